This design comes from an exercise in tuning for small area on the open sky130 flow, not from production work. At most, simulation tests tie the RTL to the original design; equivalence was not proved. Runs are listed by start time; runs that overlapped did not see each other's results, and the first one shown may already differ from the original design. The series may have gaps, and a smaller design here may also do less where the tests do not look. Only the layout flow was run in runs 1, 3, 4 and 7; the RTL was not checked for function there. The flow treats the clock pin as an ideal source, which a real chip does not have.

[flow/config.mk]
export PLATFORM = sky130hd
export DESIGN_NAME = mcc
export DESIGN_NICKNAME = mcc
export VERILOG_FILES = /design/flow/design.v
export SDC_FILE = /design/flow/constraint.sdc
export NUM_CORES = 4
export LEC_CHECK = 0
export CAP_MARGIN = 20
export CORE_MARGIN = 2
export CORE_UTILIZATION = 40
export PLACE_DENSITY = 0.6
export SLEW_MARGIN = 20
[flow/constraint.sdc]
create_clock -name core_clock -period 10.0 [get_ports {clk}]
set_input_delay 2.0000 -clock core_clock [delete_from_list [all_inputs] [get_ports {clk}]]
set_output_delay 2.0000 -clock core_clock [all_outputs]
set_load 0.01 [all_outputs]
[flow/design.v]
module mcc (
    input  wire        clk,
    input  wire        rst_n,           
    input  wire [3:0]  cfg_slot,        
    input  wire        cmd_valid,
    output wire        cmd_ready,
    input  wire [7:0]  cmd,
    input  wire [7:0]  op_dir,
    input  wire [7:0]  op_mid,
    input  wire [7:0]  op_mt,
    input  wire [7:0]  op_midx,
    input  wire [8:0]  op_len,
    input  wire        op_delay_en,
    input  wire [15:0] op_delay,
    input  wire        op_bufsel,
    input  wire        op_level,
    input  wire [23:0] op_idexp,
    input  wire [8:0]  op_probelen,
    output reg         done,
    output reg  [7:0]  status,
    output reg  [7:0]  res,
    output reg  [1:0]  phase,
    output reg         ident_valid,
    output reg  [23:0] ident_id,
    output reg  [2:0]  setup,
    output reg  [1:0]  reset_out,
    input  wire        txb_we,
    input  wire [5:0]  txb_addr,
    input  wire [7:0]  txb_wdata,
    input  wire        rb_sel,
    input  wire [5:0]  rb_addr,
    output wire [7:0]  rb_data,
    output wire        lnk_tx_valid,
    output wire [7:0]  lnk_tx_data,
    input  wire        lnk_rx_valid,
    input  wire [7:0]  lnk_rx_data,
    input  wire        lnk_err,
    output wire        rst_drive,
    output wire        rst_level,
    input  wire        rst_fail,
    output wire        rdy_sample,
    input  wire        rdy_in,
    input  wire        rdy_fail
);
    localparam FRAME_CAP = 64;
    localparam [7:0] PROBE_CMD = 8'd19;
    localparam [5:0] T_RST = 6'd32;
    localparam [7:0] C_CHK = 8'h01, C_WRH = 8'h02, C_VAL = 8'h03, C_ECHO = 8'h04;
    localparam [7:0] C_ESC = 8'h10, C_XCHG = 8'h11, C_WR = 8'h12, C_SRST = 8'h13;
    localparam [7:0] C_RRDY = 8'h14, C_XCHGE = 8'h15;
    localparam [7:0] C_RESET = 8'h20, C_BUILD = 8'h21, C_DEGRADE = 8'h22, C_ABANDON = 8'h23;
    localparam [7:0] R_OK = 8'h00, R_CHANNEL = 8'h01, R_RESETLINE = 8'h02, R_READYLINE = 8'h03;
    localparam [7:0] R_UNAVAIL = 8'h10, R_CKSUM = 8'h11, R_SERDE = 8'h12, R_IDMISMATCH = 8'h13;
    localparam [7:0] R_UNKNOWN = 8'h20, R_WRONGPHASE = 8'h21, R_SETUPFAILED = 8'h24;
    localparam [7:0] R_BADLEN = 8'h25, R_BADDIR = 8'h26, R_BADMT = 8'h27, R_NOTHING = 8'h29;
    localparam [1:0] PH_UNID = 2'd0, PH_RESET = 2'd1, PH_BOUND = 2'd2;
    localparam [3:0] S_IDLE  = 4'd0, S_HDR  = 4'd1, S_SUM   = 4'd2, S_SUMEND = 4'd3,
                     S_GATE  = 4'd4, S_DELAY = 4'd5, S_XFER = 4'd6, S_RDRV   = 4'd7,
                     S_RDLY  = 4'd8;
    localparam [2:0] P_CHK = 3'd0, P_VAL = 3'd1, P_WRH = 3'd2, P_FRAME = 3'd3,
                     P_RXCHK = 3'd4, P_PROBECHK = 3'd5;
    reg [7:0]  txbuf [0:FRAME_CAP-1];
    reg [7:0]  rxbuf [0:FRAME_CAP-1];
    reg [3:0]  slot;
    reg [3:0]  state;
    reg [2:0]  purpose;
    reg        sum_rx;         
    reg        in_probe;       
    reg        build_cfg;      
    reg [5:0]  idx;
    reg [7:0]  acc;
    reg [6:0]  cur_len;        
    reg [15:0] dcnt;
    reg        rst_lvl;        
    reg [7:0]  o_cmd, o_dir, o_mid, o_mt, o_midx;
    reg [6:0]  o_len, o_plen;
    reg        o_delay_en, o_bufsel, o_level;
    reg [15:0] o_delay;
    reg [23:0] o_idexp;
    wire len_ok   = (op_len >= 9'd7) && (op_len <= FRAME_CAP);
    wire plen_ok  = (op_probelen >= 9'd7) && (op_probelen <= FRAME_CAP);
    wire bplen_ok = (op_probelen >= 9'd10) && (op_probelen <= FRAME_CAP);
    wire dir_any  = (op_dir == 8'd1) || (op_dir == 8'd2);
    wire dir_to   = (op_dir == 8'd1);
    wire mt_ok    = (op_mt >= 8'd1) && (op_mt <= 8'd4);
    wire unid     = (phase == PH_UNID);
    wire bound    = (phase == PH_BOUND);
    reg [7:0] refuse;
    always @(*) begin
        refuse = R_OK;
        if (setup != 3'd0)
            refuse = R_SETUPFAILED;
        else begin
            case (cmd)
                C_CHK, C_VAL: if (!len_ok) refuse = R_BADLEN;
                C_WRH: begin
                    if (!len_ok)       refuse = R_BADLEN;
                    else if (!dir_any) refuse = R_BADDIR;
                    else if (!mt_ok)   refuse = R_BADMT;
                end
                C_ECHO, C_RRDY: refuse = R_OK;
                C_ESC: begin
                    if (!unid)         refuse = R_WRONGPHASE;
                    else if (!plen_ok) refuse = R_BADLEN;
                end
                C_XCHG, C_WR, C_XCHGE: begin
                    if (!bound)        refuse = R_WRONGPHASE;
                    else if (!len_ok)  refuse = R_BADLEN;
                    else if (!dir_to)  refuse = R_BADDIR;
                    else if (!mt_ok)   refuse = R_BADMT;
                end
                C_SRST, C_RESET: if (!unid) refuse = R_WRONGPHASE;
                C_BUILD: begin
                    if (!unid)                  refuse = R_WRONGPHASE;
                    else if (!bplen_ok || !len_ok) refuse = R_BADLEN;
                    else if (!dir_to)           refuse = R_BADDIR;
                    else if (!mt_ok)            refuse = R_BADMT;
                end
                C_DEGRADE: if (!bound) refuse = R_WRONGPHASE;
                C_ABANDON: refuse = R_NOTHING;
                default:   refuse = R_UNKNOWN;
            endcase
        end
    end
    wire [7:0] sum_byte  = sum_rx ? rxbuf[idx] : txbuf[idx];
    wire [7:0] last_byte = sum_rx ? rxbuf[cur_len - 7'd1] : txbuf[cur_len - 7'd1];
    wire [7:0] acc_next  = acc + sum_byte;
    wire [7:0] probe_cks  = PROBE_CMD + {1'b0, cur_len} - 8'd1 + PROBE_CMD;
    reg  [7:0] probe_byte;
    always @(*) begin
        if (idx == 6'd0 || idx == 6'd2)
            probe_byte = PROBE_CMD;
        else if (idx == 6'd1)
            probe_byte = {1'b0, cur_len} - 8'd1;
        else if ({1'b0, idx} == cur_len - 7'd1)
            probe_byte = probe_cks;
        else
            probe_byte = 8'd0;
    end
    wire [7:0] b_hdr1 = sum_rx ? rxbuf[1] : txbuf[1];
    wire [7:0] b_hdr2 = sum_rx ? rxbuf[2] : txbuf[2];
    wire echo_ok = (rxbuf[2] == 8'd2) && (rxbuf[3] == o_mid) &&
                   (rxbuf[4] == o_mt) && (rxbuf[5] == o_midx);
    assign cmd_ready    = (state == S_IDLE);
    assign lnk_tx_valid = (state == S_XFER);
    assign lnk_tx_data  = in_probe ? probe_byte : txbuf[idx];
    assign rst_drive    = (state == S_RDRV);
    assign rst_level    = rst_lvl;
    assign rdy_sample   = (state == S_GATE);
    assign rb_data      = rb_sel ? rxbuf[rb_addr] : txbuf[rb_addr];
    always @(posedge clk) begin
        if (state == S_IDLE && txb_we && !cmd_valid)
            txbuf[txb_addr] <= txb_wdata;
        if (state == S_HDR) begin
            txbuf[0] <= {4'd0, slot};
            txbuf[1] <= {1'b0, cur_len} - 8'd1;
            txbuf[2] <= o_dir;
            txbuf[3] <= o_mid;
            txbuf[4] <= o_mt;
            txbuf[5] <= o_midx;
        end
        if (state == S_SUMEND && !sum_rx && (purpose == P_WRH || purpose == P_FRAME))
            txbuf[cur_len - 7'd1] <= acc;
        if (state == S_XFER && lnk_rx_valid && !lnk_err)
            rxbuf[idx] <= lnk_rx_data;
    end
    always @(posedge clk) begin
        if (!rst_n) begin
            slot        <= cfg_slot;
            setup       <= (cfg_slot >= 4'd1 && cfg_slot <= 4'd8) ? 3'd0 : 3'd5;
            state       <= S_IDLE;
            done        <= 1'b0;
            status      <= R_OK;
            phase       <= PH_UNID;
            ident_valid <= 1'b0;
            reset_out   <= 2'd0;
            in_probe    <= 1'b0;
            build_cfg   <= 1'b0;
        end else begin
            done <= 1'b0;
            case (state)
                S_IDLE: begin
                    if (cmd_valid) begin
                        o_cmd      <= cmd;
                        o_dir      <= op_dir;
                        o_mid      <= op_mid;
                        o_mt       <= op_mt;
                        o_midx     <= op_midx;
                        o_len      <= op_len[6:0];
                        o_plen     <= op_probelen[6:0];
                        o_delay_en <= op_delay_en;
                        o_delay    <= op_delay;
                        o_bufsel   <= op_bufsel;
                        o_level    <= op_level;
                        o_idexp    <= op_idexp;
                        in_probe   <= 1'b0;
                        build_cfg  <= 1'b0;
                        idx        <= 6'd0;
                        acc        <= 8'd0;
                        if (refuse != R_OK) begin
                            done   <= 1'b1;
                            status <= refuse;
                        end else begin
                            case (cmd)
                                C_CHK, C_VAL: begin
                                    purpose <= (cmd == C_CHK) ? P_CHK : P_VAL;
                                    sum_rx  <= op_bufsel;
                                    cur_len <= op_len[6:0];
                                    state   <= S_SUM;
                                end
                                C_WRH, C_XCHG, C_WR, C_XCHGE: begin
                                    purpose <= (cmd == C_WRH) ? P_WRH : P_FRAME;
                                    sum_rx  <= 1'b0;
                                    cur_len <= op_len[6:0];
                                    state   <= S_HDR;
                                end
                                C_ECHO: begin
                                    res    <= {7'd0, (op_bufsel ? rxbuf[2] : txbuf[2]) == 8'd2 &&
                                               (op_bufsel ? rxbuf[3] : txbuf[3]) == op_mid &&
                                               (op_bufsel ? rxbuf[4] : txbuf[4]) == op_mt &&
                                               (op_bufsel ? rxbuf[5] : txbuf[5]) == op_midx};
                                    done   <= 1'b1;
                                    status <= R_OK;
                                end
                                C_ESC, C_BUILD: begin
                                    in_probe <= 1'b1;
                                    cur_len  <= op_probelen[6:0];
                                    state    <= S_XFER;
                                end
                                C_SRST: begin
                                    rst_lvl <= op_level;
                                    state   <= S_RDRV;
                                end
                                C_RESET: begin
                                    rst_lvl <= 1'b0;
                                    phase   <= PH_RESET;
                                    state   <= S_RDRV;
                                end
                                C_RRDY: state <= S_GATE;
                                C_DEGRADE: begin
                                    phase       <= PH_UNID;
                                    ident_valid <= 1'b0;
                                    done        <= 1'b1;
                                    status      <= R_OK;
                                end
                                default: ;
                            endcase
                        end
                    end
                end
                S_HDR: state <= S_SUM;
                S_SUM: begin
                    acc <= acc_next;
                    idx <= idx + 6'd1;
                    if ({1'b0, idx} == cur_len - 7'd2)
                        state <= S_SUMEND;
                end
                S_SUMEND: begin
                    state <= S_IDLE;
                    done  <= 1'b1;
                    case (purpose)
                        P_CHK: begin
                            res    <= acc;
                            status <= R_OK;
                        end
                        P_VAL: begin
                            res    <= {7'd0, (last_byte == acc) &&
                                      (b_hdr1 == {1'b0, cur_len} - 8'd1) && (b_hdr2 == 8'd2)};
                            status <= R_OK;
                        end
                        P_WRH: status <= R_OK;
                        P_FRAME: begin
                            done  <= 1'b0;
                            state <= S_GATE;
                        end
                        P_RXCHK: begin
                            if (last_byte != acc || b_hdr1 != {1'b0, cur_len} - 8'd1)
                                status <= R_CKSUM;
                            else if (b_hdr2 != 8'd2)
                                status <= R_SERDE;
                            else if (o_cmd == C_XCHGE && !echo_ok)
                                status <= R_SERDE;
                            else begin
                                status <= R_OK;
                                if (build_cfg) begin
                                    phase       <= PH_BOUND;
                                    ident_valid <= 1'b1;
                                    ident_id    <= o_idexp;
                                end
                            end
                        end
                        P_PROBECHK: begin
                            if (last_byte != acc)
                                status <= R_CKSUM;
                            else if (rxbuf[6] != o_idexp[7:0] || rxbuf[7] != o_idexp[15:8] ||
                                     rxbuf[8] != o_idexp[23:16])
                                status <= R_IDMISMATCH;
                            else begin
                                done      <= 1'b0;
                                build_cfg <= 1'b1;
                                in_probe  <= 1'b0;
                                purpose   <= P_FRAME;
                                sum_rx    <= 1'b0;
                                cur_len   <= o_len;
                                idx       <= 6'd0;
                                acc       <= 8'd0;
                                state     <= S_HDR;
                            end
                        end
                        default: status <= R_OK;
                    endcase
                end
                S_GATE: begin
                    if (rdy_fail) begin
                        state  <= S_IDLE;
                        done   <= 1'b1;
                        status <= R_READYLINE;
                    end else if (o_cmd == C_RRDY) begin
                        state  <= S_IDLE;
                        done   <= 1'b1;
                        status <= R_OK;
                        res    <= {7'd0, rdy_in};
                    end else if (!rdy_in) begin
                        state  <= S_IDLE;
                        done   <= 1'b1;
                        status <= R_UNAVAIL;
                    end else begin
                        idx   <= 6'd0;
                        dcnt  <= o_delay;
                        state <= o_delay_en ? S_DELAY : S_XFER;
                    end
                end
                S_DELAY: begin
                    if (dcnt == 16'd0)
                        state <= S_XFER;
                    else
                        dcnt <= dcnt - 16'd1;
                end
                S_XFER: begin
                    if (lnk_rx_valid) begin
                        if (lnk_err) begin
                            state  <= S_IDLE;
                            done   <= 1'b1;
                            status <= R_CHANNEL;
                        end else if ({1'b0, idx} == cur_len - 7'd1) begin
                            idx <= 6'd0;
                            acc <= 8'd0;
                            if (o_cmd == C_ESC || o_cmd == C_WR) begin
                                state  <= S_IDLE;
                                done   <= 1'b1;
                                status <= R_OK;
                            end else begin
                                sum_rx  <= 1'b1;
                                purpose <= in_probe ? P_PROBECHK : P_RXCHK;
                                state   <= S_SUM;
                            end
                        end else
                            idx <= idx + 6'd1;
                    end
                end
                S_RDRV: begin
                    if (rst_fail) begin
                        reset_out <= 2'd0;
                        state     <= S_IDLE;
                        done      <= 1'b1;
                        status    <= R_RESETLINE;
                        if (o_cmd == C_RESET)
                            phase <= PH_UNID;
                    end else begin
                        reset_out <= rst_lvl ? 2'd2 : 2'd1;
                        if (o_cmd == C_SRST) begin
                            state  <= S_IDLE;
                            done   <= 1'b1;
                            status <= R_OK;
                        end else begin
                            dcnt  <= {10'd0, T_RST};
                            state <= S_RDLY;
                        end
                    end
                end
                S_RDLY: begin
                    if (dcnt == 16'd0) begin
                        if (!rst_lvl) begin
                            rst_lvl <= 1'b1;
                            state   <= S_RDRV;
                        end else begin
                            phase  <= PH_UNID;
                            state  <= S_IDLE;
                            done   <= 1'b1;
                            status <= R_OK;
                        end
                    end else
                        dcnt <= dcnt - 16'd1;
                end
                default: state <= S_IDLE;
            endcase
        end
    end
endmodule
[flow/run.sh]
#!/bin/bash
# synth_recipe.tcl (not shown) runs the flow's synth.tcl, then flattens the netlist and writes it again
# the make line also repeats each setting of config.mk as NAME=value (left out here)
make -C /OpenROAD-flow-scripts/flow DESIGN_CONFIG=/design/flow/config.mk WORK_HOME=/design/flow/orfs CLKGATE_MAP_FILE= SYNTH_SCRIPT=/design/flow/synth_recipe.tcl finish
==> flow_summary.json, run 1 <==
{
  "critical_path.startpoint": "cur_len[0]",
  "outcome": "timing/DRC/antenna clean",
  "postRouteAntennaNets": 0,
  "skew_ns": 0.0387,
  "grt_util_all_layers_pct": 29.2,
  "final-setup-viol-count": 0,
  "synth-edff-count": 1187,
  "worstMarginPinSlew_ns": 1.25,
  "area_delta_synth_final_pct": 14.5,
  "synth-seq-cells": 1215,
  "fmax_ghz": 0.122,
  "slew_violations": 0,
  "crit_arrival_ns": 6.22,
  "drt_first_pass_iters": 6,
  "syn-instance-count": 3884,
  "clk_transition_reported_paths_ns": 0.06,
  "drive_gt1_share_pct": 33.1,
  "worstSetupPathType": "register to output port",
  "r2r-end": "sum_rx",
  "finalHoldViolations": 0,
  "min_path_type": "register to register",
  "startpoint_type": "register",
  "cts_tree": "done",
  "core-area_um2": 167000,
  "r2r_cells": 14,
  "nNetsFinal": 4251,
  "place.port_buffers": 209,
  "synthDistinctLibCells": 91,
  "fin_crit_ns": 8.22,
  "die_area_um2": 171000,
  "layout_commonest_cell": "edfxtp_1",
  "crit_path_cell_trace": "buf_4 -> clkinv_1 -> ha_4 -> xor2_4 -> xnor2_1 -> nand3_1 -> nor2_1 -> nand4_1 -> nand2b_1 -> inv_1 -> and3_1 -> a21oi_1 -> a21oi_1 -> o32a_1 -> clkdlybuf4s50_1",
  "grt_overflow": 0,
  "vias": 44800,
  "hold_depth": 2,
  "cts_setup_buffers": 0,
  "ys.flop_type": "edfxtp_1",
  "max_stage_delay_ns": 0.71,
  "fp.dieW_um": 414,
  "finalCoreUtilization_pct": 46.0,
  "htreeDepth": 4,
  "maxCapViolCount": 0,
  "wl_per_cell_um": 39.2,
  "drc": 0,
  "critPathRequiredTime_ns": 8.00,
  "drt_iter0_markers": 7787,
  "vias_per_cell": 6.99,
  "root_buffer": "clkbuf_16",
  "r2r_slack_ns": 1.91,
  "die_y_um": 414,
  "cts_made_buffers": 139,
  "mostFrequentLayoutCells": "1187 x edfxtp_1, 926 x mux4_2, 252 x nand2_1, 196 x clkdlybuf4s50_1, 183 x nor2_1",
  "grt_pass1_vias": 42500,
  "seq_area_frac_synth_pct": 53.9,
  "post_cts_resized": 0,
  "cts_hold_buf": 0,
  "syn_avg_cell_area_um2": 17.3,
  "crit_fanout": 26,
  "synthArstFlopShare_pct": 0,
  "grt_max_degree": 129,
  "row_count": 150,
  "min_from": "status[5]",
  "gp_congestion": 0.964,
  "clk_path_buf_depth": 3,
  "r2r-start": "cur_len[0]",
  "io_pins": 213,
  "yosys_warnings": 1,
  "relSlewSlack_pct": 16.5,
  "cp_top_family": "buffers and inverters",
  "start_util_pct": 40.2,
  "place_hpwl_mm": 170,
  "cts_num_sinks": 1215,
  "tns_ns": 0,
  "totalWireLength_mm": 252,
  "fill_cells": 14300,
  "hold-worst-slack_ns": 0.461,
  "min_period_over_period_pct": 82.2,
  "slowest_stage": "clkinv_1",
  "grt_pass1_wl_mm": 343,
  "crit_buf_inv": 4,
  "worst_setup_path_end_kind": "output port",
  "cpMostUsedCell": "a21oi_1",
  "insertion_delay_ns": 0.82,
  "antenna_found_initial": 15,
  "rsz0062_at_grt": "no",
  "synth_area_um2": 67200,
  "hold_end": "status[5]"
}
cell type report:
type | instances | area, um^2 | share of cell area, %
clock inverter | 84 | 845 | 1.10
clock buffer | 170 | 3650 | 4.74
multi-input combinational | 2322 | 29800 | 38.7
antenna | 6 | 15.0 | 0.0195
timing repair buffer | 367 | 3460 | 4.49
tap | 2204 | 2760 | 3.59
inverter | 45 | 169 | 0.220
sequential | 1215 | 36200 | 47.1
logic make-up after synthesis:
group / share of synthesized area [%]
AO/OA/AOI/OAI: 3.44
XOR/XNOR: 1.71
adder cells (fa/ha/maj): 0.361
buffers and inverters: 2.14
flip-flops: 53.9
multiplexers: 33.0
other: 0.00558
AND/OR/NAND/NOR: 5.43
synthesized netlist by cell type (all sizes together) (10+ instances only):
cell	number	share of area (%)
a211oi	18	0.20
a21boi	11	0.12
a21oi	44	0.34
a311oi	10	0.13
a31oi	20	0.19
a32oi	16	0.21
and2	17	0.16
buf	147	1.0
clkbuf	157	0.88
dfxtp	28	0.83
edfxtp	1187	53
ha	17	0.32
inv	42	0.23
mux2	20	0.34
mux2i	111	1.7
mux4	926	31
nand2	253	1.4
nand2b	19	0.18
nand3	80	0.60
nand4	34	0.33
nor2	228	1.3
nor2b	23	0.21
nor3	43	0.33
nor4	25	0.26
o21a	34	0.38
o21ai	77	0.59
o22ai	11	0.10
o31ai	15	0.17
or3	13	0.12
xnor2	72	0.95
xor2	58	0.76
layer usage:
| metal | GRT usage [%] | up-vias | part of all wire, % |
|---|---|---|---|
| met1 | 39.7 | 23700 | 37 |
| li1 | - | 16900 | - |
| met2 | 42.3 | 3656 | 44 |
| met5 | 0 | - | 0.010 |
| met3 | 10.5 | 556 | 14 |
| met4 | 13.0 | 4 | 5.1 |
worst reg2reg max path: cells and delay by family (launching register included):
family / cells / cell delay, ns
multiplexers: 2 / 0.80
buffers and inverters: 4 / 2.06
adder cells (fa/ha/maj): 1 / 0.98
flip-flops: 1 / 0.35
XOR/XNOR: 1 / 0.10
AND/OR/NAND/NOR: 4 / 2.34
AO/OA/AOI/OAI: 2 / 1.06
stage by stage:
stage | instance area (um^2) | worst slack (ns) | cells
6_report | 76900 | 1.78 | 6413
5_1_grt | 76900 | 1.79 | 6407
4_1_cts | 76900 | 1.96 | 6405
3_5_place_dp | 72400 | 2.30 | 6151
3_3_place_gp | 72300 | 2.32 | 6150
2_1_floorplan | 67200 | 3.11 | 3886
how the worst max path moves through the flow:
stage | end | slack (ns) | cells past startpoint
floorplan | rb_data[0] | 3.11 | 7
global placement | rb_data[6] | 2.32 | 7
detailed placement | cur_len[5] | 2.30 | 13
CTS | lnk_tx_data[4] | 1.96 | 15
global route | lnk_tx_data[4] | 1.79 | 15
finish | lnk_tx_data[4] | 1.78 | 15
sequential cells by signal (all words and copies together) (netlist names), 4 cells and up, named ones only:
name      count
rxbuf       512
txbuf       512
ident_id     24
o_idexp      24
dcnt         16
o_delay      16
acc           8
o_cmd         8
o_dir         8
o_mid         8
o_midx        8
o_mt          8
res           8
cur_len       7
o_len         7
idx           6
status        6
slot          4
state         4
Power of run 1 is not shown: the default activity estimate is doubtful for this run.
==> inputs of run 2 (changes only) <==
==> flow/design.v (replaced) <==
module mcc (
    input  wire        clk,
    input  wire        rst_n,           
    input  wire [3:0]  cfg_slot,        
    input  wire        cmd_valid,
    output wire        cmd_ready,
    input  wire [7:0]  cmd,
    input  wire [7:0]  op_dir,
    input  wire [7:0]  op_mid,
    input  wire [7:0]  op_mt,
    input  wire [7:0]  op_midx,
    input  wire [8:0]  op_len,
    input  wire        op_delay_en,
    input  wire [15:0] op_delay,
    input  wire        op_bufsel,
    input  wire        op_level,
    input  wire [23:0] op_idexp,
    input  wire [8:0]  op_probelen,
    output reg         done,
    output reg  [7:0]  status,
    output wire [7:0]  res,
    output wire [1:0]  phase,
    output wire        ident_valid,
    output reg  [23:0] ident_id,
    output wire [2:0]  setup,
    output reg  [1:0]  reset_out,
    input  wire        txb_we,
    input  wire [5:0]  txb_addr,
    input  wire [7:0]  txb_wdata,
    input  wire        rb_sel,
    input  wire [5:0]  rb_addr,
    output wire [7:0]  rb_data,
    output wire        lnk_tx_valid,
    output wire [7:0]  lnk_tx_data,
    input  wire        lnk_rx_valid,
    input  wire [7:0]  lnk_rx_data,
    input  wire        lnk_err,
    output wire        rst_drive,
    output wire        rst_level,
    input  wire        rst_fail,
    output wire        rdy_sample,
    input  wire        rdy_in,
    input  wire        rdy_fail
);
    localparam FRAME_CAP = 64;
    localparam [7:0] C_CHK = 8'h01, C_WRH = 8'h02, C_VAL = 8'h03, C_ECHO = 8'h04;
    localparam [7:0] C_ESC = 8'h10, C_XCHG = 8'h11, C_WR = 8'h12, C_SRST = 8'h13;
    localparam [7:0] C_RRDY = 8'h14, C_XCHGE = 8'h15;
    localparam [7:0] C_RESET = 8'h20, C_BUILD = 8'h21, C_DEGRADE = 8'h22, C_ABANDON = 8'h23;
    localparam [7:0] R_OK = 8'h00, R_CHANNEL = 8'h01, R_RESETLINE = 8'h02, R_READYLINE = 8'h03;
    localparam [7:0] R_UNAVAIL = 8'h10, R_CKSUM = 8'h11, R_SERDE = 8'h12, R_IDMISMATCH = 8'h13;
    localparam [7:0] R_UNKNOWN = 8'h20, R_WRONGPHASE = 8'h21, R_SETUPFAILED = 8'h24;
    localparam [7:0] R_BADLEN = 8'h25, R_BADDIR = 8'h26, R_BADMT = 8'h27, R_NOTHING = 8'h29;
    localparam [2:0] S_IDLE = 3'd0, S_HDR = 3'd1, S_SCAN = 3'd2, S_GATE = 3'd3,
                     S_DELAY = 3'd4, S_XFER = 3'd5, S_RDRV = 3'd6, S_RWAIT = 3'd7;
    localparam [3:0] K_CHK = 4'd0, K_VAL = 4'd1, K_ECHO = 4'd2, K_WRH = 4'd3,
                     K_XCHG = 4'd4, K_WR = 4'd5, K_XCHGE = 4'd6, K_ESC = 4'd7,
                     K_BUILD = 4'd8, K_SRST = 4'd9, K_RESET = 4'd10, K_RRDY = 4'd11;
    reg [7:0]  txbuf [0:FRAME_CAP-1];
    reg [7:0]  rxbuf [0:FRAME_CAP-1];
    reg [3:0]  slot;
    reg [2:0]  st;
    reg [3:0]  cls;
    reg        sel;           
    reg        bcfg;          
    reg        bound;
    reg [5:0]  idx;
    reg [5:0]  lm1;           
    reg [5:0]  blen;          
    reg [7:0]  acc;           
    reg [15:0] dcnt;
    reg        rlvl;
    reg        f_ck, f_sd, f_ec;
    reg        dir2;
    reg [7:0]  b_mid, b_mt, b_midx;
    wire slot_bad = (slot == 4'd0) || (slot > 4'd8);
    assign setup       = {slot_bad, 1'b0, slot_bad};
    assign ident_valid = bound;
    wire len_ok   = (op_len >= 9'd7) && (op_len <= FRAME_CAP);
    wire plen_ok  = (op_probelen >= 9'd7) && (op_probelen <= FRAME_CAP);
    wire bplen_ok = (op_probelen >= 9'd10) && (op_probelen <= FRAME_CAP);
    wire dir_any  = (op_dir == 8'd1) || (op_dir == 8'd2);
    wire dir_to   = (op_dir == 8'd1);
    wire mt_ok    = (op_mt >= 8'd1) && (op_mt <= 8'd4);
    wire unid     = !bound;
    reg [7:0] refuse;
    always @(*) begin
        refuse = R_OK;
        if (slot_bad)
            refuse = R_SETUPFAILED;
        else begin
            case (cmd)
                C_CHK, C_VAL: if (!len_ok) refuse = R_BADLEN;
                C_WRH: begin
                    if (!len_ok)       refuse = R_BADLEN;
                    else if (!dir_any) refuse = R_BADDIR;
                    else if (!mt_ok)   refuse = R_BADMT;
                end
                C_ECHO, C_RRDY: refuse = R_OK;
                C_ESC: begin
                    if (!unid)         refuse = R_WRONGPHASE;
                    else if (!plen_ok) refuse = R_BADLEN;
                end
                C_XCHG, C_WR, C_XCHGE: begin
                    if (!bound)        refuse = R_WRONGPHASE;
                    else if (!len_ok)  refuse = R_BADLEN;
                    else if (!dir_to)  refuse = R_BADDIR;
                    else if (!mt_ok)   refuse = R_BADMT;
                end
                C_SRST, C_RESET: if (!unid) refuse = R_WRONGPHASE;
                C_BUILD: begin
                    if (!unid)                     refuse = R_WRONGPHASE;
                    else if (!bplen_ok || !len_ok) refuse = R_BADLEN;
                    else if (!dir_to)              refuse = R_BADDIR;
                    else if (!mt_ok)               refuse = R_BADMT;
                end
                C_DEGRADE: if (!bound) refuse = R_WRONGPHASE;
                C_ABANDON: refuse = R_NOTHING;
                default:   refuse = R_UNKNOWN;
            endcase
        end
    end
    wire       idle = (st == S_IDLE);
    wire [5:0] ra   = idle ? rb_addr : idx;
    wire       rs   = idle ? rb_sel : sel;
    wire [7:0]   plo = 8'd1 << ra[2:0];
    wire [15:0]  phi = 16'd1 << {rs, ra[5:3]};
    wire [127:0] rsel;
    wire [7:0]   rd;
    genvar gk, gb;
    generate
        for (gk = 0; gk < 128; gk = gk + 1) begin : g_sel
            mcc_nor2 u_sel (.a(~plo[gk % 8]), .b(~phi[gk / 8]), .y(rsel[gk]));
        end
        for (gb = 0; gb < 8; gb = gb + 1) begin : g_rd
            wire [127:0] d;
            for (gk = 0; gk < 64; gk = gk + 1) begin : g_d
                assign d[gk]      = txbuf[gk][gb];
                assign d[64 + gk] = rxbuf[gk][gb];
            end
            mcc_rdbit u_rd (.d(d), .s(rsel), .y(rd[gb]));
        end
    endgenerate
    assign rb_data = rd;
    assign res     = acc;
    wire probe   = (cls == K_ESC) || (cls == K_BUILD && !bcfg);
    wire is_last = (idx == lm1);
    reg [7:0] probe_byte;
    always @(*) begin
        if (idx == 6'd0 || idx == 6'd2)
            probe_byte = 8'd19;
        else if (idx == 6'd1)
            probe_byte = {2'b00, lm1};
        else if (is_last)
            probe_byte = {2'b00, lm1} + 8'd38;
        else
            probe_byte = 8'd0;
    end
    reg [7:0] hdr_byte;
    always @(*) begin
        case (idx[2:0])
            3'd0:    hdr_byte = {4'd0, slot};
            3'd1:    hdr_byte = {2'b00, lm1};
            3'd2:    hdr_byte = {6'd0, dir2, !dir2};
            3'd3:    hdr_byte = b_mid;
            3'd4:    hdr_byte = b_mt;
            default: hdr_byte = b_midx;
        endcase
    end
    reg [7:0] exp_byte;
    always @(*) begin
        case (idx[3:0])
            4'd1:    exp_byte = {2'b00, lm1};
            4'd2:    exp_byte = 8'd2;
            4'd3:    exp_byte = b_mid;
            4'd4:    exp_byte = b_mt;
            4'd5:    exp_byte = b_midx;
            4'd6:    exp_byte = ident_id[7:0];
            4'd7:    exp_byte = ident_id[15:8];
            default: exp_byte = ident_id[23:16];
        endcase
    end
    wire [7:0] cmp_byte = is_last ? acc : exp_byte;
    wire       mism     = (rd != cmp_byte);
    wire       hi0      = (idx[5:4] == 2'b00);
    wire       at1      = hi0 && (idx[3:0] == 4'd1);
    wire       at2      = hi0 && (idx[3:0] == 4'd2);
    wire       at345    = hi0 && (idx[3:0] == 4'd3 || idx[3:0] == 4'd4 || idx[3:0] == 4'd5);
    wire       at678    = hi0 && (idx[3:0] == 4'd6 || idx[3:0] == 4'd7 || idx[3:0] == 4'd8);
    assign cmd_ready    = idle;
    assign lnk_tx_valid = (st == S_XFER);
    assign lnk_tx_data  = !lnk_tx_valid ? 8'd0 : (probe ? probe_byte : rd);
    assign rst_drive    = (st == S_RDRV);
    assign rst_level    = rlvl;
    assign rdy_sample   = (st == S_GATE);
    assign phase        = {bound, (cls == K_RESET) && (st == S_RDRV || st == S_RWAIT)};
    wire tx_host = idle && txb_we && !cmd_valid;
    wire tx_hdr  = (st == S_HDR);
    wire tx_ck   = (st == S_SCAN) && is_last && !sel &&
                   (cls == K_WRH || cls == K_XCHG || cls == K_WR || cls == K_XCHGE || cls == K_BUILD);
    wire [5:0] wa = idle ? txb_addr : idx;
    wire [7:0] wd = idle ? txb_wdata : (tx_hdr ? hdr_byte : acc);
    always @(posedge clk) begin
        if (tx_host || tx_hdr || tx_ck)
            txbuf[wa] <= wd;
        if (st == S_XFER && lnk_rx_valid && !lnk_err)
            rxbuf[idx] <= lnk_rx_data;
    end
    always @(posedge clk) begin
        if (!rst_n)
            slot <= cfg_slot;
        if (idle && cmd_valid) begin
            b_mid  <= op_mid;
            b_mt   <= op_mt;
            b_midx <= op_midx;
            dir2   <= op_dir[1];
            blen   <= op_len[5:0] - 6'd1;
            if (!bound)
                ident_id <= op_idexp;
        end
    end
    always @(posedge clk) begin
        if (!rst_n) begin
            st        <= S_IDLE;
            done      <= 1'b0;
            status    <= R_OK;
            bound     <= 1'b0;
            reset_out <= 2'd0;
        end else begin
            done <= 1'b0;
            case (st)
                S_IDLE: begin
                    if (cmd_valid) begin
                        idx  <= 6'd0;
                        acc  <= 8'd0;
                        f_ck <= 1'b0;
                        f_sd <= 1'b0;
                        f_ec <= 1'b0;
                        bcfg <= 1'b0;
                        sel  <= op_bufsel;
                        lm1  <= op_len[5:0] - 6'd1;
                        dcnt <= op_delay_en ? op_delay : 16'd0;
                        rlvl <= op_level;
                        if (refuse != R_OK) begin
                            done   <= 1'b1;
                            status <= refuse;
                        end else begin
                            case (cmd)
                                C_CHK: begin cls <= K_CHK; st <= S_SCAN; end
                                C_VAL: begin cls <= K_VAL; st <= S_SCAN; end
                                C_ECHO: begin
                                    cls <= K_ECHO;
                                    lm1 <= 6'd6;
                                    st  <= S_SCAN;
                                end
                                C_WRH:   begin cls <= K_WRH;   sel <= 1'b0; st <= S_HDR; end
                                C_XCHG:  begin cls <= K_XCHG;  sel <= 1'b0; st <= S_HDR; end
                                C_WR:    begin cls <= K_WR;    sel <= 1'b0; st <= S_HDR; end
                                C_XCHGE: begin cls <= K_XCHGE; sel <= 1'b0; st <= S_HDR; end
                                C_ESC: begin
                                    cls <= K_ESC;
                                    lm1 <= op_probelen[5:0] - 6'd1;
                                    st  <= S_XFER;
                                end
                                C_BUILD: begin
                                    cls <= K_BUILD;
                                    lm1 <= op_probelen[5:0] - 6'd1;
                                    st  <= S_XFER;
                                end
                                C_SRST: begin cls <= K_SRST; st <= S_RDRV; end
                                C_RESET: begin
                                    cls  <= K_RESET;
                                    rlvl <= 1'b0;
                                    st   <= S_RDRV;
                                end
                                C_RRDY: begin cls <= K_RRDY; st <= S_GATE; end
                                default: begin    
                                    bound  <= 1'b0;
                                    done   <= 1'b1;
                                    status <= R_OK;
                                end
                            endcase
                        end
                    end
                end
                S_HDR: begin
                    idx <= idx + 6'd1;
                    if (idx == 6'd5) begin
                        idx <= 6'd0;
                        st  <= S_SCAN;
                    end
                end
                S_SCAN: begin
                    if (!is_last) begin
                        acc <= acc + rd;
                        idx <= idx + 6'd1;
                        if (probe) begin
                            if (at678 && mism) f_ec <= 1'b1;
                        end else begin
                            if (at1 && mism)   f_ck <= 1'b1;
                            if (at2 && mism)   f_sd <= 1'b1;
                            if (at345 && mism) f_ec <= 1'b1;
                        end
                    end else begin
                        done   <= 1'b1;
                        status <= R_OK;
                        st     <= S_IDLE;
                        case (cls)
                            K_CHK: ;
                            K_VAL:  acc <= {7'd0, !(f_ck || mism || f_sd)};
                            K_ECHO: acc <= {7'd0, !(f_sd || f_ec)};
                            K_WRH:  ;
                            default: begin
                                if (!sel) begin
                                    done <= 1'b0;
                                    st   <= S_GATE;
                                end else if (probe) begin
                                    if (mism)
                                        status <= R_CKSUM;
                                    else if (f_ec)
                                        status <= R_IDMISMATCH;
                                    else begin
                                        done <= 1'b0;
                                        bcfg <= 1'b1;
                                        sel  <= 1'b0;
                                        lm1  <= blen;
                                        idx  <= 6'd0;
                                        acc  <= 8'd0;
                                        st   <= S_HDR;
                                    end
                                end else begin
                                    if (f_ck || mism)
                                        status <= R_CKSUM;
                                    else if (f_sd || (cls == K_XCHGE && f_ec))
                                        status <= R_SERDE;
                                    else if (cls == K_BUILD)
                                        bound <= 1'b1;
                                end
                            end
                        endcase
                    end
                end
                S_GATE: begin
                    done <= 1'b1;
                    st   <= S_IDLE;
                    if (rdy_fail)
                        status <= R_READYLINE;
                    else if (cls == K_RRDY) begin
                        status <= R_OK;
                        acc    <= {7'd0, rdy_in};
                    end else if (!rdy_in)
                        status <= R_UNAVAIL;
                    else begin
                        done <= 1'b0;
                        idx  <= 6'd0;
                        st   <= S_DELAY;
                    end
                end
                S_DELAY: begin
                    if (dcnt == 16'd0)
                        st <= S_XFER;
                    else
                        dcnt <= dcnt - 16'd1;
                end
                S_XFER: begin
                    if (lnk_rx_valid) begin
                        idx <= idx + 6'd1;
                        if (lnk_err) begin
                            st     <= S_IDLE;
                            done   <= 1'b1;
                            status <= R_CHANNEL;
                        end else if (is_last) begin
                            idx  <= 6'd0;
                            acc  <= 8'd0;
                            f_ck <= 1'b0;
                            f_sd <= 1'b0;
                            f_ec <= 1'b0;
                            if (cls == K_ESC || cls == K_WR) begin
                                st     <= S_IDLE;
                                done   <= 1'b1;
                                status <= R_OK;
                            end else begin
                                sel <= 1'b1;
                                st  <= S_SCAN;
                            end
                        end
                    end
                end
                S_RDRV: begin
                    idx <= 6'd0;
                    if (rst_fail) begin
                        reset_out <= 2'd0;
                        st        <= S_IDLE;
                        done      <= 1'b1;
                        status    <= R_RESETLINE;
                    end else begin
                        reset_out <= rlvl ? 2'd2 : 2'd1;
                        if (cls == K_SRST) begin
                            st     <= S_IDLE;
                            done   <= 1'b1;
                            status <= R_OK;
                        end else
                            st <= S_RWAIT;
                    end
                end
                default: begin    
                    idx <= idx + 6'd1;
                    if (idx[5]) begin
                        if (!rlvl) begin
                            rlvl <= 1'b1;
                            st   <= S_RDRV;
                        end else begin
                            st     <= S_IDLE;
                            done   <= 1'b1;
                            status <= R_OK;
                        end
                    end
                end
            endcase
        end
    end
endmodule
module mcc_rdbit (
    input  wire [127:0] d,
    input  wire [127:0] s,
    output wire         y
);
    wire [42:0] g;
    genvar k;
    generate
        for (k = 0; k < 42; k = k + 1) begin : g_grp
            mcc_aoi222 u (.a(d[3*k]), .sa(s[3*k]), .b(d[3*k+1]), .sb(s[3*k+1]),
                          .c(d[3*k+2]), .sc(s[3*k+2]), .y(g[k]));
        end
    endgenerate
    mcc_aoi22 u_last (.a(d[126]), .sa(s[126]), .b(d[127]), .sb(s[127]), .y(g[42]));
    assign y = ~&g;
endmodule
module mcc_aoi222 (input wire a, input wire sa, input wire b, input wire sb,
                   input wire c, input wire sc, output wire y);
    assign y = ~((a & sa) | (b & sb) | (c & sc));
endmodule
module mcc_aoi22 (input wire a, input wire sa, input wire b, input wire sb, output wire y);
    assign y = ~((a & sa) | (b & sb));
endmodule
module mcc_nor2 (input wire a, input wire b, output wire y);
    assign y = ~(a | b);
endmodule
--- a/flow/config.mk
+++ b/flow/config.mk
@@ -12 +12,3 @@
 export SLEW_MARGIN = 20
+export SYNTH_HIERARCHICAL = 1
+export SYNTH_MINIMUM_KEEP_SIZE = 0
==> run 2 against run 1 <==
- still clean
- fmax fell by 12%
- first-iteration DRC count fell by 36%
- sequential share of layout area rose by 18 points
- core utilization rose by 1.4 points
- via count fell by 34%
- synthesized cell count fell by 28%
- critical path depth fell by 4
- global-route usage fell by 6.8 points
- non-clock buffer count fell by 97
- worst hold slack got worse by 0.0040 ns
- die area fell by 33%
- critical path type is now primary input to output port
- critical endpoint is now lnk_tx_data[5]
- highest routed layer unchanged
==> flow_summary.json, run 2 <==
{
  "worstSetupPathType": "primary input to output port",
  "synth-seq-cells": 1142,
  "cts_tree": "done",
  "syn-instance-count": 2796,
  "vias": 29400,
  "critPathRequiredTime_ns": 8.00,
  "drt_first_pass_iters": 13,
  "root_buffer": "clkbuf_16",
  "fill_cells": 9450,
  "yosys_warnings": 7,
  "grt_overflow": 0,
  "syn_avg_cell_area_um2": 16.0,
  "top_regs": "rxbuf: 512 flops, txbuf: 512 flops, ident_id: 24 flops",
  "outcome": "timing/DRC/antenna clean",
  "final-setup-viol-count": 0,
  "die_area_um2": 115000,
  "clk_path_buf_depth": 3,
  "mostFrequentLayoutCells": "1129 x edfxtp_1, 352 x nor2_1, 341 x a222oi_1, 201 x clkdlybuf4s50_1, 138 x nand2_1",
  "crit_arrival_ns": 7.33,
  "grt_pass1_vias": 28300,
  "synthDistinctLibCells": 90,
  "insertion_delay_ns": 0.71,
  "min_period_over_period_pct": 93.3,
  "place.port_buffers": 209,
  "nNetsFinal": 3275,
  "worst_setup_path_end_kind": "output port",
  "drt_iter0_markers": 5021,
  "synth_common_cells": "1129 x edfxtp_1, 353 x nor2_1, 341 x a222oi_1",
  "min_path_type": "register to register",
  "synth.most_common_cell": "edfxtp_1",
  "synth_area_um2": 44800,
  "htreeDepth": 3,
  "crit_fanout": 9,
  "core-area_um2": 111000,
  "tns_ns": 0,
  "rsz0062_at_grt": "no",
  "cts_made_buffers": 112,
  "finalHoldViolations": 0,
  "slew_violations": 0,
  "drc": 0,
  "die_y_um": 339,
  "grt_max_degree": 65,
  "cts_setup_buffers": 0,
  "startpoint_type": "primary input",
  "grt_pass1_wl_mm": 192,
  "yosysTopAreaCell": "edfxtp_1",
  "start_util_pct": 40.4,
  "gp_congestion": 0.917,
  "seq_area_frac_synth_pct": 76.2,
  "fmax_ghz": 0.107,
  "relSlewSlack_pct": 26.4,
  "grt_util_all_layers_pct": 22.5,
  "totalWireLength_mm": 133,
  "row_count": 122,
  "synth_area_leaders": "edfxtp_1 76%, a222oi_1 7.6%, nor2_1 3.0%, nand4_1 1.3%, nand2_1 1.2%",
  "fin_crit_ns": 9.33,
  "worstMarginPinSlew_ns": 1.09,
  "place_hpwl_mm": 89.2,
  "seqCellArea_um2": 34200,
  "wl_per_cell_um": 28.3,
  "ys.flop_type": "edfxtp_1",
  "cts_hold_buf": 0,
  "layout_commonest_cell": "edfxtp_1",
  "vias_per_cell": 6.25,
  "synth-edff-count": 1129,
  "postRouteAntennaNets": 0,
  "cts_num_sinks": 1142,
  "io_pins": 213,
  "area_delta_synth_final_pct": 17.5,
  "synthArstFlopShare_pct": 0,
  "synth_top_area_share_pct": 75.6,
  "post_cts_resized": 0,
  "maxCapViolCount": 0,
  "antenna_found_initial": 9,
  "multi_input_area_um2": 10300,
  "fp.dieW_um": 339,
  "skew_ns": 0.0389,
  "clk_transition_reported_paths_ns": 0.06,
  "drive_gt1_share_pct": 8.54
}
[run 2: cell count changes in the layout (fill, tap and decap cells not counted), sizes merged, moves of 17 or more]
cell,delta
a21oi,+18
a222oi,+340
buf,-101
clkbuf,-37
edfxtp,-58
inv,-17
mux2i,-103
mux4,-926
nand2,-112
nand4,+57
nor2,+126
o21a,-31
xnor2,-45
xor2,-38
[run 2: Yosys stat by module, one instance, submodules excluded]
module	flops+latches	cell area, um^2	copies in the design	cells
mcc	1142	40200	1	2204
mcc_nor2	0	3.75	128	1
mcc_aoi222	0	10.0	336	1
mcc_rdbit	0	90.1	8	15
mcc_aoi22	0	12.5	8	1
[run 2: logic make-up (layout without fill, tap and decap cells)]
family	Yosys count	after routing	share of synthesized area (%)
buffers and inverters	108	517	0.991
xor gates and xnor gates	47	47	0.918
muxes	14	14	0.329
and+or+nand+nor	823	823	8.66
adders and majority gates	22	22	0.648
other	1	4	0.00836
DFF	1142	1142	76.2
AOI/OAI and AO/OA	639	639	12.2
[run 2: worst paths after layout]
check / from / end / slack (ns) / cells past startpoint
worst max-delay path: rb_addr[1] / lnk_tx_data[5] / 0.67 / 11
worst min-delay path: status[3] / status[3] / 0.46 / 2
worst max register to register: st[1] / acc[2] / 1.60 / 18
worst min register to register: status[3] / status[3] / 0.46 / 2
[run 2: layout make-up]
| class | count | area share, % |
|---|---|---|
| Antenna cell | 1 | 0.00475 |
| Clock buffer | 134 | 5.56 |
| Clock inverter | 77 | 1.39 |
| Inverter | 36 | 0.257 |
| Multi-Input combinational cell | 1548 | 19.6 |
| Sequential cell | 1142 | 64.9 |
| Tap cell | 1488 | 3.53 |
| Timing Repair Buffer | 270 | 4.76 |
[run 2: routing by layer]
metal,global-route usage [%],part of all wire (%),vias to the layer above
met4,7.49,3.1,14
met5,0,0.069,-
met3,5.08,11,268
li1,-,-,12500
met1,31.0,40,14800
met2,35.3,46,1775
[run 2: per-stage QoR]
step | worst slack, ns | hold slack (ns) | std cells | utilization [%] | area, um^2
floorplan | 3.29 | 0.463 | 2798 | - | 44800
global placement | 0.787 | 0.444 | 4483 | 44.2 | 49000
detailed placement | 0.850 | 0.452 | 4484 | 44.2 | 49000
CTS | 0.981 | 0.459 | 4695 | 47.5 | 52700
global route | 0.736 | 0.487 | 4695 | 47.5 | 52700
finish | 0.674 | 0.457 | 4696 | 47.5 | 52700
[run 2: critical path, stage by stage]
cell	delay, ns
clkdlybuf4s50_1	0.54
a31o_2	0.31
nand2_1	0.71
nor2_1	0.33
a222oi_1	0.63
nand4_1	0.33
nor4_1	0.90
nand3_1	0.65
a22oi_1	0.32
nor2_1	0.06
clkdlybuf4s50_1	0.53
Power of run 2 is not shown: the default activity estimate is doubtful for this run.
==> inputs of run 3 (changes only) <==
--- a/flow/design.v
+++ b/flow/design.v
@@ -55,5 +55,5 @@
                      S_DELAY = 3'd4, S_XFER = 3'd5, S_RDRV = 3'd6, S_RWAIT = 3'd7;
-    localparam [3:0] K_CHK = 4'd0, K_VAL = 4'd1, K_ECHO = 4'd2, K_WRH = 4'd3,
-                     K_XCHG = 4'd4, K_WR = 4'd5, K_XCHGE = 4'd6, K_ESC = 4'd7,
-                     K_BUILD = 4'd8, K_SRST = 4'd9, K_RESET = 4'd10, K_RRDY = 4'd11;
+    localparam [3:0] K_CHK = 4'd0, K_VAL = 4'd1, K_ECHO = 4'd2, K_RRDY = 4'd3,
+                     K_WRH = 4'd4, K_XCHG = 4'd5, K_WR = 4'd6, K_XCHGE = 4'd7,
+                     K_ESC = 4'd8, K_BUILD = 4'd9, K_SRST = 4'd10, K_RESET = 4'd11;
     reg [7:0]  txbuf [0:FRAME_CAP-1];
@@ -71,2 +71,3 @@
     reg [15:0] dcnt;
+    reg        den;
     reg        rlvl;
@@ -146,48 +147,30 @@
     wire probe   = (cls == K_ESC) || (cls == K_BUILD && !bcfg);
+    wire pr      = probe && !sel;             
     wire is_last = (idx == lm1);
-    reg [7:0] probe_byte;
-    always @(*) begin
-        if (idx == 6'd0 || idx == 6'd2)
-            probe_byte = 8'd19;
-        else if (idx == 6'd1)
-            probe_byte = {2'b00, lm1};
-        else if (is_last)
-            probe_byte = {2'b00, lm1} + 8'd38;
-        else
-            probe_byte = 8'd0;
-    end
-    reg [7:0] hdr_byte;
-    always @(*) begin
-        case (idx[2:0])
-            3'd0:    hdr_byte = {4'd0, slot};
-            3'd1:    hdr_byte = {2'b00, lm1};
-            3'd2:    hdr_byte = {6'd0, dir2, !dir2};
-            3'd3:    hdr_byte = b_mid;
-            3'd4:    hdr_byte = b_mt;
-            default: hdr_byte = b_midx;
-        endcase
-    end
-    reg [7:0] exp_byte;
+    wire hi0     = (idx[5:4] == 2'b00);
+    reg [7:0] g_lo;
     always @(*) begin
         case (idx[3:0])
-            4'd1:    exp_byte = {2'b00, lm1};
-            4'd2:    exp_byte = 8'd2;
-            4'd3:    exp_byte = b_mid;
-            4'd4:    exp_byte = b_mt;
-            4'd5:    exp_byte = b_midx;
-            4'd6:    exp_byte = ident_id[7:0];
-            4'd7:    exp_byte = ident_id[15:8];
-            default: exp_byte = ident_id[23:16];
+            4'd0:    g_lo = pr ? 8'd19 : {4'd0, slot};
+            4'd1:    g_lo = {2'b00, lm1};
+            4'd2:    g_lo = pr ? 8'd19 : ((st == S_HDR) ? {6'd0, dir2, !dir2} : 8'd2);
+            4'd3:    g_lo = b_mid;
+            4'd4:    g_lo = b_mt;
+            4'd5:    g_lo = b_midx;
+            4'd6:    g_lo = ident_id[7:0];
+            4'd7:    g_lo = ident_id[15:8];
+            4'd8:    g_lo = ident_id[23:16];
+            default: g_lo = 8'd0;
         endcase
     end
-    wire [7:0] cmp_byte = is_last ? acc : exp_byte;
-    wire       mism     = (rd != cmp_byte);
-    wire       hi0      = (idx[5:4] == 2'b00);
-    wire       at1      = hi0 && (idx[3:0] == 4'd1);
-    wire       at2      = hi0 && (idx[3:0] == 4'd2);
-    wire       at345    = hi0 && (idx[3:0] == 4'd3 || idx[3:0] == 4'd4 || idx[3:0] == 4'd5);
-    wire       at678    = hi0 && (idx[3:0] == 4'd6 || idx[3:0] == 4'd7 || idx[3:0] == 4'd8);
+    wire [7:0] gen = is_last ? (pr ? {2'b00, lm1} + 8'd38 : acc) :
+                     (!hi0 || (pr && idx[3:0] > 4'd2)) ? 8'd0 : g_lo;
+    wire mism  = (rd != gen);
+    wire at1   = hi0 && (idx[3:0] == 4'd1);
+    wire at2   = hi0 && (idx[3:0] == 4'd2);
+    wire at345 = hi0 && (idx[3:0] == 4'd3 || idx[3:0] == 4'd4 || idx[3:0] == 4'd5);
+    wire at678 = hi0 && (idx[3:0] == 4'd6 || idx[3:0] == 4'd7 || idx[3:0] == 4'd8);
     assign cmd_ready    = idle;
     assign lnk_tx_valid = (st == S_XFER);
-    assign lnk_tx_data  = !lnk_tx_valid ? 8'd0 : (probe ? probe_byte : rd);
+    assign lnk_tx_data  = !lnk_tx_valid ? 8'd0 : (pr ? gen : rd);
     assign rst_drive    = (st == S_RDRV);
@@ -196,8 +179,8 @@
     assign phase        = {bound, (cls == K_RESET) && (st == S_RDRV || st == S_RWAIT)};
+    wire frame   = (cls == K_WRH || cls == K_XCHG || cls == K_WR || cls == K_XCHGE || cls == K_BUILD);
     wire tx_host = idle && txb_we && !cmd_valid;
     wire tx_hdr  = (st == S_HDR);
-    wire tx_ck   = (st == S_SCAN) && is_last && !sel &&
-                   (cls == K_WRH || cls == K_XCHG || cls == K_WR || cls == K_XCHGE || cls == K_BUILD);
+    wire tx_ck   = (st == S_SCAN) && is_last && !sel && frame;
     wire [5:0] wa = idle ? txb_addr : idx;
-    wire [7:0] wd = idle ? txb_wdata : (tx_hdr ? hdr_byte : acc);
+    wire [7:0] wd = idle ? txb_wdata : gen;
     always @(posedge clk) begin
@@ -208,2 +191,6 @@
     end
+    wire is_pcmd = (cmd == C_ESC) || (cmd == C_BUILD);
+    wire [5:0] len_src = idle ? ((cmd == C_ECHO) ? 6'd0 : (is_pcmd ? op_probelen[5:0] : op_len[5:0]))
+                              : blen;
+    wire [5:0] len_m1  = len_src - 6'd1;
     always @(posedge clk) begin
@@ -216,6 +203,9 @@
             dir2   <= op_dir[1];
-            blen   <= op_len[5:0] - 6'd1;
+            blen   <= op_len[5:0];
+            dcnt   <= op_delay;
+            den    <= op_delay_en;
             if (!bound)
                 ident_id <= op_idexp;
-        end
+        end else if (st == S_DELAY)
+            dcnt <= dcnt - 16'd1;
     end
@@ -239,6 +229,5 @@
                         bcfg <= 1'b0;
-                        sel  <= op_bufsel;
-                        lm1  <= op_len[5:0] - 6'd1;
-                        dcnt <= op_delay_en ? op_delay : 16'd0;
-                        rlvl <= op_level;
+                        sel  <= op_bufsel && (cmd == C_CHK || cmd == C_VAL || cmd == C_ECHO);
+                        lm1  <= len_m1;
+                        rlvl <= op_level && (cmd != C_RESET);
                         if (refuse != R_OK) begin
@@ -248,30 +237,14 @@
                             case (cmd)
-                                C_CHK: begin cls <= K_CHK; st <= S_SCAN; end
-                                C_VAL: begin cls <= K_VAL; st <= S_SCAN; end
-                                C_ECHO: begin
-                                    cls <= K_ECHO;
-                                    lm1 <= 6'd6;
-                                    st  <= S_SCAN;
-                                end
-                                C_WRH:   begin cls <= K_WRH;   sel <= 1'b0; st <= S_HDR; end
-                                C_XCHG:  begin cls <= K_XCHG;  sel <= 1'b0; st <= S_HDR; end
-                                C_WR:    begin cls <= K_WR;    sel <= 1'b0; st <= S_HDR; end
-                                C_XCHGE: begin cls <= K_XCHGE; sel <= 1'b0; st <= S_HDR; end
-                                C_ESC: begin
-                                    cls <= K_ESC;
-                                    lm1 <= op_probelen[5:0] - 6'd1;
-                                    st  <= S_XFER;
-                                end
-                                C_BUILD: begin
-                                    cls <= K_BUILD;
-                                    lm1 <= op_probelen[5:0] - 6'd1;
-                                    st  <= S_XFER;
-                                end
-                                C_SRST: begin cls <= K_SRST; st <= S_RDRV; end
-                                C_RESET: begin
-                                    cls  <= K_RESET;
-                                    rlvl <= 1'b0;
-                                    st   <= S_RDRV;
-                                end
-                                C_RRDY: begin cls <= K_RRDY; st <= S_GATE; end
+                                C_CHK:   begin cls <= K_CHK;   st <= S_SCAN; end
+                                C_VAL:   begin cls <= K_VAL;   st <= S_SCAN; end
+                                C_ECHO:  begin cls <= K_ECHO;  st <= S_SCAN; end
+                                C_WRH:   begin cls <= K_WRH;   st <= S_HDR;  end
+                                C_XCHG:  begin cls <= K_XCHG;  st <= S_HDR;  end
+                                C_WR:    begin cls <= K_WR;    st <= S_HDR;  end
+                                C_XCHGE: begin cls <= K_XCHGE; st <= S_HDR;  end
+                                C_ESC:   begin cls <= K_ESC;   st <= S_XFER; end
+                                C_BUILD: begin cls <= K_BUILD; st <= S_XFER; end
+                                C_SRST:  begin cls <= K_SRST;  st <= S_RDRV; end
+                                C_RESET: begin cls <= K_RESET; st <= S_RDRV; end
+                                C_RRDY:  begin cls <= K_RRDY;  st <= S_GATE; end
                                 default: begin    
@@ -325,3 +298,3 @@
                                         sel  <= 1'b0;
-                                        lm1  <= blen;
+                                        lm1  <= len_m1;
                                         idx  <= 6'd0;
@@ -355,3 +328,3 @@
                         idx  <= 6'd0;
-                        st   <= S_DELAY;
+                        st   <= den ? S_DELAY : S_XFER;
                     end
@@ -361,4 +334,2 @@
                         st <= S_XFER;
-                    else
-                        dcnt <= dcnt - 16'd1;
                 end
--- a/flow/config.mk
+++ b/flow/config.mk
@@ -9,4 +9,6 @@
 export CORE_MARGIN = 2
-export CORE_UTILIZATION = 40
-export PLACE_DENSITY = 0.6
+export CORE_UTILIZATION = 55
+export CTS_CLUSTER_DIAMETER = 100
+export CTS_CLUSTER_SIZE = 30
+export PLACE_DENSITY = 0.7
 export SLEW_MARGIN = 20
==> run 3 against run 2 <==
- final area shrank 6.6%
- cell count fell by 14%
- via count is 2.3% lower
- flip-flop and latch count up 1
- register-to-register slack worse by 0.30 ns
- sequential share of layout area rose by 4.6 points
- area after synthesis decreased by 0.72%
- worst hold slack gained 0.056 ns
- synthesized cell count is 2.4% lower
- core utilization rose by 14 points
- largest cell class unchanged
- highest routed layer is now met4
==> flow_summary.json, run 3 <==
{
  "hold_depth": 2,
  "synthDistinctLibCells": 99,
  "ys.flop_type": "edfxtp_1",
  "grt_overflow": 0,
  "r2r_slack_ns": 1.30,
  "htreeDepth": 2,
  "rsz0062_at_grt": "no",
  "multi_input_area_um2": 9980,
  "io_pins": 213,
  "grt_util_all_layers_pct": 29.4,
  "mostFrequentLayoutCells": "1130 x edfxtp_1, 371 x nor2_1, 339 x a222oi_1, 201 x clkdlybuf4s50_1, 119 x nand2_1",
  "final-setup-viol-count": 0,
  "relSlewSlack_pct": 19.1,
  "synth_common_cells": "1130 x edfxtp_1, 374 x nor2_1, 339 x a222oi_1",
  "root_buffer": "clkbuf_16",
  "vias_per_cell": 7.13,
  "synth_area_leaders": "edfxtp_1 76%, a222oi_1 7.6%, nor2_1 3.2%, nand4_1 1.2%, nand2_1 1.0%",
  "area_delta_synth_final_pct": 10.5,
  "fmax_ghz": 0.106,
  "synth-seq-cells": 1143,
  "nNetsFinal": 3119,
  "antenna_found_initial": 1,
  "min_path_type": "register to register",
  "critPathRequiredTime_ns": 8.00,
  "r2r_cells": 20,
  "layout_commonest_cell": "edfxtp_1",
  "finalHoldViolations": 0,
  "crit_path_cell_trace": "clkdlybuf4s50_1 -> nand3b_1 -> o31ai_1 -> nand2_1 -> nor2_1 -> a222oi_1 -> nand4_1 -> nor4_1 -> nand3_1 -> nor2_1 -> a211oi_1 -> clkdlybuf4s50_1",
  "grt_pass1_vias": 27300,
  "clk_path_buf_depth": 3,
  "seqCellArea_um2": 34200,
  "synth-edff-count": 1130,
  "min_period_over_period_pct": 94.0,
  "place_hpwl_mm": 83.6,
  "r2r-end": "lm1[5]",
  "maxCapViolCount": 0,
  "skew_ns": 0.0280,
  "post_cts_resized": 0,
  "hold_end": "status[5]",
  "drt_first_pass_iters": 15,
  "place.port_buffers": 209,
  "crit_fanout": 12,
  "synth.most_common_cell": "edfxtp_1",
  "yosysTopAreaCell": "edfxtp_1",
  "slew_violations": 0,
  "clk_transition_reported_paths_ns": 0.09,
  "slowest_stage": "nand2_1",
  "wl_per_cell_um": 30.8,
  "drc": 0,
  "layout.cells.non_filler": 4025,
  "fill_cells": 5734,
  "fp.dieW_um": 288,
  "r2r-start": "st[0]",
  "die_y_um": 288,
  "start_util_pct": 55.4,
  "insertion_delay_ns": 0.64,
  "synthArstFlopShare_pct": 0,
  "worst_setup_path_end_kind": "output port",
  "outcome": "timing/DRC/antenna clean",
  "crit_arrival_ns": 7.40,
  "syn-instance-count": 2728,
  "grt_max_degree": 65,
  "core-area_um2": 80300,
  "gp_congestion": 0.944,
  "seq_area_frac_synth_pct": 76.8,
  "route.met3.wl_mm": 15.4,
  "synth_top_area_share_pct": 76.2,
  "grt_pass1_wl_mm": 180,
  "min_from": "status[5]",
  "drive_gt1_share_pct": 5.09,
  "row_count": 104,
  "totalWireLength_mm": 124,
  "yosys_warnings": 7,
  "dr.max_layer_used": "met4",
  "syn_avg_cell_area_um2": 16.3,
  "wl_met1_mm": 45.7,
  "max_stage_delay_ns": 0.92,
  "dr_wl_met2_mm": 57.4,
  "cts_hold_buf": 0,
  "worstSetupPathType": "primary input to output port",
  "drt_iter0_markers": 5709,
  "die_area_um2": 83200,
  "dp_cells": 3974,
  "tns_ns": 0,
  "vias": 28700,
  "synth_area_um2": 44500,
  "cts_made_buffers": 44,
  "cts_setup_buffers": 0,
  "fin_crit_ns": 9.40,
  "worstMarginPinSlew_ns": 1.21,
  "startpoint_type": "primary input",
  "cts_num_sinks": 1143,
  "postRouteAntennaNets": 0,
  "cts_tree": "done",
  "top_regs": "rxbuf: 512 flops, txbuf: 512 flops, ident_id: 24 flops"
}
-- run 3: cell count changes after synthesis, moves of 8 or more --
cell	before	now
a21oi_1	62	74
clkbuf_1	52	35
mux2i_1	8	19
nand2_1	140	121
nand3_1	64	45
nor2_1	353	374
nor2b_1	26	10
nor3_1	41	33
o21ai_0	64	47
xor2_1	20	10
-- run 3: kinds of logic (layout without fill, tap and decap cells) --
logic type / after synthesis / after routing / synth area share (%)
AOI/OAI and AO/OA: 625 / 625 / 12.1
xor gates and xnor gates: 42 / 42 / 0.826
adders and majority gates: 17 / 17 / 0.506
buffers and inverters: 97 / 331 / 0.978
DFF: 1143 / 1143 / 76.8
muxes: 19 / 19 / 0.427
other: 1 / 4 / 0.00843
and+or+nand+nor: 784 / 784 / 8.33
-- run 3: layout make-up --
| type | instances | area share, % |
|---|---|---|
| clock inverter | 3 | 0.109 |
| tap | 1060 | 2.70 |
| clock buffer | 47 | 2.35 |
| multi-input combinational | 1490 | 20.3 |
| timing repair buffer | 250 | 4.82 |
| antenna | 1 | 0.00509 |
| sequential | 1143 | 69.5 |
| inverter | 31 | 0.237 |
-- run 3: critical path: cells and delay by family --
kind / cells / cell delay [ns]
compound gates: 3 / 0.71
buf+inv: 2 / 1.04
simple gates: 7 / 3.62
-- run 3: how the worst max path moves through the flow --
stage / cells after the start / to / startpoint / slack [ns]
floorplan: 10 / lnk_tx_data[1] / rb_addr[0] / 3.90
global placement: 12 / lnk_tx_data[5] / rb_addr[0] / 0.73
detailed placement: 16 / lm1[5] / rb_addr[2] / 0.80
CTS: 12 / lnk_tx_data[5] / rb_addr[0] / 0.81
global route: 16 / lnk_tx_data[1] / st[1] / 0.52
finish: 12 / lnk_tx_data[1] / rb_addr[1] / 0.60
-- run 3: per-stage QoR --
step	worst slack (ns)	cell area, um^2	hold slack, ns	util, %
5_1_grt	0.519	49200	0.565	61.3
2_1_floorplan	3.90	44500	0.489	-
4_1_cts	0.808	49200	0.517	61.3
3_5_place_dp	0.805	48000	0.488	59.8
6_report	0.601	49200	0.512	61.3
3_3_place_gp	0.730	48000	0.486	59.8
-- run 3: modules after synthesis, one instance, submodules excluded --
module,times used,cells inside,flip-flops and latches,cell area (um^2)
mcc,1,2136,1143,39800
mcc_rdbit,8,15,0,90.1
mcc_aoi22,8,1,0,12.5
mcc_aoi222,336,1,0,10.0
mcc_nor2,128,1,0,3.75
-- run 3: layer usage --
layer / global-route usage, % / up-vias
met5: 0 / -
met4: 11.1 / 0
met3: 6.17 / 275
met2: 45.9 / 2166
met1: 41.3 / 14200
li1: - / 12000
Power of run 3 is not shown: the default activity estimate is doubtful for this run.
==> inputs of run 4 (changes only) <==
==> flow/flow/run.sh (new file) <==
#!/bin/bash
# Layout flow: the standard ORFS flow (standard.sh, unchanged synthesis),
# with two tool options changed:
#  - port buffers use the smallest buffer cell instead of the default choice;
#  - clock tree: larger sink clusters and no dummy loads.
# Every port still gets its buffer, and the clock tree is built by CTS as usual.
set -euo pipefail
export BUFFER_PORTS_ARGS="-buffer_cell sky130_fd_sc_hd__buf_1"
export CTS_ARGS="-sink_clustering_enable -repair_clock_nets -sink_clustering_size 30 -sink_clustering_max_diameter 100 -dont_use_dummy_load"
bash standard.sh > standard_flow.log 2>&1
==> flow/standard.sh (new file) <==
#!/bin/bash
# synth_recipe.tcl (not shown) runs the flow's synth.tcl, then flattens the netlist and writes it again
# the make line also repeats each setting of config.mk as NAME=value (left out here)
make -C /OpenROAD-flow-scripts/flow DESIGN_CONFIG=/design/flow/config.mk WORK_HOME=/design/flow/orfs CLKGATE_MAP_FILE= SYNTH_SCRIPT=/design/flow/synth_recipe.tcl "${@:-finish}"
--- a/flow/config.mk
+++ b/flow/config.mk
@@ -10,4 +10,2 @@
 export CORE_UTILIZATION = 55
-export CTS_CLUSTER_DIAMETER = 100
-export CTS_CLUSTER_SIZE = 30
 export PLACE_DENSITY = 0.7
removed: flow/run.sh
==> run 4 against run 3 <==
- via count decreased by 0.22%
- synthesized cell count unchanged
- flip-flop and latch count stayed put
- wire length down 1.2%
- critical path depth stayed put
- worst hold slack better by 0.0012 ns
- fmax up 9.9%
- sequential share of layout area up 2.1 points
- critical endpoint unchanged
- non-clock buffer count down 7
- core utilization is 1.8 points lower
- cell count down 0.30%
- first-iteration DRC count fell by 2.6%
==> flow_summary.json, run 4 <==
{
  "outcome": "timing/DRC/antenna clean",
  "gp_congestion": 0.991,
  "cts_made_buffers": 44,
  "startpoint_type": "primary input",
  "synth.most_common_cell": "edfxtp_1",
  "clk_path_buf_depth": 3,
  "cts_setup_buffers": 0,
  "seq_area_frac_synth_pct": 76.8,
  "area_delta_synth_final_pct": 7.33,
  "synth_area_um2": 44500,
  "start_util_pct": 55.4,
  "min_path_type": "register to register",
  "tns_ns": 0,
  "synthXorXnorAreaFrac_pct": 0.826,
  "fin_crit_ns": 8.55,
  "fp.dieW_um": 288,
  "place.port_buffers": 209,
  "grt_pass1_vias": 27700,
  "synthArstFlopShare_pct": 0,
  "r2r-end": "lm1[3]",
  "min_period_over_period_pct": 85.5,
  "drt_iter0_markers": 5561,
  "worst_setup_path_end_kind": "output port",
  "crit_arrival_ns": 6.55,
  "postRouteAntennaNets": 0,
  "cts_num_sinks": 1143,
  "antenna_found_initial": 1,
  "place_hpwl_mm": 82.3,
  "synthDistinctLibCells": 99,
  "row_count": 104,
  "r2r_cells": 19,
  "skew_ns": 0.0892,
  "synth_compound_area_share_pct": 12.1,
  "hold_end": "reset_out[0]",
  "r2r_slack_ns": 1.78,
  "synth_comb_area_leader": "compound AO/OA/AOI/OAI gates",
  "vias_per_cell": 7.13,
  "die_y_um": 288,
  "maxCapViolCount": 0,
  "syn-instance-count": 2728,
  "critPathRequiredTime_ns": 8.00,
  "post_cts_resized": 0,
  "root_buffer": "clkbuf_16",
  "yosys_warnings": 7,
  "crit_fanout": 12,
  "drt_first_pass_iters": 14,
  "insertion_delay_ns": 0.65,
  "finalHoldViolations": 0,
  "min_from": "reset_out[0]",
  "yosysTopAreaCell": "edfxtp_1",
  "mostFrequentLayoutCells": "1130 x edfxtp_1, 371 x nor2_1, 339 x a222oi_1, 201 x buf_1, 117 x nand2_1",
  "worstSetupPathType": "primary input to output port",
  "grt_overflow": 0,
  "synth_top_area_share_pct": 76.2,
  "wl_per_cell_um": 30.5,
  "syn_avg_cell_area_um2": 16.3,
  "nNetsFinal": 3112,
  "synth-simple-area-share_pct": 8.33,
  "drc": 0,
  "synth-seq-cells": 1143,
  "worstMarginPinSlew_ns": 1.18,
  "drive_gt1_share_pct": 4.74,
  "core-area_um2": 80300,
  "synth-edff-count": 1130,
  "grt_util_all_layers_pct": 29.1,
  "die_area_um2": 83200,
  "vias": 28600,
  "htreeDepth": 2,
  "cts_hold_buf": 0,
  "io_pins": 213,
  "relSlewSlack_pct": 20.9,
  "ys.flop_type": "edfxtp_1",
  "final-setup-viol-count": 0,
  "slew_violations": 0,
  "clk_transition_reported_paths_ns": 0.08,
  "synth_common_cells": "1130 x edfxtp_1, 374 x nor2_1, 339 x a222oi_1",
  "rsz0062_at_grt": "no",
  "fill_cells": 5860,
  "synth_mux_area_share_pct": 0.427,
  "synth_area_leaders": "edfxtp_1 76%, a222oi_1 7.6%, nor2_1 3.2%, nand4_1 1.2%, nand2_1 1.0%",
  "grt_pass1_wl_mm": 179,
  "top_regs": "rxbuf: 512 flops, txbuf: 512 flops, ident_id: 24 flops",
  "cts_tree": "done",
  "synth_fa_ha_area_share_pct": 0.506,
  "r2r-start": "st[2]",
  "hold_depth": 2,
  "layout_commonest_cell": "edfxtp_1",
  "totalWireLength_mm": 122,
  "grt_max_degree": 65,
  "fmax_ghz": 0.117
}
-- run 4: cell counts after synthesis --
No cell type changed its count.
-- run 4: cells by family (layout without fill, tap and decap cells) --
family / Yosys count / in the layout
DFF: 1143 / 1143
and+or+nand+nor: 784 / 784
AOI/OAI and AO/OA: 625 / 625
buffers and inverters: 97 / 318
xor gates and xnor gates: 42 / 42
muxes: 19 / 19
adders and majority gates: 17 / 17
other: 1 / 5
-- run 4: how the worst max path moves through the flow --
stage                     depth (start not counted)        from             end  slack, ns
after floorplan                                  10  rb_addr[0]  lnk_tx_data[1]       3.90
after global placement                           16  rb_addr[1]          idx[5]       1.59
after detailed placement                         16  rb_addr[1]          idx[1]       1.41
after CTS                                        14       st[2]  lnk_tx_data[0]       1.63
after global routing                             14       st[2]  lnk_tx_data[0]       1.20
final                                            12  rb_addr[1]  lnk_tx_data[1]       1.45
-- run 4: metal layers --
layer | vias to the layer above | track usage, % | part of all wire (%)
met5 | - | 0 | 0
met4 | 0 | 11.3 | 4.5
met3 | 311 | 5.47 | 12
met2 | 2193 | 46.3 | 47
met1 | 14100 | 40.1 | 37
li1 | 12000 | - | -
-- run 4: area by class of cell --
cell class | instances | area (um^2) | share of cell area, %
well taps | 1060 | 1330 | 2.78
flip-flops and latches | 1143 | 34200 | 71.6
clock buffers | 44 | 1100 | 2.30
repair buffers | 243 | 1050 | 2.20
multi-input cells | 1490 | 9980 | 20.9
inverters | 31 | 116 | 0.244
diodes | 2 | 5.00 | 0.0105
-- run 4: critical path, cell delays in order --
cell      delay [ns]
buf_1           0.34
nor3_1          0.11
a31o_2          0.25
nand2_1         0.79
nor2_1          0.37
a222oi_1        0.45
nand4_1         0.26
nor4_1          0.84
nand3_1         0.58
nor2_1          0.25
a211oi_1        0.10
buf_1           0.19
-- run 4: Yosys stat by module, one instance, submodules excluded --
module | times used | cells inside | flops+latches
mcc | 1 | 2136 | 1143
mcc_rdbit | 8 | 15 | 0
mcc_aoi22 | 8 | 1 | 0
mcc_aoi222 | 336 | 1 | 0
mcc_nor2 | 128 | 1 | 0
-- run 4: stage by stage --
stage | area [um^2] | hold slack [ns] | std cells | setup WS, ns | util (%)
2_1_floorplan | 44500 | 0.489 | 2730 | 3.90 | -
3_3_place_gp | 46700 | 0.493 | 3967 | 1.59 | 58.1
3_5_place_dp | 46700 | 0.497 | 3967 | 1.41 | 58.1
4_1_cts | 47800 | 0.516 | 4011 | 1.63 | 59.5
5_1_grt | 47800 | 0.532 | 4011 | 1.20 | 59.5
6_report | 47800 | 0.514 | 4013 | 1.45 | 59.5
Power of run 4 is not shown: the default activity estimate is doubtful for this run.
==> inputs of run 5 (changes only) <==
--- a/flow/design.v
+++ b/flow/design.v
@@ -150,24 +150,54 @@
     wire hi0     = (idx[5:4] == 2'b00);
-    reg [7:0] g_lo;
-    always @(*) begin
-        case (idx[3:0])
-            4'd0:    g_lo = pr ? 8'd19 : {4'd0, slot};
-            4'd1:    g_lo = {2'b00, lm1};
-            4'd2:    g_lo = pr ? 8'd19 : ((st == S_HDR) ? {6'd0, dir2, !dir2} : 8'd2);
-            4'd3:    g_lo = b_mid;
-            4'd4:    g_lo = b_mt;
-            4'd5:    g_lo = b_midx;
-            4'd6:    g_lo = ident_id[7:0];
-            4'd7:    g_lo = ident_id[15:8];
-            4'd8:    g_lo = ident_id[23:16];
-            default: g_lo = 8'd0;
-        endcase
-    end
-    wire [7:0] gen = is_last ? (pr ? {2'b00, lm1} + 8'd38 : acc) :
-                     (!hi0 || (pr && idx[3:0] > 4'd2)) ? 8'd0 : g_lo;
+    wire hdr  = (st == S_HDR);
+    wire [8:0] at;                
+    genvar gi;
+    generate
+        for (gi = 0; gi < 9; gi = gi + 1) begin : g_at
+            assign at[gi] = hi0 && (idx[3:0] == gi) && !is_last;
+        end
+    endgenerate
+    wire e_acc  = is_last && !pr;
+    wire e_pck  = is_last && pr;
+    wire e_slot = at[0] && !pr;
+    wire e_lm1  = at[1];
+    wire e_19   = (at[0] || at[2]) && pr;
+    wire e_dir  = at[2] && !pr && hdr;
+    wire e_2    = at[2] && !pr && !hdr;
+    wire e_mid  = at[3] && !pr;
+    wire e_mt   = at[4] && !pr;
+    wire e_midx = at[5] && !pr;
+    wire e_id0  = at[6] && !pr;
+    wire e_id1  = at[7] && !pr;
+    wire e_id2  = at[8] && !pr;
+    wire [7:0] pck = {2'b00, lm1} + 8'd38;    
+    wire [7:0] gen;
+    mcc_aoi_or #(12) u_g0 (.y(gen[0]),
+        .d({acc[0], pck[0], slot[0], lm1[0], e_19, !dir2, b_mid[0], b_mt[0], b_midx[0], ident_id[0], ident_id[8], ident_id[16]}),
+        .s({e_acc,  e_pck,  e_slot,  e_lm1,  e_19, e_dir,  e_mid,    e_mt,    e_midx,    e_id0,       e_id1,       e_id2}));
+    mcc_aoi_or #(13) u_g1 (.y(gen[1]),
+        .d({acc[1], pck[1], slot[1], lm1[1], e_19, dir2,  e_2, b_mid[1], b_mt[1], b_midx[1], ident_id[1], ident_id[9], ident_id[17]}),
+        .s({e_acc,  e_pck,  e_slot,  e_lm1,  e_19, e_dir, e_2, e_mid,    e_mt,    e_midx,    e_id0,       e_id1,       e_id2}));
+    mcc_aoi_or #(10) u_g2 (.y(gen[2]),
+        .d({acc[2], pck[2], slot[2], lm1[2], b_mid[2], b_mt[2], b_midx[2], ident_id[2], ident_id[10], ident_id[18]}),
+        .s({e_acc,  e_pck,  e_slot,  e_lm1,  e_mid,    e_mt,    e_midx,    e_id0,       e_id1,        e_id2}));
+    mcc_aoi_or #(10) u_g3 (.y(gen[3]),
+        .d({acc[3], pck[3], slot[3], lm1[3], b_mid[3], b_mt[3], b_midx[3], ident_id[3], ident_id[11], ident_id[19]}),
+        .s({e_acc,  e_pck,  e_slot,  e_lm1,  e_mid,    e_mt,    e_midx,    e_id0,       e_id1,        e_id2}));
+    mcc_aoi_or #(10) u_g4 (.y(gen[4]),
+        .d({acc[4], pck[4], lm1[4], e_19, b_mid[4], b_mt[4], b_midx[4], ident_id[4], ident_id[12], ident_id[20]}),
+        .s({e_acc,  e_pck,  e_lm1,  e_19, e_mid,    e_mt,    e_midx,    e_id0,       e_id1,        e_id2}));
+    mcc_aoi_or #(9) u_g5 (.y(gen[5]),
+        .d({acc[5], pck[5], lm1[5], b_mid[5], b_mt[5], b_midx[5], ident_id[5], ident_id[13], ident_id[21]}),
+        .s({e_acc,  e_pck,  e_lm1,  e_mid,    e_mt,    e_midx,    e_id0,       e_id1,        e_id2}));
+    mcc_aoi_or #(8) u_g6 (.y(gen[6]),
+        .d({acc[6], pck[6], b_mid[6], b_mt[6], b_midx[6], ident_id[6], ident_id[14], ident_id[22]}),
+        .s({e_acc,  e_pck,  e_mid,    e_mt,    e_midx,    e_id0,       e_id1,        e_id2}));
+    mcc_aoi_or #(8) u_g7 (.y(gen[7]),
+        .d({acc[7], pck[7], b_mid[7], b_mt[7], b_midx[7], ident_id[7], ident_id[15], ident_id[23]}),
+        .s({e_acc,  e_pck,  e_mid,    e_mt,    e_midx,    e_id0,       e_id1,        e_id2}));
     wire mism  = (rd != gen);
-    wire at1   = hi0 && (idx[3:0] == 4'd1);
-    wire at2   = hi0 && (idx[3:0] == 4'd2);
-    wire at345 = hi0 && (idx[3:0] == 4'd3 || idx[3:0] == 4'd4 || idx[3:0] == 4'd5);
-    wire at678 = hi0 && (idx[3:0] == 4'd6 || idx[3:0] == 4'd7 || idx[3:0] == 4'd8);
+    wire at1   = at[1];
+    wire at2   = at[2];
+    wire at345 = at[3] || at[4] || at[5];
+    wire at678 = at[6] || at[7] || at[8];
     assign cmd_ready    = idle;
@@ -419 +449,25 @@
 endmodule
+module mcc_aoi_or #(parameter N = 3) (
+    input  wire [N-1:0] d,
+    input  wire [N-1:0] s,
+    output wire         y
+);
+    localparam NG = N / 3;
+    localparam R  = N % 3;
+    localparam NT = NG + (R != 0 ? 1 : 0);
+    wire [NT-1:0] g;
+    genvar k;
+    generate
+        for (k = 0; k < NG; k = k + 1) begin : g_grp
+            mcc_aoi222 u (.a(d[3*k]), .sa(s[3*k]), .b(d[3*k+1]), .sb(s[3*k+1]),
+                          .c(d[3*k+2]), .sc(s[3*k+2]), .y(g[k]));
+        end
+        if (R == 2) begin : g_r2
+            mcc_aoi22 u (.a(d[3*NG]), .sa(s[3*NG]), .b(d[3*NG+1]), .sb(s[3*NG+1]), .y(g[NG]));
+        end
+        if (R == 1) begin : g_r1
+            assign g[NG] = ~(d[3*NG] & s[3*NG]);
+        end
+    endgenerate
+    assign y = ~&g;
+endmodule
--- a/flow/flow/run.sh
+++ b/flow/flow/run.sh
@@ -8,3 +8,3 @@
 export BUFFER_PORTS_ARGS="-buffer_cell sky130_fd_sc_hd__buf_1"
-export CTS_ARGS="-sink_clustering_enable -repair_clock_nets -sink_clustering_size 30 -sink_clustering_max_diameter 100 -dont_use_dummy_load"
+export CTS_ARGS="-sink_clustering_enable -repair_clock_nets -sink_clustering_size 25 -sink_clustering_max_diameter 80 -dont_use_dummy_load"
 bash standard.sh > standard_flow.log 2>&1
==> run 5 against run 4 <==
- still clean on timing, DRC and antenna
- clock-buffer cell count is 8 higher
- area after synthesis down 0.70%
- flip-flop and latch count is the same
- clock skew shrank 0.0015 ns
- global-route usage decreased by 0.46 points
- largest cell class unchanged
==> flow_summary.json, run 5 <==
{
  "grt_util_all_layers_pct": 28.6,
  "layout_commonest_cell": "edfxtp_1",
  "root_buffer": "clkbuf_16",
  "cts_tree": "done",
  "ys.flop_type": "edfxtp_1",
  "grt_pass1_wl_mm": 175,
  "grt_overflow": 0,
  "postRouteAntennaNets": 0,
  "worst_setup_path_end_kind": "output port",
  "outcome": "timing/DRC/antenna clean",
  "synth_area_leaders": "edfxtp_1 77%, a222oi_1 8.2%, nor2_1 2.9%, nand4_1 1.3%, nand2_1 1.3%",
  "crit_arrival_ns": 6.84,
  "yosysTopAreaCell": "edfxtp_1",
  "grt_max_degree": 65,
  "max_stage_delay_ns": 0.85,
  "place_hpwl_mm": 81.2,
  "r2r-start": "st[0]",
  "area_delta_synth_final_pct": 7.76,
  "synth-edff-count": 1130,
  "use_met2_pct": 46.6,
  "row_count": 103,
  "synth_area_um2": 44200,
  "io_pins": 213,
  "synth_common_cells": "1130 x edfxtp_1, 360 x a222oi_1, 336 x nor2_1",
  "die_y_um": 287,
  "final-setup-viol-count": 0,
  "fin_crit_ns": 8.84,
  "cpMostUsedCell": "nand2_1",
  "cts_num_sinks": 1143,
  "crit_fanout": 47,
  "top_regs": "rxbuf: 512 flops, txbuf: 512 flops, ident_id: 24 flops",
  "insertion_delay_ns": 0.67,
  "slowest_stage": "nand2_1",
  "critPathRequiredTime_ns": 8.00,
  "vias": 28000,
  "maxCapViolCount": 0,
  "r2r_slack_ns": 1.84,
  "synth.most_common_cell": "edfxtp_1",
  "post_cts_resized": 0,
  "drc": 0,
  "clk_path_buf_depth": 3,
  "busiest_layer": "met2",
  "syn_avg_cell_area_um2": 16.6,
  "cts_hold_buf": 0,
  "place.port_buffers": 209,
  "die_area_um2": 82600,
  "gp_congestion": 0.952,
  "core-area_um2": 79300,
  "crit_path_cell_trace": "nor2_1 -> nand2_1 -> inv_2 -> o31ai_1 -> nand2_1 -> buf_4 -> nor2_1 -> a222oi_1 -> nand4_1 -> nor4_1 -> nand3_1 -> nand2_1 -> a21oi_1 -> buf_1",
  "vias_per_cell": 7.09,
  "skew_ns": 0.0878,
  "relSlewSlack_pct": 26.9,
  "grt_pass1_vias": 27000,
  "clk_transition_reported_paths_ns": 0.09,
  "drt_first_pass_iters": 14,
  "nNetsFinal": 3059,
  "grtUsageMet1_pct": 39.3,
  "critical_path.startpoint": "st[0]",
  "synthArstFlopShare_pct": 0,
  "finalHoldViolations": 0,
  "cts_made_buffers": 52,
  "wl_per_cell_um": 30.4,
  "seq_area_frac_synth_pct": 77.4,
  "syn-instance-count": 2657,
  "htreeDepth": 2,
  "slew_violations": 0,
  "yosys_warnings": 7,
  "rsz0062_at_grt": "no",
  "cts_setup_buffers": 0,
  "startpoint_type": "register",
  "met3_usage_pct": 5.20,
  "synthDistinctLibCells": 102,
  "drt_iter0_markers": 5065,
  "synth-seq-cells": 1143,
  "fmax_ghz": 0.113,
  "tns_ns": 0,
  "synth_top_area_share_pct": 76.8,
  "min_from": "status[5]",
  "worstMarginPinSlew_ns": 1.09,
  "drive_gt1_share_pct": 4.76,
  "fp.dieW_um": 287,
  "worstSetupPathType": "register to output port",
  "totalWireLength_mm": 120,
  "mostFrequentLayoutCells": "1130 x edfxtp_1, 360 x a222oi_1, 335 x nor2_1, 201 x buf_1, 145 x nand2_1",
  "min_path_type": "register to register",
  "min_period_over_period_pct": 88.4,
  "antenna_found_initial": 7,
  "start_util_pct": 55.8
}
[run 5: changes by cell type in the layout (fill, tap and decap cells not counted), sizes merged, moves of 7 or more]
cell	change
o21ai	-17
nand3	+8
o211ai	-7
nand4	+8
a21oi	-17
clkbuf	+9
a222oi	+21
a211oi	-9
nor2	-39
nand2	+32
nand2b	-12
a31oi	-11
[run 5: through the flow]
step,cells,util [%],instance area [um^2],setup WS (ns),hold WS (ns)
finish,3954,60.1,47600,1.16,0.468
global route,3950,60.1,47600,1.10,0.487
CTS,3948,60.1,47600,1.37,0.473
detailed placement,3896,58.4,46300,1.50,0.461
global placement,3896,58.4,46300,1.56,0.448
floorplan,2660,-,44200,3.72,0.479
[run 5: path summary, 6_finish.rpt]
check / end / cells after the start
hold reg to reg: status[5] / 2
setup reg to reg: lm1[1] / 15
setup / recovery: lnk_tx_data[1] / 14
hold / removal: status[5] / 2
[run 5: cell type report]
class | instances | area, um^2
Multi-Input combinational cell | 1439 | 9690
Antenna cell | 6 | 15.0
Fill cell | 5847 | 31600
Inverter | 25 | 93.8
Tap cell | 1050 | 1310
Sequential cell | 1143 | 34200
Clock buffer | 52 | 1300
Timing Repair Buffer | 239 | 1020
[run 5: Yosys stat by module (local to each module, per instance), a selection]
module,flip-flops and latches,cell area [um^2],cells inside
mcc_rdbit,0,90.1,15
mcc,1143,39200,2027
mcc_nor2,0,3.75,1
mcc_aoi22,0,12.5,1
mcc_aoi222,0,10.0,1
[run 5: routing by layer]
layer	share of wire (%)	routed length (um)
met5	0.036	43
met1	37	44100
met4	3.7	4400
met3	12	14200
met2	48	57500
[run 5: kinds of logic (layout without fill, tap and decap cells)]
kind of cell             count (synthesis)  after routing  synth area share [%]
other                                    1             10               0.00848
adder cells (fa/ha/maj)                 17             17                 0.510
XOR/XNOR                                48             48                 0.951
AO/OA/AOI/OAI                          564            564                  11.4
AND/OR/NAND/NOR                        791            791                  8.58
multiplexers                            15             15                 0.343
buffers and inverters                   78            316                 0.801
flip-flops                            1143           1143                  77.4
[run 5: critical path, delay by kind of cell (launching register included)]
family / cells / cell delay, ns
flip-flops: 1 / 0.57
buffers and inverters: 3 / 1.26
AO/OA/AOI/OAI: 3 / 0.90
AND/OR/NAND/NOR: 8 / 3.49
Power of run 5 is not shown: the default activity estimate is doubtful for this run.
==> inputs of run 6 (changes only) <==
--- a/flow/flow/run.sh
+++ b/flow/flow/run.sh
@@ -8,3 +8,3 @@
 export BUFFER_PORTS_ARGS="-buffer_cell sky130_fd_sc_hd__buf_1"
-export CTS_ARGS="-sink_clustering_enable -repair_clock_nets -sink_clustering_size 25 -sink_clustering_max_diameter 80 -dont_use_dummy_load"
+export CTS_ARGS="-sink_clustering_enable -repair_clock_nets -sink_clustering_size 20 -sink_clustering_max_diameter 60 -dont_use_dummy_load -buf_list sky130_fd_sc_hd__clkbuf_8 -root_buf sky130_fd_sc_hd__clkbuf_16"
 bash standard.sh > standard_flow.log 2>&1
==> run 6 against run 5 <==
- synthesized cell count stayed put
- via count is essentially flat
- die area is the same
- core utilization decreased by 0.23 points
- sequential share of layout area is 0.27 points higher
- cell count rose by 0.56%
- non-clock buffer count did not move
- clock skew shrank 0.0084 ns
==> flow_summary.json, run 6 <==
{
  "outcome": "timing/DRC/antenna clean",
  "crit_arrival_ns": 6.95,
  "drive_gt1_share_pct": 5.48,
  "synthDistinctLibCells": 102,
  "htreeDepth": 3,
  "cts_made_buffers": 74,
  "dp_cells": 3896,
  "area_delta_synth_final_pct": 7.35,
  "worstMarginPinSlew_ns": 1.15,
  "grt_pass1_wl_mm": 175,
  "slowest_stage": "nand2_1",
  "cpMostUsedCell": "nand2_1",
  "hold-worst-slack_ns": 0.473,
  "final-setup-viol-count": 0,
  "core-area_um2": 79300,
  "rsz0062_at_grt": "no",
  "row_count": 103,
  "synth_common_cells": "1130 x edfxtp_1, 360 x a222oi_1, 336 x nor2_1",
  "worst_setup_path_end_kind": "output port",
  "die_y_um": 287,
  "totalWireLength_mm": 120,
  "grt_max_degree": 65,
  "critPathRequiredTime_ns": 8.00,
  "antenna_found_initial": 9,
  "layout_commonest_cell": "edfxtp_1",
  "cts_setup_buffers": 0,
  "skew_ns": 0.0794,
  "synth-seq-cells": 1143,
  "synth_area_um2": 44200,
  "fin_crit_ns": 8.95,
  "post_cts_resized": 0,
  "max_stage_delay_ns": 0.89,
  "crit_path_cell_trace": "nor2_1 -> nand2_1 -> inv_2 -> o31ai_1 -> nand2_1 -> buf_4 -> nor2_1 -> a222oi_1 -> nand4_1 -> nor4_1 -> nand3_1 -> nand2_1 -> a21oi_1 -> buf_1",
  "synth-edff-count": 1130,
  "drc": 0,
  "cp_top_family": "simple AND/OR/NAND/NOR gates",
  "place.port_buffers": 209,
  "min_period_over_period_pct": 89.5,
  "nNetsFinal": 3081,
  "tns_ns": 0,
  "start_util_pct": 55.8,
  "crit_fanout": 47,
  "startpoint_type": "register",
  "clk_path_buf_depth": 3,
  "layout.cells.non_filler": 3976,
  "syn_avg_cell_area_um2": 16.6,
  "maxCapViolCount": 0,
  "yosys_warnings": 7,
  "insertion_delay_ns": 0.62,
  "vias": 28100,
  "io_pins": 213,
  "slew_violations": 0,
  "min_path_type": "register to register",
  "postRouteAntennaNets": 0,
  "grt_overflow": 0,
  "synth.most_common_cell": "edfxtp_1",
  "gp_congestion": 0.952,
  "grt_pass1_vias": 27200,
  "drt_iter0_markers": 5655,
  "crit_buf_inv": 3,
  "ys.flop_type": "edfxtp_1",
  "cts_num_sinks": 1143,
  "seq_area_frac_synth_pct": 77.4,
  "root_buffer": "clkbuf_16",
  "fmax_ghz": 0.112,
  "top_regs": "rxbuf: 512 flops, txbuf: 512 flops, ident_id: 24 flops",
  "syn-instance-count": 2657,
  "vias_per_cell": 7.06,
  "synthArstFlopShare_pct": 0,
  "drt_first_pass_iters": 15,
  "worstSetupPathType": "register to output port",
  "yosysTopAreaCell": "edfxtp_1",
  "wl_per_cell_um": 30.2,
  "die_area_um2": 82600,
  "fp.dieW_um": 287,
  "grt_util_all_layers_pct": 28.8,
  "relSlewSlack_pct": 23.4,
  "mostFrequentLayoutCells": "1130 x edfxtp_1, 360 x a222oi_1, 335 x nor2_1, 201 x buf_1, 145 x nand2_1",
  "cts_hold_buf": 0,
  "clk_transition_reported_paths_ns": 0.12,
  "synth_top_area_share_pct": 76.8,
  "synth_area_leaders": "edfxtp_1 77%, a222oi_1 8.2%, nor2_1 2.9%, nand4_1 1.3%, nand2_1 1.3%",
  "finalHoldViolations": 0,
  "cts_tree": "done",
  "place_hpwl_mm": 81.2
}
==> run 6: cell counts after synthesis <==
Identical to the previous run, type by type.
==> run 6: layout make-up <==
class                   instances  area, um^2
flip-flops and latches       1143       34200
fillers                      5856       31800
multi-input cells            1439        9690
well taps                    1050        1310
clock buffers                  74        1120
repair buffers                239        1020
inverters                      25        93.8
diodes                          6        15.0
==> run 6: path summary, 6_finish.rpt <==
path	start	endpoint	slack (ns)	cells after the start
worst max-delay path	st[0]	lnk_tx_data[0]	1.05	14
worst min-delay path	status[2]	status[2]	0.47	2
worst max register to register	st[0]	lm1[4]	1.74	15
worst min register to register	status[2]	status[2]	0.47	2
==> run 6: worst register-to-register path, delay by kind of cell (launching register included) <==
family / cells / cell delay (ns)
buffers and inverters: 2 / 1.11
and+or+nand+nor: 9 / 4.19
DFF: 1 / 0.58
AOI/OAI and AO/OA: 3 / 1.65
xor gates and xnor gates: 1 / 0.37
==> run 6: per-module statistics from Yosys, one instance, submodules excluded, a selection <==
module / times used / cells
mcc_nor2: 128 / 1
mcc: 1 / 2027
mcc_rdbit: 8 / 15
mcc_aoi22: 10 / 1
mcc_aoi222: 360 / 1
==> run 6: routing by layer <==
metal  GRT usage [%]  part of all wire, %  up-vias
met4            10.4                  3.6       12
met3            5.05                   11      254
li1                -                    -    11800
met5               0                0.058        -
met1            39.7                   37    14000
met2            46.5                   48     1965
==> run 6: kinds of logic after synthesis <==
group                    synth area share (%)
AO/OA/AOI/OAI                            11.4
XOR/XNOR                                0.951
adder cells (fa/ha/maj)                 0.510
buffers and inverters                   0.801
flip-flops                               77.4
multiplexers                            0.343
other                                 0.00848
AND/OR/NAND/NOR                          8.58
==> run 6: per-stage QoR <==
stage / area, um^2 / worst slack, ns / util, %
2_1_floorplan: 44200 / 3.72 / -
3_3_place_gp: 46300 / 1.56 / 58.4
3_5_place_dp: 46300 / 1.50 / 58.4
4_1_cts: 47400 / 1.37 / 59.8
5_1_grt: 47400 / 1.01 / 59.9
6_report: 47400 / 1.05 / 59.9
Power of run 6 is not shown: the default activity estimate is doubtful for this run.
==> inputs of run 7 (changes only) <==
--- a/flow/design.v
+++ b/flow/design.v
@@ -73,3 +73,3 @@
     reg        rlvl;
-    reg        f_ck, f_sd, f_ec;
+    reg        f_ck, f_se;
     reg        dir2;
@@ -86,39 +86,27 @@
     wire unid     = !bound;
-    reg [7:0] refuse;
-    always @(*) begin
-        refuse = R_OK;
-        if (slot_bad)
-            refuse = R_SETUPFAILED;
-        else begin
-            case (cmd)
-                C_CHK, C_VAL: if (!len_ok) refuse = R_BADLEN;
-                C_WRH: begin
-                    if (!len_ok)       refuse = R_BADLEN;
-                    else if (!dir_any) refuse = R_BADDIR;
-                    else if (!mt_ok)   refuse = R_BADMT;
-                end
-                C_ECHO, C_RRDY: refuse = R_OK;
-                C_ESC: begin
-                    if (!unid)         refuse = R_WRONGPHASE;
-                    else if (!plen_ok) refuse = R_BADLEN;
-                end
-                C_XCHG, C_WR, C_XCHGE: begin
-                    if (!bound)        refuse = R_WRONGPHASE;
-                    else if (!len_ok)  refuse = R_BADLEN;
-                    else if (!dir_to)  refuse = R_BADDIR;
-                    else if (!mt_ok)   refuse = R_BADMT;
-                end
-                C_SRST, C_RESET: if (!unid) refuse = R_WRONGPHASE;
-                C_BUILD: begin
-                    if (!unid)                     refuse = R_WRONGPHASE;
-                    else if (!bplen_ok || !len_ok) refuse = R_BADLEN;
-                    else if (!dir_to)              refuse = R_BADDIR;
-                    else if (!mt_ok)               refuse = R_BADMT;
-                end
-                C_DEGRADE: if (!bound) refuse = R_WRONGPHASE;
-                C_ABANDON: refuse = R_NOTHING;
-                default:   refuse = R_UNKNOWN;
-            endcase
-        end
-    end
+    wire c_chkval = (cmd == C_CHK) || (cmd == C_VAL);
+    wire c_wrh    = (cmd == C_WRH);
+    wire c_free   = (cmd == C_ECHO) || (cmd == C_RRDY);
+    wire c_esc    = (cmd == C_ESC);
+    wire c_xfr    = (cmd == C_XCHG) || (cmd == C_WR) || (cmd == C_XCHGE);
+    wire c_unid   = (cmd == C_SRST) || (cmd == C_RESET);
+    wire c_build  = (cmd == C_BUILD);
+    wire c_degr   = (cmd == C_DEGRADE);
+    wire c_aband  = (cmd == C_ABANDON);
+    wire known    = c_chkval || c_wrh || c_free || c_esc || c_xfr || c_unid || c_build || c_degr || c_aband;
+    wire rf_phase = ((c_esc || c_unid || c_build) && bound) || ((c_xfr || c_degr) && !bound);
+    wire rf_len   = ((c_chkval || c_wrh || c_xfr || c_build) && !len_ok) ||
+                    (c_esc && !plen_ok) || (c_build && !bplen_ok);
+    wire rf_dir   = (c_wrh && !dir_any) || ((c_xfr || c_build) && !dir_to);
+    wire rf_mt    = (c_wrh || c_xfr || c_build) && !mt_ok;
+    wire r_setup = slot_bad;
+    wire r_unk   = !r_setup && !known;
+    wire r_ab    = !r_setup && known && c_aband;
+    wire r_ph    = !r_setup && known && rf_phase;
+    wire r_len   = !r_setup && known && !rf_phase && rf_len;
+    wire r_dir   = !r_setup && known && !rf_phase && !rf_len && rf_dir;
+    wire r_mt    = !r_setup && known && !rf_phase && !rf_len && !rf_dir && rf_mt;
+    wire refused = r_setup || r_unk || r_ab || r_ph || r_len || r_dir || r_mt;
+    wire [7:0] refuse = {2'b00, refused, 1'b0, r_ab, r_setup || r_len || r_dir || r_mt,
+                         r_dir || r_mt, r_ab || r_ph || r_len || r_mt};
     wire       idle = (st == S_IDLE);
@@ -256,4 +244,3 @@
                         f_ck <= 1'b0;
-                        f_sd <= 1'b0;
-                        f_ec <= 1'b0;
+                        f_se <= 1'b0;
                         bcfg <= 1'b0;
@@ -262,3 +249,3 @@
                         rlvl <= op_level && (cmd != C_RESET);
-                        if (refuse != R_OK) begin
+                        if (refused) begin
                             done   <= 1'b1;
@@ -299,9 +286,7 @@
                         idx <= idx + 6'd1;
-                        if (probe) begin
-                            if (at678 && mism) f_ec <= 1'b1;
-                        end else begin
-                            if (at1 && mism)   f_ck <= 1'b1;
-                            if (at2 && mism)   f_sd <= 1'b1;
-                            if (at345 && mism) f_ec <= 1'b1;
-                        end
+                        if (at1 && !probe && mism)
+                            f_ck <= 1'b1;
+                        if (((at2 && !probe) || (at345 && (cls == K_ECHO || cls == K_XCHGE)) ||
+                             (at678 && probe)) && mism)
+                            f_se <= 1'b1;
                     end else begin
@@ -312,4 +297,4 @@
                             K_CHK: ;
-                            K_VAL:  acc <= {7'd0, !(f_ck || mism || f_sd)};
-                            K_ECHO: acc <= {7'd0, !(f_sd || f_ec)};
+                            K_VAL:  acc <= {7'd0, !(f_ck || mism || f_se)};
+                            K_ECHO: acc <= {7'd0, !f_se};
                             K_WRH:  ;
@@ -322,3 +307,3 @@
                                         status <= R_CKSUM;
-                                    else if (f_ec)
+                                    else if (f_se)
                                         status <= R_IDMISMATCH;
@@ -336,3 +321,3 @@
                                         status <= R_CKSUM;
-                                    else if (f_sd || (cls == K_XCHGE && f_ec))
+                                    else if (f_se)
                                         status <= R_SERDE;
@@ -376,4 +361,3 @@
                             f_ck <= 1'b0;
-                            f_sd <= 1'b0;
-                            f_ec <= 1'b0;
+                            f_se <= 1'b0;
                             if (cls == K_ESC || cls == K_WR) begin
@@ -428,3 +412,3 @@
 );
-    wire [42:0] g;
+    wire [41:0] g;
     genvar k;
@@ -436,4 +420,6 @@
     endgenerate
-    mcc_aoi22 u_last (.a(d[126]), .sa(s[126]), .b(d[127]), .sb(s[127]), .y(g[42]));
-    assign y = ~&g;
+    wire [1:0] h;
+    mcc_nand2 u_l0 (.a(d[126]), .b(s[126]), .y(h[0]));
+    mcc_nand2 u_l1 (.a(d[127]), .b(s[127]), .y(h[1]));
+    assign y = ~&{g, h};
 endmodule
@@ -446,2 +432,5 @@
 endmodule
+module mcc_nand2 (input wire a, input wire b, output wire y);
+    assign y = ~(a & b);
+endmodule
 module mcc_nor2 (input wire a, input wire b, output wire y);
--- a/flow/flow/run.sh
+++ b/flow/flow/run.sh
@@ -8,3 +8,3 @@
 export BUFFER_PORTS_ARGS="-buffer_cell sky130_fd_sc_hd__buf_1"
-export CTS_ARGS="-sink_clustering_enable -repair_clock_nets -sink_clustering_size 20 -sink_clustering_max_diameter 60 -dont_use_dummy_load -buf_list sky130_fd_sc_hd__clkbuf_8 -root_buf sky130_fd_sc_hd__clkbuf_16"
+export CTS_ARGS="-sink_clustering_enable -repair_clock_nets -sink_clustering_size 25 -sink_clustering_max_diameter 80 -dont_use_dummy_load"
 bash standard.sh > standard_flow.log 2>&1
==> run 7 against run 6 <==
- sequential share of layout area down 0.32 points
- die area down 0.18%
- area after synthesis down 0.19%
- still clean
- via count up 1.0%
- register-to-register slack better by 0.38 ns
- largest cell class unchanged
==> flow_summary.json, run 7 <==
{
  "outcome": "timing/DRC/antenna clean",
  "die_y_um": 287,
  "rsz0062_at_grt": "no",
  "totalWireLength_mm": 124,
  "grt_util_all_layers_pct": 29.7,
  "synth-seq-cells": 1142,
  "synthDistinctLibCells": 87,
  "die_area_um2": 82500,
  "start_util_pct": 55.7,
  "r2r_cells": 20,
  "place.port_buffers": 209,
  "synth_area_leaders": "edfxtp_1 77%, a222oi_1 8.2%, nor2_1 2.8%, nand2_1 1.4%, nand4_1 1.4%",
  "grt_overflow": 0,
  "postRouteAntennaNets": 0,
  "worstMarginPinSlew_ns": 1.23,
  "seq_area_frac_synth_pct": 77.4,
  "critPathRequiredTime_ns": 8.00,
  "finalHoldViolations": 0,
  "final-setup-viol-count": 0,
  "synth.most_common_cell": "edfxtp_1",
  "core-area_um2": 79300,
  "gp_congestion": 1.02,
  "post_cts_resized": 0,
  "fill_cells": 5883,
  "hold_depth": 2,
  "drc": 0,
  "cts_num_sinks": 1142,
  "io_pins": 213,
  "yosysTopAreaCell": "edfxtp_1",
  "mostFrequentLayoutCells": "1129 x edfxtp_1, 360 x a222oi_1, 329 x nor2_1, 201 x buf_1, 158 x nand2_1",
  "yosys_warnings": 7,
  "slew_violations": 0,
  "antenna_found_initial": 8,
  "clk_path_buf_depth": 3,
  "crit_arrival_ns": 6.77,
  "min_period_over_period_pct": 87.7,
  "synth-edff-count": 1129,
  "drive_gt1_share_pct": 4.49,
  "htreeDepth": 2,
  "worst_setup_path_end_kind": "output port",
  "syn_avg_cell_area_um2": 16.5,
  "synth_top_area_share_pct": 76.9,
  "place_hpwl_mm": 84.8,
  "syn-instance-count": 2676,
  "fmax_ghz": 0.114,
  "drt_iter0_markers": 5891,
  "clk_transition_reported_paths_ns": 0.06,
  "worstSetupPathType": "register to output port",
  "maxCapViolCount": 0,
  "root_buffer": "clkbuf_16",
  "cts_setup_buffers": 0,
  "crit_fanout": 40,
  "insertion_delay_ns": 0.66,
  "startpoint_type": "register",
  "top_regs": "rxbuf: 512 flops, txbuf: 512 flops, ident_id: 24 flops",
  "grt_max_degree": 65,
  "relSlewSlack_pct": 17.4,
  "synthArstFlopShare_pct": 0,
  "layout_commonest_cell": "edfxtp_1",
  "wl_per_cell_um": 31.2,
  "grt_pass1_wl_mm": 180,
  "drt_first_pass_iters": 14,
  "vias": 28300,
  "cts_made_buffers": 54,
  "row_count": 103,
  "fin_crit_ns": 8.77,
  "cts_hold_buf": 0,
  "synth_area_um2": 44100,
  "cts_tree": "done",
  "skew_ns": 0.0602,
  "grt_pass1_vias": 27400,
  "nNetsFinal": 3077,
  "fp.dieW_um": 287,
  "synth_common_cells": "1129 x edfxtp_1, 360 x a222oi_1, 330 x nor2_1",
  "min_path_type": "register to register",
  "tns_ns": 0,
  "area_delta_synth_final_pct": 7.93,
  "vias_per_cell": 7.14,
  "ys.flop_type": "edfxtp_1"
}
run 7: cell count changes after synthesis, sizes merged, moves of 5 or more:
cell,previous run,this run
o21ai,35,60
xnor2,38,29
buf,18,30
nand3,53,37
nor2,336,330
a21o,5,15
nand2,155,166
a211oi,6,11
xor2,10,17
a22oi,16,4
a21oi,58,51
nand2b,4,15
mux2i,14,8
run 7: worst paths after layout:
kind	startpoint	endpoint	slack (ns)
worst min-delay path	reset_out[1]	reset_out[1]	0.49
worst max-delay path	st[2]	lnk_tx_data[2]	1.23
worst max register to register	st[2]	idx[2]	2.12
worst min register to register	reset_out[1]	reset_out[1]	0.49
run 7: cells by family after synthesis:
logic type,count (synthesis),share of synthesized area (%)
flip-flops,1142,77.4
AND/OR/NAND/NOR,795,8.53
AO/OA/AOI/OAI,585,11.6
buffers and inverters,83,0.823
XOR/XNOR,46,0.913
adder cells (fa/ha/maj),16,0.488
multiplexers,8,0.182
other,1,0.00850
run 7: through the flow:
step	cell area, um^2	utilization, %	hold WS, ns	setup slack [ns]	std cells
after global routing	47600	60.1	0.503	1.26	3966
after CTS	47600	60.1	0.490	1.69	3966
after global placement	46200	58.4	0.479	1.95	3912
final	47600	60.1	0.490	1.23	3969
after detailed placement	46200	58.4	0.479	1.91	3912
after floorplan	44100	-	0.494	4.12	2679
run 7: per-layer routing:
metal  global-route usage (%)  vias to the layer above  share of wire [%]
met1                     40.7                    14200                 37
met5                        0                        -              0.060
met2                     48.0                     2070                 48
met3                     5.88                      268                 12
li1                         -                    11800                  -
met4                     10.5                       12                3.9
run 7: Yosys stat by module, one instance, submodules excluded, excerpt:
| module | cells | area [um^2] | copies in the design | flops+latches |
|---|---|---|---|---|
| mcc | 2038 | 39100 | 1 | 1142 |
| mcc_aoi22 | 1 | 12.5 | 2 | 0 |
| mcc_aoi222 | 1 | 10.0 | 360 | 0 |
| mcc_nand2 | 1 | 3.75 | 16 | 0 |
| mcc_nor2 | 1 | 3.75 | 128 | 0 |
| mcc_rdbit | 15 | 91.3 | 8 | 0 |
run 7: final cells by class:
cell class / instances / area, um^2 / share of cell area (%)
Antenna cell: 3 / 7.51 / 0.0158
Clock buffer: 54 / 1350 / 2.84
Inverter: 23 / 86.3 / 0.181
Multi-Input combinational cell: 1454 / 9640 / 20.2
Sequential cell: 1142 / 34200 / 71.8
Tap cell: 1050 / 1310 / 2.76
Timing Repair Buffer: 243 / 1050 / 2.20
run 7: worst max-delay path, stage by stage, from the launching register on:
cell and delay [ns]:
dfxtp_1 0.30, buf_4 0.29, inv_1 0.21, nand2_1 0.09, buf_4 0.33, clkinv_1 0.20, buf_4 0.29, nand2_1 0.11
nand2_1 0.09, nand2_1 0.80, buf_4 0.32, nor2_1 0.16, a222oi_1 0.62, nand4_1 0.28, nor4_1 0.99, nand3_1 0.52
o21ai_0 0.22, a21oi_1 0.09, buf_1 0.16
Power of run 7 is not shown: the default activity estimate is doubtful for this run.
==> inputs of run 8 (changes only) <==
--- a/flow/design.v
+++ b/flow/design.v
@@ -55,5 +55,6 @@
                      S_DELAY = 3'd4, S_XFER = 3'd5, S_RDRV = 3'd6, S_RWAIT = 3'd7;
-    localparam [3:0] K_CHK = 4'd0, K_VAL = 4'd1, K_ECHO = 4'd2, K_RRDY = 4'd3,
-                     K_WRH = 4'd4, K_XCHG = 4'd5, K_WR = 4'd6, K_XCHGE = 4'd7,
-                     K_ESC = 4'd8, K_BUILD = 4'd9, K_SRST = 4'd10, K_RESET = 4'd11;
+    localparam [4:0] K_CHK = 5'b00001, K_WRH = 5'b00010, K_VAL = 5'b00011, K_ECHO = 5'b00100,
+                     K_ESC = 5'b01000, K_XCHG = 5'b01001, K_WR = 5'b01010, K_SRST = 5'b01011,
+                     K_RRDY = 5'b01100, K_XCHGE = 5'b01101, K_RESET = 5'b10000, K_BUILD = 5'b10001,
+                     K_BCFG = 5'b10111;
     reg [7:0]  txbuf [0:FRAME_CAP-1];
@@ -62,5 +63,4 @@
     reg [2:0]  st;
-    reg [3:0]  cls;
+    reg [4:0]  cls;           
     reg        sel;           
-    reg        bcfg;          
     reg        bound;
@@ -134,3 +134,3 @@
     assign res     = acc;
-    wire probe   = (cls == K_ESC) || (cls == K_BUILD && !bcfg);
+    wire probe   = (cls == K_ESC) || (cls == K_BUILD);
     wire pr      = probe && !sel;             
@@ -197,3 +197,3 @@
     assign phase        = {bound, (cls == K_RESET) && (st == S_RDRV || st == S_RWAIT)};
-    wire frame   = (cls == K_WRH || cls == K_XCHG || cls == K_WR || cls == K_XCHGE || cls == K_BUILD);
+    wire frame   = (cls == K_WRH || cls == K_XCHG || cls == K_WR || cls == K_XCHGE || cls == K_BCFG);
     wire tx_host = idle && txb_we && !cmd_valid;
@@ -229,2 +229,40 @@
     end
+    wire acc_cmd   = idle && cmd_valid;
+    wire scan_end  = (st == S_SCAN) && is_last;
+    wire k_vchk    = (cls == K_XCHG) || (cls == K_XCHGE) || (cls == K_BCFG);   
+    wire to_gate   = scan_end && !sel && (k_vchk || cls == K_WR);
+    wire probe_chk = scan_end && sel && (cls == K_BUILD);
+    wire probe_ok  = probe_chk && !mism && !f_se;
+    wire validate  = scan_end && sel && k_vchk;
+    wire gate_pass = (st == S_GATE) && !rdy_fail && (cls != K_RRDY) && rdy_in;
+    wire xfer_byte = (st == S_XFER) && lnk_rx_valid;
+    wire xfer_last = xfer_byte && !lnk_err && is_last;
+    wire xfer_fin  = xfer_last && (cls == K_ESC || cls == K_WR);
+    wire rst_wait_end = (st == S_RWAIT) && idx[5];
+    wire fin = (acc_cmd && (refused || cmd == C_DEGRADE)) ||
+               (scan_end && !to_gate && !probe_ok) ||
+               ((st == S_GATE) && !gate_pass) ||
+               (xfer_byte && lnk_err) || xfer_fin ||
+               ((st == S_RDRV) && (rst_fail || cls == K_SRST)) ||
+               (rst_wait_end && rlvl);
+    wire e_chan  = (st == S_XFER) && lnk_err;
+    wire e_rline = (st == S_RDRV) && rst_fail;
+    wire e_ready = (st == S_GATE) && rdy_fail;
+    wire e_unav  = (st == S_GATE) && !rdy_fail && (cls != K_RRDY) && !rdy_in;
+    wire e_ck    = (probe_chk || validate) && (mism || (f_ck && !probe_chk));
+    wire e_sd    = validate && !(f_ck || mism) && f_se;
+    wire e_id    = probe_chk && !mism && f_se;
+    wire [7:0] op_code = {3'b000, e_unav || e_ck || e_sd || e_id, 2'b00,
+                          e_rline || e_ready || e_sd || e_id,
+                          e_chan || e_ready || e_ck || e_id};
+    always @(posedge clk) begin
+        if (!rst_n) begin
+            done   <= 1'b0;
+            status <= R_OK;
+        end else begin
+            done <= fin;
+            if (fin)
+                status <= (st == S_IDLE) ? refuse : op_code;
+        end
+    end
     always @(posedge clk) begin
@@ -232,4 +270,2 @@
             st        <= S_IDLE;
-            done      <= 1'b0;
-            status    <= R_OK;
             bound     <= 1'b0;
@@ -237,3 +273,4 @@
         end else begin
-            done <= 1'b0;
+            if (fin)
+                st <= S_IDLE;
             case (st)
@@ -245,28 +282,20 @@
                         f_se <= 1'b0;
-                        bcfg <= 1'b0;
                         sel  <= op_bufsel && (cmd == C_CHK || cmd == C_VAL || cmd == C_ECHO);
                         lm1  <= len_m1;
-                        rlvl <= op_level && (cmd != C_RESET);
-                        if (refused) begin
-                            done   <= 1'b1;
-                            status <= refuse;
-                        end else begin
+                        if (!refused) begin
+                            cls <= {cmd[5:4], cmd[2:0]};
                             case (cmd)
-                                C_CHK:   begin cls <= K_CHK;   st <= S_SCAN; end
-                                C_VAL:   begin cls <= K_VAL;   st <= S_SCAN; end
-                                C_ECHO:  begin cls <= K_ECHO;  st <= S_SCAN; end
-                                C_WRH:   begin cls <= K_WRH;   st <= S_HDR;  end
-                                C_XCHG:  begin cls <= K_XCHG;  st <= S_HDR;  end
-                                C_WR:    begin cls <= K_WR;    st <= S_HDR;  end
-                                C_XCHGE: begin cls <= K_XCHGE; st <= S_HDR;  end
-                                C_ESC:   begin cls <= K_ESC;   st <= S_XFER; end
-                                C_BUILD: begin cls <= K_BUILD; st <= S_XFER; end
-                                C_SRST:  begin cls <= K_SRST;  st <= S_RDRV; end
-                                C_RESET: begin cls <= K_RESET; st <= S_RDRV; end
-                                C_RRDY:  begin cls <= K_RRDY;  st <= S_GATE; end
-                                default: begin    
-                                    bound  <= 1'b0;
-                                    done   <= 1'b1;
-                                    status <= R_OK;
-                                end
+                                C_CHK:   begin st <= S_SCAN; end
+                                C_VAL:   begin st <= S_SCAN; end
+                                C_ECHO:  begin st <= S_SCAN; end
+                                C_WRH:   begin st <= S_HDR;  end
+                                C_XCHG:  begin st <= S_HDR;  end
+                                C_WR:    begin st <= S_HDR;  end
+                                C_XCHGE: begin st <= S_HDR;  end
+                                C_ESC:   begin st <= S_XFER; end
+                                C_BUILD: begin st <= S_XFER; end
+                                C_SRST:  begin rlvl <= op_level; st <= S_RDRV; end
+                                C_RESET: begin rlvl <= 1'b0;     st <= S_RDRV; end
+                                C_RRDY:  begin st <= S_GATE; end
+                                default: bound <= 1'b0;    
                             endcase
@@ -292,38 +321,18 @@
                     end else begin
-                        done   <= 1'b1;
-                        status <= R_OK;
-                        st     <= S_IDLE;
-                        case (cls)
-                            K_CHK: ;
-                            K_VAL:  acc <= {7'd0, !(f_ck || mism || f_se)};
-                            K_ECHO: acc <= {7'd0, !f_se};
-                            K_WRH:  ;
-                            default: begin
-                                if (!sel) begin
-                                    done <= 1'b0;
-                                    st   <= S_GATE;
-                                end else if (probe) begin
-                                    if (mism)
-                                        status <= R_CKSUM;
-                                    else if (f_se)
-                                        status <= R_IDMISMATCH;
-                                    else begin
-                                        done <= 1'b0;
-                                        bcfg <= 1'b1;
-                                        sel  <= 1'b0;
-                                        lm1  <= len_m1;
-                                        idx  <= 6'd0;
-                                        acc  <= 8'd0;
-                                        st   <= S_HDR;
-                                    end
-                                end else begin
-                                    if (f_ck || mism)
-                                        status <= R_CKSUM;
-                                    else if (f_se)
-                                        status <= R_SERDE;
-                                    else if (cls == K_BUILD)
-                                        bound <= 1'b1;
-                                end
-                            end
-                        endcase
+                        if (cls == K_VAL)
+                            acc <= {7'd0, !(f_ck || mism || f_se)};
+                        if (cls == K_ECHO)
+                            acc <= {7'd0, !f_se};
+                        if (to_gate)
+                            st <= S_GATE;
+                        if (probe_ok) begin
+                            cls <= K_BCFG;
+                            sel <= 1'b0;
+                            lm1 <= len_m1;
+                            idx <= 6'd0;
+                            acc <= 8'd0;
+                            st  <= S_HDR;
+                        end
+                        if (validate && cls == K_BCFG && !(f_ck || mism || f_se))
+                            bound <= 1'b1;
                     end
@@ -331,15 +340,7 @@
                 S_GATE: begin
-                    done <= 1'b1;
-                    st   <= S_IDLE;
-                    if (rdy_fail)
-                        status <= R_READYLINE;
-                    else if (cls == K_RRDY) begin
-                        status <= R_OK;
-                        acc    <= {7'd0, rdy_in};
-                    end else if (!rdy_in)
-                        status <= R_UNAVAIL;
-                    else begin
-                        done <= 1'b0;
-                        idx  <= 6'd0;
-                        st   <= den ? S_DELAY : S_XFER;
+                    if (cls == K_RRDY)
+                        acc <= {7'd0, rdy_in};
+                    if (gate_pass) begin
+                        idx <= 6'd0;
+                        st  <= den ? S_DELAY : S_XFER;
                     end
@@ -353,7 +354,3 @@
                         idx <= idx + 6'd1;
-                        if (lnk_err) begin
-                            st     <= S_IDLE;
-                            done   <= 1'b1;
-                            status <= R_CHANNEL;
-                        end else if (is_last) begin
+                        if (xfer_last) begin
                             idx  <= 6'd0;
@@ -362,10 +359,5 @@
                             f_se <= 1'b0;
-                            if (cls == K_ESC || cls == K_WR) begin
-                                st     <= S_IDLE;
-                                done   <= 1'b1;
-                                status <= R_OK;
-                            end else begin
-                                sel <= 1'b1;
-                                st  <= S_SCAN;
-                            end
+                            sel  <= 1'b1;
+                            if (!xfer_fin)
+                                st <= S_SCAN;
                         end
@@ -374,17 +366,6 @@
                 S_RDRV: begin
-                    idx <= 6'd0;
-                    if (rst_fail) begin
-                        reset_out <= 2'd0;
-                        st        <= S_IDLE;
-                        done      <= 1'b1;
-                        status    <= R_RESETLINE;
-                    end else begin
-                        reset_out <= rlvl ? 2'd2 : 2'd1;
-                        if (cls == K_SRST) begin
-                            st     <= S_IDLE;
-                            done   <= 1'b1;
-                            status <= R_OK;
-                        end else
-                            st <= S_RWAIT;
-                    end
+                    idx       <= 6'd0;
+                    reset_out <= rst_fail ? 2'd0 : (rlvl ? 2'd2 : 2'd1);
+                    if (!rst_fail && cls != K_SRST)
+                        st <= S_RWAIT;
                 end
@@ -392,11 +373,5 @@
                     idx <= idx + 6'd1;
-                    if (idx[5]) begin
-                        if (!rlvl) begin
-                            rlvl <= 1'b1;
-                            st   <= S_RDRV;
-                        end else begin
-                            st     <= S_IDLE;
-                            done   <= 1'b1;
-                            status <= R_OK;
-                        end
+                    if (rst_wait_end && !rlvl) begin
+                        rlvl <= 1'b1;
+                        st   <= S_RDRV;
                     end
==> run 8 against run 7 <==
- global-route usage increased by 0.12 points
- cell count shrank 0.33%
- non-clock buffer count decreased by 3
- die area is 0.48% lower
- area after synthesis decreased by 0.49%
- clock skew is 0.014 ns higher
- core utilization is essentially flat
- critical path depth down 2
- critical path type unchanged
- highest routed layer unchanged
==> flow_summary.json, run 8 <==
{
  "startpoint_type": "register",
  "drc": 0,
  "die_y_um": 287,
  "clk_transition_reported_paths_ns": 0.06,
  "max_stage_delay_ns": 0.89,
  "slowest_stage": "nor4_1",
  "cts_hold_buf": 0,
  "htreeDepth": 2,
  "cts_made_buffers": 55,
  "grt_max_degree": 65,
  "cpMostUsedCell": "nand2_1",
  "maxCapViolCount": 0,
  "tns_ns": 0,
  "synth_compound_area_share_pct": 11.0,
  "io_pins": 213,
  "finalHoldViolations": 0,
  "nNetsFinal": 3061,
  "crit_fanout": 32,
  "relSlewSlack_pct": 27.3,
  "final-setup-viol-count": 0,
  "wl_per_cell_um": 31.5,
  "rsz0062_at_grt": "no",
  "cts_setup_buffers": 0,
  "synthArstFlopShare_pct": 0,
  "ys.flop_type": "edfxtp_1",
  "placed_area_um2": 46100,
  "synth-edff-count": 1129,
  "die_area_um2": 82100,
  "fin_area_um2": 47500,
  "yosys_warnings": 7,
  "place_hpwl_mm": 84.6,
  "grt_util_all_layers_pct": 29.8,
  "vias_per_cell": 7.08,
  "crit_path_cell_trace": "inv_1 -> nand2_1 -> buf_4 -> inv_1 -> nor2b_1 -> a21oi_1 -> nand2_1 -> buf_4 -> nor2_1 -> a222oi_1 -> nand4_1 -> nor4_1 -> nand3_1 -> nand2_1 -> a21oi_1 -> buf_1",
  "synth-seq-cells": 1142,
  "drive_gt1_share_pct": 4.55,
  "grt_pass1_wl_mm": 179,
  "skew_ns": 0.0746,
  "synth_area_leaders": "edfxtp_1 77%, a222oi_1 8.2%, nor2_1 2.9%, nand2_1 1.6%, nand4_1 1.4%",
  "worstMarginPinSlew_ns": 1.08,
  "grt_overflow": 0,
  "clk_path_buf_depth": 3,
  "synth_fa_ha_area_share_pct": 0.445,
  "top_regs": "rxbuf: 512 flops, txbuf: 512 flops, ident_id: 24 flops",
  "critPathRequiredTime_ns": 8.00,
  "insertion_delay_ns": 0.66,
  "outcome": "timing/DRC/antenna clean",
  "seq_area_frac_synth_pct": 77.8,
  "root_buffer": "clkbuf_16",
  "post_cts_resized": 0,
  "area_delta_synth_final_pct": 8.11,
  "worst_setup_path_end_kind": "output port",
  "crit_arrival_ns": 7.04,
  "cts_tree": "done",
  "synth.most_common_cell": "edfxtp_1",
  "synth_mux_area_share_pct": 0.137,
  "drt_iter0_markers": 5764,
  "row_count": 103,
  "totalWireLength_mm": 124,
  "grt_pass1_vias": 26700,
  "layout_commonest_cell": "edfxtp_1",
  "drt_first_pass_iters": 15,
  "yosysTopAreaCell": "edfxtp_1",
  "synthXorXnorAreaFrac_pct": 0.978,
  "vias": 28000,
  "fmax_ghz": 0.111,
  "start_util_pct": 55.6,
  "antenna_found_initial": 12,
  "min_period_over_period_pct": 90.4,
  "synth_area_um2": 43900,
  "synth_common_cells": "1129 x edfxtp_1, 360 x a222oi_1, 335 x nor2_1",
  "mostFrequentLayoutCells": "1129 x edfxtp_1, 360 x a222oi_1, 334 x nor2_1, 201 x buf_1, 176 x nand2_1",
  "place.port_buffers": 209,
  "cts_num_sinks": 1142,
  "core-area_um2": 79000,
  "slew_violations": 0,
  "syn_avg_cell_area_um2": 16.5,
  "postRouteAntennaNets": 0,
  "synth_comb_area_leader": "compound AO/OA/AOI/OAI gates",
  "gp_congestion": 0.968,
  "worstSetupPathType": "register to output port",
  "min_path_type": "register to register",
  "synth-simple-area-share_pct": 8.81,
  "synth_top_area_share_pct": 77.2,
  "synthDistinctLibCells": 82,
  "fin_crit_ns": 9.04,
  "fp.dieW_um": 287,
  "syn-instance-count": 2654
}
## run 8: layout make-up
| type | count | area, um^2 |
|---|---|---|
| fillers | 5735 | 31500 |
| clock buffers | 55 | 1380 |
| well taps | 1050 | 1310 |
| diodes | 5 | 12.5 |
| inverters | 31 | 116 |
| flip-flops and latches | 1142 | 34200 |
| multi-input cells | 1433 | 9440 |
| repair buffers | 240 | 1040 |
## run 8: cell families (layout without fill, tap and decap cells)
group | count (synthesis) | after routing
XOR/XNOR | 49 | 49
flip-flops | 1142 | 1142
adder cells (fa/ha/maj) | 15 | 15
AND/OR/NAND/NOR | 825 | 825
other | 1 | 9
AO/OA/AOI/OAI | 534 | 534
buffers and inverters | 82 | 326
multiplexers | 6 | 6
## run 8: path summary, 6_finish.rpt
| check | startpoint | endpoint | slack [ns] | depth (start not counted) |
|---|---|---|---|---|
| setup / recovery | st[2] | lnk_tx_data[2] | 0.96 | 16 |
| setup reg to reg | st[2] | cls[3] | 1.63 | 20 |
| hold / removal | status[3] | status[3] | 0.47 | 2 |
| hold reg to reg | status[3] | status[3] | 0.47 | 2 |
## run 8: critical path: cells and delay by family (launching register included)
family	cells	cell delay, ns
compound gates	3	0.74
simple gates	8	3.36
buf+inv	5	1.61
flops	1	0.65
## run 8: per-module statistics from Yosys (local to each module, per instance), a selection
| module | times used | area, um^2 | cells inside | flops+latches |
|---|---|---|---|---|
| mcc | 1 | 38900 | 2016 | 1142 |
| mcc_aoi22 | 2 | 12.5 | 1 | 0 |
| mcc_aoi222 | 360 | 10.0 | 1 | 0 |
| mcc_nand2 | 16 | 3.75 | 1 | 0 |
| mcc_nor2 | 128 | 3.75 | 1 | 0 |
| mcc_rdbit | 8 | 91.3 | 15 | 0 |
## run 8: routing by layer
metal / global-route usage, % / wire length [um] / vias to the layer above
met4: 11.3 / 5300 / 14
met3: 5.58 / 14700 / 279
li1: - / - / 11700
met2: 47.5 / 58700 / 2117
met1: 41.4 / 45700 / 13900
met5: 0 / 95 / -
## run 8: metrics by stage
step           cells  setup WS [ns]  hold slack (ns)  utilization, %
6_report        3956          0.959            0.472            60.1
5_1_grt         3953          0.824            0.496            60.1
3_5_place_dp    3896           1.75            0.465            58.3
2_1_floorplan   2657           4.12            0.482               -
3_3_place_gp    3896           1.77            0.448            58.3
4_1_cts         3951           1.15            0.475            60.1
Power of run 8 is not shown: the default activity estimate is doubtful for this run.
==> inputs of run 9 (changes only) <==
--- a/flow/flow/run.sh
+++ b/flow/flow/run.sh
@@ -8,3 +8,3 @@
 export BUFFER_PORTS_ARGS="-buffer_cell sky130_fd_sc_hd__buf_1"
-export CTS_ARGS="-sink_clustering_enable -repair_clock_nets -sink_clustering_size 25 -sink_clustering_max_diameter 80 -dont_use_dummy_load"
+export CTS_ARGS="-sink_clustering_enable -repair_clock_nets -sink_clustering_size 28 -sink_clustering_max_diameter 70 -dont_use_dummy_load"
 bash standard.sh > standard_flow.log 2>&1
--- a/flow/config.mk
+++ b/flow/config.mk
@@ -9,4 +9,4 @@
 export CORE_MARGIN = 2
-export CORE_UTILIZATION = 55
-export PLACE_DENSITY = 0.7
+export CORE_UTILIZATION = 62
+export PLACE_DENSITY = 0.75
 export SLEW_MARGIN = 20
==> run 9 against run 8 <==
- still clean
- wire length is 3.8% lower
- area after synthesis stayed put
- flip-flop and latch count is the same
- worst hold slack better by 0.0031 ns
- worst setup slack better by 0.10 ns
- cell count decreased by 2.9%
- core utilization rose by 7.3 points
- final area decreased by 0.54%
- fmax is 1.2% higher
- first-iteration DRC count down 1.2%
- die area down 11%
- register-to-register slack improved by 0.08 ns
==> flow_summary.json, run 9 <==
{
  "cts_tree": "done",
  "area_delta_synth_final_pct": 7.53,
  "antenna_found_initial": 13,
  "cts_made_buffers": 51,
  "synthDistinctLibCells": 82,
  "fin_crit_ns": 8.94,
  "core-area_um2": 70000,
  "drt_first_pass_iters": 15,
  "grt_pass1_wl_mm": 175,
  "r2r-start": "st[2]",
  "r2r_cells": 18,
  "clk_transition_reported_paths_ns": 0.07,
  "vias": 28300,
  "htreeDepth": 2,
  "place.port_buffers": 209,
  "synth_area_leaders": "edfxtp_1 77%, a222oi_1 8.2%, nor2_1 2.9%, nand2_1 1.6%, nand4_1 1.4%",
  "tns_ns": 0,
  "fin_area_um2": 47200,
  "drive_gt1_share_pct": 4.52,
  "totalWireLength_mm": 120,
  "row_count": 97,
  "synth.most_common_cell": "edfxtp_1",
  "critPathRequiredTime_ns": 8.00,
  "grt_pass1_vias": 27100,
  "hold_end": "status[3]",
  "yosysTopAreaCell": "edfxtp_1",
  "yosys_warnings": 7,
  "finalHoldViolations": 0,
  "crit_arrival_ns": 6.94,
  "slew_violations": 0,
  "rsz0062_at_grt": "no",
  "final-setup-viol-count": 0,
  "r2r_slack_ns": 1.71,
  "ys.flop_type": "edfxtp_1",
  "drc": 0,
  "clk_path_buf_depth": 3,
  "startpoint_type": "register",
  "cts_num_sinks": 1142,
  "max_stage_delay_ns": 0.93,
  "synth_area_um2": 43900,
  "die_y_um": 270,
  "grt_util_all_layers_pct": 32.3,
  "fmax_ghz": 0.112,
  "cts_setup_buffers": 0,
  "gp_congestion": 1.00,
  "worst_setup_path_end_kind": "output port",
  "post_cts_resized": 0,
  "synth_common_cells": "1129 x edfxtp_1, 360 x a222oi_1, 335 x nor2_1",
  "maxCapViolCount": 0,
  "syn-instance-count": 2654,
  "min_from": "status[3]",
  "skew_ns": 0.0735,
  "cts_hold_buf": 0,
  "hold_depth": 2,
  "synthArstFlopShare_pct": 0,
  "wl_per_cell_um": 31.2,
  "mostFrequentLayoutCells": "1129 x edfxtp_1, 360 x a222oi_1, 334 x nor2_1, 201 x buf_1, 176 x nand2_1",
  "slowest_stage": "nor4_1",
  "outcome": "timing/DRC/antenna clean",
  "r2r-end": "idx[5]",
  "synth-edff-count": 1129,
  "dr_wl_met2_mm": 55.2,
  "grt_overflow": 0,
  "worstMarginPinSlew_ns": 1.16,
  "synth_top_area_share_pct": 77.2,
  "start_util_pct": 62.7,
  "die_area_um2": 72900,
  "vias_per_cell": 7.37,
  "layout_commonest_cell": "edfxtp_1",
  "drt_iter0_markers": 5697,
  "worstSetupPathType": "register to output port",
  "fp.dieW_um": 270,
  "min_path_type": "register to register",
  "min_period_over_period_pct": 89.4,
  "wl_met1_mm": 41.2,
  "root_buffer": "clkbuf_16",
  "io_pins": 213,
  "crit_path_cell_trace": "inv_1 -> nand2_1 -> buf_4 -> inv_1 -> buf_4 -> a31o_2 -> nand2_1 -> buf_4 -> nor2_1 -> a222oi_1 -> nand4_1 -> nor4_1 -> nand3_1 -> nand2_1 -> a21oi_1 -> buf_1",
  "nNetsFinal": 3059,
  "placed_area_um2": 45900,
  "top_regs": "rxbuf: 512 flops, txbuf: 512 flops, ident_id: 24 flops",
  "insertion_delay_ns": 0.66,
  "grt_max_degree": 65,
  "dr.max_layer_used": "met5",
  "seq_area_frac_synth_pct": 77.8,
  "place_hpwl_mm": 80.0,
  "syn_avg_cell_area_um2": 16.5,
  "synth-seq-cells": 1142,
  "route.met3.wl_mm": 16.6,
  "postRouteAntennaNets": 0,
  "relSlewSlack_pct": 22.8,
  "crit_fanout": 35
}
## run 9: cell count changes in the layout (fill, tap and decap cells not counted), sizes merged
cell,previous run,this run
buf,233,234
diode,5,3
clkbuf,62,59
## run 9: logic make-up after synthesis
| logic type | share of synthesized area [%] |
|---|---|
| flops | 77.8 |
| buf+inv | 0.815 |
| simple gates | 8.81 |
| xor+xnor | 0.978 |
| fa+ha+maj | 0.445 |
| other cells | 0.00854 |
| compound gates | 11.0 |
| mux | 0.137 |
## run 9: layer usage
metal	up-vias	track usage, %
li1	11700	-
met1	13800	43.4
met2	2472	50.5
met3	373	8.12
met4	20	14.7
met5	-	0
## run 9: cell type report
class | count | area [um^2]
repair buffers | 242 | 1040
diodes | 3 | 7.51
multi-input cells | 1433 | 9420
clock buffers | 51 | 1280
flip-flops and latches | 1142 | 34200
inverters | 31 | 116
well taps | 940 | 1180
fillers | 4725 | 22800
## run 9: worst max path at each step
stage                           from        endpoint  slack [ns]  depth (start not counted)
after global routing           st[2]  lnk_tx_data[7]        0.88                         16
final                          st[2]  lnk_tx_data[7]        1.06                         16
after floorplan           rb_addr[0]  lnk_tx_data[1]        4.12                         10
after CTS                      st[2]  lnk_tx_data[2]        1.39                         17
after global placement    rb_addr[1]  lnk_tx_data[5]        1.74                         12
after detailed placement  rb_addr[1]  lnk_tx_data[2]        1.93                         12
## run 9: modules after synthesis, one instance, submodules excluded, excerpt
module,cell area [um^2],copies in the design
mcc_nand2,3.75,16
mcc_rdbit,91.3,8
mcc_aoi222,10.0,360
mcc_nor2,3.75,128
mcc,38900,1
mcc_aoi22,12.5,2
## run 9: metrics by stage
| step | hold slack (ns) | util [%] | worst slack (ns) | cells |
|---|---|---|---|---|
| 4_1_cts | 0.473 | 67.4 | 1.39 | 3839 |
| 5_1_grt | 0.493 | 67.4 | 0.875 | 3840 |
| 3_5_place_dp | 0.459 | 65.6 | 1.93 | 3788 |
| 2_1_floorplan | 0.482 | - | 4.12 | 2657 |
| 6_report | 0.475 | 67.4 | 1.06 | 3842 |
| 3_3_place_gp | 0.449 | 65.6 | 1.74 | 3788 |
## run 9: critical path: cells and delay by family (launching register included)
| kind | cells | cell delay (ns) |
|---|---|---|
| AO/OA/AOI/OAI | 3 | 0.83 |
| AND/OR/NAND/NOR | 7 | 3.02 |
| buffers and inverters | 6 | 1.78 |
| flip-flops | 1 | 0.66 |
Power of run 9 is not shown: the default activity estimate is doubtful for this run.
==> inputs of run 10 (changes only) <==
--- a/flow/flow/run.sh
+++ b/flow/flow/run.sh
@@ -8,3 +8,3 @@
 export BUFFER_PORTS_ARGS="-buffer_cell sky130_fd_sc_hd__buf_1"
-export CTS_ARGS="-sink_clustering_enable -repair_clock_nets -sink_clustering_size 28 -sink_clustering_max_diameter 70 -dont_use_dummy_load"
+export CTS_ARGS="-sink_clustering_enable -repair_clock_nets -sink_clustering_size 16 -sink_clustering_max_diameter 50 -dont_use_dummy_load -buf_list sky130_fd_sc_hd__clkbuf_8 -root_buf sky130_fd_sc_hd__clkbuf_16"
 bash standard.sh > standard_flow.log 2>&1
==> run 10 against run 9 <==
- still clean
- area after synthesis is the same
- flip-flop and latch count unchanged
- fmax rose by 0.13%
- cell count rose by 1.3%
- register-to-register slack worse by 0.03 ns
- non-clock buffer count is the same
- first-iteration DRC count increased by 7.8%
- critical endpoint is now lnk_tx_data[2]
==> flow_summary.json, run 10 <==
{
  "grt_pass1_vias": 27500,
  "grt_overflow": 0,
  "fin_area_um2": 47400,
  "clk_transition_reported_paths_ns": 0.09,
  "pre_cts_slack_ns": 1.93,
  "met3_usage_pct": 8.18,
  "yosysTopAreaCell": "edfxtp_1",
  "synthDistinctLibCells": 82,
  "synth-seq-cells": 1142,
  "htreeDepth": 3,
  "fmax_ghz": 0.112,
  "min_from": "status[2]",
  "root_buffer": "clkbuf_16",
  "io_pins": 213,
  "r2r_slack_ns": 1.68,
  "grt_util_all_layers_pct": 32.7,
  "syn-instance-count": 2654,
  "finalHoldViolations": 0,
  "maxCapViolCount": 0,
  "start_util_pct": 62.7,
  "mostFrequentLayoutCells": "1129 x edfxtp_1, 360 x a222oi_1, 334 x nor2_1, 201 x buf_1, 176 x nand2_1",
  "grt_pass1_wl_mm": 176,
  "fp.dieW_um": 270,
  "synthArstFlopShare_pct": 0,
  "rsz0062_at_grt": "no",
  "tns_ns": 0,
  "postRouteAntennaNets": 0,
  "worst_setup_path_end_kind": "output port",
  "fill_cells": 4699,
  "slew_violations": 0,
  "synth-edff-count": 1129,
  "vias_per_cell": 7.33,
  "syn_avg_cell_area_um2": 16.5,
  "area_delta_synth_final_pct": 7.94,
  "critPathRequiredTime_ns": 8.00,
  "cts_setup_buffers": 0,
  "yosys_warnings": 7,
  "drt_first_pass_iters": 13,
  "layout_commonest_cell": "edfxtp_1",
  "gp_congestion": 1.00,
  "wl_per_cell_um": 31.2,
  "row_count": 97,
  "grtUsageMet1_pct": 44.2,
  "top_regs": "rxbuf: 512 flops, txbuf: 512 flops, ident_id: 24 flops",
  "nNetsFinal": 3106,
  "final-setup-viol-count": 0,
  "min_period_over_period_pct": 89.2,
  "busiest_layer": "met2",
  "synth_area_um2": 43900,
  "crit_arrival_ns": 6.92,
  "cts_tree": "done",
  "startpoint_type": "register",
  "synth_area_leaders": "edfxtp_1 77%, a222oi_1 8.2%, nor2_1 2.9%, nand2_1 1.6%, nand4_1 1.4%",
  "layout.cells.non_filler": 3891,
  "insertion_delay_ns": 0.66,
  "drt_iter0_markers": 6144,
  "dp_cells": 3788,
  "die_area_um2": 72900,
  "seq_area_frac_synth_pct": 77.8,
  "fin_crit_ns": 8.92,
  "vias": 28500,
  "cts_made_buffers": 98,
  "hold_end": "status[2]",
  "r2r-start": "st[2]",
  "totalWireLength_mm": 121,
  "min_path_type": "register to register",
  "r2r-end": "idx[1]",
  "synth_top_area_share_pct": 77.2,
  "post_cts_resized": 0,
  "ys.flop_type": "edfxtp_1",
  "outcome": "timing/DRC/antenna clean",
  "grt_max_degree": 65,
  "place.port_buffers": 209,
  "r2r_cells": 17,
  "cts_hold_buf": 0,
  "worstSetupPathType": "register to output port",
  "relSlewSlack_pct": 23.4,
  "synth.most_common_cell": "edfxtp_1",
  "synth_common_cells": "1129 x edfxtp_1, 360 x a222oi_1, 335 x nor2_1",
  "place_hpwl_mm": 80.0,
  "layout_setup_ws_ns": 1.08,
  "drc": 0,
  "crit_fanout": 35,
  "core-area_um2": 70000,
  "use_met2_pct": 50.7,
  "placed_area_um2": 45900,
  "die_y_um": 270,
  "antenna_found_initial": 13,
  "drive_gt1_share_pct": 6.04,
  "cts_num_sinks": 1142,
  "hold_depth": 2,
  "worstMarginPinSlew_ns": 1.14,
  "skew_ns": 0.0967,
  "clk_path_buf_depth": 3
}
run 10: area by class of cell:
class / count / area (um^2) / share of cell area, %
antenna: 5 / 12.5 / 0.0264
clock buffer: 98 / 1450 / 3.06
inverter: 31 / 116 / 0.246
multi-input combinational: 1433 / 9420 / 19.9
sequential: 1142 / 34200 / 72.1
tap: 940 / 1180 / 2.48
timing repair buffer: 242 / 1040 / 2.20
run 10: metal layers:
layer / routed length, um / up-vias
li1: - / 11800
met1: 42300 / 13800
met2: 55700 / 2510
met3: 16700 / 404
met4: 6360 / 14
met5: 82 / -
run 10: Yosys stat by module (local to each module, per instance), a selection:
module      flops+latches  cells  cell area, um^2  copies in the design
mcc_aoi22               0      1             12.5                     2
mcc_rdbit               0     15             91.3                     8
mcc_nor2                0      1             3.75                   128
mcc_nand2               0      1             3.75                    16
mcc                  1142   2016            38900                     1
mcc_aoi222              0      1             10.0                   360
run 10: logic make-up after synthesis:
logic type      after synthesis  synth area share [%]
fa+ha+maj                    15                 0.445
xor+xnor                     49                 0.978
other cells                   1               0.00854
mux                           6                 0.137
buf+inv                      82                 0.815
flops                      1142                  77.8
compound gates              534                  11.0
simple gates                825                  8.81
run 10: worst max path at each step:
stage	start	to	cells past startpoint
5_1_grt	st[2]	lnk_tx_data[7]	16
3_5_place_dp	rb_addr[1]	lnk_tx_data[2]	12
4_1_cts	st[2]	lnk_tx_data[2]	15
6_report	st[2]	lnk_tx_data[2]	15
2_1_floorplan	rb_addr[0]	lnk_tx_data[1]	10
3_3_place_gp	rb_addr[1]	lnk_tx_data[5]	12
run 10: critical path, cell delays in order, from the launching register on:
cell      delay (ns)
dfxtp_1         0.66
inv_1           0.25
nand2_1         0.11
buf_4           0.34
inv_1           0.33
buf_4           0.36
a31o_2          0.30
nand2_1         0.76
nor2_1          0.42
a222oi_1        0.44
nand4_1         0.32
nor4_1          0.95
nand3_1         0.55
nand2_1         0.21
a21oi_1         0.11
buf_1           0.15
run 10: metrics by stage:
stage               utilization (%)  hold slack (ns)
finish                         67.7            0.476
global route                   67.7            0.496
CTS                            67.6            0.475
detailed placement             65.6            0.459
global placement               65.6            0.449
floorplan                         -            0.482
Power of run 10 is not shown: the default activity estimate is doubtful for this run.
==> inputs of run 11 (changes only) <==
--- a/flow/flow/run.sh
+++ b/flow/flow/run.sh
@@ -8,3 +8,3 @@
 export BUFFER_PORTS_ARGS="-buffer_cell sky130_fd_sc_hd__buf_1"
-export CTS_ARGS="-sink_clustering_enable -repair_clock_nets -sink_clustering_size 16 -sink_clustering_max_diameter 50 -dont_use_dummy_load -buf_list sky130_fd_sc_hd__clkbuf_8 -root_buf sky130_fd_sc_hd__clkbuf_16"
+export CTS_ARGS="-sink_clustering_enable -repair_clock_nets -sink_clustering_size 32 -sink_clustering_max_diameter 70 -dont_use_dummy_load"
 bash standard.sh > standard_flow.log 2>&1
--- a/flow/config.mk
+++ b/flow/config.mk
@@ -9,4 +9,4 @@
 export CORE_MARGIN = 2
-export CORE_UTILIZATION = 62
-export PLACE_DENSITY = 0.75
+export CORE_UTILIZATION = 68
+export PLACE_DENSITY = 0.8
 export SLEW_MARGIN = 20
==> run 11 against run 10 <==
- area after synthesis stayed put
- flip-flop and latch count stayed put
- core utilization is 5.8 points higher
- critical path depth is 1 higher
- critical endpoint is now lnk_tx_data[6]
- largest cell class unchanged
- cell count is 3.3% lower
- still clean on timing, DRC and antenna
- sequential share of layout area is 0.45 points higher
==> flow_summary.json, run 11 <==
{
  "outcome": "timing/DRC/antenna clean",
  "post_cts_resized": 0,
  "grt_pass1_wl_mm": 174,
  "syn_avg_cell_area_um2": 16.5,
  "clk_transition_reported_paths_ns": 0.07,
  "antenna_found_initial": 12,
  "gp_congestion": 1.01,
  "final-setup-viol-count": 0,
  "maxCapViolCount": 0,
  "row_count": 93,
  "crit_path_cell_trace": "inv_1 -> nand2_1 -> buf_4 -> inv_1 -> buf_4 -> nand3_1 -> o21ai_0 -> nand2_1 -> nor2_1 -> a222oi_1 -> nand4_1 -> nor4_1 -> nand3_1 -> nand2_1 -> a21oi_1 -> buf_1",
  "fill_cells": 3866,
  "ys.flop_type": "edfxtp_1",
  "critPathRequiredTime_ns": 8.00,
  "die_y_um": 258,
  "dp_cells": 3704,
  "crit_arrival_ns": 6.72,
  "worstSetupPathType": "register to output port",
  "worst_setup_path_end_kind": "output port",
  "top_regs": "rxbuf: 512 flops, txbuf: 512 flops, ident_id: 24 flops",
  "htreeDepth": 2,
  "start_util_pct": 68.5,
  "clk_path_buf_depth": 3,
  "synthArstFlopShare_pct": 0,
  "placed_area_um2": 45800,
  "relSlewSlack_pct": 19.1,
  "layout.cells.non_filler": 3762,
  "synth.most_common_cell": "edfxtp_1",
  "grt_overflow": 0,
  "vias_per_cell": 7.55,
  "synth_top_area_share_pct": 77.2,
  "yosysTopAreaCell": "edfxtp_1",
  "synth_common_cells": "1129 x edfxtp_1, 360 x a222oi_1, 335 x nor2_1",
  "totalWireLength_mm": 121,
  "place_hpwl_mm": 81.7,
  "synth-edff-count": 1129,
  "layout_commonest_cell": "edfxtp_1",
  "cts_setup_buffers": 0,
  "drc": 0,
  "grt_max_degree": 65,
  "max_stage_delay_ns": 0.93,
  "cts_made_buffers": 50,
  "rsz0062_at_grt": "no",
  "nNetsFinal": 3059,
  "tns_ns": 0,
  "die_area_um2": 66600,
  "wl_per_cell_um": 32.1,
  "insertion_delay_ns": 0.66,
  "slew_violations": 0,
  "synth-seq-cells": 1142,
  "seq_area_frac_synth_pct": 77.8,
  "mostFrequentLayoutCells": "1129 x edfxtp_1, 360 x a222oi_1, 334 x nor2_1, 201 x buf_1, 176 x nand2_1",
  "finalHoldViolations": 0,
  "grt_pass1_vias": 27200,
  "fin_crit_ns": 8.72,
  "io_pins": 213,
  "min_period_over_period_pct": 87.2,
  "crit_fanout": 33,
  "synth_area_um2": 43900,
  "drt_iter0_markers": 5930,
  "cts_num_sinks": 1142,
  "drive_gt1_share_pct": 4.48,
  "postRouteAntennaNets": 0,
  "root_buffer": "clkbuf_16",
  "yosys_warnings": 7,
  "core-area_um2": 64100,
  "synthDistinctLibCells": 82,
  "fin_area_um2": 47100,
  "min_path_type": "register to register",
  "cpMostUsedCell": "nand2_1",
  "cts_tree": "done",
  "startpoint_type": "register",
  "area_delta_synth_final_pct": 7.26,
  "synth_area_leaders": "edfxtp_1 77%, a222oi_1 8.2%, nor2_1 2.9%, nand2_1 1.6%, nand4_1 1.4%",
  "grt_util_all_layers_pct": 35.8,
  "place.port_buffers": 209,
  "fp.dieW_um": 258,
  "worstMarginPinSlew_ns": 1.20,
  "fmax_ghz": 0.115,
  "drt_first_pass_iters": 22,
  "slowest_stage": "nor4_1",
  "syn-instance-count": 2654,
  "cts_hold_buf": 0,
  "skew_ns": 0.0889,
  "vias": 28400
}
[run 11: logic make-up (layout without fill, tap and decap cells)]
kind of cell    after synthesis  in the layout  share of synthesized area [%]
other cells                   1             12                        0.00854
buf+inv                      82            324                          0.815
compound gates              534            534                           11.0
mux                           6              6                          0.137
fa+ha+maj                    15             15                          0.445
xor+xnor                     49             49                          0.978
flops                      1142           1142                           77.8
simple gates                825            825                           8.81
[run 11: worst max-delay path, delay by kind of cell, from the launching register on]
kind | cells | cell delay [ns]
compound gates | 3 | 1.10
buf+inv | 5 | 1.47
flops | 1 | 0.64
simple gates | 8 | 2.85
[run 11: layer usage]
layer	part of all wire, %	wire length, um	track usage (%)	up-vias
met5	0.089	108	0	-
met4	5.0	5990	15.0	16
met3	13	15700	7.71	388
met2	47	57300	57.7	2358
met1	34	41600	48.1	13900
li1	-	-	-	11700
[run 11: area by class of cell]
class / instances / area [um^2] / area share, %
timing repair buffer: 243 / 1050 / 2.23
antenna: 8 / 20.0 / 0.0425
inverter: 31 / 116 / 0.247
tap: 855 / 1070 / 2.27
sequential: 1142 / 34200 / 72.6
clock buffer: 50 / 1250 / 2.66
multi-input combinational: 1433 / 9420 / 20.0
[run 11: modules after synthesis (local to each module, per instance), a selection]
module | copies in the design | flip-flops and latches | cells
mcc_aoi22 | 2 | 0 | 1
mcc_nand2 | 16 | 0 | 1
mcc | 1 | 1142 | 2016
mcc_nor2 | 128 | 0 | 1
mcc_rdbit | 8 | 0 | 15
mcc_aoi222 | 360 | 0 | 1
[run 11: stage by stage]
| step | hold WS, ns | util [%] | setup WS [ns] |
|---|---|---|---|
| floorplan | 0.482 | - | 4.12 |
| global placement | 0.449 | 71.4 | 2.00 |
| detailed placement | 0.458 | 71.4 | 1.97 |
| CTS | 0.475 | 73.4 | 1.64 |
| global route | 0.493 | 73.4 | 1.09 |
| finish | 0.473 | 73.4 | 1.28 |
[run 11: worst paths after layout]
path                                 from             end  slack, ns  depth (start not counted)
worst min register to register  status[2]       status[2]       0.47                          2
worst max-delay path                st[2]  lnk_tx_data[6]       1.28                         16
worst min-delay path            status[2]       status[2]       0.47                          2
worst max register to register      st[2]          idx[4]       1.84                         18
Power of run 11 is not shown: the default activity estimate is doubtful for this run.
==> inputs of run 12 (changes only) <==
--- a/flow/design.v
+++ b/flow/design.v
@@ -207,3 +207,3 @@
         if (st == S_XFER && lnk_rx_valid && !lnk_err)
-            rxbuf[idx] <= lnk_rx_data;
+            rxbuf[wa] <= lnk_rx_data;
     end
--- a/flow/flow/run.sh
+++ b/flow/flow/run.sh
@@ -8,3 +8,3 @@
 export BUFFER_PORTS_ARGS="-buffer_cell sky130_fd_sc_hd__buf_1"
-export CTS_ARGS="-sink_clustering_enable -repair_clock_nets -sink_clustering_size 32 -sink_clustering_max_diameter 70 -dont_use_dummy_load"
+export CTS_ARGS="-sink_clustering_enable -repair_clock_nets -sink_clustering_size 28 -sink_clustering_max_diameter 70 -dont_use_dummy_load"
 bash standard.sh > standard_flow.log 2>&1
--- a/flow/config.mk
+++ b/flow/config.mk
@@ -9,4 +9,4 @@
 export CORE_MARGIN = 2
-export CORE_UTILIZATION = 68
-export PLACE_DENSITY = 0.8
+export CORE_UTILIZATION = 62
+export PLACE_DENSITY = 0.75
 export SLEW_MARGIN = 20
==> run 12 against run 11 <==
- still clean
- first-iteration DRC count increased by 7.1%
- clock skew fell by 0.028 ns
- sequential share of layout area is 0.19 points lower
- area after synthesis is 0.30% lower
- clock-buffer cell count rose by 3
- worst setup slack better by 0.10 ns
- wire length fell by 0.23%
- core utilization is 5.9 points lower
- fmax grew 1.2%
- worst hold slack got worse by 0.012 ns
- via count shrank 1.9%
- critical path type unchanged
==> flow_summary.json, run 12 <==
{
  "grt_overflow": 0,
  "synthArstFlopShare_pct": 0,
  "startpoint_type": "register",
  "synthDistinctLibCells": 85,
  "hold_end": "reset_out[1]",
  "slowest_stage": "nor4_1",
  "antenna_found_initial": 9,
  "synth_common_cells": "1129 x edfxtp_1, 362 x nor2_1, 361 x a222oi_1",
  "min_path_type": "register to register",
  "hold_depth": 2,
  "postRouteAntennaNets": 0,
  "fp.dieW_um": 270,
  "relSlewSlack_pct": 16.0,
  "outcome": "timing/DRC/antenna clean",
  "worstMarginPinSlew_ns": 1.26,
  "row_count": 97,
  "place.port_buffers": 209,
  "maxCapViolCount": 0,
  "drt_first_pass_iters": 12,
  "r2r-end": "cls[3]",
  "synth_top_area_share_pct": 77.5,
  "wl_met1_mm": 43.1,
  "drive_gt1_share_pct": 5.10,
  "place_hpwl_mm": 78.5,
  "cts_setup_buffers": 0,
  "r2r_cells": 18,
  "rsz0062_at_grt": "no",
  "layout.cells.non_filler": 3829,
  "grt_pass1_vias": 26200,
  "drc": 0,
  "synth-seq-cells": 1142,
  "root_buffer": "clkbuf_16",
  "clk_transition_reported_paths_ns": 0.07,
  "core-area_um2": 69900,
  "insertion_delay_ns": 0.65,
  "synth-edff-count": 1129,
  "dr_wl_met2_mm": 56.4,
  "min_from": "reset_out[1]",
  "min_period_over_period_pct": 86.2,
  "dp_cells": 3767,
  "crit_fanout": 27,
  "layout_commonest_cell": "edfxtp_1",
  "synth_area_leaders": "edfxtp_1 77%, a222oi_1 8.3%, nor2_1 3.1%, nand4_1 1.4%, nand2_1 1.4%",
  "syn-instance-count": 2631,
  "r2r_slack_ns": 1.99,
  "mostFrequentLayoutCells": "1129 x edfxtp_1, 361 x nor2_1, 361 x a222oi_1, 201 x buf_1, 149 x nand2_1",
  "top_regs": "rxbuf: 512 flops, txbuf: 512 flops, ident_id: 24 flops",
  "htreeDepth": 2,
  "die_area_um2": 72700,
  "critPathRequiredTime_ns": 8.00,
  "slew_violations": 0,
  "grt_pass1_wl_mm": 174,
  "synth.most_common_cell": "edfxtp_1",
  "crit_arrival_ns": 6.62,
  "fmax_ghz": 0.116,
  "r2r-start": "st[1]",
  "yosysTopAreaCell": "edfxtp_1",
  "max_stage_delay_ns": 1.03,
  "vias": 27900,
  "worst_setup_path_end_kind": "output port",
  "post_cts_resized": 0,
  "skew_ns": 0.0613,
  "route.met3.wl_mm": 15.5,
  "ys.flop_type": "edfxtp_1",
  "worstSetupPathType": "register to output port",
  "syn_avg_cell_area_um2": 16.6,
  "dr.max_layer_used": "met5",
  "final-setup-viol-count": 0,
  "gp_congestion": 0.973,
  "fin_crit_ns": 8.62,
  "seq_area_frac_synth_pct": 78.1,
  "synth_area_um2": 43800,
  "cts_tree": "done",
  "nNetsFinal": 3041,
  "start_util_pct": 62.6,
  "grt_util_all_layers_pct": 32.5,
  "fill_cells": 4772,
  "totalWireLength_mm": 120,
  "drt_iter0_markers": 6352,
  "cts_hold_buf": 0,
  "cts_made_buffers": 53,
  "grt_max_degree": 65,
  "vias_per_cell": 7.28,
  "yosys_warnings": 7,
  "area_delta_synth_final_pct": 7.86,
  "crit_path_cell_trace": "inv_1 -> nand2_1 -> inv_1 -> buf_4 -> nand3_1 -> o21ai_0 -> nand2_1 -> nor2_1 -> a222oi_1 -> nand4_1 -> nor4_1 -> nand3_1 -> mux2i_1 -> nor2_1 -> buf_1",
  "io_pins": 213,
  "cts_num_sinks": 1142,
  "tns_ns": 0,
  "clk_path_buf_depth": 3,
  "die_y_um": 270,
  "finalHoldViolations": 0,
  "wl_per_cell_um": 31.5
}
run 12: changes by cell type after synthesis, sizes merged, moves of 5 or more:
cell	previous run	this run
a211oi	8	3
buf	21	29
mux2i	6	21
nor3b	10	5
nor4	26	31
nor2	335	363
inv	29	22
nand2	185	160
xor2	18	27
xnor2	31	20
a21oi	38	47
nand3	50	36
and3	15	7
run 12: per-module statistics from Yosys, one instance, submodules excluded, a selection:
module      cells  times used  area (um^2)
mcc          1993           1        38800
mcc_rdbit      15           8         91.3
mcc_aoi22       1           2         12.5
mcc_aoi222      1         360         10.0
mcc_nand2       1          16         3.75
mcc_nor2        1         128         3.75
run 12: final cells by class:
class,count,area [um^2],share of cell area [%]
diodes,8,20.0,0.0424
clock buffers,53,1330,2.81
inverters,24,90.1,0.191
multi-input cells,1413,9330,19.8
flip-flops and latches,1142,34200,72.4
well taps,940,1180,2.49
repair buffers,249,1100,2.33
run 12: how the worst max path moves through the flow:
| stage | slack [ns] | endpoint | from | depth (start not counted) |
|---|---|---|---|---|
| 2_1_floorplan | 2.89 | idx[0] | rb_addr[1] | 13 |
| 3_3_place_gp | 1.55 | lm1[0] | rb_addr[1] | 15 |
| 6_report | 1.38 | lnk_tx_data[6] | st[1] | 15 |
| 5_1_grt | 1.35 | lnk_tx_data[7] | st[1] | 14 |
| 4_1_cts | 1.67 | lnk_tx_data[5] | rb_addr[1] | 11 |
| 3_5_place_dp | 1.51 | lm1[1] | rb_addr[1] | 15 |
run 12: layer usage:
metal	GRT usage, %	vias up
met3	6.29	301
met5	0	-
met4	12.8	4
met1	46.1	13700
li1	-	11600
met2	50.7	2243
run 12: kinds of logic (layout without fill, tap and decap cells):
group | after synthesis | in the layout | synth area share, %
AND/OR/NAND/NOR | 807 | 807 | 8.58
multiplexers | 23 | 23 | 0.532
flip-flops | 1142 | 1142 | 78.1
XOR/XNOR | 47 | 47 | 0.941
other | 1 | 12 | 0.00857
AO/OA/AOI/OAI | 517 | 517 | 10.6
buffers and inverters | 79 | 326 | 0.812
adder cells (fa/ha/maj) | 15 | 15 | 0.446
run 12: stage by stage:
step	hold WS, ns	setup slack [ns]	area (um^2)	util, %
after floorplan	0.476	2.89	43800	-
after global placement	0.439	1.55	45800	65.5
after detailed placement	0.448	1.51	45800	65.5
after CTS	0.459	1.67	47100	67.4
after global routing	0.501	1.35	47200	67.5
final	0.460	1.38	47200	67.5
run 12: worst max-delay path: cells and delay by family, from the launching register on:
| family | cells | cell delay [ns] |
|---|---|---|
| buffers and inverters | 4 | 0.99 |
| DFF | 1 | 0.77 |
| AOI/OAI and AO/OA | 2 | 0.90 |
| muxes | 1 | 0.24 |
| and+or+nand+nor | 8 | 3.06 |
Power of run 12 is not shown: the default activity estimate is doubtful for this run.
==> inputs of run 13 (changes only) <==
--- a/flow/flow/run.sh
+++ b/flow/flow/run.sh
@@ -8,3 +8,3 @@
 export BUFFER_PORTS_ARGS="-buffer_cell sky130_fd_sc_hd__buf_1"
-export CTS_ARGS="-sink_clustering_enable -repair_clock_nets -sink_clustering_size 28 -sink_clustering_max_diameter 70 -dont_use_dummy_load"
+export CTS_ARGS="-sink_clustering_enable -repair_clock_nets -sink_clustering_size 40 -sink_clustering_max_diameter 60 -dont_use_dummy_load"
 bash standard.sh > standard_flow.log 2>&1
==> run 13 against run 12 <==
- sequential share of layout area down 0.46 points
- final area up 0.64%
- first-iteration DRC count up 6.4%
- critical path depth down 2
- non-clock buffer count down 1
- critical path type unchanged
==> flow_summary.json, run 13 <==
{
  "synth_top_area_share_pct": 77.5,
  "root_buffer": "clkbuf_16",
  "grt_pass1_vias": 26300,
  "relSlewSlack_pct": 8.71,
  "insertion_delay_ns": 0.64,
  "synth_mux_area_share_pct": 0.532,
  "fill_cells": 4695,
  "clk_transition_reported_paths_ns": 0.06,
  "post_cts_resized": 0,
  "vias": 28200,
  "yosysTopAreaCell": "edfxtp_1",
  "drt_first_pass_iters": 17,
  "skew_ns": 0.0656,
  "yosys_warnings": 7,
  "min_period_over_period_pct": 86.0,
  "grtUsageMet1_pct": 46.7,
  "min_from": "reset_out[1]",
  "slowest_stage": "o21ai_2",
  "busiest_layer": "met2",
  "grt_pass1_wl_mm": 175,
  "die_area_um2": 72700,
  "cts_num_sinks": 1142,
  "postRouteAntennaNets": 0,
  "synth-simple-area-share_pct": 8.58,
  "min_path_type": "register to register",
  "synth_compound_area_share_pct": 10.6,
  "layout_setup_ws_ns": 1.40,
  "grt_max_degree": 65,
  "place.port_buffers": 209,
  "wl_per_cell_um": 31.5,
  "syn_avg_cell_area_um2": 16.6,
  "max_stage_delay_ns": 1.05,
  "crit_buf_inv": 3,
  "area_delta_synth_final_pct": 8.55,
  "htreeDepth": 3,
  "gp_congestion": 0.973,
  "cts_hold_buf": 0,
  "core-area_um2": 69900,
  "r2r-start": "st[1]",
  "multi_input_area_um2": 9330,
  "synth_common_cells": "1129 x edfxtp_1, 362 x nor2_1, 361 x a222oi_1",
  "path_depth": 13,
  "finalCoreUtilization_pct": 68.0,
  "grt_overflow": 0,
  "critical_path.startpoint": "st[1]",
  "start_util_pct": 62.6,
  "place_hpwl_mm": 78.5,
  "cp_top_family": "simple AND/OR/NAND/NOR gates",
  "syn-instance-count": 2631,
  "rsz0062_at_grt": "no",
  "ys.flop_type": "edfxtp_1",
  "die_y_um": 270,
  "crit_path_cell_trace": "inv_1 -> nand2_1 -> inv_1 -> and3_1 -> o21ai_2 -> nor2_1 -> a222oi_1 -> nand4_1 -> nor4_1 -> nand3_1 -> mux2i_1 -> nor2_1 -> buf_1",
  "cts_setup_buffers": 0,
  "synth_fa_ha_area_share_pct": 0.446,
  "synth-seq-cells": 1142,
  "fin_crit_ns": 8.60,
  "outcome": "timing/DRC/antenna clean",
  "seqCellArea_um2": 34200,
  "worstSetupPathType": "register to output port",
  "worst_setup_path_end_kind": "output port",
  "crit_arrival_ns": 6.60,
  "antenna_found_initial": 8,
  "totalWireLength_mm": 121,
  "synth_area_leaders": "edfxtp_1 77%, a222oi_1 8.3%, nor2_1 3.1%, nand4_1 1.4%, nand2_1 1.4%",
  "finalHoldViolations": 0,
  "mostFrequentLayoutCells": "1129 x edfxtp_1, 361 x nor2_1, 361 x a222oi_1, 201 x buf_1, 149 x nand2_1",
  "drc": 0,
  "worstMarginPinSlew_ns": 1.37,
  "synthDistinctLibCells": 85,
  "synth.most_common_cell": "edfxtp_1",
  "cts_made_buffers": 66,
  "synth_area_um2": 43800,
  "r2r_cells": 19,
  "fmax_ghz": 0.116,
  "maxCapViolCount": 0,
  "pre_cts_slack_ns": 1.51,
  "synth_comb_area_leader": "compound AO/OA/AOI/OAI gates",
  "slew_violations": 0,
  "cts_tree": "done",
  "io_pins": 213,
  "synthArstFlopShare_pct": 0,
  "crit_fanout": 18,
  "synth-edff-count": 1129,
  "met3_usage_pct": 6.06,
  "hold_depth": 2,
  "synthXorXnorAreaFrac_pct": 0.941,
  "top_regs": "rxbuf: 512 flops, txbuf: 512 flops, ident_id: 24 flops",
  "vias_per_cell": 7.34,
  "layout_commonest_cell": "edfxtp_1",
  "row_count": 97,
  "critPathRequiredTime_ns": 8.00,
  "clk_path_buf_depth": 3,
  "tns_ns": 0,
  "drt_iter0_markers": 6761,
  "final-setup-viol-count": 0,
  "startpoint_type": "register",
  "grt_util_all_layers_pct": 32.8,
  "drive_gt1_share_pct": 5.50,
  "fp.dieW_um": 270,
  "use_met2_pct": 51.2,
  "nNetsFinal": 3053,
  "seq_area_frac_synth_pct": 78.1
}
-- run 13: cell families (layout without fill, tap and decap cells) --
logic type | count (synthesis) | after routing
buffers and inverters | 79 | 338
and+or+nand+nor | 807 | 807
adders and majority gates | 15 | 15
muxes | 23 | 23
xor gates and xnor gates | 47 | 47
other | 1 | 10
DFF | 1142 | 1142
AOI/OAI and AO/OA | 517 | 517
-- run 13: area by class of cell --
cell class	instances	share of cell area, %
diodes	6	0.0316
clock buffers	66	3.48
inverters	24	0.190
multi-input cells	1413	19.6
flip-flops and latches	1142	71.9
well taps	940	2.48
repair buffers	248	2.29
-- run 13: final timing paths --
kind / to / slack [ns]
max reg2reg: cls[2] / 2.02
min: reset_out[1] / 0.46
min reg2reg: reset_out[1] / 0.46
max: lnk_tx_data[0] / 1.40
-- run 13: per-layer routing --
metal | wire [um] | share of wire (%)
met5 | 26 | 0.021
met4 | 5500 | 4.5
met1 | 42900 | 35
met2 | 56600 | 47
met3 | 16000 | 13
-- run 13: per-module statistics from Yosys, one instance, submodules excluded, excerpt --
module / times used / cells / flip-flops and latches / cell area [um^2]
mcc: 1 / 1993 / 1142 / 38800
mcc_rdbit: 8 / 15 / 0 / 91.3
mcc_aoi22: 2 / 1 / 0 / 12.5
mcc_aoi222: 360 / 1 / 0 / 10.0
mcc_nand2: 16 / 1 / 0 / 3.75
mcc_nor2: 128 / 1 / 0 / 3.75
-- run 13: per-stage QoR --
step           cell area [um^2]  std cells  hold slack, ns
2_1_floorplan             43800       2634           0.476
3_3_place_gp              45800       3767           0.439
3_5_place_dp              45800       3767           0.448
4_1_cts                   47500       3833           0.457
5_1_grt                   47500       3839           0.499
6_report                  47500       3839           0.460
-- run 13: worst reg2reg max path, stage by stage, from the launching register on --
cell and delay, ns:
dfxtp_1 0.81, inv_1 0.30, nand2_1 0.20, inv_1 0.19
buf_4 0.31, nand3_1 0.13, o21ai_0 0.30, nand2_1 0.62
nor2_1 0.31, a222oi_1 0.61, nand4_1 0.28, nor4_1 0.93
nand3_1 0.43, xor2_1 0.25, nor4_1 0.28, nand2_1 0.25
or4_4 0.56, o21ai_0 0.31, nand2_1 0.10, a21oi_1 0.42
Power of run 13 is not shown: the default activity estimate is doubtful for this run.

-- what the ideal ports hide --
The flow's constraints put no driver on any port. The routed layouts listed below were extracted and timed again, unchanged, in two steps. Step 1 sets driving cells, clkbuf_16 on the clock port and buf_2 on the other inputs (assumed; they add their load-dependent delay and slew). Step 2 also shifts input and output timing later by t, the mid clock arrival at the registers, as if the neighbouring blocks saw the same clock. a / b / c = ideal / step 1 / step 2; a / b = the first two.
run | shift t [ns] | slack for setup (ns) | clock arrival spread, ns | worst data-port slew with drivers (ns) | pins driven straight from the clock port
run 1 | 0.880 | 1.780 / 1.695 / 1.914 | 0.046 / 0.046 | 0.10 | 1
run 2 | 0.771 | 0.674 / 0.653 / 0.641 | 0.046 / 0.046 | 0.16 | 1
run 3 | 0.699 | 0.601 / 0.495 / 0.468 | 0.028 / 0.028 | 0.10 | 1
run 4 | 0.677 | 1.447 / 1.411 / 1.114 | 0.089 / 0.089 | 0.09 | 1
run 5 | 0.694 | 1.158 / 1.090 / 1.215 | 0.088 / 0.088 | 0.13 | 1
run 6 | 0.657 | 1.050 / 0.982 / 1.109 | 0.096 / 0.097 | 0.12 | 1
run 7 | 0.698 | 1.234 / 1.165 / 1.447 | 0.060 / 0.060 | 0.12 | 1
run 8 | 0.695 | 0.959 / 0.889 / 1.495 | 0.075 / 0.076 | 0.12 | 1
run 9 | 0.692 | 1.063 / 0.995 / 1.639 | 0.079 / 0.079 | 0.10 | 1
run 10 | 0.678 | 1.075 / 1.005 / 1.640 | 0.097 / 0.097 | 0.10 | 1
run 11 | 0.683 | 1.281 / 1.212 / 1.515 | 0.089 / 0.089 | 0.10 | 1
run 12 | 0.688 | 1.381 / 1.316 / 1.504 | 0.068 / 0.068 | 0.10 | 1
run 13 | 0.666 | 1.400 / 1.335 / 1.388 | 0.074 / 0.074 | 0.10 | 1
After both steps setup and hold are still met in every run listed. The setup slack of run 4, which loses most, moves by -0.036 ns with the drivers and by -0.333 ns with both steps.
